From an optimization exercise on the open Yosys and OpenROAD flow, aimed at small area; shortcuts taken in it are not production practice. Where RTL was checked, it was by simulation tests only, not by an equivalence proof against the original. Order is by start time. A run may have started before the one above it ended, and the first run may already hold edits. Not every run is shown, and edits may drop behaviour that the tests do not exercise. The RTL of runs 3, 4 and 6 was laid out without a check of its function. Power figures rest on the tool's default switching activity, not on a simulated workload.

## flow/config.mk

```make
export PLATFORM = sky130hd
export DESIGN_NAME = microbit_core
export DESIGN_NICKNAME = microbit_core
export VERILOG_FILES = /design/flow/design.v
export SDC_FILE = /design/flow/constraint.sdc
export NUM_CORES = 8
export LEC_CHECK = 0
export CAP_MARGIN = 20
export CORE_MARGIN = 2
export CORE_UTILIZATION = 25
export PLACE_DENSITY = 0.45
export SLEW_MARGIN = 20
```

## flow/run.sh

```bash
#!/bin/bash
# synth_recipe.tcl (not shown) runs the flow's synth.tcl, then flattens the netlist and writes it again
# the make line also repeats each setting of config.mk as NAME=value (left out here)
make -C /OpenROAD-flow-scripts/flow DESIGN_CONFIG=/design/flow/config.mk WORK_HOME=/design/flow/orfs CLKGATE_MAP_FILE= SYNTH_SCRIPT=/design/flow/synth_recipe.tcl finish
```

## flow/design.v

```verilog
module mb_sched_row #(
    parameter integer TPR = 3333
) (
    input  wire [39:0] bright,    
    output reg  [74:0] sched
);
    reg [11:0] t    [0:4];
    reg [2:0]  rank [0:4];
    localparam [19:0] TPR_W = TPR[19:0];
    reg [19:0] prod, quot;
    integer c, j, p;
    always @* begin
        for (c = 0; c < 5; c = c + 1) begin
            prod = TPR_W * {12'd0, bright[8*c +: 8]};
            quot = prod / 20'd255;
            t[c] = quot[11:0];
        end
        for (c = 0; c < 5; c = c + 1) begin
            rank[c] = 3'd0;
            for (j = 0; j < 5; j = j + 1)
                if (j != c && ((t[j] < t[c]) || (t[j] == t[c] && j < c)))
                    rank[c] = rank[c] + 3'd1;
        end
        sched = 75'd0;
        for (p = 0; p < 5; p = p + 1)
            for (c = 0; c < 5; c = c + 1)
                if (rank[c] == p[2:0])
                    sched[15*p +: 15] = {t[c], c[2:0]};
    end
endmodule
module microbit_core (
    input  wire        clk,
    input  wire        rst_n,        
    input  wire        cmd_valid,
    output wire        cmd_ready,
    input  wire [31:0] cmd_data,
    input  wire [3:0]  rd_addr,
    output reg  [31:0] rd_data,
    input  wire        tick,         
    input  wire        sample,       
    input  wire [1:0]  btn_raw,      
    output wire [4:0]  row_out,      
    output wire [4:0]  col_out       
);
    localparam integer R    = 5;
    localparam integer C    = 5;
    localparam integer TPR  = 3333;
    localparam integer TPF  = TPR * R;    
    localparam [3:0]   NONE = 4'd5;
    localparam [74:0]  ZERO_ROW   = {15'd4, 15'd3, 15'd2, 15'd1, 15'd0};
    localparam [374:0] ZERO_SCHED = {5{ZERO_ROW}};
    localparam [2:0] PH_IDLE = 3'd0, PH_ENTRY = 3'd1, PH_MAIN = 3'd2,
                     PH_PROGRAM = 3'd3, PH_CHECK = 3'd4;
    localparam [7:0] E_NONE = 8'd0, E_CLAIMED = 8'd1, E_HWCV = 8'd2,
                     E_ILLEGAL = 8'd3, E_RANGE = 8'd4, E_NOTINIT = 8'd5,
                     E_CSDEPTH = 8'd6;
    localparam [3:0] OP_NOP = 4'h0, OP_DISP_NEW = 4'h1, OP_SHOW = 4'h2,
                     OP_IMG_CLEAR = 4'h3, OP_IMG_WRITE = 4'h4, OP_IMG_READ = 4'h5,
                     OP_IMG_SHIFT = 4'h6, OP_BTN_NEW = 4'h7, OP_BTN_WAS = 4'h8,
                     OP_BTN_IS = 4'h9, OP_CS_ENTER = 4'hA, OP_CS_EXIT = 4'hB;
    reg [199:0] stage;           
    reg [374:0] pending;         
    reg [374:0] active;          
    reg         disp_init;
    reg [4:0]   row_pin;
    reg [4:0]   col_on;
    reg [3:0]   cur_row;
    reg [3:0]   step_idx;
    reg [31:0]  tcount;
    reg         trun;
    reg [31:0]  cc0, cc1;
    reg         ev0, ev1;
    reg         inten0, inten1;
    reg         short1_clear;
    reg         swpend;
    reg [2:0]   phase;
    reg [7:0]   cs_depth;
    reg [7:0]   sigma;           
    reg [1:0]   latched;
    reg [63:0]  press_count;     
    reg         sampler_run;
    reg         smp_pend;
    reg [3:0]   h_valid;
    reg [3:0]   h_btn;
    reg [127:0] h_last;          
    reg [31:0]  result;
    reg [7:0]   status_err;
    reg         fault;
    wire irq       = (ev0 & inten0) | (ev1 & inten1) | swpend;
    wire take      = (phase == PH_IDLE) & irq & (cs_depth == 8'd0);
    wire seq_step  = ~fault & (take | (phase != PH_IDLE));
    wire smp_step  = ~fault & ~seq_step & smp_pend & sampler_run & (cs_depth == 8'd0);
    assign cmd_ready = ~fault & ~seq_step & ~smp_step;
    wire host_step = cmd_valid & cmd_ready;
    wire [374:0] built;
    genvar gr;
    generate
        for (gr = 0; gr < R; gr = gr + 1) begin : g_rows
            mb_sched_row #(.TPR(TPR)) u_row (
                .bright(stage[40*gr +: 40]),
                .sched (built[75*gr +: 75])
            );
        end
    endgenerate
    wire [31:0] m_row      = tcount / TPR;
    wire [31:0] m_rowstart = m_row * TPR;
    wire [31:0] m_local    = tcount - m_rowstart;
    wire        m_bad_row  = (m_row >= R);
    wire [2:0]  m_d        = m_row[2:0];
    wire        m_trans    = (cur_row == NONE) | (cur_row != {1'b0, m_d});
    wire [374:0] m_active  = (m_trans && m_d == 3'd0) ? pending : active;
    wire [74:0]  m_sched   = m_active[75*m_d +: 75];
    reg [4:0] m_col;
    reg [3:0] m_step;
    reg [4:0] m_rowpin;
    integer i;
    always @* begin
        m_rowpin = row_pin;
        m_col    = col_on;
        m_step   = step_idx;
        if (m_trans) begin
            m_rowpin = 5'd0;
            m_rowpin[m_d] = 1'b1;
            m_col  = 5'd0;
            m_step = 4'd0;
            for (i = 0; i < C; i = i + 1) begin
                if (m_sched[15*i + 3 +: 12] != 12'd0)
                    m_col[m_sched[15*i +: 3]] = 1'b1;
                else
                    m_step = m_step + 4'd1;
            end
        end
        for (i = 0; i < C; i = i + 1) begin
            if (m_step < 4'd5 && {20'd0, m_sched[15*m_step[2:0] + 3 +: 12]} <= m_local) begin
                m_col[m_sched[15*m_step[2:0] +: 3]] = 1'b0;
                m_step = m_step + 4'd1;
            end
        end
    end
    wire [74:0] p_sched    = active[75*cur_row[2:0] +: 75];
    wire [11:0] p_next_t   = p_sched[15*step_idx[2:0] + 3 +: 12];
    wire [31:0] p_rowstart = cur_row * TPR;
    wire [31:0] p_cc0      = (step_idx < 4'd5) ? p_rowstart + {20'd0, p_next_t}
                                            : p_rowstart + TPR;
    wire [3:0] c_op  = cmd_data[31:28];
    wire [3:0] c_a   = cmd_data[27:24];
    wire [3:0] c_b   = cmd_data[23:20];
    wire [7:0] c_imm = cmd_data[7:0];
    reg        c_legal;
    always @* begin
        case (c_op)
            OP_NOP, OP_DISP_NEW, OP_SHOW, OP_IMG_CLEAR, OP_CS_ENTER, OP_CS_EXIT:
                c_legal = (cmd_data[27:0] == 28'd0);
            OP_IMG_WRITE:
                c_legal = (cmd_data[19:8] == 12'd0);
            OP_IMG_READ, OP_BTN_NEW:
                c_legal = (cmd_data[19:0] == 20'd0);
            OP_IMG_SHIFT:
                c_legal = (cmd_data[27:8] == 20'd0);
            OP_BTN_WAS, OP_BTN_IS:
                c_legal = (cmd_data[23:0] == 24'd0);
            default:
                c_legal = 1'b0;
        endcase
    end
    wire [4:0]  c_cell     = c_a * 5 + c_b;
    wire [7:0]  c_cell_val = stage[8*c_cell +: 8];
    wire [1:0]  c_h        = c_a[1:0];
    wire        c_hbtn     = h_btn[c_h];
    wire [31:0] c_hcount   = press_count[32*c_hbtn +: 32];
    wire [31:0] c_hlast    = h_last[32*c_h +: 32];
    reg [199:0] n_stage;
    reg [374:0] n_pending, n_active;
    reg         n_disp_init;
    reg [4:0]   n_row_pin, n_col_on;
    reg [3:0]   n_cur_row, n_step_idx;
    reg [31:0]  n_tcount, n_cc0, n_cc1;
    reg         n_trun, n_ev0, n_ev1, n_inten0, n_inten1, n_short1, n_swpend;
    reg [2:0]   n_phase;
    reg [7:0]   n_cs_depth;
    reg [7:0]   n_sigma;
    reg [1:0]   n_latched;
    reg [63:0]  n_count;
    reg         n_sampler_run, n_smp_pend;
    reg [3:0]   n_h_valid, n_h_btn;
    reg [127:0] n_h_last;
    reg [31:0]  n_result;
    reg [7:0]   n_status_err;
    reg         n_fault;
    reg [7:0]   err;
    reg [31:0]  tnext;
    integer k, lr, lc;
    always @* begin
        n_stage       = stage;
        n_pending     = pending;
        n_active      = active;
        n_disp_init   = disp_init;
        n_row_pin     = row_pin;
        n_col_on      = col_on;
        n_cur_row     = cur_row;
        n_step_idx    = step_idx;
        n_tcount      = tcount;
        n_cc0         = cc0;
        n_cc1         = cc1;
        n_trun        = trun;
        n_ev0         = ev0;
        n_ev1         = ev1;
        n_inten0      = inten0;
        n_inten1      = inten1;
        n_short1      = short1_clear;
        n_swpend      = swpend;
        n_phase       = phase;
        n_cs_depth    = cs_depth;
        n_latched     = latched;
        n_sampler_run = sampler_run;
        n_h_valid     = h_valid;
        n_h_btn       = h_btn;
        n_result      = result;
        n_status_err  = status_err;
        n_fault       = fault;
        n_sigma       = sigma;
        n_count       = press_count;
        n_h_last      = h_last;
        err = E_NONE;
        tnext = 32'd0;
        n_smp_pend = sampler_run & ((smp_pend & ~smp_step) | sample);
        if (seq_step) begin
            case (phase)
                PH_IDLE: n_phase = PH_ENTRY;                
                PH_ENTRY: begin
                    n_ev0    = 1'b0;
                    n_ev1    = 1'b0;
                    n_swpend = 1'b0;
                    n_phase  = PH_MAIN;
                end
                PH_MAIN: begin
                    if (m_bad_row) begin
                        n_fault      = 1'b1;
                        n_status_err = E_HWCV;
                    end else begin
                        if (m_trans) begin
                            n_cur_row = {1'b0, m_d};
                            n_active  = m_active;
                        end
                        n_row_pin  = m_rowpin;
                        n_col_on   = m_col;
                        n_step_idx = m_step;
                        n_phase    = PH_PROGRAM;
                    end
                end
                PH_PROGRAM: begin
                    n_cc0   = p_cc0;
                    n_trun  = 1'b1;
                    n_phase = PH_CHECK;
                end
                PH_CHECK: begin
                    if (tcount >= cc0 && !irq) n_phase = PH_ENTRY;
                    else                       n_phase = PH_IDLE;
                end
                default: n_phase = PH_IDLE;
            endcase
        end
        if (smp_step) begin
            for (k = 0; k < 2; k = k + 1) begin
                if (btn_raw[k])
                    n_sigma[4*k +: 4] = (sigma[4*k +: 4] == 4'd12) ? 4'd12 : sigma[4*k +: 4] + 4'd1;
                else
                    n_sigma[4*k +: 4] = (sigma[4*k +: 4] == 4'd0) ? 4'd0 : sigma[4*k +: 4] - 4'd1;
                if (n_sigma[4*k +: 4] > 4'd8 && !latched[k]) begin
                    n_latched[k]        = 1'b1;
                    n_count[32*k +: 32] = press_count[32*k +: 32] + 32'd1;
                end else if (n_sigma[4*k +: 4] < 4'd2 && latched[k]) begin
                    n_latched[k] = 1'b0;
                end
            end
        end
        if (host_step) begin
            if (!c_legal)
                err = E_ILLEGAL;
            else if ((c_op == OP_IMG_WRITE || c_op == OP_IMG_READ) && (c_a >= 4'd5 || c_b >= 4'd5))
                err = E_RANGE;
            else if (c_op == OP_BTN_NEW && (c_a >= 4'd4 || c_b >= 4'd2))
                err = E_RANGE;
            else if ((c_op == OP_BTN_WAS || c_op == OP_BTN_IS) && c_a >= 4'd4)
                err = E_RANGE;
            else if (c_op == OP_DISP_NEW && disp_init)
                err = E_CLAIMED;
            else if (c_op == OP_SHOW && !disp_init)
                err = E_NOTINIT;
            else if ((c_op == OP_BTN_WAS || c_op == OP_BTN_IS) && !h_valid[c_h])
                err = E_NOTINIT;
            else if (c_op == OP_CS_ENTER && cs_depth == 8'd255)
                err = E_CSDEPTH;
            else if (c_op == OP_CS_EXIT && cs_depth == 8'd0)
                err = E_CSDEPTH;
            n_result     = 32'd0;
            n_status_err = err;
            if (err == E_NONE) begin
                case (c_op)
                    OP_DISP_NEW: begin
                        n_disp_init = 1'b1;
                        n_row_pin   = 5'd0;
                        n_col_on    = 5'd0;
                        n_active    = ZERO_SCHED;
                        n_cur_row   = NONE;
                        n_step_idx  = 4'd0;
                        n_trun      = 1'b0;
                        n_tcount    = 32'd0;
                        n_cc0       = 32'd0;
                        n_cc1       = TPF;
                        n_short1    = 1'b1;
                        n_ev0       = 1'b0;
                        n_ev1       = 1'b0;
                        n_inten0    = 1'b1;
                        n_inten1    = 1'b1;
                        n_swpend    = 1'b1;
                    end
                    OP_SHOW:      n_pending = built;
                    OP_IMG_CLEAR: n_stage   = 200'd0;
                    OP_IMG_WRITE: n_stage[8*c_cell +: 8] = c_imm;
                    OP_IMG_READ:  n_result  = {24'd0, c_cell_val};
                    OP_IMG_SHIFT: begin
                        for (lr = 0; lr < 5; lr = lr + 1)
                            for (lc = 0; lc < 5; lc = lc + 1)
                                if (lc + {24'd0, c_imm} < 5)
                                    n_stage[8*(5*lr+lc) +: 8] = stage[8*(5*lr+lc+{24'd0, c_imm}) +: 8];
                                else
                                    n_stage[8*(5*lr+lc) +: 8] = 8'd0;
                    end
                    OP_BTN_NEW: begin
                        n_h_valid[c_h]   = 1'b1;
                        n_h_btn[c_h]     = c_b[0];
                        n_h_last[32*c_h +: 32] = press_count[32*c_b[0] +: 32];
                        n_sampler_run    = 1'b1;
                    end
                    OP_BTN_WAS: begin
                        if (c_hcount != c_hlast) begin
                            n_h_last[32*c_h +: 32] = c_hcount;
                            n_result      = 32'd1;
                        end
                    end
                    OP_BTN_IS:    n_result   = {31'd0, btn_raw[c_hbtn]};
                    OP_CS_ENTER:  n_cs_depth = cs_depth + 8'd1;
                    OP_CS_EXIT:   n_cs_depth = cs_depth - 8'd1;
                    default: ;
                endcase
            end
        end
        if (tick && n_trun && !n_fault) begin
            tnext = n_tcount + 32'd1;
            if (tnext == n_cc0) n_ev0 = 1'b1;
            if (tnext == n_cc1) n_ev1 = 1'b1;
            if (tnext == n_cc1 && n_short1) n_tcount = 32'd0;
            else                            n_tcount = tnext;
        end
    end
    always @(posedge clk) begin
        if (!rst_n) begin
            stage        <= 200'd0;
            pending      <= ZERO_SCHED;
            active       <= ZERO_SCHED;
            disp_init    <= 1'b0;
            row_pin      <= 5'd0;
            col_on       <= 5'd0;
            cur_row      <= NONE;
            step_idx     <= 4'd0;
            tcount       <= 32'd0;
            trun         <= 1'b0;
            cc0          <= 32'd0;
            cc1          <= 32'd0;
            ev0          <= 1'b0;
            ev1          <= 1'b0;
            inten0       <= 1'b0;
            inten1       <= 1'b0;
            short1_clear <= 1'b0;
            swpend       <= 1'b0;
            phase        <= PH_IDLE;
            cs_depth     <= 8'd0;
            sigma        <= 8'd0;
            latched      <= 2'd0;
            press_count  <= 64'd0;
            sampler_run  <= 1'b0;
            smp_pend     <= 1'b0;
            h_valid      <= 4'd0;
            h_btn        <= 4'd0;
            h_last       <= 128'd0;
            result       <= 32'd0;
            status_err   <= 8'd0;
            fault        <= 1'b0;
        end else begin
            stage        <= n_stage;
            pending      <= n_pending;
            active       <= n_active;
            disp_init    <= n_disp_init;
            row_pin      <= n_row_pin;
            col_on       <= n_col_on;
            cur_row      <= n_cur_row;
            step_idx     <= n_step_idx;
            tcount       <= n_tcount;
            trun         <= n_trun;
            cc0          <= n_cc0;
            cc1          <= n_cc1;
            ev0          <= n_ev0;
            ev1          <= n_ev1;
            inten0       <= n_inten0;
            inten1       <= n_inten1;
            short1_clear <= n_short1;
            swpend       <= n_swpend;
            phase        <= n_phase;
            cs_depth     <= n_cs_depth;
            sigma        <= n_sigma;
            latched      <= n_latched;
            press_count  <= n_count;
            sampler_run  <= n_sampler_run;
            smp_pend     <= n_smp_pend;
            h_valid      <= n_h_valid;
            h_btn        <= n_h_btn;
            h_last       <= n_h_last;
            result       <= n_result;
            status_err   <= n_status_err;
            fault        <= n_fault;
        end
    end
    assign row_out = disp_init ? row_pin : 5'd0;
    assign col_out = disp_init ? col_on  : 5'd0;
    always @* begin
        case (rd_addr)
            4'h1:    rd_data = result;
            4'h2:    rd_data = {8'd0, cs_depth, 5'd0, fault, sampler_run, disp_init, status_err};
            4'h3:    rd_data = press_count[31:0];
            4'h4:    rd_data = press_count[63:32];
            4'h5:    rd_data = {27'd0, row_out};
            4'h6:    rd_data = {27'd0, col_out};
            default: rd_data = 32'd0;
        endcase
    end
endmodule
```

## flow/constraint.sdc

```tcl
create_clock -name core_clock -period 60.0 [get_ports {clk}]
set_input_delay 12.0000 -clock core_clock [delete_from_list [all_inputs] [get_ports {clk}]]
set_output_delay 12.0000 -clock core_clock [all_outputs]
set_load 0.01 [all_outputs]
```

==> results_dict.tcl, run 1 <==
set metrics [dict create \
    status "complete, no violations" \
    synthFlopType "dfxtp_1" \
    cts_sinks 1305 \
    drive_above_1_share_pct 9.616 \
    cpLargestDelayFamily "compound AO/OA/AOI/OAI gates" \
    rows 334 \
    seq_power_share_pct 37.9 \
    grt_pass1_vias 207279 \
    slowest_stage "a2111oi_0" \
    wl_per_cell_um 27.09 \
    avgSynthCellArea_um2 7.420 \
    leakage_nw 95.46 \
    tritoncts "built" \
    cap_viol_max_count 0 \
    clock_skew_ps 140.0 \
    hold_buffers 0 \
    cp.buffers_inverters 28 \
    vias 219270 \
    grt_pass1_wl_um 1496000 \
    ios 86 \
    crit_arrival_ps 57100 \
    top_layer "met5" \
    clockBufferDepth 4 \
    htreeDepth 4 \
    seq_area_um2 26140 \
    grt-ovfl-total 0 \
    setup_ws_ps 3680 \
    place_hpwl_um 821000 \
    yosysSeqAreaShare_pct 12.63 \
    clock.fmax_mhz 17.76 \
    setup_tns_ps 0 \
    dieArea_um2 834900 \
    gp_routability_congestion 1.018 \
    grt_usage_pct 23.90 \
    root_buffer "clkbuf_16" \
    final_area_um2 231300 \
    cts_buffers 172 \
    drt-total-wl_um 1052000 \
    ant_nets 0 \
    grt_max_degree 212 \
    coreArea_um2 826200 \
    power.total_mw 2.301 \
    ir_worst_vdd_v 0.00002136 \
    fin_crit_sh_pct 93.87 \
    maxSlewHeadroom_pct 9.503 \
    cp_slowest_stage_delay_ps 660 \
    synth_area_um2 206900 \
    start_util_pct 25.04 \
    synth_cell_types 154 \
    p_int_mw 1.599 \
    tightest_slew_ps 1349 \
    dp.cells 38438 \
    end_kind "flop" \
    wl_met1_um 440600 \
    wl_met2_um 447900 \
    crit_path_frequent_cell "buf_4" \
    async_flop_share_pct 0 \
    antenna_found_initial 88 \
    port_buffers 85 \
    place_ws_ps 3543 \
    worst_ep_required_time_ps 60780 \
    drt_iter0_drc 23318 \
    fin_crit_ps 56320 \
    fin_nets 30480 \
    rsz0062_at_grt "false" \
    finalNonFillerCells 38856 \
    clk_latency_ps 970 \
    power.switching_fraction_pct 30.53 \
    clkTransAtPathRegs_ps 60 \
    dr_wl_met3_um 85770 \
    multi_input_area_um2 169500 \
    crit_type "flop to flop" \
    synth-seq-cells 1305 \
    dpl-instance-area_um2 225100 \
    power.switching_uw 702.5 \
    powerDensity_nw_per_um2 9.949 \
    drc 0 \
    dieWidth_um 913.7 \
    layout_commonest_cell "nand2_1" \
    clock_power_share_pct 47.8 \
    dieHeight_um 913.7 \
    nFillCells 90060 \
    yosysWarnings 4 \
    crit_fanout 41 \
    startpoint_type "flop" \
    mostFrequentLayoutCells "3,235 x nand2_1, 2,747 x nor2_1, 2,514 x ha_1" \
    timing.final.max_slew_violations 0 \
    viasPerCell 5.643 \
    final_hold_viol_count 0 \
    drtPass1Iterations 9 \
    synth_cells 27885 \
    syn2layout_area_growth_pct 11.79 \
    synth_edf_count 0 \
    pwr-share-comb_pct 14.3 \
    setup_viol 0 \
    worstHoldPathType "flop to flop" \
]
## state kept, by name, indices dropped and copies added, names as in the netlist, 4 cells and up
name and cells:
row_pin 5, result 8, h_last 128, cc1 32, cs_depth 8, stage 200, h_btn 4, cc0 32
active 375, sigma 8, cur_row 4, press_count 64, col_on 5, tcount 32, step_idx 4, h_valid 4
pending 375
## synthesized netlist by cell type (223+ instances only)
cell type / n / area share, %
o21ai_0: 1306 / 3.2
nand2_1: 3245 / 5.9
xnor2_1: 1011 / 4.3
mux4_2: 504 / 5.5
nor3_1: 497 / 1.2
nor2b_1: 285 / 0.86
clkbuf_1: 1304 / 2.4
nand4_1: 353 / 1.1
ha_1: 2520 / 15
a211oi_1: 340 / 1.2
o21a_1: 223 / 0.81
xor2_1: 758 / 3.2
nand3_1: 541 / 1.3
nand2b_1: 283 / 0.86
and3_1: 282 / 0.85
a22oi_1: 301 / 1.1
dfxtp_1: 1305 / 13
a21o_1: 511 / 1.9
and2_1: 226 / 0.68
mux2i_1: 759 / 3.7
inv_1: 1617 / 2.9
a21oi_1: 2378 / 5.8
o22ai_1: 288 / 0.87
o211ai_1: 424 / 1.5
nor2_1: 2774 / 5.0
## cell type report
cell class                 count  share of cell area [%]
tap                        10920                   5.907
clock buffer                 229                   2.101
inverter                    1682                   2.740
antenna                      106                  0.1147
clock inverter                77                  0.4019
sequential                  1305                   11.30
multi-input combinational  23316                   73.28
timing repair buffer        1221                   4.151
## per-layer routing
| layer | up-vias | GRT usage, % |
|---|---|---|
| met5 | - | 0 |
| met4 | 26 | 14.48 |
| met3 | 2120 | 4.817 |
| met2 | 9301 | 36.76 |
| met1 | 106632 | 30.79 |
| li1 | 101191 | - |
## logic make-up (layout without fill, tap and decap cells)
logic type      after synthesis  after routing  synth area share, %
xor+xnor                   1775           1775                7.545
flops                      1305           1305                12.63
compound gates             7814           7815                24.75
simple gates               9457           9457                21.12
fa+ha+maj                  2864           2864                17.96
buf+inv                    3265           3209                6.039
other cells                   0            106                    0
mux                        1405           1405                9.952
## power groups by stage
stage	registers (mW)	clock network [mW]	logic [mW]
after floorplan	0.888	0	0.186
after global placement	0.890	0	0.323
after detailed placement	0.890	0	0.320
after CTS	0.871	1.12	0.321
after global routing	0.871	1.15	0.345
final	0.871	1.10	0.330
## through the flow
step	hold slack [ps]	util (%)
after global routing	438.2	27.99
after floorplan	419.7	-
final	392.6	28.00
after detailed placement	441.6	27.24
after CTS	403.9	27.94
after global placement	436.4	27.23
## what timing repair did
action	CTS	global route
setup buffers	0	2
gates resized for setup	0	17
endpoints found under the setup margin	0	9
## worst paths after layout
kind / slack (ps) / endpoint / startpoint / depth (start not counted)
worst max-delay path: 3680 / col_on[2] / tcount[28] / 225
worst min-delay path: 390 / active[151] / pending[151] / 2
worst max register to register: 3680 / col_on[2] / tcount[28] / 225
worst min register to register: 390 / active[151] / pending[151] / 2
## worst reg2reg max path, delay by kind of cell, from the launching register on
kind,cells,cell delay (ps)
simple gates,52,10630
buf+inv,28,5250
fa+ha+maj,26,8990
compound gates,95,23070
xor+xnor,9,2570
mux,15,5110
flops,1,620
==> run 2: changes to the inputs <==
==> flow/design.v (replaced) <==
module mb_sched_row (
    input  wire [39:0] bright,
    input  wire [7:0]  tb,
    input  wire [7:0]  tb1,       
    output wire [4:0]  gt,
    output wire [4:0]  eq
);
    genvar c;
    generate
        for (c = 0; c < 5; c = c + 1) begin : g_col
            assign gt[c] = bright[8*c +: 8] > tb;
            assign eq[c] = bright[8*c +: 8] == tb1;
        end
    endgenerate
endmodule
module microbit_core (
    input  wire        clk,
    input  wire        rst_n,        
    input  wire        cmd_valid,
    output wire        cmd_ready,
    input  wire [31:0] cmd_data,
    input  wire [3:0]  rd_addr,
    output reg  [31:0] rd_data,
    input  wire        tick,         
    input  wire        sample,       
    input  wire [1:0]  btn_raw,      
    output wire [4:0]  row_out,      
    output wire [4:0]  col_out       
);
    localparam [2:0] PH_IDLE = 3'd0, PH_ENTRY = 3'd1, PH_MAIN = 3'd2,
                     PH_PROGRAM = 3'd3, PH_CHECK = 3'd4;
    localparam [2:0] NONE = 3'd7;
    localparam [2:0] E_NONE = 3'd0, E_CLAIMED = 3'd1, E_ILLEGAL = 3'd3,
                     E_RANGE = 3'd4, E_NOTINIT = 3'd5, E_CSDEPTH = 3'd6;
    localparam [3:0] OP_NOP = 4'h0, OP_DISP_NEW = 4'h1, OP_SHOW = 4'h2,
                     OP_IMG_CLEAR = 4'h3, OP_IMG_WRITE = 4'h4, OP_IMG_READ = 4'h5,
                     OP_IMG_SHIFT = 4'h6, OP_BTN_NEW = 4'h7, OP_BTN_WAS = 4'h8,
                     OP_BTN_IS = 4'h9, OP_CS_ENTER = 4'hA, OP_CS_EXIT = 4'hB;
    reg [199:0] stage;           
    reg [2:0]   sk;
    reg [199:0] pending;
    reg [2:0]   pk;
    reg [199:0] active;
    reg [2:0]   ak;
    reg         disp_init;
    reg [2:0]   cur_row;         
    reg [4:0]   col_on;          
    reg [2:0]   trow;            
    reg [7:0]   tb;
    reg [3:0]   tsub;
    reg         trun;
    reg         ev;              
    reg         swpend;
    reg [2:0]   phase;
    reg [7:0]   cs_depth;
    reg [3:0]   sig0, sig1;
    reg [1:0]   latched;
    reg [31:0]  pc0, pc1;
    reg         sampler_run;
    reg         smp_pend;
    reg [3:0]   h_valid;
    reg [3:0]   h_btn;
    reg [31:0]  last0, last1, last2, last3;
    reg [7:0]   result;
    reg [2:0]   status_err;
    wire irq       = ev | swpend;
    wire cs_zero   = (cs_depth == 8'd0);
    wire ph_idle   = (phase == PH_IDLE);
    wire seq_step  = ~ph_idle | (irq & cs_zero);
    wire smp_step  = ~seq_step & smp_pend & cs_zero;
    assign cmd_ready = ~seq_step & ~smp_step;
    wire host_step = cmd_valid & cmd_ready;
    wire do_main    = (phase == PH_MAIN);
    wire do_program = (phase == PH_PROGRAM);
    wire do_check   = (phase == PH_CHECK);
    wire do_entry   = (phase == PH_ENTRY);
    wire        pend_sel = (trow == 3'd0) & (cur_row != 3'd0);
    reg  [39:0] act_row;
    always @* begin
        case (trow[1:0])
            2'd0:    act_row = trow[2] ? active[160 +: 40] : active[0 +: 40];
            2'd1:    act_row = active[40 +: 40];
            2'd2:    act_row = active[80 +: 40];
            default: act_row = active[120 +: 40];
        endcase
    end
    wire [39:0] row_bright = pend_sel ? pending[39:0] : act_row;
    wire [7:0] tb1 = tb + 8'd1;
    wire [4:0] gt, eq;
    mb_sched_row u_row (.bright(row_bright), .tb(tb), .tb1(tb1), .gt(gt), .eq(eq));
    wire trans      = (cur_row != trow);
    wire on_due     = |(col_on & ~gt);           
    wire row_same   = (trow == cur_row);
    reg g14;
    always @* begin
        case (tb)
            8'd14, 8'd28, 8'd42, 8'd56, 8'd70, 8'd84, 8'd99, 8'd113, 8'd127,
            8'd141, 8'd155, 8'd169, 8'd184, 8'd198, 8'd212, 8'd226, 8'd240,
            8'd254:  g14 = 1'b1;
            default: g14 = 1'b0;
        endcase
    end
    wire binc   = g14 ? (tsub == 4'd13) : (tsub == 4'd12);
    wire rowend = binc & (tb == 8'd254);
    wire hit0   = binc & row_same & ~on_due & ((|(col_on & eq)) | (tb == 8'd254));
    wire hit1   = rowend & (trow == 3'd4);
    wire [3:0] c_op  = cmd_data[31:28];
    wire [3:0] c_a   = cmd_data[27:24];
    wire [3:0] c_b   = cmd_data[23:20];
    wire [7:0] c_imm = cmd_data[7:0];
    reg        c_legal;
    always @* begin
        case (c_op)
            OP_NOP, OP_DISP_NEW, OP_SHOW, OP_IMG_CLEAR, OP_CS_ENTER, OP_CS_EXIT:
                c_legal = (cmd_data[27:0] == 28'd0);
            OP_IMG_WRITE:
                c_legal = (cmd_data[19:8] == 12'd0);
            OP_IMG_READ, OP_BTN_NEW:
                c_legal = (cmd_data[19:0] == 20'd0);
            OP_IMG_SHIFT:
                c_legal = (cmd_data[27:8] == 20'd0);
            OP_BTN_WAS, OP_BTN_IS:
                c_legal = (cmd_data[23:0] == 24'd0);
            default:
                c_legal = 1'b0;
        endcase
    end
    wire [1:0]  c_h      = c_a[1:0];
    wire        c_hbtn   = h_btn[c_h];
    reg  [31:0] c_hlast;
    always @* begin
        case (c_h)
            2'd0:    c_hlast = last0;
            2'd1:    c_hlast = last1;
            2'd2:    c_hlast = last2;
            default: c_hlast = last3;
        endcase
    end
    reg [2:0] err;
    always @* begin
        if (!c_legal)
            err = E_ILLEGAL;
        else if ((c_op == OP_IMG_WRITE || c_op == OP_IMG_READ) && (c_a >= 4'd5 || c_b >= 4'd5))
            err = E_RANGE;
        else if (c_op == OP_BTN_NEW && (c_a >= 4'd4 || c_b >= 4'd2))
            err = E_RANGE;
        else if ((c_op == OP_BTN_WAS || c_op == OP_BTN_IS) && c_a >= 4'd4)
            err = E_RANGE;
        else if (c_op == OP_DISP_NEW && disp_init)
            err = E_CLAIMED;
        else if (c_op == OP_SHOW && !disp_init)
            err = E_NOTINIT;
        else if ((c_op == OP_BTN_WAS || c_op == OP_BTN_IS) && !h_valid[c_h])
            err = E_NOTINIT;
        else if (c_op == OP_CS_ENTER && cs_depth == 8'd255)
            err = E_CSDEPTH;
        else if (c_op == OP_CS_EXIT && cs_zero)
            err = E_CSDEPTH;
        else
            err = E_NONE;
    end
    wire c_ok       = host_step & (err == E_NONE);
    wire x_dispnew  = c_ok & (c_op == OP_DISP_NEW);
    wire x_show     = c_ok & (c_op == OP_SHOW);
    wire x_clear    = c_ok & (c_op == OP_IMG_CLEAR);
    wire x_write    = c_ok & (c_op == OP_IMG_WRITE);
    wire x_read     = c_ok & (c_op == OP_IMG_READ);
    wire x_shift    = c_ok & (c_op == OP_IMG_SHIFT);
    wire x_btnnew   = c_ok & (c_op == OP_BTN_NEW);
    wire x_btnwas   = c_ok & (c_op == OP_BTN_WAS);
    wire x_btnis    = c_ok & (c_op == OP_BTN_IS);
    wire x_csenter  = c_ok & (c_op == OP_CS_ENTER);
    wire x_csexit   = c_ok & (c_op == OP_CS_EXIT);
    wire [3:0] c_pcol_s = {1'b0, c_b[2:0]} + {1'b0, sk};
    wire [2:0] c_pcol   = (c_pcol_s >= 4'd5) ? c_pcol_s[2:0] - 3'd5 : c_pcol_s[2:0];
    wire [4:0] c_cell   = c_a[2:0] * 5 + c_pcol;
    wire [7:0] c_cell_val = stage[8*c_cell +: 8];
    wire       sh_all   = (c_imm >= 8'd5);
    wire [3:0] sk_sum   = {1'b0, sk} + {1'b0, c_imm[2:0]};
    wire [2:0] sk_next  = (sk_sum >= 4'd5) ? sk_sum[2:0] - 3'd5 : sk_sum[2:0];
    reg  [4:0] sh_lmask;                       
    always @* begin
        case (c_imm[2:0])
            3'd0:    sh_lmask = 5'b00000;
            3'd1:    sh_lmask = 5'b00001;
            3'd2:    sh_lmask = 5'b00011;
            3'd3:    sh_lmask = 5'b00111;
            default: sh_lmask = 5'b01111;
        endcase
    end
    reg  [4:0] sh_pmask;                       
    always @* begin
        case (sk)
            3'd1:    sh_pmask = {sh_lmask[3:0], sh_lmask[4]};
            3'd2:    sh_pmask = {sh_lmask[2:0], sh_lmask[4:3]};
            3'd3:    sh_pmask = {sh_lmask[1:0], sh_lmask[4:2]};
            3'd4:    sh_pmask = {sh_lmask[0],   sh_lmask[4:1]};
            default: sh_pmask = sh_lmask;
        endcase
    end
    wire [4:0] clr_col = (x_clear | (x_shift & sh_all)) ? 5'b11111 :
                         x_shift ? sh_pmask : 5'b00000;
    wire        p_sel    = x_btnnew ? c_b[0] : c_hbtn;
    wire [31:0] c_hcount = p_sel ? pc1 : pc0;
    wire        was_new  = (c_hcount != c_hlast);
    wire [3:0] s0n = btn_raw[0] ? ((sig0 == 4'd12) ? 4'd12 : sig0 + 4'd1)
                                : ((sig0 == 4'd0)  ? 4'd0  : sig0 - 4'd1);
    wire [3:0] s1n = btn_raw[1] ? ((sig1 == 4'd12) ? 4'd12 : sig1 + 4'd1)
                                : ((sig1 == 4'd0)  ? 4'd0  : sig1 - 4'd1);
    wire press0 = smp_step & (s0n > 4'd8) & ~latched[0];
    wire press1 = smp_step & (s1n > 4'd8) & ~latched[1];
    wire rel0   = smp_step & (s0n < 4'd2) & latched[0];
    wire rel1   = smp_step & (s1n < 4'd2) & latched[1];
    wire n_trun  = x_dispnew ? 1'b0 : ((seq_step & do_program) | trun);
    wire tick_en = tick & n_trun;
    integer r, p;
    always @(posedge clk) begin
        if (!rst_n) begin
            stage       <= 200'd0;
            sk          <= 3'd0;
            pending     <= 200'd0;
            pk          <= 3'd0;
            active      <= 200'd0;
            ak          <= 3'd0;
            disp_init   <= 1'b0;
            cur_row     <= NONE;
            col_on      <= 5'd0;
            trow        <= 3'd0;
            tb          <= 8'd0;
            tsub        <= 4'd0;
            trun        <= 1'b0;
            ev          <= 1'b0;
            swpend      <= 1'b0;
            phase       <= PH_IDLE;
            cs_depth    <= 8'd0;
            sig0        <= 4'd0;
            sig1        <= 4'd0;
            latched     <= 2'd0;
            pc0         <= 32'd0;
            pc1         <= 32'd0;
            sampler_run <= 1'b0;
            smp_pend    <= 1'b0;
            h_valid     <= 4'd0;
            h_btn       <= 4'd0;
            last0       <= 32'd0;
            last1       <= 32'd0;
            last2       <= 32'd0;
            last3       <= 32'd0;
            result      <= 8'd0;
            status_err  <= 3'd0;
        end else begin
            if (seq_step) begin
                case (phase)
                    PH_IDLE:  phase <= PH_ENTRY;
                    PH_ENTRY: begin
                        swpend <= 1'b0;
                        phase  <= PH_MAIN;
                    end
                    PH_MAIN: begin
                        cur_row <= trow;
                        col_on  <= (trans ? 5'b11111 : col_on) & gt;
                        if (pend_sel) begin
                            active <= pending;
                            ak     <= pk;
                        end
                        phase <= PH_PROGRAM;
                    end
                    PH_PROGRAM: begin
                        trun  <= 1'b1;
                        phase <= PH_CHECK;
                    end
                    default: begin
                        if (((trow > cur_row) | (row_same & on_due)) & ~irq)
                            phase <= PH_ENTRY;
                        else
                            phase <= PH_IDLE;
                    end
                endcase
            end
            if (smp_step) begin
                sig0 <= s0n;
                sig1 <= s1n;
                if (press0) latched[0] <= 1'b1; else if (rel0) latched[0] <= 1'b0;
                if (press1) latched[1] <= 1'b1; else if (rel1) latched[1] <= 1'b0;
            end
            if (press0) pc0 <= pc0 + 32'd1;
            if (press1) pc1 <= pc1 + 32'd1;
            smp_pend <= sampler_run & ((smp_pend & ~smp_step) | sample);
            if (host_step) begin
                status_err <= err;
                result     <= 8'd0;
            end
            if (x_dispnew) begin
                disp_init <= 1'b1;
                col_on    <= 5'd0;
                active    <= 200'd0;
                cur_row   <= NONE;
                trun      <= 1'b0;
                swpend    <= 1'b1;
            end
            if (x_show) begin
                pending <= stage;
                pk      <= sk;
            end
            for (r = 0; r < 5; r = r + 1)
                for (p = 0; p < 5; p = p + 1)
                    if (clr_col[p])
                        stage[8*(5*r+p) +: 8] <= 8'd0;
            if (x_shift & ~sh_all)
                sk <= sk_next;
            if (x_write)
                stage[8*c_cell +: 8] <= c_imm;
            if (x_read)
                result <= c_cell_val;
            if (x_btnnew) begin
                h_valid[c_h] <= 1'b1;
                h_btn[c_h]   <= c_b[0];
                sampler_run  <= 1'b1;
            end
            if (x_btnnew | (x_btnwas & was_new)) begin
                case (c_h)
                    2'd0:    last0 <= c_hcount;
                    2'd1:    last1 <= c_hcount;
                    2'd2:    last2 <= c_hcount;
                    default: last3 <= c_hcount;
                endcase
            end
            if (x_btnwas & was_new)
                result <= 8'd1;
            if (x_btnis)
                result <= {7'd0, btn_raw[c_hbtn]};
            if (x_csenter) cs_depth <= cs_depth + 8'd1;
            if (x_csexit)  cs_depth <= cs_depth - 8'd1;
            if ((seq_step & do_entry) | x_dispnew)
                ev <= 1'b0;
            if (tick_en & (hit0 | hit1))
                ev <= 1'b1;
            if (x_dispnew) begin
                trow <= 3'd0;
                tb   <= 8'd0;
                tsub <= 4'd0;
            end else if (tick_en) begin
                if (rowend) begin
                    trow <= (trow == 3'd4) ? 3'd0 : trow + 3'd1;
                    tb   <= 8'd0;
                    tsub <= 4'd0;
                end else if (binc) begin
                    tb   <= tb1;
                    tsub <= 4'd0;
                end else begin
                    tsub <= tsub + 4'd1;
                end
            end
        end
    end
    reg [4:0] row_dec;
    always @* begin
        case (cur_row)
            3'd0:    row_dec = 5'b00001;
            3'd1:    row_dec = 5'b00010;
            3'd2:    row_dec = 5'b00100;
            3'd3:    row_dec = 5'b01000;
            3'd4:    row_dec = 5'b10000;
            default: row_dec = 5'b00000;
        endcase
    end
    assign row_out = row_dec;
    reg [4:0] col_log;
    always @* begin
        case (ak)
            3'd1:    col_log = {col_on[0],   col_on[4:1]};
            3'd2:    col_log = {col_on[1:0], col_on[4:2]};
            3'd3:    col_log = {col_on[2:0], col_on[4:3]};
            3'd4:    col_log = {col_on[3:0], col_on[4]};
            default: col_log = col_on;
        endcase
    end
    assign col_out = col_log;
    always @* begin
        case (rd_addr)
            4'h1:    rd_data = {24'd0, result};
            4'h2:    rd_data = {8'd0, cs_depth, 6'd0, sampler_run, disp_init, 5'd0, status_err};
            4'h3:    rd_data = pc0;
            4'h4:    rd_data = pc1;
            4'h5:    rd_data = {27'd0, row_out};
            4'h6:    rd_data = {27'd0, col_out};
            default: rd_data = 32'd0;
        endcase
    end
endmodule
==> results_dict.tcl, run 2 <==
set metrics [dict create \
    status "complete, no violations" \
    final_hold_viol_count 0 \
    worstHoldPathType "flop to flop" \
    cp_cell_sequence "clkdlybuf4s50_1 -> nand2b_1 -> nor3_1 -> a22oi_1 -> nand4_1 -> clkdlybuf4s50_1" \
    ir_worst_vdd_v 0.00002270 \
    maxSlewHeadroom_pct 12.94 \
    ys_top_cells_by_area "dfxtp_1 41%, nand2_1 9.0%, a21oi_1 8.9%" \
    cpLargestDelayFamily "simple AND/OR/NAND/NOR gates" \
    r2r_slack_ps 52370 \
    yosysMostFrequentCell "nand2_1" \
    yosysTopAreaCell "dfxtp_1" \
    hold_buffers 0 \
    post_cts_resized 0 \
    cp_slowest_stage_delay_ps 720 \
    drtPass1Iterations 10 \
    synth_commonest_cells "1,018 x nand2_1, 870 x dfxtp_1, 757 x a21oi_1" \
    rsz0062_at_grt "false" \
    dieHeight_um 416.1 \
    place_hpwl_um 122900 \
    fin_nets 5180 \
    setup_tns_ps 0 \
    crit_arrival_ps 14580 \
    clock_skew_ps 37.25 \
    drt_iter0_drc 3815 \
    vias 39003 \
    clk_latency_ps 760 \
    layout_commonest_cell "nand2_1" \
    setup_viol 0 \
    root_buffer "clkbuf_16" \
    finalNonFillerCells 7341 \
    cap_viol_max_count 0 \
    async_flop_share_pct 0 \
    power.total_mw 1.380 \
    reg.largest.list "active x200, pending x200, stage x200" \
    crit_type "input pin to primary output" \
    timing.final.max_slew_violations 0 \
    end_kind "primary output" \
    synth_top_area_share_pct 41.02 \
    leakage_nw 16.02 \
    antenna_found_initial 4 \
    worst_ep_required_time_ps 48000 \
    slowest_stage "nor3_1" \
    dp.cells 7154 \
    synth_cell_types 108 \
    cts_buffers 100 \
    crit_fanout 8 \
    port_buffers 85 \
    startpoint_type "input pin" \
    synth_area_um2 42460 \
    dieArea_um2 173200 \
    tightest_slew_ps 1302 \
    cp.buffers_inverters 2 \
    synth_edf_count 0 \
    fin_crit_ps 26580 \
    grt_pass1_vias 36662 \
    cts_sinks 870 \
    yosysWarnings 1 \
    fin_crit_sh_pct 44.30 \
    nFillCells 18134 \
    wl_per_cell_um 25.00 \
    gp_routability_congestion 0.9411 \
    clkTransAtPathRegs_ps 60 \
    start_util_pct 25.11 \
    ant_nets 0 \
    powerDensity_nw_per_um2 28.28 \
    clockBufferDepth 3 \
    syn2layout_area_growth_pct 14.95 \
    rows 151 \
    drt-total-wl_um 183500 \
    drc 0 \
    crit_path_frequent_cell "clkdlybuf4s50_1" \
    synth-seq-cells 870 \
    hold_ws_ps 436.2 \
    synth_cells 5192 \
    mostFrequentLayoutCells "1,015 x nand2_1, 869 x dfxtp_1, 751 x a21oi_1" \
    grt_pass1_wl_um 265500 \
    grt-ovfl-total 0 \
    post_cts_buffers 0 \
    drive_above_1_share_pct 8.922 \
    grt_usage_pct 20.53 \
    htreeDepth 3 \
    dieWidth_um 416.1 \
    synthFlopType "dfxtp_1" \
    yosysSeqAreaShare_pct 41.02 \
    tritoncts "built" \
    viasPerCell 5.313 \
    grt_max_degree 153 \
    ios 86 \
    clock.fmax_mhz 37.63 \
    avgSynthCellArea_um2 8.178 \
    coreArea_um2 169100 \
]
## run 2: final cells by class
cell class	count	area, um2	area share [%]
tap	2218	2775	5.686
clock buffer	152	2949	6.042
multi-input combinational	3789	23150	47.43
inverter	97	371.6	0.7613
antenna	1	2.502	0.005127
sequential	870	17420	35.69
timing repair buffer	181	1608	3.294
clock inverter	33	536.8	1.100
## run 2: cell families after synthesis
logic type | share of synthesized area, %
AO/OA/AOI/OAI | 23.65
buffers and inverters | 5.230
flip-flops | 41.02
multiplexers | 5.225
AND/OR/NAND/NOR | 19.28
XOR/XNOR | 2.640
adder cells (fa/ha/maj) | 2.959
## run 2: through the flow
stage | area, um2 | util [%] | setup WS [ps]
2_1_floorplan | 42460 | - | 34940
3_3_place_gp | 45240 | 26.75 | 33440
3_5_place_dp | 45280 | 26.78 | 33400
4_1_cts | 48770 | 28.84 | 33350
5_1_grt | 48810 | 28.87 | 33280
6_report | 48810 | 28.87 | 33420
## run 2: metal layers
| layer | vias to the layer above | global-route usage [%] | share of wire, % |
|---|---|---|---|
| li1 | 18132 | - | - |
| met1 | 19285 | 26.94 | 44 |
| met3 | 305 | 3.023 | 5.5 |
| met5 | - | 0 | 0.0071 |
| met4 | 2 | 7.112 | 3.6 |
| met2 | 1279 | 34.23 | 47 |
## run 2: worst paths after layout
check                            startpoint    endpoint  cells past startpoint
worst min-delay path            pending[86]  active[86]                      2
worst min register to register  pending[86]  active[86]                      2
worst max register to register        sk[1]  stage[142]                     21
worst max-delay path             rd_addr[1]  rd_data[1]                      6
## run 2: power breakdown
group	switching [mW]	total, mW	internal [mW]
logic	0.108	0.143	0.0350
registers	0.00279	0.582	0.579
clock network	0.271	0.655	0.384
## run 2: tightest hold or removal path, delay by kind of cell (launching register included)
family          cells  cell delay (ps)
simple gates        1               50
compound gates      1               50
flops               1              300
==> run 3: changes to the inputs <==
--- a/flow/design.v
+++ b/flow/design.v
@@ -61,5 +61,5 @@
     reg [3:0]   h_valid;
     reg [3:0]   h_btn;
-    reg [31:0]  last0, last1, last2, last3;
+    reg [127:0] hd;              
     reg [7:0]   result;
     reg [2:0]   status_err;
@@ -73,17 +73,14 @@
     wire do_main    = (phase == PH_MAIN);
     wire do_program = (phase == PH_PROGRAM);
-    wire do_check   = (phase == PH_CHECK);
     wire do_entry   = (phase == PH_ENTRY);
     wire        pend_sel = (trow == 3'd0) & (cur_row != 3'd0);
-    reg  [39:0] act_row;
+    reg  [39:0] row_bright;
+    integer ri;
     always @* begin
-        case (trow[1:0])
-            2'd0:    act_row = trow[2] ? active[160 +: 40] : active[0 +: 40];
-            2'd1:    act_row = active[40 +: 40];
-            2'd2:    act_row = active[80 +: 40];
-            default: act_row = active[120 +: 40];
-        endcase
+        row_bright = {40{pend_sel}} & pending[39:0];
+        for (ri = 0; ri < 5; ri = ri + 1)
+            row_bright = row_bright |
+                ({40{(trow == ri) & ~(ri == 0 & pend_sel)}} & active[40*ri +: 40]);
     end
-    wire [39:0] row_bright = pend_sel ? pending[39:0] : act_row;
     wire [7:0] tb1 = tb + 8'd1;
     wire [4:0] gt, eq;
@@ -128,13 +125,6 @@
     wire [1:0]  c_h      = c_a[1:0];
     wire        c_hbtn   = h_btn[c_h];
-    reg  [31:0] c_hlast;
-    always @* begin
-        case (c_h)
-            2'd0:    c_hlast = last0;
-            2'd1:    c_hlast = last1;
-            2'd2:    c_hlast = last2;
-            default: c_hlast = last3;
-        endcase
-    end
+    wire [3:0]  h_nz;                           
+    wire        c_hnz    = h_nz[c_h];
     reg [2:0] err;
     always @* begin
@@ -174,6 +164,4 @@
     wire [3:0] c_pcol_s = {1'b0, c_b[2:0]} + {1'b0, sk};
     wire [2:0] c_pcol   = (c_pcol_s >= 4'd5) ? c_pcol_s[2:0] - 3'd5 : c_pcol_s[2:0];
-    wire [4:0] c_cell   = c_a[2:0] * 5 + c_pcol;
-    wire [7:0] c_cell_val = stage[8*c_cell +: 8];
     wire       sh_all   = (c_imm >= 8'd5);
     wire [3:0] sk_sum   = {1'b0, sk} + {1'b0, c_imm[2:0]};
@@ -201,7 +189,31 @@
     wire [4:0] clr_col = (x_clear | (x_shift & sh_all)) ? 5'b11111 :
                          x_shift ? sh_pmask : 5'b00000;
-    wire        p_sel    = x_btnnew ? c_b[0] : c_hbtn;
-    wire [31:0] c_hcount = p_sel ? pc1 : pc0;
-    wire        was_new  = (c_hcount != c_hlast);
+    reg  [24:0] cell_sel;
+    integer r, p;
+    always @* begin
+        for (r = 0; r < 5; r = r + 1)
+            for (p = 0; p < 5; p = p + 1)
+                cell_sel[5*r+p] = (c_a[2:0] == r) & (c_pcol == p);
+    end
+    reg [7:0] c_cell_val;
+    always @* begin
+        c_cell_val = 8'd0;
+        for (r = 0; r < 25; r = r + 1)
+            c_cell_val = c_cell_val | ({8{cell_sel[r]}} & stage[8*r +: 8]);
+    end
+    reg [199:0] n_stage;
+    always @* begin
+        for (r = 0; r < 5; r = r + 1)
+            for (p = 0; p < 5; p = p + 1)
+                n_stage[8*(5*r+p) +: 8] =
+                    ({8{rst_n & x_write & cell_sel[5*r+p]}} & c_imm) |
+                    ({8{rst_n & ~(x_write & cell_sel[5*r+p]) & ~clr_col[p]}} & stage[8*(5*r+p) +: 8]);
+    end
+    wire         pend_ld   = rst_n & x_show;
+    wire         pend_hold = rst_n & ~x_show;
+    wire [199:0] n_pending = ({200{pend_ld}} & stage) | ({200{pend_hold}} & pending);
+    wire         act_ld    = rst_n & seq_step & do_main & pend_sel;
+    wire         act_hold  = rst_n & ~(seq_step & do_main & pend_sel) & ~x_dispnew;
+    wire [199:0] n_active  = ({200{act_ld}} & pending) | ({200{act_hold}} & active);
     wire [3:0] s0n = btn_raw[0] ? ((sig0 == 4'd12) ? 4'd12 : sig0 + 4'd1)
                                 : ((sig0 == 4'd0)  ? 4'd0  : sig0 - 4'd1);
@@ -212,14 +224,39 @@
     wire rel0   = smp_step & (s0n < 4'd2) & latched[0];
     wire rel1   = smp_step & (s1n < 4'd2) & latched[1];
+    wire [31:0] n_pc0 = {32{rst_n}} & (pc0 + {31'd0, press0});
+    wire [31:0] n_pc1 = {32{rst_n}} & (pc1 + {31'd0, press1});
+    reg [127:0] n_hd;
+    reg [3:0]   h_inc, h_clr;
+    reg [31:0]  hq;
+    reg         hfb;
+    integer h;
+    always @* begin
+        for (h = 0; h < 4; h = h + 1) begin
+            hq       = hd[32*h +: 32];
+            h_nz_r[h] = |hq;
+            hfb      = hq[31] ^ hq[21] ^ hq[1] ^ hq[0] ^ ~(|hq[30:0]);
+            h_inc[h] = rst_n & (h_btn[h] ? press1 : press0);
+            h_clr[h] = (c_h == h) & (x_btnnew | (x_btnwas & h_nz_r[h]));
+            n_hd[32*h +: 32] =
+                ({32{h_inc[h]}} & {hq[30:0], hfb}) |
+                ({32{rst_n & ~h_inc[h] & ~h_clr[h]}} & hq);
+        end
+    end
+    reg [3:0] h_nz_r;
+    assign h_nz = h_nz_r;
     wire n_trun  = x_dispnew ? 1'b0 : ((seq_step & do_program) | trun);
     wire tick_en = tick & n_trun;
-    integer r, p;
+    always @(posedge clk) begin
+        stage   <= n_stage;
+        pending <= n_pending;
+        active  <= n_active;
+        pc0     <= n_pc0;
+        pc1     <= n_pc1;
+        hd      <= n_hd;
+    end
     always @(posedge clk) begin
         if (!rst_n) begin
-            stage       <= 200'd0;
             sk          <= 3'd0;
-            pending     <= 200'd0;
             pk          <= 3'd0;
-            active      <= 200'd0;
             ak          <= 3'd0;
             disp_init   <= 1'b0;
@@ -237,14 +274,8 @@
             sig1        <= 4'd0;
             latched     <= 2'd0;
-            pc0         <= 32'd0;
-            pc1         <= 32'd0;
             sampler_run <= 1'b0;
             smp_pend    <= 1'b0;
             h_valid     <= 4'd0;
             h_btn       <= 4'd0;
-            last0       <= 32'd0;
-            last1       <= 32'd0;
-            last2       <= 32'd0;
-            last3       <= 32'd0;
             result      <= 8'd0;
             status_err  <= 3'd0;
@@ -260,8 +291,6 @@
                         cur_row <= trow;
                         col_on  <= (trans ? 5'b11111 : col_on) & gt;
-                        if (pend_sel) begin
-                            active <= pending;
-                            ak     <= pk;
-                        end
+                        if (pend_sel)
+                            ak <= pk;
                         phase <= PH_PROGRAM;
                     end
@@ -284,6 +313,4 @@
                 if (press1) latched[1] <= 1'b1; else if (rel1) latched[1] <= 1'b0;
             end
-            if (press0) pc0 <= pc0 + 32'd1;
-            if (press1) pc1 <= pc1 + 32'd1;
             smp_pend <= sampler_run & ((smp_pend & ~smp_step) | sample);
             if (host_step) begin
@@ -294,21 +321,12 @@
                 disp_init <= 1'b1;
                 col_on    <= 5'd0;
-                active    <= 200'd0;
                 cur_row   <= NONE;
                 trun      <= 1'b0;
                 swpend    <= 1'b1;
             end
-            if (x_show) begin
-                pending <= stage;
-                pk      <= sk;
-            end
-            for (r = 0; r < 5; r = r + 1)
-                for (p = 0; p < 5; p = p + 1)
-                    if (clr_col[p])
-                        stage[8*(5*r+p) +: 8] <= 8'd0;
+            if (x_show)
+                pk <= sk;
             if (x_shift & ~sh_all)
                 sk <= sk_next;
-            if (x_write)
-                stage[8*c_cell +: 8] <= c_imm;
             if (x_read)
                 result <= c_cell_val;
@@ -318,13 +336,5 @@
                 sampler_run  <= 1'b1;
             end
-            if (x_btnnew | (x_btnwas & was_new)) begin
-                case (c_h)
-                    2'd0:    last0 <= c_hcount;
-                    2'd1:    last1 <= c_hcount;
-                    2'd2:    last2 <= c_hcount;
-                    default: last3 <= c_hcount;
-                endcase
-            end
-            if (x_btnwas & was_new)
+            if (x_btnwas & c_hnz)
                 result <= 8'd1;
             if (x_btnis)
==> flow/flow/run.sh (new file) <==
#!/bin/bash
# Own layout flow: the standard ORFS flow, with one change. Yosys's ABC
# technology-mapping step uses an area-oriented script (flow/abc_area_map.script)
# instead of ORFS's delay-oriented abc_speed.script: the clock period is far longer
# than any path, so the mapping need not chase delay. Everything else (synthesis
# script, register mapping, floorplan, power grid, placement, CTS, routing) is
# standard.sh unchanged.
set -euo pipefail
W=$(pwd)
rm -rf "$W/scripts_area"
cp -r "$FLOW_HOME/scripts" "$W/scripts_area"
cp "$W/flow/abc_area_map.script" "$W/scripts_area/abc_speed.script"
bash "$W/standard.sh" SCRIPTS_DIR="$W/scripts_area" > "$W/flow_make.log" 2>&1
==> flow/flow/abc_area_map.script (new file) <==
&get -n
&st
&dch
&nf -R 1000 -p
&st
&syn2
&dch
&nf -R 1000 -p
&put
==> flow/standard.sh (new file) <==
#!/bin/bash
# synth_recipe.tcl (not shown) runs the flow's synth.tcl, then flattens the netlist and writes it again
# the make line also repeats each setting of config.mk as NAME=value (left out here)
make -C /OpenROAD-flow-scripts/flow DESIGN_CONFIG=/design/flow/config.mk WORK_HOME=/design/flow/orfs CLKGATE_MAP_FILE= SYNTH_SCRIPT=/design/flow/synth_recipe.tcl "${@:-finish}"
removed: flow/run.sh
==> results_dict.tcl, run 3 <==
set metrics [dict create \
    status "complete, no violations" \
    syn2layout_area_growth_pct 20.87 \
    synth_cell_types 57 \
    grt_usage_pct 17.26 \
    multi_input_area_um2 15910 \
    yosysTopAreaCell "dfxtp_1" \
    crit_type "input pin to primary output" \
    drc 0 \
    yosysMostFrequentCell "dfxtp_1" \
    grt_pass1_vias 26712 \
    seq_area_um2 17420 \
    post_cts_buffers 0 \
    leakage_nw 14.74 \
    drt-total-wl_um 122000 \
    antenna_found_initial 7 \
    port_buffers 85 \
    grt_pass1_wl_um 180800 \
    grt_max_degree 200 \
    clkTransAtPathRegs_ps 60 \
    tightest_slew_ps 1235 \
    final_hold_viol_count 0 \
    startpoint_type "input pin" \
    drt_iter0_drc 2632 \
    rows 134 \
    dieHeight_um 369.8 \
    viasPerCell 5.222 \
    synthFlopType "dfxtp_1" \
    synth_edf_count 0 \
    clock.fmax_mhz 37.88 \
    async_flop_share_pct 0 \
    vias 28351 \
    clock_skew_ps 46.31 \
    synth_top_area_share_pct 52.06 \
    place_ws_ps 33380 \
    cap_viol_max_count 0 \
    synth_cells 3337 \
    cts_sinks 870 \
    end_kind "primary output" \
    gp_routability_congestion 0.8379 \
    setup_tns_ps 0 \
    start_util_pct 25.13 \
    cts_buffers 95 \
    avgSynthCellArea_um2 10.03 \
    timing.final.max_slew_violations 0 \
    reg.largest.list "active x200, pending x200, stage x200" \
    yosysWarnings 1 \
    maxSlewHeadroom_pct 17.69 \
    dieWidth_um 369.8 \
    fin_crit_ps 26400 \
    fin_crit_sh_pct 44.00 \
    tritoncts "built" \
    root_buffer "clkbuf_16" \
    dieArea_um2 136800 \
    grt-ovfl-total 0 \
    powerDensity_nw_per_um2 30.01 \
    fin_nets 3712 \
    post_cts_resized 0 \
    coreArea_um2 133100 \
    yosysSeqAreaShare_pct 52.06 \
    utilization_pct 30.37 \
    worstHoldPathType "flop to flop" \
    place_hpwl_um 81120 \
    synth_area_um2 33450 \
    clk_latency_ps 710 \
    ys_top_cells_by_area "dfxtp_1 52%, a22o_1 14%, nand2_1 4.7%" \
    drtPass1Iterations 8 \
    ir_worst_vdd_v 0.00002290 \
    synth_commonest_cells "870 x dfxtp_1, 551 x a22o_1, 418 x nand2_1" \
    wl_per_cell_um 22.47 \
    rsz0062_at_grt "false" \
    mostFrequentLayoutCells "870 x dfxtp_1, 551 x a22o_1, 418 x nand2_1" \
    hold_buffers 0 \
    crit_fanout 8 \
    htreeDepth 3 \
    drive_above_1_share_pct 6.645 \
    layout_commonest_cell "dfxtp_1" \
    nFillCells 13850 \
    clockBufferDepth 3 \
    setup_viol 0 \
    crit_arrival_ps 14400 \
    worst_ep_required_time_ps 48000 \
    power.total_mw 1.214 \
    ant_nets 0 \
    setup_ws_ps 33600 \
    synth-seq-cells 870 \
    ios 86 \
]
## run 3: cell types whose count changed in the layout (fill, tap and decap cells not counted), moves of 33 or more
cell      previous run  this run
mux4_2              59         1
a22o_1              31       551
o21ai_0             88       279
nand2_1           1015       418
a22oi_1            220       109
nor2_1             378       175
mux2i_1             54        10
clkinv_1             2        70
and2_1              39         0
a21oi_1            751       119
buf_4               93        60
a211oi_1           173        16
nand3_1            122        63
inv_1               93         0
## run 3: logic make-up after synthesis
kind of cell    synth area share, %
flops                         52.06
compound gates                28.88
mux                          0.4002
buf+inv                      0.7854
fa+ha+maj                     3.321
xor+xnor                      1.806
simple gates                  12.75
## run 3: per-stage QoR
step	hold slack (ps)	area, um2	cells
6_report	435.7	40440	5429
5_1_grt	454.7	40430	5428
4_1_cts	437.7	40390	5424
3_5_place_dp	429.8	37130	5252
3_3_place_gp	424.5	37120	5252
2_1_floorplan	415.2	33450	3337
## run 3: final timing paths
check / start / to / slack [ps] / cells after the start
setup / recovery: rd_addr[0] / rd_data[0] / 33600 / 7
hold / removal: latched[1] / latched[1] / 440 / 2
setup reg to reg: sk[0] / result[0] / 54150 / 17
hold reg to reg: latched[1] / latched[1] / 440 / 2
## run 3: layout make-up
class                   instances  area share, %
multi-input cells            2397          39.35
clock inverters                32          1.095
well taps                    1768          5.471
repair buffers                148          3.373
clock buffers                 140          6.965
flip-flops and latches        870          43.07
inverters                      70         0.6498
diodes                          4        0.02475
## run 3: metal layers
metal  vias to the layer above  share of wire, %  track usage [%]
met5                         -             0.019                0
met3                       186               5.1            2.577
met2                       754                44            26.31
met1                     13923                48            24.84
met4                         4               2.9            5.488
li1                      13484                 -                -
## run 3: power by group
part	internal, mW	switching, mW
combinational	0.00709	0.0223
clock	0.350	0.257
sequential	0.578	0.0000790
total	0.935	0.279
## run 3: critical path, stage by stage
cell and delay, ps:
clkdlybuf4s50_1 600, nand2b_1 100, nor3_1 720, a222oi_1 200
nand2_1 120, a221o_1 120, clkdlybuf4s50_1 530
==> run 4: changes to the inputs <==
--- a/flow/design.v
+++ b/flow/design.v
@@ -3,14 +3,44 @@
     input  wire [7:0]  tb,
     input  wire [7:0]  tb1,       
-    output wire [4:0]  gt,
-    output wire [4:0]  eq
+    output reg  [4:0]  gt,
+    output reg  [4:0]  eq
 );
-    genvar c;
-    generate
-        for (c = 0; c < 5; c = c + 1) begin : g_col
-            assign gt[c] = bright[8*c +: 8] > tb;
-            assign eq[c] = bright[8*c +: 8] == tb1;
+    integer c, i;
+    reg cy;
+    always @* begin
+        for (c = 0; c < 5; c = c + 1) begin
+            cy = 1'b0;
+            for (i = 0; i < 8; i = i + 1)
+                cy = (bright[8*c+i] & ~tb[i]) | (bright[8*c+i] & cy) | (~tb[i] & cy);
+            gt[c] = cy;
+            eq[c] = (bright[8*c +: 8] == tb1);
         end
-    endgenerate
+    end
+endmodule
+module mb_ldh #(
+    parameter integer W = 8
+) (
+    input  wire         l,
+    input  wire         h,
+    input  wire [W-1:0] d,
+    input  wire [W-1:0] q,
+    output wire [W-1:0] y
+);
+    assign y = ({W{l}} & d) | ({W{h}} & q);
+endmodule
+module mb_sel #(
+    parameter integer W = 8,
+    parameter integer N = 2
+) (
+    input  wire [N-1:0]   s,
+    input  wire [W*N-1:0] d,
+    output reg  [W-1:0]   y
+);
+    integer i;
+    always @* begin
+        y = {W{1'b0}};
+        for (i = 0; i < N; i = i + 1)
+            y = y | ({W{s[i]}} & d[W*i +: W]);
+    end
 endmodule
 module microbit_core (
@@ -49,7 +79,5 @@
     reg [7:0]   tb;
     reg [3:0]   tsub;
-    reg         trun;
-    reg         ev;              
-    reg         swpend;
+    reg         irqf;            
     reg [2:0]   phase;
     reg [7:0]   cs_depth;
@@ -64,5 +92,5 @@
     reg [7:0]   result;
     reg [2:0]   status_err;
-    wire irq       = ev | swpend;
+    wire irq       = irqf;
     wire cs_zero   = (cs_depth == 8'd0);
     wire ph_idle   = (phase == PH_IDLE);
@@ -75,12 +103,8 @@
     wire do_entry   = (phase == PH_ENTRY);
     wire        pend_sel = (trow == 3'd0) & (cur_row != 3'd0);
-    reg  [39:0] row_bright;
-    integer ri;
-    always @* begin
-        row_bright = {40{pend_sel}} & pending[39:0];
-        for (ri = 0; ri < 5; ri = ri + 1)
-            row_bright = row_bright |
-                ({40{(trow == ri) & ~(ri == 0 & pend_sel)}} & active[40*ri +: 40]);
-    end
+    wire [5:0]  row_sel = {pend_sel, trow == 3'd4, trow == 3'd3, trow == 3'd2,
+                           trow == 3'd1, (trow == 3'd0) & ~pend_sel};
+    wire [39:0] row_bright;
+    mb_sel #(.W(40), .N(6)) u_rowsel (.s(row_sel), .d({pending[39:0], active}), .y(row_bright));
     wire [7:0] tb1 = tb + 8'd1;
     wire [4:0] gt, eq;
@@ -196,24 +220,26 @@
                 cell_sel[5*r+p] = (c_a[2:0] == r) & (c_pcol == p);
     end
-    reg [7:0] c_cell_val;
-    always @* begin
-        c_cell_val = 8'd0;
-        for (r = 0; r < 25; r = r + 1)
-            c_cell_val = c_cell_val | ({8{cell_sel[r]}} & stage[8*r +: 8]);
-    end
-    reg [199:0] n_stage;
-    always @* begin
-        for (r = 0; r < 5; r = r + 1)
-            for (p = 0; p < 5; p = p + 1)
-                n_stage[8*(5*r+p) +: 8] =
-                    ({8{rst_n & x_write & cell_sel[5*r+p]}} & c_imm) |
-                    ({8{rst_n & ~(x_write & cell_sel[5*r+p]) & ~clr_col[p]}} & stage[8*(5*r+p) +: 8]);
-    end
+    wire [7:0] c_cell_val;
+    mb_sel #(.W(8), .N(25)) u_rdsel (.s(cell_sel), .d(stage), .y(c_cell_val));
+    wire [199:0] n_stage;
+    genvar gr, gp;
+    generate
+        for (gr = 0; gr < 5; gr = gr + 1) begin : g_sr
+            for (gp = 0; gp < 5; gp = gp + 1) begin : g_sp
+                mb_ldh #(.W(8)) u_st (
+                    .l(rst_n & x_write & cell_sel[5*gr+gp]),
+                    .h(rst_n & ~(x_write & cell_sel[5*gr+gp]) & ~clr_col[gp]),
+                    .d(c_imm), .q(stage[8*(5*gr+gp) +: 8]), .y(n_stage[8*(5*gr+gp) +: 8]));
+            end
+        end
+    endgenerate
     wire         pend_ld   = rst_n & x_show;
     wire         pend_hold = rst_n & ~x_show;
-    wire [199:0] n_pending = ({200{pend_ld}} & stage) | ({200{pend_hold}} & pending);
+    wire [199:0] n_pending;
+    mb_ldh #(.W(200)) u_pend (.l(pend_ld), .h(pend_hold), .d(stage), .q(pending), .y(n_pending));
     wire         act_ld    = rst_n & seq_step & do_main & pend_sel;
     wire         act_hold  = rst_n & ~(seq_step & do_main & pend_sel) & ~x_dispnew;
-    wire [199:0] n_active  = ({200{act_ld}} & pending) | ({200{act_hold}} & active);
+    wire [199:0] n_active;
+    mb_ldh #(.W(200)) u_act (.l(act_ld), .h(act_hold), .d(pending), .q(active), .y(n_active));
     wire [3:0] s0n = btn_raw[0] ? ((sig0 == 4'd12) ? 4'd12 : sig0 + 4'd1)
                                 : ((sig0 == 4'd0)  ? 4'd0  : sig0 - 4'd1);
@@ -224,27 +250,32 @@
     wire rel0   = smp_step & (s0n < 4'd2) & latched[0];
     wire rel1   = smp_step & (s1n < 4'd2) & latched[1];
-    wire [31:0] n_pc0 = {32{rst_n}} & (pc0 + {31'd0, press0});
-    wire [31:0] n_pc1 = {32{rst_n}} & (pc1 + {31'd0, press1});
-    reg [127:0] n_hd;
-    reg [3:0]   h_inc, h_clr;
-    reg [31:0]  hq;
-    reg         hfb;
-    integer h;
+    reg  [31:0] n_pc0, n_pc1;
+    reg         cy0, cy1;
+    integer bi;
     always @* begin
-        for (h = 0; h < 4; h = h + 1) begin
-            hq       = hd[32*h +: 32];
-            h_nz_r[h] = |hq;
-            hfb      = hq[31] ^ hq[21] ^ hq[1] ^ hq[0] ^ ~(|hq[30:0]);
-            h_inc[h] = rst_n & (h_btn[h] ? press1 : press0);
-            h_clr[h] = (c_h == h) & (x_btnnew | (x_btnwas & h_nz_r[h]));
-            n_hd[32*h +: 32] =
-                ({32{h_inc[h]}} & {hq[30:0], hfb}) |
-                ({32{rst_n & ~h_inc[h] & ~h_clr[h]}} & hq);
+        cy0 = press0;
+        cy1 = press1;
+        for (bi = 0; bi < 32; bi = bi + 1) begin
+            n_pc0[bi] = rst_n & (pc0[bi] ^ cy0);
+            n_pc1[bi] = rst_n & (pc1[bi] ^ cy1);
+            cy0 = cy0 & pc0[bi];
+            cy1 = cy1 & pc1[bi];
         end
     end
-    reg [3:0] h_nz_r;
-    assign h_nz = h_nz_r;
-    wire n_trun  = x_dispnew ? 1'b0 : ((seq_step & do_program) | trun);
-    wire tick_en = tick & n_trun;
+    wire [127:0] n_hd;
+    genvar gh;
+    generate
+        for (gh = 0; gh < 4; gh = gh + 1) begin : g_h
+            wire [31:0] hq  = hd[32*gh +: 32];
+            wire        z31 = ~(|hq[30:0]);
+            wire        hfb = hq[31] ^ hq[21] ^ hq[1] ^ hq[0] ^ z31;
+            wire        inc = rst_n & (h_btn[gh] ? press1 : press0);
+            wire        clr = (c_h == gh) & (x_btnnew | (x_btnwas & h_nz[gh]));
+            assign h_nz[gh] = ~z31 | hq[31];
+            mb_ldh #(.W(32)) u_hd (.l(inc), .h(rst_n & ~inc & ~clr),
+                .d({hq[30:0], hfb}), .q(hq), .y(n_hd[32*gh +: 32]));
+        end
+    endgenerate
+    wire tick_en = tick & (cur_row != NONE) & ~x_dispnew;
     always @(posedge clk) begin
         stage   <= n_stage;
@@ -266,7 +297,5 @@
             tb          <= 8'd0;
             tsub        <= 4'd0;
-            trun        <= 1'b0;
-            ev          <= 1'b0;
-            swpend      <= 1'b0;
+            irqf        <= 1'b0;
             phase       <= PH_IDLE;
             cs_depth    <= 8'd0;
@@ -284,8 +313,5 @@
                 case (phase)
                     PH_IDLE:  phase <= PH_ENTRY;
-                    PH_ENTRY: begin
-                        swpend <= 1'b0;
-                        phase  <= PH_MAIN;
-                    end
+                    PH_ENTRY: phase <= PH_MAIN;
                     PH_MAIN: begin
                         cur_row <= trow;
@@ -295,8 +321,5 @@
                         phase <= PH_PROGRAM;
                     end
-                    PH_PROGRAM: begin
-                        trun  <= 1'b1;
-                        phase <= PH_CHECK;
-                    end
+                    PH_PROGRAM: phase <= PH_CHECK;
                     default: begin
                         if (((trow > cur_row) | (row_same & on_due)) & ~irq)
@@ -322,6 +345,4 @@
                 col_on    <= 5'd0;
                 cur_row   <= NONE;
-                trun      <= 1'b0;
-                swpend    <= 1'b1;
             end
             if (x_show)
@@ -342,8 +363,8 @@
             if (x_csenter) cs_depth <= cs_depth + 8'd1;
             if (x_csexit)  cs_depth <= cs_depth - 8'd1;
-            if ((seq_step & do_entry) | x_dispnew)
-                ev <= 1'b0;
-            if (tick_en & (hit0 | hit1))
-                ev <= 1'b1;
+            if (seq_step & do_entry)
+                irqf <= 1'b0;
+            if (x_dispnew | (tick_en & (hit0 | hit1)))
+                irqf <= 1'b1;
             if (x_dispnew) begin
                 trow <= 3'd0;
==> flow/flow/run.sh (replaced) <==
#!/bin/bash
set -euo pipefail
W=$(pwd)
rm -rf "$W/scripts_area"
cp -r "$FLOW_HOME/scripts" "$W/scripts_area"
cp "$W/flow/abc_area_map.script" "$W/scripts_area/abc_speed.script"
bash "$W/standard.sh" SCRIPTS_DIR="$W/scripts_area" \
  "BUFFER_PORTS_ARGS=-buffer_cell sky130_fd_sc_hd__buf_1" \
  "CTS_ARGS=-sink_clustering_enable -repair_clock_nets -dont_use_dummy_load -buf_list sky130_fd_sc_hd__clkbuf_4 -sink_clustering_size 8 -sink_clustering_max_diameter 40" \
  finish > "$W/flow_make.log" 2>&1
--- a/flow/config.mk
+++ b/flow/config.mk
@@ -8,5 +8,6 @@
 export CAP_MARGIN = 20
 export CORE_MARGIN = 2
-export CORE_UTILIZATION = 25
-export PLACE_DENSITY = 0.45
+export CORE_UTILIZATION = 60
+export PLACE_DENSITY = 0.7
 export SLEW_MARGIN = 20
+export SYNTH_HIERARCHICAL = 1
==> results_dict.tcl, run 4 <==
set metrics [dict create \
    drc 0 \
    cap_viol_max_count 0 \
    seq_area_um2 17380 \
    worstHoldPathType "flop to flop" \
    antenna_found_initial 3 \
    synth_cells 2969 \
    ant_nets 0 \
    violatedChecks "slew limit" \
    mostFrequentLayoutCells "868 x dfxtp_1, 752 x a22o_1, 220 x a22oi_1" \
    clockBufferDepth 3 \
    vias 28090 \
    syn2layout_area_growth_pct 8.198 \
    fin_crit_sh_pct 42.83 \
    leakage_nw 13.78 \
    avgSynthCellArea_um2 11.09 \
    end_kind "primary output" \
    wl_per_cell_um 27.14 \
    clock.fmax_mhz 38.91 \
    grt_pass1_vias 26499 \
    clock_skew_ps 81.33 \
    yosysMostFrequentCell "dfxtp_1" \
    timing.final.max_slew_violations 78 \
    ys_top_cells_by_area "dfxtp_1 53%, a22o_1 20%, a22oi_1 5.0%" \
    reg.largest.list "active x200, pending x200, stage x200" \
    rsz0062_at_grt "false" \
    crit_path_frequent_cell "buf_1" \
    worst_ep_required_time_ps 48000 \
    crit_arrival_ps 13700 \
    cts_buffers 135 \
    htreeDepth 4 \
    place_hpwl_um 69560 \
    rows 85 \
    nFillCells 4370 \
    crit_fanout 20 \
    viasPerCell 7.153 \
    port_buffers 85 \
    yosysSeqAreaShare_pct 52.78 \
    startpoint_type "input pin" \
    synth_top_area_share_pct 52.78 \
    dieHeight_um 238.2 \
    yosysWarnings 10 \
    clkTransAtPathRegs_ps 100 \
    multi_input_area_um2 15490 \
    yosysTopAreaCell "dfxtp_1" \
    cts_sinks 868 \
    hold_buffers 0 \
    dpl-instance-area_um2 34540 \
    async_flop_share_pct 0 \
    cp_slowest_stage_delay_ps 680 \
    cp_cell_sequence "buf_1 -> nor4b_4 -> buf_4 -> a222oi_1 -> clkinv_1 -> buf_1" \
    grt_pass1_wl_um 160900 \
    ir_worst_vdd_v 0.00002038 \
    tightest_slew_ps 1640 \
    synth_area_um2 32920 \
    grt_usage_pct 36.98 \
    dieWidth_um 238.2 \
    maxSlewHeadroom_pct -9.337 \
    final_area_um2 35620 \
    clk_latency_ps 1010 \
    fin_crit_ps 25700 \
    finalNonFillerCells 3927 \
    ios 86 \
    synthFlopType "dfxtp_1" \
    setup_tns_ps 0 \
    synth_edf_count 0 \
    setup_viol 0 \
    grt_max_degree 204 \
    synth_commonest_cells "868 x dfxtp_1, 752 x a22o_1, 220 x a22oi_1" \
    drt-total-wl_um 106600 \
    start_util_pct 60.94 \
    root_buffer "clkbuf_4" \
    status "failed layout checks" \
    slowest_stage "nor4b_4" \
    dp.cells 3786 \
    drive_above_1_share_pct 6.231 \
    powerDensity_nw_per_um2 25.63 \
    drtPass1Iterations 8 \
    grt-ovfl-total 0 \
    post_cts_buffers 0 \
    crit_type "input pin to primary output" \
    synth_cell_types 61 \
    final_hold_viol_count 0 \
    r2r_slack_ps 52010 \
    post_cts_resized 0 \
    gp_routability_congestion 0.9527 \
    coreArea_um2 54030 \
    cpLargestDelayFamily "buffers and inverters" \
    synth-seq-cells 868 \
    layout_commonest_cell "dfxtp_1" \
    drt_iter0_drc 3551 \
    tritoncts "built" \
    dieArea_um2 56760 \
    cp.buffers_inverters 4 \
    fin_nets 3375 \
]
==> run 4: metrics by stage <==
step | hold WS [ps] | utilization (%) | power [mW] | worst slack, ps
after floorplan | 417.1 | - | 0.6127 | 32410
after global placement | 431.3 | 63.93 | 0.6318 | 34240
after detailed placement | 438.4 | 63.93 | 0.6327 | 34080
after CTS | 420.2 | 65.81 | 0.9170 | 34090
after global routing | 437.3 | 65.92 | 0.9464 | 34180
final | 424.6 | 65.93 | 0.9129 | 34300
==> run 4: per-module statistics from Yosys, one instance, submodules excluded, excerpt <==
module,flip-flops and latches,copies in the design,cell area (um2),cells inside
mb_sched_row,0,1,835.8,114
microbit_core,868,1,23650,1833
==> run 4: area by class of cell <==
type | instances | area share, %
Multi-Input combinational cell | 2044 | 43.48
Timing Repair Buffer | 123 | 1.823
Antenna cell | 5 | 0.03512
Sequential cell | 868 | 48.78
Inverter | 56 | 0.5901
Tap cell | 696 | 2.445
Clock buffer | 135 | 2.845
==> run 4: path summary, 6_finish.rpt <==
kind / from / end / cells after the start
max: rd_addr[2] / rd_data[18] / 6
min reg2reg: pending[80] / active[80] / 1
max reg2reg: sig0[0] / pc0[31] / 42
min: pending[80] / active[80] / 1
==> run 4: cells by family after synthesis <==
| logic type | count (synthesis) | synth area share (%) |
|---|---|---|
| AOI/OAI and AO/OA | 1252 | 30.52 |
| DFF | 868 | 52.78 |
| and+or+nand+nor | 587 | 9.186 |
| adders and majority gates | 114 | 4.325 |
| xor gates and xnor gates | 76 | 2.022 |
| buffers and inverters | 57 | 0.6613 |
| muxes | 15 | 0.5017 |
==> run 4: power by group <==
part | switching (mW) | leakage [nW] | internal (mW)
registers | 0.00201 | 6.99 | 0.577
logic | 0.0339 | 6.17 | 0.00834
clock network | 0.189 | 0.621 | 0.103
==> run 4: per-layer routing <==
layer	up-vias	part of all wire [%]	GRT usage [%]
li1	12415	-	-
met4	0	5.1	18.69
met1	13730	41	50.87
met2	1576	43	54.16
met3	369	11	9.081
met5	-	0	0
==> run 5: changes to the inputs <==
--- a/flow/design.v
+++ b/flow/design.v
@@ -21,10 +21,13 @@
     parameter integer W = 8
 ) (
-    input  wire         l,
-    input  wire         h,
+    input  wire         en,
+    input  wire         keep,
+    input  wire         rst_n,
     input  wire [W-1:0] d,
     input  wire [W-1:0] q,
     output wire [W-1:0] y
 );
+    wire l = en & rst_n;
+    wire h = ~en & keep & rst_n;
     assign y = ({W{l}} & d) | ({W{h}} & q);
 endmodule
@@ -93,5 +96,19 @@
     reg [2:0]   status_err;
     wire irq       = irqf;
-    wire cs_zero   = (cs_depth == 8'd0);
+    reg  [8:0] cs_up, cs_dn;
+    reg  [7:0] n_cs_depth;
+    wire       cs_inc, cs_dec;
+    integer ci;
+    always @* begin
+        cs_up[0] = 1'b1;
+        cs_dn[0] = 1'b1;
+        for (ci = 0; ci < 8; ci = ci + 1) begin
+            cs_up[ci+1] = cs_up[ci] & cs_depth[ci];
+            cs_dn[ci+1] = cs_dn[ci] & ~cs_depth[ci];
+            n_cs_depth[ci] = cs_depth[ci] ^ ((cs_inc & cs_up[ci]) | (cs_dec & cs_dn[ci]));
+        end
+    end
+    wire cs_zero   = cs_dn[8];
+    wire cs_full   = cs_up[8];
     wire ph_idle   = (phase == PH_IDLE);
     wire seq_step  = ~ph_idle | (irq & cs_zero);
@@ -167,5 +184,5 @@
         else if ((c_op == OP_BTN_WAS || c_op == OP_BTN_IS) && !h_valid[c_h])
             err = E_NOTINIT;
-        else if (c_op == OP_CS_ENTER && cs_depth == 8'd255)
+        else if (c_op == OP_CS_ENTER && cs_full)
             err = E_CSDEPTH;
         else if (c_op == OP_CS_EXIT && cs_zero)
@@ -186,4 +203,6 @@
     wire x_csenter  = c_ok & (c_op == OP_CS_ENTER);
     wire x_csexit   = c_ok & (c_op == OP_CS_EXIT);
+    assign cs_inc = x_csenter;
+    assign cs_dec = x_csexit;
     wire [3:0] c_pcol_s = {1'b0, c_b[2:0]} + {1'b0, sk};
     wire [2:0] c_pcol   = (c_pcol_s >= 4'd5) ? c_pcol_s[2:0] - 3'd5 : c_pcol_s[2:0];
@@ -228,18 +247,20 @@
             for (gp = 0; gp < 5; gp = gp + 1) begin : g_sp
                 mb_ldh #(.W(8)) u_st (
-                    .l(rst_n & x_write & cell_sel[5*gr+gp]),
-                    .h(rst_n & ~(x_write & cell_sel[5*gr+gp]) & ~clr_col[gp]),
+                    .en(x_write & cell_sel[5*gr+gp]), .keep(~clr_col[gp]), .rst_n(rst_n),
                     .d(c_imm), .q(stage[8*(5*gr+gp) +: 8]), .y(n_stage[8*(5*gr+gp) +: 8]));
             end
         end
     endgenerate
-    wire         pend_ld   = rst_n & x_show;
-    wire         pend_hold = rst_n & ~x_show;
-    wire [199:0] n_pending;
-    mb_ldh #(.W(200)) u_pend (.l(pend_ld), .h(pend_hold), .d(stage), .q(pending), .y(n_pending));
-    wire         act_ld    = rst_n & seq_step & do_main & pend_sel;
-    wire         act_hold  = rst_n & ~(seq_step & do_main & pend_sel) & ~x_dispnew;
-    wire [199:0] n_active;
-    mb_ldh #(.W(200)) u_act (.l(act_ld), .h(act_hold), .d(pending), .q(active), .y(n_active));
+    wire         act_ld    = seq_step & do_main & pend_sel;
+    wire [199:0] n_pending, n_active;
+    genvar gw;
+    generate
+        for (gw = 0; gw < 5; gw = gw + 1) begin : g_pa
+            mb_ldh #(.W(40)) u_pend (.en(x_show), .keep(1'b1), .rst_n(rst_n),
+                .d(stage[40*gw +: 40]), .q(pending[40*gw +: 40]), .y(n_pending[40*gw +: 40]));
+            mb_ldh #(.W(40)) u_act (.en(act_ld), .keep(~x_dispnew), .rst_n(rst_n),
+                .d(pending[40*gw +: 40]), .q(active[40*gw +: 40]), .y(n_active[40*gw +: 40]));
+        end
+    endgenerate
     wire [3:0] s0n = btn_raw[0] ? ((sig0 == 4'd12) ? 4'd12 : sig0 + 4'd1)
                                 : ((sig0 == 4'd0)  ? 4'd0  : sig0 - 4'd1);
@@ -270,8 +291,8 @@
             wire        z31 = ~(|hq[30:0]);
             wire        hfb = hq[31] ^ hq[21] ^ hq[1] ^ hq[0] ^ z31;
-            wire        inc = rst_n & (h_btn[gh] ? press1 : press0);
+            wire        inc = h_btn[gh] ? press1 : press0;
             wire        clr = (c_h == gh) & (x_btnnew | (x_btnwas & h_nz[gh]));
             assign h_nz[gh] = ~z31 | hq[31];
-            mb_ldh #(.W(32)) u_hd (.l(inc), .h(rst_n & ~inc & ~clr),
+            mb_ldh #(.W(32)) u_hd (.en(inc), .keep(~clr), .rst_n(rst_n),
                 .d({hq[30:0], hfb}), .q(hq), .y(n_hd[32*gh +: 32]));
         end
@@ -361,6 +382,5 @@
             if (x_btnis)
                 result <= {7'd0, btn_raw[c_hbtn]};
-            if (x_csenter) cs_depth <= cs_depth + 8'd1;
-            if (x_csexit)  cs_depth <= cs_depth - 8'd1;
+            cs_depth <= n_cs_depth;
             if (seq_step & do_entry)
                 irqf <= 1'b0;
==> flow/flow/abc_area_map.script (replaced) <==
&get -n
&st
&dch
&nf -R 1000 -p -F 8
&put
==> results_dict.tcl, run 5 <==
set metrics [dict create \
    status "complete, no violations" \
    vias 27637 \
    seq_power_share_pct 63.1 \
    setup_viol 0 \
    synth_commonest_cells "868 x dfxtp_1, 760 x a22o_1, 248 x nand2_1" \
    synth_cells 3039 \
    ys_top_cells_by_area "dfxtp_1 53%, a22o_1 20%, ha_1 3.7%" \
    utilization_pct 66.01 \
    yosysWarnings 10 \
    rsz0062_at_grt "false" \
    tritoncts "built" \
    ios 86 \
    startpoint_type "input pin" \
    drtPass1Iterations 9 \
    grt_pass1_wl_um 156100 \
    worst_ep_required_time_ps 48000 \
    place_ws_ps 34390 \
    setup_ws_ps 34310 \
    drc 0 \
    rows 85 \
    clock_skew_ps 85.84 \
    syn2layout_area_growth_pct 8.247 \
    ir_worst_vdd_v 0.00001875 \
    fin_nets 3458 \
    cts_buffers 136 \
    maxSlewHeadroom_pct 27.23 \
    drive_above_1_share_pct 6.608 \
    crit_path_frequent_cell "buf_1" \
    leakage_nw 13.93 \
    crit_arrival_ps 13690 \
    drt_iter0_drc 2922 \
    cap_viol_max_count 0 \
    crit_fanout 23 \
    grt_max_degree 100 \
    ff2ff_path_depth 40 \
    viasPerCell 6.878 \
    tightest_slew_ps 1092 \
    drt-total-wl_um 103400 \
    synth_cell_types 53 \
    gp_routability_congestion 1.006 \
    synth-seq-cells 868 \
    clk_latency_ps 1040 \
    antenna_found_initial 3 \
    fin_crit_ps 25690 \
    coreArea_um2 54130 \
    dieWidth_um 238.6 \
    clockBufferDepth 3 \
    async_flop_share_pct 0 \
    port_buffers 85 \
    reg.largest.list "active x200, pending x200, stage x200" \
    final_hold_viol_count 0 \
    cts_sinks 868 \
    grt-ovfl-total 0 \
    setup_tns_ps 0 \
    grt_usage_pct 35.95 \
    synth_area_um2 33010 \
    start_util_pct 60.98 \
    slowest_stage "nor3_2" \
    ant_nets 0 \
    post_cts_buffers 0 \
    layout_commonest_cell "dfxtp_1" \
    hold_buffers 0 \
    yosysTopAreaCell "dfxtp_1" \
    yosysSeqAreaShare_pct 52.64 \
    grt_pass1_vias 26002 \
    htreeDepth 4 \
    pwr-share-comb_pct 4.9 \
    post_cts_resized 0 \
    worstHoldPathType "flop to flop" \
    place_hpwl_um 71740 \
    clock.fmax_mhz 38.93 \
    timing.final.max_slew_violations 0 \
    end_kind "primary output" \
    power.switching_uw 226.9 \
    wl_per_cell_um 25.75 \
    yosysMostFrequentCell "dfxtp_1" \
    synthFlopType "dfxtp_1" \
    powerDensity_nw_per_um2 25.66 \
    fin_crit_sh_pct 42.81 \
    mostFrequentLayoutCells "868 x dfxtp_1, 760 x a22o_1, 248 x nand2_1" \
    avgSynthCellArea_um2 10.86 \
    cp_slowest_stage_delay_ps 580 \
    clkTransAtPathRegs_ps 90 \
    crit_type "input pin to primary output" \
    dieHeight_um 238.6 \
    root_buffer "clkbuf_4" \
    dieArea_um2 56910 \
    cp_cell_sequence "buf_1 -> nand2b_1 -> nor3_2 -> buf_4 -> a222oi_1 -> clkinv_1 -> buf_1" \
    synth_top_area_share_pct 52.64 \
    synth_edf_count 0 \
    whs_path_depth 1 \
    power.switching_fraction_pct 24.75 \
    p_int_uw 689.9 \
    clock_power_share_pct 32.0 \
]
run 5: power groups by stage:
stage / Clock [mW] / Sequential (mW) / Combinational (mW)
after floorplan: 0 / 0.592 / 0.0212
after global placement: 0 / 0.592 / 0.0422
after detailed placement: 0 / 0.592 / 0.0435
after global routing: 0.322 / 0.579 / 0.0477
final: 0.293 / 0.579 / 0.0449
after CTS: 0.296 / 0.579 / 0.0436
run 5: per-module statistics from Yosys (local to each module, per instance), excerpt:
module,cells inside,flops+latches,copies in the design
mb_sched_row,103,0,1
microbit_core,1763,868,1
run 5: kinds of logic (layout without fill, tap and decap cells):
kind of cell	after synthesis	after routing	synth area share, %
AOI/OAI and AO/OA	1099	1099	27.61
DFF	868	868	52.64
and+or+nand+nor	797	797	11.82
adders and majority gates	134	134	4.859
xor gates and xnor gates	77	77	2.043
buffers and inverters	54	325	0.6254
muxes	9	9	0.3866
other	1	13	0.01136
run 5: routing by layer:
layer | wire (um) | global-route usage, % | share of wire, %
met1 | 43770 | 49.15 | 42
met2 | 44460 | 53.19 | 43
met3 | 10410 | 9.111 | 10
met4 | 4802 | 17.37 | 4.6
met5 | 0 | 0 | 0
run 5: layout make-up:
| class | instances | area [um2] |
|---|---|---|
| antenna | 8 | 20.02 |
| sequential | 868 | 17380 |
| inverter | 53 | 198.9 |
| tap | 696 | 870.8 |
| fill | 4366 | 18400 |
| timing repair buffer | 136 | 710.7 |
| clock buffer | 136 | 1021 |
| multi-input combinational | 2121 | 15540 |
run 5: worst paths after layout:
kind           startpoint     endpoint  slack (ps)
max            rd_addr[3]  rd_data[17]       34310
min          pending[126]  active[126]         430
max reg2reg   cs_depth[0]      pc0[30]       51660
min reg2reg  pending[126]  active[126]         430
run 5: worst max-delay path, delay by kind of cell:
kind / cells / cell delay (ps)
and+or+nand+nor: 2 / 780
AOI/OAI and AO/OA: 1 / 160
buffers and inverters: 4 / 730
run 5: metrics by stage:
| stage | power, mW | std cells | cell area [um2] | hold WS (ps) |
|---|---|---|---|---|
| global placement | 0.6344 | 3874 | 34670 | 442.1 |
| finish | 0.9168 | 4018 | 35740 | 427.3 |
| detailed placement | 0.6359 | 3874 | 34670 | 456.8 |
| CTS | 0.9181 | 4010 | 35700 | 418.3 |
| global route | 0.9491 | 4017 | 35730 | 436.3 |
| floorplan | 0.6128 | 3043 | 33030 | 422.6 |
==> run 6: changes to the inputs <==
--- a/flow/design.v
+++ b/flow/design.v
@@ -1,21 +1,2 @@
-module mb_sched_row (
-    input  wire [39:0] bright,
-    input  wire [7:0]  tb,
-    input  wire [7:0]  tb1,       
-    output reg  [4:0]  gt,
-    output reg  [4:0]  eq
-);
-    integer c, i;
-    reg cy;
-    always @* begin
-        for (c = 0; c < 5; c = c + 1) begin
-            cy = 1'b0;
-            for (i = 0; i < 8; i = i + 1)
-                cy = (bright[8*c+i] & ~tb[i]) | (bright[8*c+i] & cy) | (~tb[i] & cy);
-            gt[c] = cy;
-            eq[c] = (bright[8*c +: 8] == tb1);
-        end
-    end
-endmodule
 module mb_ldh #(
     parameter integer W = 8
@@ -32,19 +13,4 @@
     assign y = ({W{l}} & d) | ({W{h}} & q);
 endmodule
-module mb_sel #(
-    parameter integer W = 8,
-    parameter integer N = 2
-) (
-    input  wire [N-1:0]   s,
-    input  wire [W*N-1:0] d,
-    output reg  [W-1:0]   y
-);
-    integer i;
-    always @* begin
-        y = {W{1'b0}};
-        for (i = 0; i < N; i = i + 1)
-            y = y | ({W{s[i]}} & d[W*i +: W]);
-    end
-endmodule
 module microbit_core (
     input  wire        clk,
@@ -122,9 +88,24 @@
     wire [5:0]  row_sel = {pend_sel, trow == 3'd4, trow == 3'd3, trow == 3'd2,
                            trow == 3'd1, (trow == 3'd0) & ~pend_sel};
-    wire [39:0] row_bright;
-    mb_sel #(.W(40), .N(6)) u_rowsel (.s(row_sel), .d({pending[39:0], active}), .y(row_bright));
+    reg  [39:0] row_bright;
+    integer ri;
+    always @* begin
+        row_bright = {40{row_sel[5]}} & pending[39:0];
+        for (ri = 0; ri < 5; ri = ri + 1)
+            row_bright = row_bright | ({40{row_sel[ri]}} & active[40*ri +: 40]);
+    end
     wire [7:0] tb1 = tb + 8'd1;
-    wire [4:0] gt, eq;
-    mb_sched_row u_row (.bright(row_bright), .tb(tb), .tb1(tb1), .gt(gt), .eq(eq));
+    reg [4:0] gt, eq;
+    reg       gcy;
+    integer gc, gi;
+    always @* begin
+        for (gc = 0; gc < 5; gc = gc + 1) begin
+            gcy = 1'b0;
+            for (gi = 0; gi < 8; gi = gi + 1)
+                gcy = (row_bright[8*gc+gi] & ~tb[gi]) | (row_bright[8*gc+gi] & gcy) | (~tb[gi] & gcy);
+            gt[gc] = gcy;
+            eq[gc] = (row_bright[8*gc +: 8] == tb1);
+        end
+    end
     wire trans      = (cur_row != trow);
     wire on_due     = |(col_on & ~gt);           
@@ -239,17 +220,20 @@
                 cell_sel[5*r+p] = (c_a[2:0] == r) & (c_pcol == p);
     end
-    wire [7:0] c_cell_val;
-    mb_sel #(.W(8), .N(25)) u_rdsel (.s(cell_sel), .d(stage), .y(c_cell_val));
-    wire [199:0] n_stage;
-    genvar gr, gp;
-    generate
-        for (gr = 0; gr < 5; gr = gr + 1) begin : g_sr
-            for (gp = 0; gp < 5; gp = gp + 1) begin : g_sp
-                mb_ldh #(.W(8)) u_st (
-                    .en(x_write & cell_sel[5*gr+gp]), .keep(~clr_col[gp]), .rst_n(rst_n),
-                    .d(c_imm), .q(stage[8*(5*gr+gp) +: 8]), .y(n_stage[8*(5*gr+gp) +: 8]));
+    reg [7:0] c_cell_val;
+    always @* begin
+        c_cell_val = 8'd0;
+        for (r = 0; r < 25; r = r + 1)
+            c_cell_val = c_cell_val | ({8{cell_sel[r]}} & stage[8*r +: 8]);
+    end
+    reg [199:0] n_stage;
+    reg         st_l, st_h;
+    always @* begin
+        for (r = 0; r < 5; r = r + 1)
+            for (p = 0; p < 5; p = p + 1) begin
+                st_l = rst_n & x_write & cell_sel[5*r+p];
+                st_h = rst_n & ~(x_write & cell_sel[5*r+p]) & ~clr_col[p];
+                n_stage[8*(5*r+p) +: 8] = ({8{st_l}} & c_imm) | ({8{st_h}} & stage[8*(5*r+p) +: 8]);
             end
-        end
-    endgenerate
+    end
     wire         act_ld    = seq_step & do_main & pend_sel;
     wire [199:0] n_pending, n_active;
==> results_dict.tcl, run 6 <==
set metrics [dict create \
    rows 85 \
    r2r_start "cs_depth[0]" \
    grt-ovfl-total 0 \
    rsz0062_at_grt "false" \
    cp_slowest_stage_delay_ps 670 \
    powerDensity_nw_per_um2 25.75 \
    clk_latency_ps 980 \
    cp_cell_sequence "buf_1 -> nand2b_1 -> nor3_1 -> a222oi_1 -> nand3_1 -> buf_1" \
    hold_buffers 0 \
    grt_pass1_wl_um 159200 \
    syn2layout_area_growth_pct 8.507 \
    ios 86 \
    slowest_stage "nor3_1" \
    end_kind "primary output" \
    htreeDepth 4 \
    cts_sinks 868 \
    drive_above_1_share_pct 6.891 \
    grt_pass1_vias 25913 \
    clock.fmax_mhz 39.14 \
    yosysWarnings 7 \
    port_buffers 85 \
    worst_ep_required_time_ps 48000 \
    yosysTopAreaCell "dfxtp_1" \
    coreArea_um2 53920 \
    drt_iter0_drc 4121 \
    maxSlewHeadroom_pct 12.19 \
    post_cts_buffers 0 \
    multi_input_area_um2 15380 \
    min-delay-start "pending[190]" \
    synth_edf_count 0 \
    place_hpwl_um 72040 \
    tightest_slew_ps 1308 \
    timing.rr.end "pc0[30]" \
    startpoint_type "input pin" \
    r2r_slack_ps 50820 \
    wl_per_cell_um 26.71 \
    gp_routability_congestion 0.9543 \
    cts_buffers 135 \
    drtPass1Iterations 10 \
    post_cts_resized 0 \
    clockBufferDepth 3 \
    synthFlopType "dfxtp_1" \
    fin_crit_sh_pct 42.59 \
    yosysSeqAreaShare_pct 52.91 \
    power.total_uw 917.8 \
    seq_area_um2 17380 \
    ir_worst_vdd_v 0.00002054 \
    layout_commonest_cell "dfxtp_1" \
    synth_area_um2 32840 \
    start_util_pct 60.91 \
    crit_path_frequent_cell "buf_1" \
    mostFrequentLayoutCells "868 x dfxtp_1, 748 x a22o_1, 181 x nand2_1" \
    dieArea_um2 56620 \
    yosysMostFrequentCell "dfxtp_1" \
    async_flop_share_pct 0 \
    status "complete, no violations" \
    cp.buffers_inverters 2 \
    cpLargestDelayFamily "simple AND/OR/NAND/NOR gates" \
    nFillCells 4376 \
    synth_cell_types 58 \
    ant_nets 0 \
    setup_tns_ps 0 \
    drt-total-wl_um 105900 \
    antenna_found_initial 6 \
    reg.largest.list "active x200, pending x200, stage x200" \
    crit_fanout 8 \
    synth-seq-cells 868 \
    final_hold_viol_count 0 \
    dieWidth_um 238.0 \
    crit_type "input pin to primary output" \
    leakage_nw 13.90 \
    synth_cells 2981 \
    hold_end "active[190]" \
    root_buffer "clkbuf_4" \
    clkTransAtPathRegs_ps 80 \
    synth_commonest_cells "868 x dfxtp_1, 748 x a22o_1, 181 x nand2_1" \
    clock_skew_ps 76.84 \
    timing.final.max_slew_violations 0 \
    viasPerCell 7.033 \
    setup_viol 0 \
    grt_max_degree 95 \
    ff2ff_path_depth 41 \
    worstHoldPathType "flop to flop" \
    ys_top_cells_by_area "dfxtp_1 53%, a22o_1 20%, ha_1 3.9%" \
    vias 27880 \
    fin_nets 3414 \
    avgSynthCellArea_um2 11.02 \
    crit_arrival_ps 13550 \
    fin_crit_ps 25550 \
    grt_usage_pct 36.70 \
    synth_top_area_share_pct 52.91 \
    whs_path_depth 1 \
    drc 0 \
    dieHeight_um 238.0 \
    cap_viol_max_count 0 \
    tritoncts "built" \
]
run 6: cell count changes after synthesis, sizes merged, moves of 23 or more:
cell and change:
a21oi +81, nand2 -67, nand4 -51, nand3 +23, and2 -26, maj3 -29
xor2 +28, a22oi -39, a221o +40, nor2 -31, xnor2 -28
run 6: final cells by class:
| type | count | area share [%] |
|---|---|---|
| tap | 696 | 2.444 |
| antenna | 3 | 0.02107 |
| inverter | 53 | 0.5583 |
| multi-input combinational | 2064 | 43.16 |
| timing repair buffer | 145 | 2.212 |
| sequential | 868 | 48.76 |
| clock buffer | 135 | 2.844 |
run 6: metrics by stage:
step / worst slack [ps] / instances / utilization, % / cell area [um2] / hold WS, ps
final: 34450 / 3964 / 66.09 / 35640 / 444.8
after global routing: 34240 / 3963 / 66.08 / 35630 / 462.8
after CTS: 34510 / 3960 / 65.99 / 35580 / 434.3
after detailed placement: 34520 / 3825 / 64.11 / 34570 / 448.6
after global placement: 34600 / 3825 / 64.11 / 34570 / 447.2
after floorplan: 33760 / 2985 / - / 32860 / 422.3
run 6: power by group:
part           switching [mW]  total, mW  internal (mW)  leakage (nW)
Sequential            0.00205      0.579          0.577          6.99
Combinational          0.0365     0.0456        0.00904          6.29
Clock                   0.190      0.293          0.103         0.621
run 6: cells by family after synthesis:
| kind of cell | share of synthesized area, % |
|---|---|
| compound gates | 29.75 |
| xor+xnor | 2.053 |
| fa+ha+maj | 4.191 |
| buf+inv | 0.6058 |
| flops | 52.91 |
| mux | 0.3238 |
| other cells | 0.01142 |
| simple gates | 10.16 |
run 6: how the worst max path moves through the flow:
stage / start / end / cells past startpoint
after global routing: rd_addr[1] / rd_data[2] / 6
after detailed placement: rd_addr[1] / rd_data[2] / 6
final: rd_addr[1] / rd_data[2] / 6
after global placement: rd_addr[1] / rd_data[0] / 6
after floorplan: rd_addr[3] / rd_data[0] / 4
after CTS: rd_addr[1] / rd_data[2] / 6
run 6: layer usage:
metal  part of all wire [%]  up-vias  track usage (%)
li1                       -    12470                -
met1                     42    13552            51.43
met2                     43     1615            53.72
met3                     11      243            9.081
met4                    4.0        0            16.12
met5                      0        -                0
==> run 7: changes to the inputs <==
--- a/flow/design.v
+++ b/flow/design.v
@@ -49,4 +49,5 @@
     reg [3:0]   tsub;
     reg         irqf;            
+    reg         hit_cand;        
     reg [2:0]   phase;
     reg [7:0]   cs_depth;
@@ -61,5 +62,5 @@
     reg [7:0]   result;
     reg [2:0]   status_err;
-    wire irq       = irqf;
+    wire irq;
     reg  [8:0] cs_up, cs_dn;
     reg  [7:0] n_cs_depth;
@@ -86,15 +87,15 @@
     wire do_entry   = (phase == PH_ENTRY);
     wire        pend_sel = (trow == 3'd0) & (cur_row != 3'd0);
-    wire [5:0]  row_sel = {pend_sel, trow == 3'd4, trow == 3'd3, trow == 3'd2,
-                           trow == 3'd1, (trow == 3'd0) & ~pend_sel};
+    wire [4:0]  row_sel = {trow == 3'd4, trow == 3'd3, trow == 3'd2,
+                           trow == 3'd1, trow == 3'd0};
     reg  [39:0] row_bright;
     integer ri;
     always @* begin
-        row_bright = {40{row_sel[5]}} & pending[39:0];
+        row_bright = 40'd0;
         for (ri = 0; ri < 5; ri = ri + 1)
             row_bright = row_bright | ({40{row_sel[ri]}} & active[40*ri +: 40]);
     end
     wire [7:0] tb1 = tb + 8'd1;
-    reg [4:0] gt, eq;
+    reg [4:0] gt;
     reg       gcy;
     integer gc, gi;
@@ -105,5 +106,4 @@
                 gcy = (row_bright[8*gc+gi] & ~tb[gi]) | (row_bright[8*gc+gi] & gcy) | (~tb[gi] & gcy);
             gt[gc] = gcy;
-            eq[gc] = (row_bright[8*gc +: 8] == tb1);
         end
     end
@@ -122,5 +122,7 @@
     wire binc   = g14 ? (tsub == 4'd13) : (tsub == 4'd12);
     wire rowend = binc & (tb == 8'd254);
-    wire hit0   = binc & row_same & ~on_due & ((|(col_on & eq)) | (tb == 8'd254));
+    wire hit0_end  = binc & row_same & ~on_due & (tb == 8'd254);
+    wire hit_next  = binc & row_same & ~on_due & (tb != 8'd254);
+    assign irq = irqf | (hit_cand & on_due);
     wire hit1   = rowend & (trow == 3'd4);
     wire [3:0] c_op  = cmd_data[31:28];
@@ -236,5 +238,7 @@
             end
     end
-    wire         act_ld    = seq_step & do_main & pend_sel;
+    wire tick_en = tick & (cur_row != NONE) & ~x_dispnew;
+    wire         trow_next0 = (tick_en & rowend) ? (trow == 3'd4) : (trow == 3'd0);
+    wire         act_ld    = seq_step & do_entry & trow_next0 & (cur_row != 3'd0);
     wire [199:0] n_pending, n_active;
     genvar gw;
@@ -282,5 +286,4 @@
         end
     endgenerate
-    wire tick_en = tick & (cur_row != NONE) & ~x_dispnew;
     always @(posedge clk) begin
         stage   <= n_stage;
@@ -303,4 +306,5 @@
             tsub        <= 4'd0;
             irqf        <= 1'b0;
+            hit_cand    <= 1'b0;
             phase       <= PH_IDLE;
             cs_depth    <= 8'd0;
@@ -367,8 +371,8 @@
                 result <= {7'd0, btn_raw[c_hbtn]};
             cs_depth <= n_cs_depth;
-            if (seq_step & do_entry)
-                irqf <= 1'b0;
-            if (x_dispnew | (tick_en & (hit0 | hit1)))
+            irqf     <= irq & ~(seq_step & do_entry);
+            if (x_dispnew | (tick_en & (hit0_end | hit1)))
                 irqf <= 1'b1;
+            hit_cand <= tick_en & hit_next;
             if (x_dispnew) begin
                 trow <= 3'd0;
==> results_dict.tcl, run 7 <==
set metrics [dict create \
    fin_nets 3281 \
    rows 84 \
    coreArea_um2 52760 \
    ios 86 \
    grt_pass1_vias 25281 \
    dp.cells 3688 \
    vias 27435 \
    setup_viol 0 \
    crit_fanout 18 \
    slowest_stage "nor3_2" \
    final_hold_viol_count 0 \
    clock.fmax_mhz 38.57 \
    fin_crit_ps 25930 \
    antenna_found_initial 2 \
    synth_edf_count 0 \
    clkTransAtPathRegs_ps 80 \
    synth_cells 2854 \
    end_kind "primary output" \
    post_cts_buffers 0 \
    cp_slowest_stage_delay_ps 700 \
    post_cts_resized 0 \
    yosysWarnings 7 \
    drive_above_1_share_pct 7.398 \
    syn2layout_area_growth_pct 8.774 \
    synth_area_um2 32160 \
    fin_crit_sh_pct 43.21 \
    gp_routability_congestion 0.9532 \
    reg.largest.list "active x200, pending x200, stage x200" \
    worst_ep_required_time_ps 48000 \
    wl_met2_um 44530 \
    place_ws_ps 34110 \
    setup_tns_ps 0 \
    viasPerCell 7.169 \
    drt_iter0_drc 3904 \
    yosysSeqAreaShare_pct 54.10 \
    grt_max_degree 77 \
    clock_skew_ps 101.9 \
    synth-seq-cells 869 \
    drt-total-wl_um 104300 \
    start_util_pct 60.95 \
    setup_ws_ps 34070 \
    wl_met1_um 42600 \
    powerDensity_nw_per_um2 26.24 \
    crit_type "input pin to primary output" \
    dieWidth_um 235.5 \
    tritoncts "built" \
    hold_ws_ps 459.7 \
    synthFlopType "dfxtp_1" \
    ir_worst_vdd_v 0.00002181 \
    drtPass1Iterations 13 \
    status "complete, no violations" \
    finalNonFillerCells 3827 \
    hold_buffers 0 \
    ant_nets 0 \
    port_buffers 85 \
    avgSynthCellArea_um2 11.27 \
    top_layer "met4" \
    cp_cell_sequence "buf_1 -> nand2b_1 -> nor3_2 -> buf_4 -> a22oi_1 -> nand2_1 -> a21o_1 -> buf_1" \
    startpoint_type "input pin" \
    dieArea_um2 55460 \
    timing.final.max_slew_violations 0 \
    synth_cell_types 58 \
    clk_latency_ps 1030 \
    mostFrequentLayoutCells "869 x dfxtp_1, 746 x a22o_1, 136 x clkbuf_4" \
    grt_pass1_wl_um 156100 \
    cp.buffers_inverters 3 \
    worstHoldPathType "flop to flop" \
    ys_top_cells_by_area "dfxtp_1 54%, a22o_1 20%, ha_1 3.8%" \
    clockBufferDepth 3 \
    cpLargestDelayFamily "simple AND/OR/NAND/NOR gates" \
    wl_per_cell_um 27.26 \
    async_flop_share_pct 0 \
    yosysTopAreaCell "dfxtp_1" \
    dieHeight_um 235.5 \
    maxSlewHeadroom_pct 12.33 \
    yosysMostFrequentCell "dfxtp_1" \
    leakage_nw 13.55 \
    crit_arrival_ps 13930 \
    rsz0062_at_grt "false" \
    dr_wl_met3_um 13060 \
    tightest_slew_ps 1306 \
    drc 0 \
    synth_commonest_cells "869 x dfxtp_1, 746 x a22o_1, 127 x nor2_1" \
    root_buffer "clkbuf_4" \
    cts_sinks 869 \
    htreeDepth 4 \
    synth_top_area_share_pct 54.10 \
    cap_viol_max_count 0 \
    grt_usage_pct 36.61 \
    crit_path_frequent_cell "buf_1" \
    place_hpwl_um 71250 \
    cts_buffers 135 \
    grt-ovfl-total 0 \
    layout_commonest_cell "dfxtp_1" \
]
[run 7: cell types whose count changed after synthesis, moves of 7 or more]
cell / change
nand2_1: -68
a22oi_1: +29
xor2_1: -24
xnor2_1: -19
nor2_1: +18
nand3_1: -17
o311a_1: +11
a21oi_1: -10
nor4_1: -9
clkinv_1: -7
[run 7: final timing paths]
kind | startpoint | endpoint | cells past startpoint | slack, ps
max | rd_addr[3] | rd_data[4] | 8 | 34070
min | pending[149] | active[149] | 1 | 460
max reg2reg | trow[0] | pc0[31] | 53 | 48420
min reg2reg | pending[149] | active[149] | 1 | 460
[run 7: cell families (layout without fill, tap and decap cells)]
logic type	Yosys count	after routing	share of synthesized area [%]
xor gates and xnor gates	34	34	0.9261
adders and majority gates	100	100	3.938
AOI/OAI and AO/OA	1203	1203	30.66
buffers and inverters	46	324	0.5370
and+or+nand+nor	588	588	9.300
other	1	8	0.01166
DFF	869	869	54.10
muxes	13	13	0.5253
[run 7: cell type report]
type / count / area (um2)
Clock buffer: 135 / 1013
Fill cell: 4182 / 17780
Timing Repair Buffer: 143 / 782.0
Multi-Input combinational cell: 1943 / 14740
Sequential cell: 869 / 17400
Antenna cell: 3 / 7.507
Inverter: 46 / 172.7
Tap cell: 688 / 860.8
[run 7: per-layer routing]
metal	global-route usage, %	up-vias
met2	52.83	1650
met5	0	-
met3	11.75	251
li1	-	12096
met1	50.27	13438
met4	16.06	0
[run 7: through the flow]
stage	cell area, um2	power, mW	utilization, %
final	34980	0.9179	66.29
after global routing	34970	0.9455	66.29
after CTS	34910	0.9187	66.17
after detailed placement	33900	0.6371	64.25
after global placement	33880	0.6359	64.21
after floorplan	32170	0.6132	-
[run 7: report_power, final]
group	internal, mW	leakage, nW	switching [mW]
Clock	0.103	0.621	0.189
Sequential	0.577	7.00	0.00162
Combinational	0.00928	5.93	0.0373
==> run 8: changes to the inputs <==
--- a/flow/design.v
+++ b/flow/design.v
@@ -230,9 +230,11 @@
     reg [199:0] n_stage;
     reg         st_l, st_h;
+    wire        st_xw   = rst_n & x_write;
+    wire [4:0]  st_keep = {5{rst_n}} & ~clr_col;
     always @* begin
         for (r = 0; r < 5; r = r + 1)
             for (p = 0; p < 5; p = p + 1) begin
-                st_l = rst_n & x_write & cell_sel[5*r+p];
-                st_h = rst_n & ~(x_write & cell_sel[5*r+p]) & ~clr_col[p];
+                st_l = st_xw & cell_sel[5*r+p];
+                st_h = st_keep[p] & ~st_l;
                 n_stage[8*(5*r+p) +: 8] = ({8{st_l}} & c_imm) | ({8{st_h}} & stage[8*(5*r+p) +: 8]);
             end
==> results_dict.tcl, run 8 <==
set metrics [dict create \
    setup_viol 0 \
    crit_path_frequent_cell "buf_1" \
    dpl-instance-area_um2 33820 \
    synth_commonest_cells "869 x dfxtp_1, 745 x a22o_1, 148 x nor2_1" \
    yosysTopAreaCell "dfxtp_1" \
    cts_sinks 869 \
    place_hpwl_um 70180 \
    finalNonFillerCells 3828 \
    final_hold_viol_count 0 \
    grt_usage_pct 35.43 \
    timing.rr.end "pc0[30]" \
    startpoint_type "input pin" \
    worst_ep_required_time_ps 48000 \
    clk_latency_ps 1020 \
    yosysWarnings 7 \
    avgSynthCellArea_um2 11.27 \
    end_kind "primary output" \
    synth_top_area_share_pct 54.22 \
    synth-seq-cells 869 \
    place_ws_ps 34340 \
    drtPass1Iterations 13 \
    clock_skew_ps 114.6 \
    cp.buffers_inverters 3 \
    post_cts_resized 0 \
    root_buffer "clkbuf_4" \
    grt_pass1_vias 25040 \
    cp_cell_sequence "buf_1 -> nand2b_1 -> nor3_2 -> buf_4 -> a222oi_1 -> nand3_1 -> buf_1" \
    ff2ff_path_depth 53 \
    post_cts_buffers 0 \
    reg.largest.list "active x200, pending x200, stage x200" \
    maxSlewHeadroom_pct 12.01 \
    leakage_nw 13.50 \
    fin_crit_ps 25680 \
    tightest_slew_ps 1320 \
    gp_routability_congestion 0.9788 \
    start_util_pct 60.81 \
    ios 86 \
    rows 84 \
    grt-ovfl-total 0 \
    crit_type "input pin to primary output" \
    htreeDepth 4 \
    hold_end "active[66]" \
    vias 26770 \
    yosysMostFrequentCell "dfxtp_1" \
    utilization_pct 66.16 \
    status "complete, no violations" \
    fin_crit_sh_pct 42.80 \
    wl_per_cell_um 26.35 \
    setup_ws_ps 34320 \
    synthFlopType "dfxtp_1" \
    dieArea_um2 55340 \
    drt-total-wl_um 100900 \
    cpLargestDelayFamily "simple AND/OR/NAND/NOR gates" \
    synth_area_um2 32080 \
    ir_worst_vdd_v 0.00002044 \
    worstHoldPathType "flop to flop" \
    synth_cell_types 57 \
    power.total_uw 915.0 \
    dieWidth_um 235.2 \
    min-delay-start "pending[66]" \
    cts_buffers 133 \
    cp_slowest_stage_delay_ps 510 \
    drt_iter0_drc 3625 \
    port_buffers 85 \
    clkTransAtPathRegs_ps 90 \
    dieHeight_um 235.2 \
    tritoncts "built" \
    powerDensity_nw_per_um2 26.21 \
    cap_viol_max_count 0 \
    final_area_um2 34900 \
    synth_edf_count 0 \
    coreArea_um2 52760 \
    viasPerCell 6.993 \
    synth_cells 2847 \
    hold_ws_ps 458.8 \
    timing.final.max_slew_violations 0 \
    grt_max_degree 85 \
    hold_buffers 0 \
    antenna_found_initial 3 \
    layout_commonest_cell "dfxtp_1" \
    dp.cells 3683 \
    drive_above_1_share_pct 7.348 \
    syn2layout_area_growth_pct 8.790 \
    drc 0 \
    grt_pass1_wl_um 151100 \
    crit_arrival_ps 13680 \
    fin_nets 3275 \
    async_flop_share_pct 0 \
    clock.fmax_mhz 38.94 \
    r2r_slack_ps 48350 \
    r2r_start "trow[0]" \
    clockBufferDepth 3 \
    slowest_stage "nor3_2" \
    setup_tns_ps 0 \
    whs_path_depth 1 \
    ant_nets 0 \
    mostFrequentLayoutCells "869 x dfxtp_1, 745 x a22o_1, 134 x nor2_1, 134 x clkbuf_4, 124 x nand2_1" \
    rsz0062_at_grt "false" \
    crit_fanout 22 \
    ys_top_cells_by_area "dfxtp_1 54%, a22o_1 20%, ha_1 3.8%" \
    yosysSeqAreaShare_pct 54.22 \
]
[run 8: changes by cell type after synthesis, moves of 6 or more]
cell     delta
and3_1      -7
nor2_1     +21
a21oi_1    -19
nand2_1    +11
a22oi_1    -13
maj3_1      +6
a221o_1     +7
[run 8: layout make-up]
class	count	area (um2)
well taps	688	860.8
flip-flops and latches	869	17400
diodes	10	25.02
repair buffers	146	780.7
fillers	4256	17860
clock buffers	133	998.5
multi-input cells	1938	14680
inverters	44	165.2
[run 8: worst max-delay path by stage]
stage,from,endpoint,slack [ps],cells after the start
final,rd_addr[3],rd_data[0],34320,7
after global routing,rd_addr[3],rd_data[0],34190,7
after CTS,rd_addr[3],rd_data[0],34350,7
after detailed placement,rd_addr[3],rd_data[0],34340,7
after global placement,rd_addr[3],rd_data[0],34500,7
after floorplan,rd_addr[3],rd_data[0],33720,3
[run 8: kinds of logic after synthesis]
family          share of synthesized area [%]
compound gates                          30.29
xor+xnor                               0.9827
fa+ha+maj                               4.134
buf+inv                                0.5148
flops                                   54.22
mux                                    0.5889
other cells                           0.01169
simple gates                            9.254
[run 8: power by group]
group          switching (mW)  leakage, nW  internal [mW]
Sequential            0.00170         7.00          0.577
Clock                   0.189        0.612          0.102
Combinational          0.0352         5.90        0.00957
[run 8: metal layers]
| metal | global-route usage, % | vias to the layer above | part of all wire (%) |
|---|---|---|---|
| li1 | - | 12046 | - |
| met3 | 9.193 | 213 | 10 |
| met5 | 0 | - | 0 |
| met2 | 53.70 | 1334 | 44 |
| met1 | 49.06 | 13177 | 43 |
| met4 | 12.62 | 0 | 3.1 |
==> run 9: changes to the inputs <==
==> flow/run.sh (new file) <==
#!/bin/bash
# synth_recipe.tcl (not shown) runs the flow's synth.tcl, then flattens the netlist and writes it again
# the make line also repeats each setting of config.mk as NAME=value (left out here)
make -C /OpenROAD-flow-scripts/flow DESIGN_CONFIG=/design/flow/config.mk WORK_HOME=/design/flow/orfs CLKGATE_MAP_FILE= SYNTH_SCRIPT=/design/flow/synth_recipe.tcl finish
--- a/flow/config.mk
+++ b/flow/config.mk
@@ -9,4 +9,7 @@
 export CORE_MARGIN = 2
 export CORE_UTILIZATION = 60
+export CTS_BUF_LIST = sky130_fd_sc_hd__clkbuf_8
+export CTS_CLUSTER_DIAMETER = 60
+export CTS_CLUSTER_SIZE = 16
 export PLACE_DENSITY = 0.7
 export SLEW_MARGIN = 20
removed: flow/flow/run.sh
removed: flow/flow/abc_area_map.script
removed: flow/standard.sh
==> results_dict.tcl, run 9 <==
set metrics [dict create \
    crit_fanout 8 \
    fin_crit_sh_pct 44.18 \
    tritoncts "built" \
    grt_max_degree 110 \
    cp.buffers_inverters 2 \
    cp_cell_sequence "clkdlybuf4s50_1 -> nand2b_1 -> nor3_1 -> a222oi_1 -> o211ai_1 -> clkdlybuf4s50_1" \
    drc 0 \
    finalNonFillerCells 4399 \
    grt_pass1_wl_um 208700 \
    clock_power_share_pct 34.8 \
    yosysWarnings 7 \
    clock.fmax_mhz 37.72 \
    grt_usage_pct 42.09 \
    seq_power_share_pct 60.9 \
    dp.cells 4295 \
    synth_cells 3617 \
    place_hpwl_um 99480 \
    end_kind "primary output" \
    synth_cell_types 104 \
    ios 86 \
    cp-startpoint "rd_addr[0]" \
    timing.final.max_slew_violations 0 \
    htreeDepth 3 \
    mostFrequentLayoutCells "868 x dfxtp_1, 492 x a32o_1, 193 x a22o_1" \
    coreArea_um2 62970 \
    post_cts_resized 0 \
    utilization_pct 63.15 \
    drtPass1Iterations 10 \
    slowest_stage "nor3_1" \
    port_buffers 85 \
    cap_viol_max_count 0 \
    setup_viol 0 \
    vias 33488 \
    ir_worst_vdd_v 0.00002269 \
    post_cts_buffers 0 \
    place_ws_ps 33400 \
    ant_nets 0 \
    startpoint_type "input pin" \
    final_hold_viol_count 0 \
    fin_crit_ps 26510 \
    wl_per_cell_um 32.51 \
    r2r_start "trow[2]" \
    worstHoldPathType "flop to flop" \
    root_buffer "clkbuf_8" \
    leakage_nw 14.57 \
    layout_commonest_cell "dfxtp_1" \
    clkTransAtPathRegs_ps 90 \
    clk_latency_ps 720 \
    worst_ep_required_time_ps 48000 \
    power.switching_uw 233.2 \
    hold_buffers 0 \
    dieHeight_um 256.0 \
    status "complete, no violations" \
    tightest_slew_ps 1351 \
    synthFlopType "dfxtp_1" \
    crit_path_frequent_cell "clkdlybuf4s50_1" \
    cts_buffers 70 \
    yosysSeqAreaShare_pct 45.66 \
    viasPerCell 7.613 \
    clock_skew_ps 51.71 \
    ys_top_cells_by_area "dfxtp_1 46%, a32o_1 13%, a22o_1 4.4%" \
    clockBufferDepth 3 \
    drt_iter0_drc 5509 \
    grt-ovfl-total 0 \
    gp_routability_congestion 1.055 \
    synth_top_area_share_pct 45.66 \
    power.switching_fraction_pct 24.63 \
    crit_arrival_ps 14510 \
    start_util_pct 60.51 \
    synth_commonest_cells "869 x dfxtp_1, 492 x a32o_1, 193 x a22o_1" \
    drive_above_1_share_pct 9.665 \
    cpLargestDelayFamily "buffers and inverters" \
    p_int_uw 713.6 \
    dieArea_um2 65530 \
    synth-seq-cells 869 \
    dieWidth_um 256.0 \
    yosysMostFrequentCell "dfxtp_1" \
    antenna_found_initial 7 \
    powerDensity_nw_per_um2 23.81 \
    grt_pass1_vias 30890 \
    synth_area_um2 38100 \
    synth_edf_count 0 \
    setup_tns_ps 0 \
    reg.largest.list "active x200, pending x200, stage x200" \
    maxSlewHeadroom_pct 9.928 \
    cts_sinks 869 \
    yosysTopAreaCell "dfxtp_1" \
    syn2layout_area_growth_pct 4.375 \
    rows 92 \
    rsz0062_at_grt "false" \
    setup_ws_ps 33490 \
    pwr-share-comb_pct 4.3 \
    min-delay-start "pending[55]" \
    fin_nets 3667 \
    crit_type "input pin to primary output" \
    avgSynthCellArea_um2 10.53 \
    drt-total-wl_um 143000 \
    async_flop_share_pct 0 \
    cp_slowest_stage_delay_ps 800 \
]
-- run 9: changes by cell type after synthesis, moves of 46 or more --
cell	delta
nand2_1	+55
clkbuf_1	+162
and2_1	+97
inv_1	+60
a22o_1	-552
o21ai_1	+46
a32o_2	+52
a32o_1	+492
buf_6	+126
nand3_1	+51
and2_0	-81
buf_2	+49
-- run 9: logic make-up (layout without fill, tap and decap cells) --
logic type | after synthesis | count (layout) | share of synthesized area [%]
other cells | 1 | 24 | 0.009843
mux | 40 | 40 | 1.228
simple gates | 821 | 821 | 11.50
flops | 869 | 869 | 45.66
compound gates | 1340 | 1340 | 30.73
xor+xnor | 24 | 24 | 0.5517
buf+inv | 416 | 329 | 6.825
fa+ha+maj | 106 | 106 | 3.485
-- run 9: per-stage QoR --
| stage | power [mW] | hold slack (ps) | area (um2) |
|---|---|---|---|
| after floorplan | 0.6149 | 427.2 | 38170 |
| after global placement | 0.6260 | 446.9 | 38380 |
| after detailed placement | 0.6265 | 454.7 | 38390 |
| after CTS | 0.9444 | 468.8 | 39670 |
| after global routing | 0.9690 | 495.2 | 39760 |
| final | 0.9469 | 475.7 | 39760 |
-- run 9: power groups by stage --
stage / Clock (mW) / Combinational [mW] / Sequential, mW
2_1_floorplan: 0 / 0.0251 / 0.590
3_3_place_gp: 0 / 0.0360 / 0.590
3_5_place_dp: 0 / 0.0366 / 0.590
4_1_cts: 0.331 / 0.0367 / 0.576
5_1_grt: 0.351 / 0.0416 / 0.577
6_report: 0.330 / 0.0407 / 0.576
-- run 9: worst register-to-register path, delay by kind of cell, from the launching register on --
kind | cells | cell delay, ps
compound gates | 5 | 2590
flops | 1 | 780
simple gates | 4 | 1100
xor+xnor | 1 | 170
fa+ha+maj | 32 | 6170
buf+inv | 2 | 830
-- run 9: routing by layer --
| layer | vias to the layer above | GRT usage (%) | share of wire (%) |
|---|---|---|---|
| li1 | 14170 | - | - |
| met1 | 16588 | 58.87 | 40 |
| met2 | 2323 | 61.22 | 42 |
| met3 | 401 | 12.33 | 13 |
| met4 | 6 | 16.00 | 4.6 |
| met5 | - | 0 | 0.023 |
-- run 9: final timing paths --
path,to,slack [ps],cells past startpoint
setup / recovery,rd_data[2],33490,6
hold / removal,active[55],480,1
setup reg to reg,pc0[31],48220,44
hold reg to reg,active[55],480,1
-- run 9: final cells by class --
| type | instances | area [um2] |
|---|---|---|
| Fill cell | 5175 | 23200 |
| Multi-Input combinational cell | 2351 | 18310 |
| Sequential cell | 869 | 17400 |
| Timing Repair Buffer | 170 | 1480 |
| Tap cell | 846 | 1059 |
| Clock buffer | 76 | 1046 |
| Clock inverter | 21 | 234.0 |
| Inverter | 62 | 232.7 |
| Antenna cell | 4 | 10.01 |
==> run 10: changes to the inputs <==
==> flow/flow/run.sh (new file) <==
#!/bin/bash
set -euo pipefail
W=$(pwd)
rm -rf "$W/scripts_area"
cp -r "$FLOW_HOME/scripts" "$W/scripts_area"
cp "$W/flow/abc_area_map.script" "$W/scripts_area/abc_speed.script"
bash "$W/standard.sh" SCRIPTS_DIR="$W/scripts_area" \
  "BUFFER_PORTS_ARGS=-buffer_cell sky130_fd_sc_hd__buf_1" \
  "CTS_ARGS=-sink_clustering_enable -repair_clock_nets -dont_use_dummy_load -buf_list sky130_fd_sc_hd__clkbuf_4 -sink_clustering_size 8 -sink_clustering_max_diameter 40" \
  finish > "$W/flow_make.log" 2>&1
==> flow/flow/abc_area_map.script (new file) <==
&get -n
&st
&dch
&nf -R 1000 -p -F 8
&put
==> flow/standard.sh (new file) <==
#!/bin/bash
# synth_recipe.tcl (not shown) runs the flow's synth.tcl, then flattens the netlist and writes it again
# the make line also repeats each setting of config.mk as NAME=value (left out here)
make -C /OpenROAD-flow-scripts/flow DESIGN_CONFIG=/design/flow/config.mk WORK_HOME=/design/flow/orfs CLKGATE_MAP_FILE= SYNTH_SCRIPT=/design/flow/synth_recipe.tcl "${@:-finish}"
--- a/flow/config.mk
+++ b/flow/config.mk
@@ -9,8 +9,4 @@
 export CORE_MARGIN = 2
 export CORE_UTILIZATION = 60
-export CTS_BUF_LIST = sky130_fd_sc_hd__clkbuf_8
-export CTS_CLUSTER_DIAMETER = 60
-export CTS_CLUSTER_SIZE = 16
 export PLACE_DENSITY = 0.7
 export SLEW_MARGIN = 20
-export SYNTH_HIERARCHICAL = 1
removed: flow/run.sh
==> results_dict.tcl, run 10 <==
set metrics [dict create \
    crit_fanout 17 \
    worst_ep_required_time_ps 48000 \
    grt_max_degree 204 \
    timing.final.max_slew_violations 0 \
    synth_cells 2817 \
    synthMuxAreaShare_pct 0.3300 \
    root_buffer "clkbuf_4" \
    ir_worst_vdd_v 0.00001873 \
    wl_met2_um 44690 \
    grt_pass1_vias 24643 \
    crit_type "input pin to primary output" \
    synth_comb_area_leader "compound AO/OA/AOI/OAI gates" \
    clock.fmax_mhz 38.57 \
    maxSlewHeadroom_pct 20.85 \
    gp_routability_congestion 0.9657 \
    dr_wl_met3_um 8954 \
    cts_buffers 134 \
    startpoint_type "input pin" \
    synth_area_um2 31850 \
    start_util_pct 60.60 \
    tritoncts "built" \
    nFillCells 4248 \
    yosysTopAreaCell "dfxtp_1" \
    htreeDepth 4 \
    synth_top_area_share_pct 54.62 \
    synth-xor-area-share_pct 0.9075 \
    ant_nets 0 \
    yosysMostFrequentCell "dfxtp_1" \
    coreArea_um2 52550 \
    port_buffers 85 \
    pwr-share-comb_pct 3.1 \
    setup_tns_ps 0 \
    fin_nets 3235 \
    dieArea_um2 54940 \
    clock_skew_ps 95.14 \
    leakage_nw 13.42 \
    tightest_slew_ps 1176 \
    cts_sinks 869 \
    rsz0062_at_grt "false" \
    wl_met1_um 41030 \
    status "complete, no violations" \
    ios 86 \
    mostFrequentLayoutCells "869 x dfxtp_1, 760 x a22o_1, 135 x clkbuf_4" \
    top_layer "met4" \
    yosysWarnings 1 \
    clk_latency_ps 1020 \
    viasPerCell 7.006 \
    end_kind "primary output" \
    grt_pass1_wl_um 149600 \
    p_int_uw 684.1 \
    synthFlopType "dfxtp_1" \
    powerDensity_nw_per_um2 25.90 \
    utilization_pct 65.84 \
    async_flop_share_pct 0 \
    place_ws_ps 34150 \
    synth-simple-area-share_pct 9.205 \
    clock_power_share_pct 32.6 \
    crit_arrival_ps 13920 \
    clockBufferDepth 3 \
    synth_edf_count 0 \
    grt_usage_pct 35.99 \
    hold_buffers 0 \
    drive_above_1_share_pct 7.050 \
    drt-total-wl_um 100300 \
    place_hpwl_um 66280 \
    finalNonFillerCells 3782 \
    power.switching_fraction_pct 23.65 \
    wl_per_cell_um 26.53 \
    vias 26495 \
    cap_viol_max_count 0 \
    synthAdderAreaFrac_pct 4.054 \
    synth-seq-cells 869 \
    grt-ovfl-total 0 \
    hold_ws_ps 416.8 \
    power.switching_uw 211.9 \
    avgSynthCellArea_um2 11.31 \
    dp.cells 3645 \
    reg.largest.list "active x200, pending x200, stage x200" \
    fin_crit_ps 25920 \
    yosysSeqAreaShare_pct 54.62 \
    post_cts_resized 0 \
    ys_top_cells_by_area "dfxtp_1 55%, a22o_1 21%, ha_1 3.8%" \
    synth_cell_types 54 \
    setup_viol 0 \
    layout_commonest_cell "dfxtp_1" \
    synth_compound_area_share_pct 30.31 \
    fin_crit_sh_pct 43.21 \
    seq_power_share_pct 64.3 \
    synth_commonest_cells "869 x dfxtp_1, 760 x a22o_1, 129 x nor2_1" \
    rows 84 \
    dieHeight_um 234.4 \
    syn2layout_area_growth_pct 8.631 \
    setup_ws_ps 34080 \
    drtPass1Iterations 9 \
    post_cts_buffers 0 \
    antenna_found_initial 2 \
    drt_iter0_drc 3590 \
    drc 0 \
    dieWidth_um 234.4 \
    worstHoldPathType "flop to flop" \
    final_hold_viol_count 0 \
    clkTransAtPathRegs_ps 80 \
]
-- run 10: changes by cell type after synthesis, moves of 50 or more --
cell and change:
buf_6 -126, a32o_2 -52, and2_0 +71, inv_1 -60
and2_1 -97, clkbuf_1 -162, a22o_1 +567, a222oi_1 +50
a32o_1 -491, nand3_1 -57, nand2_1 -56
-- run 10: power groups by stage --
stage	clock, mW	combinational, mW	sequential [mW]
6_report	0.292	0.0280	0.576
5_1_grt	0.319	0.0294	0.577
4_1_cts	0.296	0.0268	0.576
3_5_place_dp	0	0.0267	0.590
3_3_place_gp	0	0.0261	0.590
2_1_floorplan	0	0.0119	0.590
-- run 10: cell type report --
cell class / instances / area (um2) / area share, %
inverters: 48 / 180.2 / 0.5208
diodes: 2 / 5.005 / 0.01447
repair buffers: 141 / 765.7 / 2.213
well taps: 688 / 860.8 / 2.488
multi-input cells: 1900 / 14380 / 41.57
clock buffers: 134 / 1006 / 2.908
flip-flops and latches: 869 / 17400 / 50.28
-- run 10: worst max-delay path, stage by stage --
cell and delay [ps]:
buf_1 200, nand2b_1 140, nor3_2 770, buf_4 360, a22oi_1 90, nand3_1 180
buf_1 180
-- run 10: cells by family after synthesis --
logic type,Yosys count
xor+xnor,33
simple gates,585
fa+ha+maj,103
mux,8
buf+inv,48
flops,869
compound gates,1171
-- run 10: worst paths after layout --
kind | start | end | slack [ps] | depth (start not counted)
setup reg to reg | trow[0] | active[21] | 46770 | 35
hold / removal | pending[18] | active[18] | 420 | 1
setup / recovery | rd_addr[2] | rd_data[3] | 34080 | 7
hold reg to reg | pending[18] | active[18] | 420 | 1
-- run 10: per-layer routing --
metal / GRT usage (%) / vias to the layer above
li1: - / 11923
met1: 47.46 / 12876
met2: 55.50 / 1387
met3: 7.867 / 309
met4: 18.83 / 0
met5: 0 / -
-- run 10: stage by stage --
step,total power [mW],instance area (um2)
2_1_floorplan,0.6018,31850
3_5_place_dp,0.6167,33560
6_report,0.8961,34600
3_3_place_gp,0.6160,33540
4_1_cts,0.8988,34560
5_1_grt,0.9248,34600
==> run 11: changes to the inputs <==
--- a/flow/design.v
+++ b/flow/design.v
@@ -83,6 +83,4 @@
     assign cmd_ready = ~seq_step & ~smp_step;
     wire host_step = cmd_valid & cmd_ready;
-    wire do_main    = (phase == PH_MAIN);
-    wire do_program = (phase == PH_PROGRAM);
     wire do_entry   = (phase == PH_ENTRY);
     wire        pend_sel = (trow == 3'd0) & (cur_row != 3'd0);
@@ -220,5 +218,5 @@
         for (r = 0; r < 5; r = r + 1)
             for (p = 0; p < 5; p = p + 1)
-                cell_sel[5*r+p] = (c_a[2:0] == r) & (c_pcol == p);
+                cell_sel[5*r+p] = ({29'd0, c_a[2:0]} == r) & ({29'd0, c_pcol} == p);
     end
     reg [7:0] c_cell_val;
==> results_dict.tcl, run 11 <==
set metrics [dict create \
    leakage_nw 13.42 \
    crit_fanout 17 \
    synth-seq-cells 869 \
    final_hold_viol_count 0 \
    dieArea_um2 54940 \
    tightest_slew_ps 1176 \
    ios 86 \
    ys_top_cells_by_area "dfxtp_1 55%, a22o_1 21%, ha_1 3.8%" \
    grt_usage_pct 35.99 \
    avgSynthCellArea_um2 11.31 \
    cp_cell_sequence "buf_1 -> nand2b_1 -> nor3_2 -> buf_4 -> a22oi_1 -> nand3_1 -> buf_1" \
    ir_worst_vdd_v 0.00001873 \
    rsz0062_at_grt "false" \
    async_flop_share_pct 0 \
    clkTransAtPathRegs_ps 80 \
    drc 0 \
    crit_arrival_ps 13920 \
    post_cts_resized 0 \
    slowest_stage "nor3_2" \
    powerDensity_nw_per_um2 25.90 \
    start_util_pct 60.60 \
    rows 84 \
    worst_ep_required_time_ps 48000 \
    cp-startpoint "rd_addr[2]" \
    clk_latency_ps 1020 \
    dieWidth_um 234.4 \
    reg.largest.list "active x200, pending x200, stage x200" \
    drt_iter0_drc 3590 \
    timing.final.max_slew_violations 0 \
    viasPerCell 7.006 \
    cp_slowest_stage_delay_ps 770 \
    gp_routability_congestion 0.9657 \
    nFillCells 4248 \
    yosysMostFrequentCell "dfxtp_1" \
    crit_path_end "rd_data[3]" \
    startpoint_type "input pin" \
    setup_viol 0 \
    yosysWarnings 1 \
    coreArea_um2 52550 \
    r2r_slack_ps 46770 \
    vias 26495 \
    syn2layout_area_growth_pct 8.631 \
    yosysSeqAreaShare_pct 54.62 \
    tritoncts "built" \
    antenna_found_initial 2 \
    drtPass1Iterations 9 \
    fin_crit_ps 25920 \
    clockBufferDepth 3 \
    fin_nets 3235 \
    ant_nets 0 \
    cts_buffers 134 \
    grt_max_degree 204 \
    dieHeight_um 234.4 \
    ff2ff_path_depth 35 \
    timing.rr.end "active[21]" \
    status "complete, no violations" \
    htreeDepth 4 \
    post_cts_buffers 0 \
    worstHoldPathType "flop to flop" \
    synth_commonest_cells "869 x dfxtp_1, 760 x a22o_1, 129 x nor2_1" \
    synth_area_um2 31850 \
    utilization_pct 65.84 \
    grt_pass1_vias 24643 \
    fin_crit_sh_pct 43.21 \
    clock_skew_ps 95.14 \
    grt-ovfl-total 0 \
    crit_path_frequent_cell "buf_1" \
    setup_tns_ps 0 \
    place_hpwl_um 66280 \
    crit_type "input pin to primary output" \
    port_buffers 85 \
    synth_edf_count 0 \
    synth_top_area_share_pct 54.62 \
    synth_cell_types 54 \
    root_buffer "clkbuf_4" \
    clock.fmax_mhz 38.57 \
    hold_buffers 0 \
    cts_sinks 869 \
    layout_commonest_cell "dfxtp_1" \
    cap_viol_max_count 0 \
    mostFrequentLayoutCells "869 x dfxtp_1, 760 x a22o_1, 135 x clkbuf_4" \
    r2r_start "trow[0]" \
    wl_per_cell_um 26.53 \
    grt_pass1_wl_um 149600 \
    maxSlewHeadroom_pct 20.85 \
    yosysTopAreaCell "dfxtp_1" \
    drt-total-wl_um 100300 \
    end_kind "primary output" \
    synthFlopType "dfxtp_1" \
    synth_cells 2817 \
    drive_above_1_share_pct 7.050 \
]
-- run 11: cell counts after synthesis --
No cell type changed its count.
-- run 11: routing by layer --
metal  wire (um)  GRT usage (%)  share of wire, %  up-vias
met2       44690          55.50                45     1387
met1       41030          47.46                41    12876
li1            -              -                 -    11923
met5           0              0                 0        -
met3        8954          7.867               8.9      309
met4        5659          18.83               5.6        0
-- run 11: worst min-delay path by stage --
stage                     start         end  cells after the start
finish              pending[18]  active[18]                      1
global route        pending[63]  active[63]                      1
CTS                 pending[63]  active[63]                      1
detailed placement  pending[53]  active[53]                      1
global placement    pending[97]  active[97]                      1
floorplan               pc0[31]     pc0[31]                      1
-- run 11: cell type report --
cell class                      count  area, um2  share of cell area (%)
Timing Repair Buffer              141      765.7                   2.213
Antenna cell                        2      5.005                 0.01447
Tap cell                          688      860.8                   2.488
Multi-Input combinational cell   1900      14380                   41.57
Inverter                           48      180.2                  0.5208
Clock buffer                      134       1006                   2.908
Sequential cell                   869      17400                   50.28
-- run 11: through the flow --
step / std cells / power, mW / area (um2) / hold WS (ps) / worst slack [ps]
final: 3782 / 0.8961 / 34600 / 416.8 / 34080
after global routing: 3782 / 0.9248 / 34600 / 448.4 / 33930
after CTS: 3779 / 0.8988 / 34560 / 422.5 / 34150
after detailed placement: 3645 / 0.6167 / 33560 / 455.4 / 34150
after global placement: 3644 / 0.6160 / 33540 / 449.9 / 34260
after floorplan: 2817 / 0.6018 / 31850 / 422.1 / 33700
-- run 11: cell families (layout without fill, tap and decap cells) --
| kind of cell | after synthesis | after routing | synth area share (%) |
|---|---|---|---|
| compound gates | 1171 | 1171 | 30.31 |
| xor+xnor | 33 | 33 | 0.9075 |
| fa+ha+maj | 103 | 103 | 4.054 |
| buf+inv | 48 | 323 | 0.5657 |
| flops | 869 | 869 | 54.62 |
| mux | 8 | 8 | 0.3300 |
| other cells | 0 | 2 | 0 |
| simple gates | 585 | 585 | 9.205 |
-- run 11: power by group --
group	switching, mW	leakage [nW]	internal (mW)	total (mW)
Sequential	0.000115	7.00	0.576	0.576
Combinational	0.0229	5.81	0.00513	0.0280
Clock	0.189	0.617	0.103	0.292
-- run 11: worst max-delay path, delay by kind of cell --
| kind | cells | cell delay [ps] |
|---|---|---|
| AOI/OAI and AO/OA | 1 | 90 |
| and+or+nand+nor | 3 | 1090 |
| buffers and inverters | 3 | 740 |
==> run 12: changes to the inputs <==
==> flow/flow/run.sh (replaced) <==
#!/bin/bash
set -euo pipefail
W=$(pwd)
rm -rf "$W/scripts_area"
cp -r "$FLOW_HOME/scripts" "$W/scripts_area"
cp "$W/flow/abc_area_map.script" "$W/scripts_area/abc_speed.script"
bash "$W/standard.sh" SCRIPTS_DIR="$W/scripts_area" \
  "BUFFER_PORTS_ARGS=-buffer_cell sky130_fd_sc_hd__buf_1" \
  "CTS_ARGS=-sink_clustering_enable -repair_clock_nets -dont_use_dummy_load -buf_list sky130_fd_sc_hd__clkbuf_4 -sink_clustering_size 10 -sink_clustering_max_diameter 45" \
  finish > "$W/flow_make.log" 2>&1
==> results_dict.tcl, run 12 <==
set metrics [dict create \
    grt-ovfl-total 0 \
    crit_fanout 17 \
    reg.largest.list "active x200, pending x200, stage x200" \
    fin_crit_ps 25940 \
    yosysWarnings 1 \
    seq_area_um2 17400 \
    drt-total-wl_um 99540 \
    ios 86 \
    async_flop_share_pct 0 \
    gp_routability_congestion 0.9657 \
    synth_cell_types 54 \
    utilization_pct 65.45 \
    grt_usage_pct 35.52 \
    layout_commonest_cell "dfxtp_1" \
    hold_buffers 0 \
    nFillCells 4262 \
    grt_pass1_vias 24523 \
    final_area_um2 34400 \
    dieArea_um2 54940 \
    cp_cell_sequence "buf_1 -> nand2b_1 -> nor3_2 -> buf_4 -> a22oi_1 -> nand3_1 -> buf_1" \
    grt_max_degree 204 \
    cp_slowest_stage_delay_ps 790 \
    place_hpwl_um 66280 \
    slowest_stage "nor3_2" \
    worstHoldPathType "flop to flop" \
    powerDensity_nw_per_um2 25.22 \
    cp-startpoint "rd_addr[2]" \
    synth_edf_count 0 \
    ant_nets 0 \
    final_hold_viol_count 0 \
    dieWidth_um 234.4 \
    synthFlopType "dfxtp_1" \
    fin_crit_sh_pct 43.23 \
    synth_area_um2 31850 \
    startpoint_type "input pin" \
    whs_path_depth 1 \
    drtPass1Iterations 9 \
    wl_per_cell_um 26.52 \
    yosysTopAreaCell "dfxtp_1" \
    yosysMostFrequentCell "dfxtp_1" \
    dieHeight_um 234.4 \
    crit_arrival_ps 13940 \
    crit_path_frequent_cell "buf_1" \
    viasPerCell 7.022 \
    clock.fmax_mhz 38.55 \
    crit_type "input pin to primary output" \
    multi_input_area_um2 14390 \
    fin_nets 3208 \
    synth-seq-cells 869 \
    setup_viol 0 \
    syn2layout_area_growth_pct 8.003 \
    start_util_pct 60.60 \
    clkTransAtPathRegs_ps 110 \
    mostFrequentLayoutCells "869 x dfxtp_1, 760 x a22o_1, 127 x nor2_1" \
    root_buffer "clkbuf_4" \
    rows 84 \
    drc 0 \
    coreArea_um2 52550 \
    leakage_nw 13.30 \
    rsz0062_at_grt "false" \
    crit_path_end "rd_data[3]" \
    vias 26362 \
    maxSlewHeadroom_pct 22.40 \
    timing.rr.end "active[167]" \
    status "complete, no violations" \
    drt_iter0_drc 3507 \
    htreeDepth 3 \
    post_cts_resized 0 \
    cts_sinks 869 \
    synth_top_area_share_pct 54.62 \
    tritoncts "built" \
    drive_above_1_share_pct 6.264 \
    synth_commonest_cells "869 x dfxtp_1, 760 x a22o_1, 129 x nor2_1" \
    power.total_uw 867.4 \
    yosysSeqAreaShare_pct 54.62 \
    synth_cells 2817 \
    clock_skew_ps 132.8 \
    end_kind "primary output" \
    ff2ff_path_depth 35 \
    setup_tns_ps 0 \
    clockBufferDepth 3 \
    ys_top_cells_by_area "dfxtp_1 55%, a22o_1 21%, ha_1 3.8%" \
    cts_buffers 107 \
    dpl-instance-area_um2 33560 \
    avgSynthCellArea_um2 11.31 \
    tightest_slew_ps 1154 \
    timing.final.max_slew_violations 0 \
    antenna_found_initial 2 \
    grt_pass1_wl_um 148800 \
    clk_latency_ps 930 \
    port_buffers 85 \
    worst_ep_required_time_ps 48000 \
    cap_viol_max_count 0 \
    r2r_slack_ps 46740 \
    r2r_start "trow[0]" \
    post_cts_buffers 0 \
    hold_ws_ps 445.8 \
    ir_worst_vdd_v 0.00001597 \
]
-- run 12: changes by cell type in the layout (fill, tap and decap cells not counted) --
| cell | change |
|---|---|
| clkbuf_4 | -27 |
| diode_2 | -1 |
| nor3_1 | -1 |
| nor3_2 | +1 |
-- run 12: report_power, final --
group | internal (mW) | total, mW | switching (mW)
clock | 0.0814 | 0.263 | 0.181
sequential | 0.577 | 0.577 | 0.000116
combinational | 0.00512 | 0.0280 | 0.0228
-- run 12: area by class of cell --
| cell class | count | share of cell area (%) |
|---|---|---|
| Sequential cell | 869 | 50.58 |
| Multi-Input combinational cell | 1900 | 41.83 |
| Timing Repair Buffer | 141 | 2.226 |
| Antenna cell | 1 | 0.007275 |
| Inverter | 48 | 0.5238 |
| Tap cell | 688 | 2.503 |
| Clock buffer | 107 | 2.335 |
-- run 12: stage by stage --
step | setup slack [ps] | std cells
2_1_floorplan | 33700 | 2817
3_3_place_gp | 34260 | 3644
3_5_place_dp | 34150 | 3645
4_1_cts | 34150 | 3752
5_1_grt | 33930 | 3754
6_report | 34060 | 3754
-- run 12: worst min path at each step --
stage,from,endpoint,slack (ps)
after floorplan,pc0[31],pc0[31],420
final,pending[102],active[102],450
after global routing,pending[102],active[102],460
after CTS,pending[102],active[102],450
after detailed placement,pending[53],active[53],460
after global placement,pending[97],active[97],450
-- run 12: critical path: cells and delay by family --
kind | cells | cell delay [ps]
buffers and inverters | 3 | 730
AND/OR/NAND/NOR | 3 | 1100
AO/OA/AOI/OAI | 1 | 90
-- run 12: cells by family after synthesis --
group | synth area share (%)
AOI/OAI and AO/OA | 30.31
xor gates and xnor gates | 0.9075
adders and majority gates | 4.054
buffers and inverters | 0.5657
DFF | 54.62
muxes | 0.3300
and+or+nand+nor | 9.205
-- run 12: per-layer routing --
metal,global-route usage [%],part of all wire (%),vias to the layer above
met5,0,0.012,-
met4,17.79,5.6,2
met3,6.372,9.2,300
met2,55.52,45,1387
met1,47.41,41,12818
li1,-,-,11855
==> run 13: changes to the inputs <==
==> flow/flow/run.sh (replaced) <==
#!/bin/bash
set -euo pipefail
W=$(pwd)
rm -rf "$W/scripts_area"
cp -r "$FLOW_HOME/scripts" "$W/scripts_area"
cp "$W/flow/abc_area_map.script" "$W/scripts_area/abc_speed.script"
bash "$W/standard.sh" SCRIPTS_DIR="$W/scripts_area" \
  "BUFFER_PORTS_ARGS=-buffer_cell sky130_fd_sc_hd__buf_1" \
  "CTS_ARGS=-sink_clustering_enable -repair_clock_nets -dont_use_dummy_load -buf_list sky130_fd_sc_hd__clkbuf_4 -sink_clustering_size 8 -sink_clustering_max_diameter 40" \
  finish > "$W/flow_make.log" 2>&1
--- a/flow/config.mk
+++ b/flow/config.mk
@@ -8,5 +8,5 @@
 export CAP_MARGIN = 20
 export CORE_MARGIN = 2
-export CORE_UTILIZATION = 60
-export PLACE_DENSITY = 0.7
+export CORE_UTILIZATION = 75
+export PLACE_DENSITY = 0.85
 export SLEW_MARGIN = 20
==> results_dict.tcl, run 13 <==
set metrics [dict create \
    ys_top_cells_by_area "dfxtp_1 55%, a22o_1 21%, ha_1 3.8%" \
    port_buffers 85 \
    yosysTopAreaCell "dfxtp_1" \
    synth_top_area_share_pct 54.62 \
    end_kind "primary output" \
    syn2layout_area_growth_pct 7.508 \
    antenna_found_initial 2 \
    grt_pass1_vias 25875 \
    yosysMostFrequentCell "dfxtp_1" \
    grt_pass1_wl_um 149100 \
    coreArea_um2 41950 \
    synth_cell_types 54 \
    dieWidth_um 210.1 \
    worstHoldPathType "flop to flop" \
    setup_ws_ps 34370 \
    synth-xor-area-share_pct 0.9075 \
    crit_type "input pin to primary output" \
    synthMuxAreaShare_pct 0.3300 \
    synth-seq-cells 869 \
    async_flop_share_pct 0 \
    synth_commonest_cells "869 x dfxtp_1, 760 x a22o_1, 129 x nor2_1" \
    cp-startpoint "rd_addr[1]" \
    status "complete, no violations" \
    maxSlewHeadroom_pct 18.70 \
    powerDensity_nw_per_um2 25.62 \
    power.total_uw 877.3 \
    clk_latency_ps 980 \
    synth_comb_area_leader "compound AO/OA/AOI/OAI gates" \
    tightest_slew_ps 1220 \
    cts_buffers 120 \
    nFillCells 2575 \
    clkTransAtPathRegs_ps 80 \
    dieHeight_um 210.1 \
    worst_ep_required_time_ps 48000 \
    rows 75 \
    pwr-share-comb_pct 3.1 \
    synth_area_um2 31850 \
    drc 0 \
    grt_max_degree 201 \
    clock_skew_ps 166.8 \
    r2r_start "trow[0]" \
    place_ws_ps 34420 \
    utilization_pct 81.63 \
    htreeDepth 3 \
    hold_buffers 0 \
    cap_viol_max_count 0 \
    place_hpwl_um 64610 \
    setup_tns_ps 0 \
    r2r_slack_ps 46710 \
    grt_usage_pct 43.44 \
    post_cts_resized 0 \
    wl_per_cell_um 27.12 \
    power.switching_fraction_pct 23.40 \
    timing.final.max_slew_violations 0 \
    clockBufferDepth 3 \
    start_util_pct 75.93 \
    avgSynthCellArea_um2 11.31 \
    ant_nets 0 \
    crit_fanout 8 \
    post_cts_buffers 0 \
    leakage_nw 13.32 \
    reg.largest.list "active x200, pending x200, stage x200" \
    seq_power_share_pct 65.7 \
    vias 27039 \
    synth_cells 2817 \
    cts_sinks 869 \
    yosysWarnings 1 \
    fin_nets 3213 \
    fin_crit_sh_pct 42.71 \
    grt-ovfl-total 0 \
    tritoncts "built" \
    crit_arrival_ps 13630 \
    drtPass1Iterations 10 \
    drive_above_1_share_pct 6.287 \
    viasPerCell 7.480 \
    final_hold_viol_count 0 \
    drt-total-wl_um 98060 \
    min-delay-start "pending[44]" \
    hold_ws_ps 396.6 \
    dieArea_um2 44130 \
    layout_commonest_cell "dfxtp_1" \
    root_buffer "clkbuf_4" \
    fin_crit_ps 25630 \
    synth_compound_area_share_pct 30.31 \
    drt_iter0_drc 4099 \
    synth_edf_count 0 \
    synth-simple-area-share_pct 9.205 \
    rsz0062_at_grt "false" \
    power.switching_uw 205.3 \
    clock.fmax_mhz 39.02 \
    synthAdderAreaFrac_pct 4.054 \
    setup_viol 0 \
    ios 86 \
    yosysSeqAreaShare_pct 54.62 \
    clock_power_share_pct 31.2 \
    ir_worst_vdd_v 0.00002642 \
    startpoint_type "input pin" \
    p_int_uw 672.0 \
    synthFlopType "dfxtp_1" \
    mostFrequentLayoutCells "869 x dfxtp_1, 760 x a22o_1, 127 x nor2_1" \
    gp_routability_congestion 0.9895 \
]
run 13: worst max-delay path, cell delays in order:
cell	delay [ps]
buf_1	120
nand2b_1	170
nor3_1	770
a222oi_1	290
clkinv_1	120
buf_1	150
run 13: final cells by class:
class | count | area (um2) | share of cell area [%]
Timing Repair Buffer | 133 | 694.4 | 2.028
Tap cell | 539 | 674.4 | 1.970
Inverter | 48 | 180.2 | 0.5262
Clock buffer | 120 | 900.9 | 2.631
Multi-Input combinational cell | 1900 | 14380 | 41.99
Antenna cell | 6 | 15.01 | 0.04385
Sequential cell | 869 | 17400 | 50.81
run 13: worst paths after layout:
| check | endpoint | cells after the start |
|---|---|---|
| min reg2reg | active[44] | 1 |
| max | rd_data[7] | 6 |
| min | active[44] | 1 |
| max reg2reg | active[17] | 34 |
run 13: power groups by stage:
stage	registers, mW	clock network [mW]	logic [mW]
4_1_cts	0.576	0.274	0.0256
3_5_place_dp	0.590	0	0.0255
6_report	0.576	0.274	0.0273
3_3_place_gp	0.590	0	0.0248
2_1_floorplan	0.590	0	0.0119
5_1_grt	0.577	0.299	0.0281
run 13: per-stage QoR:
stage          cells  cell area [um2]
2_1_floorplan   2817            31850
3_3_place_gp    3488            33300
3_5_place_dp    3488            33300
4_1_cts         3608            34200
5_1_grt         3613            34230
6_report        3615            34240
run 13: cells by family after synthesis:
logic type,count (synthesis)
AOI/OAI and AO/OA,1171
xor gates and xnor gates,33
adders and majority gates,103
buffers and inverters,48
DFF,869
muxes,8
and+or+nand+nor,585
run 13: metal layers:
layer | GRT usage (%) | routed length, um
met1 | 55.45 | 35960
met5 | 0 | 0
met3 | 10.89 | 12010
met2 | 66.33 | 43270
met4 | 27.54 | 6808
==> run 14: changes to the inputs <==
==> flow/flow/run.sh (replaced) <==
#!/bin/bash
set -euo pipefail
W=$(pwd)
rm -rf "$W/scripts_area"
cp -r "$FLOW_HOME/scripts" "$W/scripts_area"
cp "$W/flow/abc_area_map.script" "$W/scripts_area/abc_speed.script"
bash "$W/standard.sh" SCRIPTS_DIR="$W/scripts_area" \
  "BUFFER_PORTS_ARGS=-buffer_cell sky130_fd_sc_hd__buf_1" \
  "CTS_ARGS=-sink_clustering_enable -repair_clock_nets -dont_use_dummy_load -buf_list sky130_fd_sc_hd__clkbuf_4 -sink_clustering_size 9 -sink_clustering_max_diameter 40" \
  finish > "$W/flow_make.log" 2>&1
==> results_dict.tcl, run 14 <==
set metrics [dict create \
    tightest_slew_ps 1262 \
    synth_commonest_cells "869 x dfxtp_1, 760 x a22o_1, 129 x nor2_1" \
    worst_ep_required_time_ps 48000 \
    tritoncts "built" \
    yosysWarnings 1 \
    startpoint_type "input pin" \
    cts_sinks 869 \
    hold_ws_ps 399.1 \
    grt_pass1_vias 25931 \
    worstHoldPathType "flop to flop" \
    setup_tns_ps 0 \
    dieArea_um2 44130 \
    synth_top_area_share_pct 54.62 \
    ios 86 \
    ir_worst_vdd_v 0.00001988 \
    clock_skew_ps 133.5 \
    crit_arrival_ps 13630 \
    leakage_nw 13.27 \
    crit_type "input pin to primary output" \
    avgSynthCellArea_um2 11.31 \
    hold_end "active[53]" \
    grt_max_degree 201 \
    powerDensity_nw_per_um2 25.41 \
    synth_edf_count 0 \
    fin_crit_sh_pct 42.72 \
    crit_fanout 8 \
    reg.largest.list "active x200, pending x200, stage x200" \
    viasPerCell 7.526 \
    synth_cell_types 54 \
    nFillCells 2607 \
    rsz0062_at_grt "false" \
    rows 75 \
    clock.fmax_mhz 39.01 \
    drt-total-wl_um 98220 \
    synth-seq-cells 869 \
    mostFrequentLayoutCells "869 x dfxtp_1, 760 x a22o_1, 127 x nor2_1" \
    ff2ff_path_depth 34 \
    clk_latency_ps 950 \
    setup_viol 0 \
    htreeDepth 3 \
    synth_area_um2 31850 \
    min-delay-start "pending[53]" \
    whs_path_depth 1 \
    gp_routability_congestion 0.9895 \
    final_hold_viol_count 0 \
    dieWidth_um 210.1 \
    ant_nets 0 \
    grt_pass1_wl_um 148700 \
    timing.rr.end "active[17]" \
    start_util_pct 75.93 \
    root_buffer "clkbuf_4" \
    clkTransAtPathRegs_ps 90 \
    fin_crit_ps 25630 \
    vias 27108 \
    post_cts_buffers 0 \
    cts_buffers 110 \
    syn2layout_area_growth_pct 7.248 \
    wl_per_cell_um 27.27 \
    dieHeight_um 210.1 \
    drive_above_1_share_pct 5.980 \
    timing.final.max_slew_violations 0 \
    r2r_start "trow[0]" \
    seq_area_um2 17400 \
    hold_buffers 0 \
    async_flop_share_pct 0 \
    antenna_found_initial 3 \
    status "complete, no violations" \
    place_hpwl_um 64610 \
    end_kind "primary output" \
    post_cts_resized 0 \
    yosysMostFrequentCell "dfxtp_1" \
    synth_cells 2817 \
    ys_top_cells_by_area "dfxtp_1 55%, a22o_1 21%, ha_1 3.8%" \
    port_buffers 85 \
    yosysSeqAreaShare_pct 54.62 \
    utilization_pct 81.43 \
    yosysTopAreaCell "dfxtp_1" \
    clockBufferDepth 3 \
    grt_usage_pct 43.42 \
    multi_input_area_um2 14380 \
    cap_viol_max_count 0 \
    synthFlopType "dfxtp_1" \
    r2r_slack_ps 46800 \
    maxSlewHeadroom_pct 15.86 \
    drtPass1Iterations 11 \
    fin_nets 3203 \
    drc 0 \
    grt-ovfl-total 0 \
    coreArea_um2 41950 \
    drt_iter0_drc 4260 \
    layout_commonest_cell "dfxtp_1" \
]
run 14: kinds of logic after synthesis:
| logic type | Yosys count | synth area share, % |
|---|---|---|
| AND/OR/NAND/NOR | 585 | 9.205 |
| XOR/XNOR | 33 | 0.9075 |
| AO/OA/AOI/OAI | 1171 | 30.31 |
| adder cells (fa/ha/maj) | 103 | 4.054 |
| buffers and inverters | 48 | 0.5657 |
| multiplexers | 8 | 0.3300 |
| flip-flops | 869 | 54.62 |
run 14: per-stage QoR:
| stage | instance area (um2) | instances | setup WS [ps] | power, mW |
|---|---|---|---|---|
| floorplan | 31850 | 2817 | 33700 | 0.6018 |
| global placement | 33300 | 3488 | 34470 | 0.6147 |
| detailed placement | 33300 | 3488 | 34420 | 0.6155 |
| CTS | 34120 | 3598 | 34430 | 0.8656 |
| global route | 34160 | 3602 | 34270 | 0.8918 |
| finish | 34160 | 3602 | 34370 | 0.8680 |
run 14: worst max path at each step:
| stage | from | end | slack (ps) | cells after the start |
|---|---|---|---|---|
| floorplan | rd_addr[3] | rd_data[0] | 33700 | 3 |
| global placement | rd_addr[1] | rd_data[5] | 34470 | 6 |
| detailed placement | rd_addr[1] | rd_data[7] | 34420 | 6 |
| CTS | rd_addr[1] | rd_data[7] | 34430 | 6 |
| global route | rd_addr[1] | rd_data[7] | 34270 | 6 |
| finish | rd_addr[1] | rd_data[2] | 34370 | 6 |
run 14: where the power goes:
group | internal [mW] | total [mW] | switching, mW
Clock | 0.0836 | 0.264 | 0.181
Combinational | 0.00471 | 0.0273 | 0.0226
Sequential | 0.576 | 0.576 | 0.000114
Total | 0.665 | 0.868 | 0.203
run 14: routing by layer:
layer / wire (um) / global-route usage (%) / up-vias
li1: - / - / 11842
met1: 35610 / 54.44 / 12775
met2: 43190 / 67.26 / 2005
met3: 12230 / 10.85 / 486
met4: 7189 / 27.95 / 0
met5: 0 / 0 / -
run 14: critical path, stage by stage:
cell and delay, ps:
buf_1 120, nand2b_1 170, nor3_1 780, a22oi_1 210, nand3_1 130, buf_1 220
run 14: area by class of cell:
class / count / area share [%]
clock buffers: 110 / 2.418
diodes: 3 / 0.02198
inverters: 48 / 0.5275
multi-input cells: 1900 / 42.09
well taps: 539 / 1.974
flip-flops and latches: 869 / 50.93
repair buffers: 133 / 2.033

==> re-timing with driven ports <==
No port has a modelled driver above. Below, the same layouts with a new extraction and two added sets of constraints. Step 1: set_driving_cell puts a clkbuf_16 on clk and a buf_2 on each other input, an assumption about the parent block. Step 2 times the ports against the registers' clock, not the clock port: input delays grow and output delays shrink by t, the midpoint of the rising clock arrivals with the driver on. Three values: ideal ports, drivers, drivers and shift; two values: the first two.
| run | shift t [ns] | slack for setup (ns) | worst register clock-pin slew, ns | pins driven straight from the clock port |
|---|---|---|---|---|
| run 1 | 1.035 | 3.680 / 3.680 / 3.680 | 0.08 / 0.08 | 1 |
| run 2 | 0.820 | 33.422 / 33.397 / 33.397 | 0.07 / 0.07 | 1 |
| run 3 | 0.760 | 33.598 / 33.567 / 33.567 | 0.07 / 0.07 | 1 |
| run 4 | 1.027 | 34.301 / 34.278 / 34.278 | 0.10 / 0.10 | 1 |
| run 5 | 1.060 | 34.312 / 34.292 / 34.292 | 0.10 / 0.10 | 1 |
| run 6 | 1.004 | 34.447 / 34.424 / 34.424 | 0.10 / 0.10 | 1 |
| run 7 | 1.037 | 34.075 / 34.053 / 34.053 | 0.10 / 0.10 | 1 |
| run 8 | 1.018 | 34.318 / 34.297 / 34.297 | 0.10 / 0.10 | 1 |
| run 9 | 0.757 | 33.489 / 33.464 / 33.464 | 0.11 / 0.11 | 1 |
| run 10 | 1.030 | 34.076 / 34.051 / 34.051 | 0.10 / 0.10 | 1 |
| run 11 | 1.030 | 34.076 / 34.051 / 34.051 | 0.10 / 0.10 | 1 |
| run 12 | 0.923 | 34.059 / 34.035 / 34.035 | 0.12 / 0.12 | 1 |
| run 13 | 0.952 | 34.372 / 34.345 / 34.345 | 0.10 / 0.10 | 1 |
| run 14 | 0.938 | 34.369 / 34.342 / 34.342 | 0.11 / 0.11 | 1 |
For run 3, which loses most, drivers alone change the setup slack by -0.031 ns; drivers and shift together by -0.031 ns.
